Context: an optimization exercise on an open-source flow, tuned for small area, a short achievable clock period and few clock cycles. The choices shown serve that exercise and are no tape-out recipe. RTL that was checked went through simulation tests only; none was proved equivalent to the original. Runs are listed by start time; runs that overlapped did not see each other's results, and the first one shown may already differ from the original design. Not every run is shown, and edits may drop behaviour that the tests do not exercise. Function not checked in runs 3 to 7, 10 to 13 and 18: the RTL went through the layout flow alone. Power and IR drop assume default switching activity.

<file path="run.sh">
#!/bin/bash
# synth_recipe.tcl (not shown) runs the flow's synth.tcl, then flattens the netlist and writes it again
# the make line also repeats each setting of config.mk as NAME=value (left out here)
make -C /OpenROAD-flow-scripts/flow DESIGN_CONFIG=/design/flow/config.mk WORK_HOME=/design/flow/orfs CLKGATE_MAP_FILE= SYNTH_SCRIPT=/design/flow/synth_recipe.tcl finish
</file>
<file path="config.mk">
export PLATFORM = sky130hd
export DESIGN_NAME = tp_core
export DESIGN_NICKNAME = tp_core
export VERILOG_FILES = /design/flow/design.v
export SDC_FILE = /design/flow/constraint.sdc
export NUM_CORES = 4
export LEC_CHECK = 0
export CAP_MARGIN = 20
export CORE_MARGIN = 2
export CORE_UTILIZATION = 40
export SLEW_MARGIN = 20
</file>
<file path="constraint.sdc">
create_clock -name core_clock -period 10.0 [get_ports {clk}]
set_input_delay 2.0000 -clock core_clock [delete_from_list [all_inputs] [get_ports {clk}]]
set_output_delay 2.0000 -clock core_clock [all_outputs]
set_load 0.01 [all_outputs]
</file>
<file path="design.v">
module tp_core (
    input  wire        clk,
    input  wire        rst,
    input  wire        in_valid,
    input  wire [7:0]  in_data,
    input  wire        in_last,
    output wire        in_ready,
    output reg         bit_valid,
    output reg         bit_data,
    output reg         pm_valid,
    output reg  [7:0]  pm_pos,
    output reg  [31:0] pm_obs,
    output reg  [5:0]  pm_obsn,
    output reg  [4:0]  pm_score,
    output reg         fr_valid,
    output reg  [7:0]  fr_start,
    output reg  [7:0]  fr_end,
    output wire        done,
    output reg  [9:0]  marker_count,
    output reg  [7:0]  bit_count,
    output reg  [2:0]  frame_count,
    output reg  [7:0]  frame_min_len,
    output reg  [7:0]  frame_max_len,
    output reg  [7:0]  pm_count,
    output wire        diag
);
    localparam [31:0] SYNCW = 32'hC3A55A1E;   
    localparam integer N_MAX = 512;
    localparam [2:0] S_RUN   = 3'd0,
                     S_WAIT  = 3'd1,
                     S_FLUSH = 3'd2,
                     S_CLOSE = 3'd3,
                     S_DONE  = 3'd4;
    reg [2:0] state;
    reg [2:0] fk;             
    assign in_ready = (state == S_RUN);
    assign done     = (state == S_DONE);
    assign diag     = (bit_count != 8'd0) && (frame_count == 3'd0);
    wire accept = in_valid && in_ready;
    reg [1:0] samp [0:N_MAX-1];    
    reg [8:0] t;                   
    reg [8:0] prev;                
    reg       prev_valid;
    wire       ch0    = in_data[0];
    wire       ch1    = in_data[1];
    wire       marker = ch0 & ch1;
    wire [9:0] msum   = {1'b0, prev} + {1'b0, t};
    wire [8:0] mid    = msum[9:1];
    wire [1:0] ms     = samp[mid];
    wire       dec_ok = ms[0] ^ ms[1];
    wire       dec_b  = ms[1];
    always @(posedge clk) begin
        if (accept)
            samp[t] <= {ch1, ch0};
    end
    reg  [31:0] win;               
    reg         frame_open;
    reg  [7:0]  fstart;
    reg  [8:0]  next_ok;           
    wire        shift_real  = bit_valid;
    wire        shift_flush = (state == S_FLUSH);
    wire        shift       = shift_real | shift_flush;
    wire [31:0] win_n       = {win[30:0], shift_real ? bit_data : 1'b0};
    wire [8:0]  k           = {1'b0, bit_count} + (shift_flush ? {6'd0, fk} : 9'd0);
    wire [8:0]  p           = k - 9'd31;
    wire        have_win    = (k >= 9'd31);
    wire [23:0] diff = win_n[31:8] ^ SYNCW[31:8];
    reg  [4:0]  ndiff;
    integer j;
    always @(*) begin
        ndiff = 5'd0;
        for (j = 0; j < 24; j = j + 1)
            ndiff = ndiff + {4'd0, diff[j]};
    end
    wire [4:0] score = 5'd24 - ndiff;
    wire pm_hit    = shift && have_win && (score >= 5'd20);
    wire exact_hit = shift_real && have_win && (win_n == SYNCW) && (p >= next_ok);
    wire [7:0] cur_len   = p[7:0] - fstart;
    wire [7:0] close_len = bit_count - fstart;
    always @(posedge clk) begin
        if (rst) begin
            state         <= S_RUN;
            fk            <= 3'd0;
            t             <= 9'd0;
            prev          <= 9'd0;
            prev_valid    <= 1'b0;
            marker_count  <= 10'd0;
            bit_valid     <= 1'b0;
            bit_data      <= 1'b0;
            win           <= 32'd0;
            bit_count     <= 8'd0;
            frame_open    <= 1'b0;
            fstart        <= 8'd0;
            next_ok       <= 9'd0;
            frame_count   <= 3'd0;
            frame_min_len <= 8'd0;
            frame_max_len <= 8'd0;
            pm_count      <= 8'd0;
            pm_valid      <= 1'b0;
            pm_pos        <= 8'd0;
            pm_obs        <= 32'd0;
            pm_obsn       <= 6'd0;
            pm_score      <= 5'd0;
            fr_valid      <= 1'b0;
            fr_start      <= 8'd0;
            fr_end        <= 8'd0;
        end else begin
            bit_valid <= 1'b0;
            if (accept) begin
                t <= t + 9'd1;
                if (marker) begin
                    marker_count <= marker_count + 10'd1;
                    if (prev_valid && dec_ok) begin
                        bit_valid <= 1'b1;
                        bit_data  <= dec_b;
                    end
                    prev       <= t;
                    prev_valid <= 1'b1;
                end
            end
            pm_valid <= 1'b0;
            fr_valid <= 1'b0;
            if (shift) begin
                win <= win_n;
                if (shift_real)
                    bit_count <= bit_count + 8'd1;
                if (pm_hit) begin
                    pm_valid <= 1'b1;
                    pm_pos   <= p[7:0];
                    pm_obs   <= win_n;
                    pm_obsn  <= shift_flush ? (6'd31 - {3'd0, fk}) : 6'd32;
                    pm_score <= score;
                    pm_count <= pm_count + 8'd1;
                end
                if (exact_hit) begin
                    if (frame_open) begin
                        fr_valid    <= 1'b1;
                        fr_start    <= fstart;
                        fr_end      <= p[7:0];
                        frame_count <= frame_count + 3'd1;
                        if (frame_count == 3'd0 || cur_len < frame_min_len)
                            frame_min_len <= cur_len;
                        if (frame_count == 3'd0 || cur_len > frame_max_len)
                            frame_max_len <= cur_len;
                    end
                    frame_open <= 1'b1;
                    fstart     <= p[7:0];
                    next_ok    <= p + 9'd32;
                end
            end
            case (state)
                S_RUN: begin
                    if (accept && in_last)
                        state <= S_WAIT;
                end
                S_WAIT: begin
                    state <= S_FLUSH;
                    fk    <= 3'd0;
                end
                S_FLUSH: begin
                    fk <= fk + 3'd1;
                    if (fk == 3'd7)
                        state <= S_CLOSE;
                end
                S_CLOSE: begin
                    if (frame_open) begin
                        fr_valid    <= 1'b1;
                        fr_start    <= fstart;
                        fr_end      <= bit_count;
                        frame_count <= frame_count + 3'd1;
                        if (frame_count == 3'd0 || close_len < frame_min_len)
                            frame_min_len <= close_len;
                        if (frame_count == 3'd0 || close_len > frame_max_len)
                            frame_max_len <= close_len;
                    end
                    state <= S_DONE;
                end
                S_DONE: begin
                    state         <= S_RUN;
                    t             <= 9'd0;
                    prev          <= 9'd0;
                    prev_valid    <= 1'b0;
                    marker_count  <= 10'd0;
                    win           <= 32'd0;
                    bit_count     <= 8'd0;
                    frame_open    <= 1'b0;
                    fstart        <= 8'd0;
                    next_ok       <= 9'd0;
                    frame_count   <= 3'd0;
                    frame_min_len <= 8'd0;
                    frame_max_len <= 8'd0;
                    pm_count      <= 8'd0;
                end
                default: state <= S_RUN;
            endcase
        end
    end
endmodule
</file>
==> reports/qor.yml, run 1 <==
hold_buffers: 0
fin_crit_ps: 6250
vias: 30000
route.detailed.drc: 0
dp.cells: 5222
worstPathMaxFanout: 53
wl_per_cell_um: 23.6
layout_commonest_cell: "edfxtp_1"
yosysTopAreaCell: "edfxtp_1"
dp_hpwl_mm: 74.8
post_cts_buffers: 0
htree_levels: 4
cts_root_buffer: "clkbuf_16"
viasPerCell: 5.49
worst_setup_path_start_kind: "register"
drv_cap: 0
insertion_delay_ps: 750
max_freq_mhz: 160
r2r_setup_slack_ps: 3750
cts_resized: 0
seq_area_um2: 34400
hold_slack_ps: 451
cellPowerDensity_nw_per_um2: 177
cts.sinks: 1208
fin_crit_sh_pct: 62.5
worst_slew_pin_slew_ps: 1170
worstHoldStart: "pm_obs[2]"
slew_violations: 0
final_cells: 5456
postPlaceCellArea_um2: 54800
multiInputGateArea_um2: 16200
design.die.area_um2: 133000
synth_area_um2: 51900
ys.flop_type: "edfxtp_1"
hold_violations: 0
core-area_um2: 129000
min_delay_path_depth: 2
syn_area_per_cell_um2: 14.7
fp.dieW_um: 364
nFillCells: 11400
overflow: 0
leakage_nw: 18.3
tritoncts: "done"
async_flop_share_pct: 0
final_util_pct: 45.6
ant_nets: 0
critPathKind: "reg -> reg"
hp-class: "reg -> reg"
area_growth_pct: 13.3
layout-drive-gt1-share_pct: 15.3
first_global_vias: 29800
rr_startpoint: "win[11]"
critPathArrivalTime_ps: 6870
irDropWorstVdd_mv: 0.180
rr_endpoint: "pm_count[6]"
io_pins: 131
synthCells: 3537
final_cell_area_um2: 58800
synth_seq_cells: 1208
fin_nets: 3740
fin_skew_ps: 21.1
r2r_cells: 21
clockBufferDepth: 3
port_buffers: 124
synth-edff-count: 1024
gp_congestion: 0.802
path_clk_slew_ps: 60
setup_viol: 0
grt_max_degree: 254
cp-end-kind: "register"
initial_utilization_pct: 40.2
critPathRequiredTime_ps: 10610
syn_nets: 3664
setup_tns_ps: 0
die_h_um: 364
row_count: 132
routed_wl_mm: 129
min_to: "pm_obs[2]"
firstDrtPassIters: 6
synth_top_area_share_pct: 59.2
final_cell_mix: "1,024 x edfxtp_1, 628 x nor2_1, 313 x nand2_1"
yosys_warnings: 1
relSlewSlack_pct: 21.6
grt_util_all_layers_pct: 19.4
antenna_found_initial: 0
rsz0062_at_grt: "false"
cts_inserted_buffers: 130
ys_seq_area_share_pct: 66.3
num_antenna_cells: 0
drtIter0Drc: 3280
status: "no timing/DRC/antenna violations"
grt_pass1_wl_mm: 191
synth_cell_types: 80
synth.area.top_cells: "edfxtp_1 59%, mux4_2 12%, dfxtp_1 7.1%"
cell usage after synthesis, types with 4 or more instances:
cell,n
a21oi_1,150
edfxtp_1,1024
mux4_2,284
inv_1,90
nor3b_1,5
nand3_1,38
clkbuf_1,151
mux2i_1,46
mux2_2,16
nand4_1,18
a32o_1,4
buf_4,26
nor4_1,9
nand2b_1,15
and2_1,9
a32oi_1,4
a31oi_1,4
nor2b_1,11
and3_1,35
nand2_1,331
ha_1,93
a221oi_1,6
xor2_1,34
buf_2,43
o211ai_1,11
o22ai_1,23
dfxtp_1,184
or3_1,10
a211oi_1,16
a21boi_0,4
xnor2_1,25
o21ai_0,34
nor2_1,631
buf_6,5
buf_1,7
a221o_1,4
and4_1,4
nand3b_1,4
nor3_1,17
o21a_1,15
a311oi_1,10
a21o_1,15
fa_1,22
sequential cells by signal (all words and copies together) (netlist names), 3 cells and up, named ones only:
register and cells:
pm_count 8, fk 3, next_ok 4, fr_end 8
pm_score 5, frame_max_len 8, win 31, pm_obs 32
t 9, pm_obsn 5, prev 9, frame_min_len 8
samp 1024, marker_count 10, state 3, pm_pos 8
bit_count 8, fstart 8
worst max-delay path by stage:
stage	slack, ps	startpoint	endpoint	depth (start not counted)
2_1_floorplan	4650	win[11]	pm_pos[0]	21
3_3_place_gp	3750	win[11]	pm_count[6]	21
3_5_place_dp	3750	win[11]	pm_count[6]	21
4_1_cts	3750	state[1]	frame_max_len[5]	23
5_1_grt	3220	state[1]	frame_max_len[0]	23
6_report	3750	win[11]	pm_count[6]	21
kinds of logic after synthesis:
kind of cell,count (synthesis),synth area share [%]
adders and majority gates,115,3.09
AOI/OAI and AO/OA,335,4.12
muxes,346,13.6
xor gates and xnor gates,60,1.03
DFF,1208,66.3
buffers and inverters,323,2.70
and+or+nand+nor,1150,9.18
worst max-delay path, stage by stage, from the launching register on:
cell	delay [ps]
dfxtp_1	390
inv_1	80
fa_1	430
ha_1	310
fa_1	500
fa_1	500
inv_1	50
fa_1	470
inv_1	50
fa_1	380
fa_1	460
inv_1	70
ha_1	130
inv_1	60
fa_1	430
xnor2_1	140
a21oi_1	240
and2_2	840
and3_1	300
nand4_1	120
xor2_1	140
nor2_1	50
per-stage QoR:
step | power, mW | setup WS, ps
finish | 10.4 | 3750
global route | 10.7 | 3220
CTS | 10.5 | 3750
detailed placement | 6.01 | 3750
global placement | 6.01 | 3750
floorplan | 5.86 | 4650
area by class of cell:
type                            count  share of cell area (%)
Clock inverter                     64                   0.812
Tap cell                         1742                    3.70
Clock buffer                      169                    5.90
Multi-Input combinational cell   2006                    27.6
Sequential cell                  1208                    58.5
Timing Repair Buffer              177                    2.92
Inverter                           90                   0.574
metal layers:
metal  up-vias  wire length (um)  global-route usage, %  share of wire (%)
met5         -                 0                      0                  0
met1     15300             54700                   26.7                 42
met3       191              9130                   3.54                7.1
met4         0              2770                   5.42                2.1
met2      1066             62200                   31.7                 48
li1      13400                 -                      -                  -
where the power goes:
part	switching [mW]	internal [mW]	total, mW	leakage (nW)
logic	0.255	0.180	0.435	5.71
registers	0.00551	5.46	5.46	10.7
clock network	1.98	2.54	4.52	1.92
Testbench counts, summed over its fixed seeds: cycles 49,706.
==> inputs of run 2 (changes only) <==
==> design.v (replaced) <==
module tp_core (
    input  wire        clk,
    input  wire        rst,
    input  wire        in_valid,
    input  wire [7:0]  in_data,
    input  wire        in_last,
    output reg         in_ready,
    output reg         bit_valid,
    output reg         bit_data,
    output reg         pm_valid,
    output wire [7:0]  pm_pos,
    output wire [31:0] pm_obs,
    output reg  [5:0]  pm_obsn,
    output reg  [4:0]  pm_score,
    output reg         fr_valid,
    output reg  [7:0]  fr_start,
    output wire [7:0]  fr_end,
    output reg         done,
    output reg  [9:0]  marker_count,
    output reg  [7:0]  bit_count,
    output reg  [2:0]  frame_count,
    output reg  [7:0]  frame_min_len,
    output reg  [7:0]  frame_max_len,
    output reg  [7:0]  pm_count,
    output reg         diag
);
    localparam [31:0] SYNCW = 32'hC3A55A1E;   
    localparam integer NG   = 86;             
    reg       i_v;
    reg [1:0] i_s;                  
    reg       i_last;
    wire accept = in_valid & in_ready;
    reg            pv;              
    reg            nz;              
    reg            ph;              
    reg  [1:0]     ts;
    reg  [3:0]     cs;
    reg  [6:0]     hd;
    reg  [1:0]     hs;
    reg  [4:0]     g [0:NG-1];
    wire       mk   = i_s[0] & i_s[1];
    wire       push = i_v & ~mk & (ts == 2'd2);
    wire       adv  = nz & ~ph;
    wire [4:0] gnew = {1'b0, cs} + (i_s[1] ? 5'd18 : i_s[0] ? 5'd9 : 5'd0);
    wire [3:0] csn  = (ts == 2'd0) ? {2'b00, i_s} :
                      cs + (i_s[1] ? 4'd6 : i_s[0] ? 4'd3 : 4'd0);
    wire [4:0] ge [0:127];
    genvar gi;
    generate
        for (gi = 0; gi < 128; gi = gi + 1) begin : gext
            if (gi == 0)       assign ge[gi] = {1'b0, cs};
            else if (gi <= NG) assign ge[gi] = g[gi-1];
            else               assign ge[gi] = 5'd0;
        end
    endgenerate
    wire [4:0] l1 [0:63];
    wire [4:0] l2 [0:31];
    wire [4:0] l3 [0:15];
    wire [4:0] l4 [0:7];
    wire [4:0] l5 [0:3];
    wire [4:0] l6 [0:1];
    generate
        for (gi = 0; gi < 64; gi = gi + 1) begin : m1
            assign l1[gi] = hd[0] ? ge[2*gi+1] : ge[2*gi];
        end
        for (gi = 0; gi < 32; gi = gi + 1) begin : m2
            assign l2[gi] = hd[1] ? l1[2*gi+1] : l1[2*gi];
        end
        for (gi = 0; gi < 16; gi = gi + 1) begin : m3
            assign l3[gi] = hd[2] ? l2[2*gi+1] : l2[2*gi];
        end
        for (gi = 0; gi < 8; gi = gi + 1) begin : m4
            assign l4[gi] = hd[3] ? l3[2*gi+1] : l3[2*gi];
        end
        for (gi = 0; gi < 4; gi = gi + 1) begin : m5
            assign l5[gi] = hd[4] ? l4[2*gi+1] : l4[2*gi];
        end
        for (gi = 0; gi < 2; gi = gi + 1) begin : m6
            assign l6[gi] = hd[5] ? l5[2*gi+1] : l5[2*gi];
        end
    endgenerate
    wire [4:0] gmid = hd[6] ? l6[1] : l6[0];
    reg       rd_v;
    reg [4:0] rd_g;
    reg [1:0] rd_hs;
    reg       rd_last;
    integer k;
    always @(posedge clk) begin
        if (push) begin
            g[0] <= gnew;
            for (k = 1; k < NG; k = k + 1)
                g[k] <= g[k-1];
        end
    end
    always @(posedge clk) begin
        rd_g  <= gmid;
        rd_hs <= hs;
        if (i_v & ~mk) begin
            cs <= csn;
            ts <= (ts == 2'd2) ? 2'd0 : ts + 2'd1;
            nz <= 1'b1;
            ph <= ~ph;
            if (adv)
                hs <= (hs == 2'd2) ? 2'd0 : hs + 2'd1;
            if (push)
                hd <= hd + 7'd1;
            else if (adv && hs == 2'd2)
                hd <= hd - 7'd1;
        end
        if (rst) begin
            pv <= 1'b0;
            rd_v <= 1'b0;
            rd_last <= 1'b0;
        end else begin
            rd_v    <= i_v & mk & pv & nz;
            rd_last <= i_v & i_last;
            if (i_v & mk)
                pv <= 1'b1;
            if (i_v & i_last)
                pv <= 1'b0;
        end
        if (rst || (i_v & (mk | i_last))) begin
            nz <= 1'b0;
            ph <= 1'b0;
            ts <= 2'd0;
            hd <= 7'd0;
            hs <= 2'd0;
        end
    end
    reg [1:0] trit;
    always @(*) begin
        case (rd_hs)
            2'd0:    trit = rd_g % 3;
            2'd1:    trit = (rd_g / 3) % 3;
            default: trit = rd_g / 9;
        endcase
    end
    reg r_last;
    always @(posedge clk) begin
        bit_data <= trit[1];
        if (rst) begin
            bit_valid <= 1'b0;
            r_last    <= 1'b0;
        end else begin
            bit_valid <= rd_v & (trit != 2'd0);
            r_last    <= rd_last;
        end
    end
    reg  [31:0] win;                
    reg         fl;                 
    reg         cl;                 
    reg         hw;                 
    reg  [4:0]  holdoff;            
    reg         fopen;
    reg         fup;                
    reg  [7:0]  flen;               
    reg  [7:0]  pos;                
    assign pm_obs = win;
    assign fr_end = pos;
    assign pm_pos = pos;
    wire        clr    = done;      
    wire        sh_r   = bit_valid;
    wire        shift  = sh_r | fl;
    wire        qv     = hw | (pos == 8'hFF);
    wire [23:0] diff = win[30:7] ^ SYNCW[31:8];
    reg  [4:0]  ndiff;
    integer j;
    always @(*) begin
        ndiff = 5'd0;
        for (j = 0; j < 24; j = j + 1)
            ndiff = ndiff + {4'd0, diff[j]};
    end
    wire        hit   = (ndiff <= 5'd4);
    wire        exact = sh_r & qv & ({win[30:0], bit_data} == SYNCW) & (holdoff == 5'd0);
    wire [2:0]  fc0   = clr ? 3'd0 : frame_count;
    wire        fo0   = clr ? 1'b0 : fopen;
    wire [7:0]  bc0   = clr ? 8'd0 : bit_count;
    wire        femit = (exact | cl) & fo0;       
    wire        nmin  = (fc0 == 3'd0) | (flen < frame_min_len);
    wire        nmax  = (fc0 == 3'd0) | (flen > frame_max_len);
    always @(posedge clk) begin
        if (shift)
            win <= {win[30:0], sh_r & bit_data};
        pm_score <= 5'd24 - ndiff;
        if (fup)
            fr_start <= pos;
        if (rst) begin
            fl            <= 1'b0;
            cl            <= 1'b0;
            done          <= 1'b0;
            pm_valid      <= 1'b0;
            fr_valid      <= 1'b0;
            fup           <= 1'b0;
            hw            <= 1'b0;
            holdoff       <= 5'd0;
            fopen         <= 1'b0;
            pos           <= 8'd224;
            pm_obsn       <= 6'd32;
            bit_count     <= 8'd0;
            pm_count      <= 8'd0;
            frame_count   <= 3'd0;
            frame_min_len <= 8'd0;
            frame_max_len <= 8'd0;
            marker_count  <= 10'd0;
            diag          <= 1'b0;
        end else begin
            done     <= cl;
            cl       <= fl & (pm_obsn == 6'd25);
            pm_valid <= shift & qv & hit;
            fr_valid <= femit;
            fup      <= exact;
            marker_count <= (clr ? 10'd0 : marker_count) + {9'd0, i_v & mk};
            bit_count    <= bc0 + {7'd0, sh_r};
            pm_count     <= (clr ? 8'd0 : pm_count) + {7'd0, pm_valid};
            if (r_last)
                fl <= 1'b1;
            else if (fl & (pm_obsn == 6'd25))
                fl <= 1'b0;
            if (clr) begin
                hw      <= 1'b0;
                holdoff <= 5'd0;
                pm_obsn <= 6'd32;
            end
            if (shift) begin
                pos <= (clr ? 8'd224 : pos) + 8'd1;
                if (pos == 8'hFF)
                    hw <= 1'b1;
            end else if (cl) begin
                pos <= bit_count;
            end else if (clr) begin
                pos <= 8'd224;
            end
            if (fl)
                pm_obsn <= pm_obsn - 6'd1;
            if (exact)
                holdoff <= 5'd31;
            else if (sh_r && holdoff != 5'd0)
                holdoff <= holdoff - 5'd1;
            if (exact)
                flen <= 8'd1;
            else if (sh_r)
                flen <= flen + 8'd1;
            else if (fl && pm_obsn == 6'd32)
                flen <= flen + 8'd31;
            fopen <= exact ? 1'b1 : (cl ? 1'b0 : fo0);
            frame_count <= fc0 + {2'd0, femit};
            if (clr) begin
                frame_min_len <= 8'd0;
                frame_max_len <= 8'd0;
            end
            if (femit) begin
                if (nmin) frame_min_len <= flen;
                if (nmax) frame_max_len <= flen;
            end
            if (cl)
                diag <= (bit_count != 8'd0) && (frame_count == 3'd0) && !fopen;
        end
    end
    always @(posedge clk) begin
        i_s    <= in_data[1:0];
        i_last <= in_last;
        if (rst) begin
            i_v      <= 1'b0;
            in_ready <= 1'b0;
        end else begin
            i_v <= accept;
            if (accept & in_last)
                in_ready <= 1'b0;
            else if (fl & (pm_obsn == 6'd25))
                in_ready <= 1'b1;
            else if (!in_ready && !fl && !cl && !done && !r_last && !rd_last && !i_v)
                in_ready <= 1'b1;
        end
    end
endmodule
==> reports/qor.yml, run 2 <==
reg_top3: "g x430, win x32, marker_count x10"
status: "no timing/DRC/antenna violations"
htree_levels: 2
gp_congestion: 0.767
multiInputGateArea_um2: 7800
cp-end-kind: "register"
drv_cap: 0
vias: 13500
synth_comb_area_leader: "multiplexers"
yosys_warnings: 2
synthAdderAreaFrac_pct: 4.68
route.detailed.drc: 0
finalWorstSetupSlack_ps: 4580
hp-class: "reg -> reg"
grtUsageMet2_pct: 23.4
cellPowerDensity_nw_per_um2: 171
area_growth_pct: 16.4
row_count: 91
leakage_nw: 8.99
clockBufferDepth: 3
port_buffers: 124
setup_tns_ps: 0
ys_seq_area_share_pct: 66.5
first_global_vias: 13600
num_antenna_cells: 0
nFillCells: 5254
grt_use_met1_pct: 21.3
grt_max_degree: 96
synth-edff-count: 482
drtIter0Drc: 1007
synth_seq_cells: 591
fin_crit_ps: 5420
power_mw: 4.99
use_met3_pct: 2.66
synth_top_area_share_pct: 57.8
hold_slack_ps: 395
cts_root_buffer: "clkbuf_16"
syn_nets: 1651
syn_area_per_cell_um2: 16.1
final_util_pct: 47.1
path_clk_slew_ps: 60
max_freq_mhz: 184
final_cells: 2577
grt_util_all_layers_pct: 15.0
switching_power_mw: 1.02
dp.cells: 2462
synth.area.top_cells: "edfxtp_1 58%, mux4_2 11%, dfxtp_1 8.7%"
ys.flop_type: "edfxtp_1"
dp_hpwl_mm: 29.9
cts_inserted_buffers: 61
synth_area_um2: 25000
viasPerCell: 5.23
core-area_um2: 61800
design.die.area_um2: 64600
pwr-share-comb_pct: 2.1
synth.most_common_cell: "edfxtp_1"
pwr-share-clk_pct: 44.8
insertion_delay_ps: 650
cts.sinks: 591
hold_buffers: 0
worst_setup_path_start_kind: "register"
irDropWorstVdd_mv: 0.182
layout-drive-gt1-share_pct: 14.4
fin_skew_ps: 61.9
postPlaceCellArea_um2: 27100
firstDrtPassIters: 5
post_cts_buffers: 0
critPathArrivalTime_ps: 5960
async_flop_share_pct: 0
die_h_um: 254
switching_share_pct: 20.5
antenna_found_initial: 0
relSlewSlack_pct: 33.2
final_cell_mix: "482 x edfxtp_1, 128 x nor2_1, 124 x mux4_2"
grt_busiest_layer: "met2"
initial_utilization_pct: 40.5
setup_viol: 0
final_cell_area_um2: 29100
largest_register_ffs: 430
critPathKind: "reg -> reg"
synth_xor_area_share_pct: 1.64
seq_area_um2: 16700
routed_wl_mm: 48.5
synth_compound_area_share_pct: 4.74
yosysTopAreaCell: "edfxtp_1"
overflow: 0
grt_pass1_wl_mm: 76.7
rsz0062_at_grt: "false"
io_pins: 131
synthCells: 1558
worstPathMaxFanout: 15
r2r_setup_slack_ps: 4580
fp.dieW_um: 254
tritoncts: "done"
worst_slew_pin_slew_ps: 1000
fin_crit_sh_pct: 54.2
layout_commonest_cell: "edfxtp_1"
fin_nets: 1782
wl_per_cell_um: 18.8
internal-power_mw: 3.97
synth_commonest_cells: "482 x edfxtp_1, 128 x nor2_1, 124 x mux4_2, 109 x dfxtp_1, 70 x inv_1"
muxShareOfSynthArea_pct: 13.2
dpl_worst_slack_ps: 4640
slew_violations: 0
p_seq_share_pct: 53.1
critPathRequiredTime_ps: 10530
synthSimpleGateAreaFrac_pct: 6.92
cts_resized: 0
synth_cell_types: 73
regMostFlops: "g"
ant_nets: 0
hold_violations: 0
## run 2: layer usage
metal,vias to the layer above,wire (um)
met5,-,0
met4,0,1180
met3,82,2130
met2,265,22800
met1,6883,22300
li1,6247,-
## run 2: path summary, 6_finish.rpt
path / startpoint / endpoint / cells past startpoint
setup / recovery: rd_g[2] / bit_valid / 22
setup reg to reg: rd_g[2] / bit_valid / 22
hold / removal: g[64][3] / g[65][3] / 0
hold reg to reg: g[64][3] / g[65][3] / 0
## run 2: cells by family after synthesis
family	after synthesis
flops	591
simple gates	344
compound gates	179
mux	174
buf+inv	142
fa+ha+maj	81
xor+xnor	47
## run 2: critical path, cell delays in order, from the launching register on
cell and delay [ps]:
dfxtp_1 670, inv_1 290, ha_1 280, nor2b_1 150
or3_1 410, and4_1 250, nor2_1 140, inv_1 60
ha_1 230, a41o_1 220, a31oi_1 200, nand2_1 130
a22o_1 290, ha_1 240, nor2_1 160, nand2_1 80
nor3_1 280, mux2i_1 160, ha_1 210, nor3_1 230
o211ai_2 140, and3b_1 210, o41ai_1 270
## run 2: final cells by class
type                            count  area share (%)
Sequential cell                   591            57.2
Tap cell                          837            3.59
Timing Repair Buffer              140            4.71
Clock inverter                     32            1.22
Multi-Input combinational cell    825            26.8
Inverter                           70           0.915
Clock buffer                       82            5.58
## run 2: power groups by stage
stage	combinational (mW)	clock (mW)	sequential, mW
floorplan	0.0633	0	2.70
global placement	0.107	0	2.70
detailed placement	0.108	0	2.70
CTS	0.108	2.31	2.65
global route	0.121	2.40	2.65
finish	0.107	2.23	2.65
Testbench counts for the RTL of run 2, summed over its fixed seeds: cycles 49,722.
==> inputs of run 3 (changes only) <==
--- a/design.v
+++ b/design.v
@@ -60,22 +60,22 @@
     wire [4:0] l5 [0:3];
     wire [4:0] l6 [0:1];
     generate
-        for (gi = 0; gi < 64; gi = gi + 1) begin : m1
+        for (gi = 0; gi < 64; gi = gi + 1) begin : mx1
             assign l1[gi] = hd[0] ? ge[2*gi+1] : ge[2*gi];
         end
-        for (gi = 0; gi < 32; gi = gi + 1) begin : m2
+        for (gi = 0; gi < 32; gi = gi + 1) begin : mx2
             assign l2[gi] = hd[1] ? l1[2*gi+1] : l1[2*gi];
         end
-        for (gi = 0; gi < 16; gi = gi + 1) begin : m3
+        for (gi = 0; gi < 16; gi = gi + 1) begin : mx3
             assign l3[gi] = hd[2] ? l2[2*gi+1] : l2[2*gi];
         end
-        for (gi = 0; gi < 8; gi = gi + 1) begin : m4
+        for (gi = 0; gi < 8; gi = gi + 1) begin : mx4
             assign l4[gi] = hd[3] ? l3[2*gi+1] : l3[2*gi];
         end
-        for (gi = 0; gi < 4; gi = gi + 1) begin : m5
+        for (gi = 0; gi < 4; gi = gi + 1) begin : mx5
             assign l5[gi] = hd[4] ? l4[2*gi+1] : l4[2*gi];
         end
-        for (gi = 0; gi < 2; gi = gi + 1) begin : m6
+        for (gi = 0; gi < 2; gi = gi + 1) begin : mx6
             assign l6[gi] = hd[5] ? l5[2*gi+1] : l5[2*gi];
         end
     endgenerate
@@ -127,14 +127,93 @@
             hs <= 2'd0;
         end
     end
-    reg [1:0] trit;
-    always @(*) begin
-        case (rd_hs)
-            2'd0:    trit = rd_g % 3;
-            2'd1:    trit = (rd_g / 3) % 3;
-            default: trit = rd_g / 9;
+    function [1:0] dec3(input [6:0] a);     
+        case (a)
+            7'd0: dec3 = 2'd0;
+            7'd1: dec3 = 2'd1;
+            7'd2: dec3 = 2'd2;
+            7'd3: dec3 = 2'd0;
+            7'd4: dec3 = 2'd1;
+            7'd5: dec3 = 2'd2;
+            7'd6: dec3 = 2'd0;
+            7'd7: dec3 = 2'd1;
+            7'd8: dec3 = 2'd2;
+            7'd9: dec3 = 2'd0;
+            7'd10: dec3 = 2'd1;
+            7'd11: dec3 = 2'd2;
+            7'd12: dec3 = 2'd0;
+            7'd13: dec3 = 2'd1;
+            7'd14: dec3 = 2'd2;
+            7'd15: dec3 = 2'd0;
+            7'd16: dec3 = 2'd1;
+            7'd17: dec3 = 2'd2;
+            7'd18: dec3 = 2'd0;
+            7'd19: dec3 = 2'd1;
+            7'd20: dec3 = 2'd2;
+            7'd21: dec3 = 2'd0;
+            7'd22: dec3 = 2'd1;
+            7'd23: dec3 = 2'd2;
+            7'd24: dec3 = 2'd0;
+            7'd25: dec3 = 2'd1;
+            7'd26: dec3 = 2'd2;
+            7'd32: dec3 = 2'd0;
+            7'd33: dec3 = 2'd0;
+            7'd34: dec3 = 2'd0;
+            7'd35: dec3 = 2'd1;
+            7'd36: dec3 = 2'd1;
+            7'd37: dec3 = 2'd1;
+            7'd38: dec3 = 2'd2;
+            7'd39: dec3 = 2'd2;
+            7'd40: dec3 = 2'd2;
+            7'd41: dec3 = 2'd0;
+            7'd42: dec3 = 2'd0;
+            7'd43: dec3 = 2'd0;
+            7'd44: dec3 = 2'd1;
+            7'd45: dec3 = 2'd1;
+            7'd46: dec3 = 2'd1;
+            7'd47: dec3 = 2'd2;
+            7'd48: dec3 = 2'd2;
+            7'd49: dec3 = 2'd2;
+            7'd50: dec3 = 2'd0;
+            7'd51: dec3 = 2'd0;
+            7'd52: dec3 = 2'd0;
+            7'd53: dec3 = 2'd1;
+            7'd54: dec3 = 2'd1;
+            7'd55: dec3 = 2'd1;
+            7'd56: dec3 = 2'd2;
+            7'd57: dec3 = 2'd2;
+            7'd58: dec3 = 2'd2;
+            7'd64: dec3 = 2'd0;
+            7'd65: dec3 = 2'd0;
+            7'd66: dec3 = 2'd0;
+            7'd67: dec3 = 2'd0;
+            7'd68: dec3 = 2'd0;
+            7'd69: dec3 = 2'd0;
+            7'd70: dec3 = 2'd0;
+            7'd71: dec3 = 2'd0;
+            7'd72: dec3 = 2'd0;
+            7'd73: dec3 = 2'd1;
+            7'd74: dec3 = 2'd1;
+            7'd75: dec3 = 2'd1;
+            7'd76: dec3 = 2'd1;
+            7'd77: dec3 = 2'd1;
+            7'd78: dec3 = 2'd1;
+            7'd79: dec3 = 2'd1;
+            7'd80: dec3 = 2'd1;
+            7'd81: dec3 = 2'd1;
+            7'd82: dec3 = 2'd2;
+            7'd83: dec3 = 2'd2;
+            7'd84: dec3 = 2'd2;
+            7'd85: dec3 = 2'd2;
+            7'd86: dec3 = 2'd2;
+            7'd87: dec3 = 2'd2;
+            7'd88: dec3 = 2'd2;
+            7'd89: dec3 = 2'd2;
+            7'd90: dec3 = 2'd2;
+            default: dec3 = 2'd0;
         endcase
-    end
+    endfunction
+    wire [1:0] trit = dec3({rd_hs, rd_g});
     reg r_last;
     always @(posedge clk) begin
         bit_data <= trit[1];
@@ -155,23 +234,37 @@
     reg         fup;                
     reg  [7:0]  flen;               
     reg  [7:0]  pos;                
+    reg         lpend;              
+    reg         m1, m2, m3, m4;     
     assign pm_obs = win;
     assign fr_end = pos;
     assign pm_pos = pos;
     wire        clr    = done;      
     wire        sh_r   = bit_valid;
     wire        shift  = sh_r | fl;
-    wire        qv     = hw | (pos == 8'hFF);
+    wire        qv     = ~clr & (hw | (pos == 8'hFF));
+    wire [4:0]  ho0    = clr ? 5'd0 : holdoff;
+    wire        wbusy  = fl | cl | done;
+    wire        wlast  = r_last | lpend;
     wire [23:0] diff = win[30:7] ^ SYNCW[31:8];
-    reg  [4:0]  ndiff;
-    integer j;
-    always @(*) begin
-        ndiff = 5'd0;
-        for (j = 0; j < 24; j = j + 1)
-            ndiff = ndiff + {4'd0, diff[j]};
-    end
+    wire [1:0]  pc1 [0:7];
+    wire [2:0]  pc2 [0:3];
+    wire [3:0]  pc3 [0:1];
+    genvar pi;
+    generate
+        for (pi = 0; pi < 8; pi = pi + 1) begin : pcnt1
+            assign pc1[pi] = {1'b0, diff[3*pi]} + {1'b0, diff[3*pi+1]} + {1'b0, diff[3*pi+2]};
+        end
+        for (pi = 0; pi < 4; pi = pi + 1) begin : pcnt2
+            assign pc2[pi] = {1'b0, pc1[2*pi]} + {1'b0, pc1[2*pi+1]};
+        end
+        for (pi = 0; pi < 2; pi = pi + 1) begin : pcnt3
+            assign pc3[pi] = {1'b0, pc2[2*pi]} + {1'b0, pc2[2*pi+1]};
+        end
+    endgenerate
+    wire [4:0]  ndiff = {1'b0, pc3[0]} + {1'b0, pc3[1]};
     wire        hit   = (ndiff <= 5'd4);
-    wire        exact = sh_r & qv & ({win[30:0], bit_data} == SYNCW) & (holdoff == 5'd0);
+    wire        exact = sh_r & qv & ({win[30:0], bit_data} == SYNCW) & (ho0 == 5'd0);
     wire [2:0]  fc0   = clr ? 3'd0 : frame_count;
     wire        fo0   = clr ? 1'b0 : fopen;
     wire [7:0]  bc0   = clr ? 8'd0 : bit_count;
@@ -191,6 +284,8 @@
             pm_valid      <= 1'b0;
             fr_valid      <= 1'b0;
             fup           <= 1'b0;
+            lpend         <= 1'b0;
+            {m1, m2, m3, m4} <= 4'd0;
             hw            <= 1'b0;
             holdoff       <= 5'd0;
             fopen         <= 1'b0;
@@ -209,22 +304,23 @@
             pm_valid <= shift & qv & hit;
             fr_valid <= femit;
             fup      <= exact;
-            marker_count <= (clr ? 10'd0 : marker_count) + {9'd0, i_v & mk};
+            {m1, m2, m3, m4} <= {i_v & mk, m1, m2, m3};
+            marker_count <= (clr ? 10'd0 : marker_count) + {9'd0, m4};
             bit_count    <= bc0 + {7'd0, sh_r};
             pm_count     <= (clr ? 8'd0 : pm_count) + {7'd0, pm_valid};
-            if (r_last)
+            if (wlast & ~wbusy)
                 fl <= 1'b1;
             else if (fl & (pm_obsn == 6'd25))
                 fl <= 1'b0;
-            if (clr) begin
-                hw      <= 1'b0;
-                holdoff <= 5'd0;
+            lpend <= wlast & wbusy;
+            if (clr)
                 pm_obsn <= 6'd32;
-            end
+            if (shift)
+                hw <= qv;
+            else if (clr)
+                hw <= 1'b0;
             if (shift) begin
                 pos <= (clr ? 8'd224 : pos) + 8'd1;
-                if (pos == 8'hFF)
-                    hw <= 1'b1;
             end else if (cl) begin
                 pos <= bit_count;
             end else if (clr) begin
@@ -234,8 +330,10 @@
                 pm_obsn <= pm_obsn - 6'd1;
             if (exact)
                 holdoff <= 5'd31;
-            else if (sh_r && holdoff != 5'd0)
-                holdoff <= holdoff - 5'd1;
+            else if (sh_r)
+                holdoff <= (ho0 != 5'd0) ? ho0 - 5'd1 : 5'd0;
+            else if (clr)
+                holdoff <= 5'd0;
             if (exact)
                 flen <= 8'd1;
             else if (sh_r)
@@ -261,14 +359,12 @@
         i_last <= in_last;
         if (rst) begin
             i_v      <= 1'b0;
-            in_ready <= 1'b0;
+            in_ready <= 1'b1;
         end else begin
             i_v <= accept;
             if (accept & in_last)
                 in_ready <= 1'b0;
-            else if (fl & (pm_obsn == 6'd25))
-                in_ready <= 1'b1;
-            else if (!in_ready && !fl && !cl && !done && !r_last && !rd_last && !i_v)
+            else if (fl & (pm_obsn == 6'd29))
                 in_ready <= 1'b1;
         end
     end
--- a/config.mk
+++ b/config.mk
@@ -8,4 +8,5 @@
 export CAP_MARGIN = 20
 export CORE_MARGIN = 2
 export CORE_UTILIZATION = 40
+export SETUP_SLACK_MARGIN = 5
 export SLEW_MARGIN = 20
==> reports/qor.yml, run 3 <==
status: "no timing/DRC/antenna violations"
fin_skew_ps: 18.7
final_cells: 2533
rr_startpoint: "hd[0]"
p_seq_share_pct: 52.3
switching_power_mw: 1.04
min_delay_path_depth: 0
first_global_vias: 13700
num_antenna_cells: 0
synth.area.top_cells: "edfxtp_1 58%, mux4_2 9.8%, dfxtp_1 8.8%"
routed_wl_mm: 48.4
core-area_um2: 61500
internal-power_mw: 4.05
largest_register_ffs: 430
vias: 13500
hp-class: "reg -> reg"
layout_commonest_cell: "edfxtp_1"
grt_max_degree: 215
finalWorstSetupSlack_ps: 5460
port_buffers: 124
grt_pass1_wl_mm: 77.5
r2r_cells: 10
synth_commonest_cells: "482 x edfxtp_1, 118 x nor2_1, 109 x dfxtp_1, 108 x mux4_2, 79 x inv_1"
setup_viol: 0
rr_endpoint: "trit[0]"
drv_cap: 0
row_count: 91
hold_slack_ps: 360
initial_utilization_pct: 40.2
dpl_worst_slack_ps: 5370
antenna_found_initial: 1
synthCells: 1563
setup_tns_ps: 0
synth_area_um2: 24700
post_cts_buffers: 0
irDropWorstVdd_mv: 0.122
switching_share_pct: 20.5
worst_setup_path_start_kind: "register"
drtIter0Drc: 1025
async_flop_share_pct: 0
power_mw: 5.09
final_util_pct: 46.8
ys.flop_type: "edfxtp_1"
wl_per_cell_um: 19.1
viasPerCell: 5.34
critPathKind: "reg -> reg"
fin_crit_ps: 4540
synth.most_common_cell: "edfxtp_1"
overflow: 0
fin_crit_sh_pct: 45.4
yosysTopAreaCell: "edfxtp_1"
cts_inserted_buffers: 66
final_cell_area_um2: 28800
insertion_delay_ps: 590
cts_resized: 0
gp_congestion: 0.797
postPlaceCellArea_um2: 26700
cp-end-kind: "register"
dp_hpwl_mm: 29.2
firstDrtPassIters: 5
worstPathMaxFanout: 45
cellPowerDensity_nw_per_um2: 177
synth-edff-count: 482
slew_violations: 0
hold_violations: 0
die_h_um: 253
critPathArrivalTime_ps: 5040
syn_area_per_cell_um2: 15.8
reg_top3: "g x430, win x32, marker_count x10"
critPathRequiredTime_ps: 10500
synth_cell_types: 71
slowest_stage: "dfxtp_4"
max_freq_mhz: 220
r2r_setup_slack_ps: 5460
yosys_warnings: 2
leakage_nw: 8.92
synth_seq_cells: 591
rsz0062_at_grt: "false"
hold_buffers: 0
area_growth_pct: 16.4
io_pins: 131
relSlewSlack_pct: 26.2
regMostFlops: "g"
cp_slowest_stage_delay_ps: 970
clockBufferDepth: 3
worst_slew_pin_slew_ps: 1110
pwr-share-clk_pct: 44.7
dp.cells: 2418
synth_top_area_share_pct: 58.5
design.die.area_um2: 63900
tritoncts: "done"
fin_nets: 1782
worstHoldStart: "trit[1]"
layout-drive-gt1-share_pct: 14.5
pwr-share-comb_pct: 3.0
syn_nets: 1648
crit_chain: "buf_4, mux4_2, mux4_2, a21oi_1, o32a_1, ha_1, a21oi_1, or3b_1, and4_4, a221oi_2"
cts.sinks: 591
min_to: "bit_data"
path_clk_slew_ps: 60
final_cell_mix: "482 x edfxtp_1, 123 x clkdlybuf4s50_1, 118 x nor2_1"
ys_seq_area_share_pct: 67.3
route.detailed.drc: 0
cts_root_buffer: "clkbuf_16"
ant_nets: 0
htree_levels: 3
fp.dieW_um: 253
grt_util_all_layers_pct: 15.3
==> run 3: cell types whose count changed after synthesis, sizes merged, moves of 7 or more <==
cell / change
nand3: +10
ha: -8
xor2: -7
clkbuf: -14
inv: +12
nor2b: +12
nor3: -7
buf: +17
nor2: -10
nand2: +15
mux4: -16
==> run 3: how the worst max path moves through the flow <==
| stage | startpoint | depth (start not counted) | endpoint |
|---|---|---|---|
| floorplan | i_s[1] | 5 | g[0][0] |
| global placement | hd[0] | 10 | trit[0] |
| detailed placement | hd[0] | 11 | trit[1] |
| CTS | hd[0] | 11 | trit[1] |
| global route | hd[0] | 10 | trit[0] |
| finish | hd[0] | 10 | trit[0] |
==> run 3: area by class of cell <==
type                            instances  area, um2
Fill cell                            5207      32700
Sequential cell                       591      16700
Multi-Input combinational cell        813       7380
Clock buffer                           83       1840
Timing Repair Buffer                  141       1400
Tap cell                              790        988
Inverter                               84        322
Clock inverter                         31        190
==> run 3: routing by layer <==
metal	track usage (%)	part of all wire (%)	wire (um)
met5	0	0	0
met4	3.82	1.8	888
met3	3.01	4.8	2320
met2	24.4	48	23000
met1	21.6	46	22200
==> run 3: power by group through the flow <==
stage	registers (mW)	clock network, mW	logic, mW
3_3_place_gp	2.71	0	0.151
3_5_place_dp	2.71	0	0.152
5_1_grt	2.66	2.44	0.170
6_report	2.66	2.28	0.151
2_1_floorplan	2.72	0	0.0947
4_1_cts	2.66	2.35	0.154
==> run 3: worst max-delay path: cells and delay by family (launching register included) <==
family                     cells  cell delay (ps)
muxes                          2             1060
adders and majority gates      1              270
and+or+nand+nor                2              560
buffers and inverters          1              700
AOI/OAI and AO/OA              4              840
DFF                            1              970
==> run 3: kinds of logic (layout without fill, tap and decap cells) <==
kind of cell               count (synthesis)  count (layout)  share of synthesized area, %
AOI/OAI and AO/OA                        173             173                          4.70
and+or+nand+nor                          369             369                          7.42
muxes                                    160             160                          12.0
xor gates and xnor gates                  38              38                          1.34
DFF                                      591             591                          67.3
adders and majority gates                 73              73                          4.33
buffers and inverters                    159             339                          2.94
==> inputs of run 4 (changes only) <==
--- a/config.mk
+++ b/config.mk
@@ -8,5 +8,4 @@
 export CAP_MARGIN = 20
 export CORE_MARGIN = 2
 export CORE_UTILIZATION = 40
-export SETUP_SLACK_MARGIN = 5
 export SLEW_MARGIN = 20
==> reports/qor.yml, run 4 <==
path_buf_inv: 2
initial_utilization_pct: 40.2
setup_tns_ps: 0
critPathKind: "reg -> out"
insertion_delay_ps: 630
fin_skew_ps: 23.1
synth.most_common_cell: "edfxtp_1"
ys.flop_type: "edfxtp_1"
fin_nets: 1778
use_met3_pct: 2.48
final_cell_mix: "482 x edfxtp_1, 123 x clkdlybuf4s50_1, 118 x nor2_1"
wl_per_cell_um: 19.1
ys_seq_area_share_pct: 67.3
port_buffers: 124
viasPerCell: 5.31
worst_setup_path_start_kind: "register"
ant_nets: 0
core-area_um2: 61500
dp_hpwl_mm: 29.6
critPathRequiredTime_ps: 8000
drtIter0Drc: 1133
synthCells: 1563
setup_viol: 0
cts_root_buffer: "clkbuf_16"
grt_busiest_layer: "met2"
seq_area_um2: 16700
design.die.area_um2: 63900
grt_use_met1_pct: 21.8
multiInputGateArea_um2: 7370
status: "no timing/DRC/antenna violations"
cp_top_family: "buffers and inverters"
fin_crit_sh_pct: 46.2
cts_resized: 0
fin_crit_ps: 4620
io_pins: 131
critPathArrivalTime_ps: 2620
hold_buffers: 0
layout_commonest_cell: "edfxtp_1"
irDropWorstVdd_mv: 0.129
yosys_warnings: 2
layout-drive-gt1-share_pct: 13.9
grt_pass1_wl_mm: 77.2
fp.dieW_um: 253
syn_area_per_cell_um2: 15.8
postPlaceCellArea_um2: 26700
row_count: 91
path_clk_slew_ps: 60
synth_commonest_cells: "482 x edfxtp_1, 118 x nor2_1, 109 x dfxtp_1, 108 x mux4_2, 79 x inv_1"
regMostFlops: "g"
num_antenna_cells: 0
synth_seq_cells: 591
relSlewSlack_pct: 29.5
cellPowerDensity_nw_per_um2: 175
async_flop_share_pct: 0
slew_violations: 0
firstDrtPassIters: 5
gp_congestion: 0.805
clockBufferDepth: 3
routed_wl_mm: 48.4
first_global_vias: 13700
cp_slowest_stage_delay_ps: 970
synth_area_um2: 24700
worst_slew_pin_slew_ps: 1060
post_cts_buffers: 0
area_growth_pct: 15.8
cts.sinks: 591
synth.area.top_cells: "edfxtp_1 58%, mux4_2 9.8%, dfxtp_1 8.8%"
power_mw: 5.02
antenna_found_initial: 1
hp-class: "reg -> reg"
grt_util_all_layers_pct: 15.3
final_cell_area_um2: 28700
grt_max_degree: 86
leakage_nw: 8.86
synth_cell_types: 71
cts_inserted_buffers: 61
largest_register_ffs: 430
overflow: 0
max_freq_mhz: 216
nFillCells: 5230
vias: 13500
hold_violations: 0
die_h_um: 253
syn_nets: 1648
grtUsageMet2_pct: 24.1
crit_chain: "buf_4, clkdlybuf4s50_1"
htree_levels: 2
rsz0062_at_grt: "false"
synth_top_area_share_pct: 58.5
drv_cap: 0
slowest_stage: "dfxtp_1"
reg_top3: "g x430, win x32, marker_count x10"
hold_slack_ps: 371
worstPathMaxFanout: 25
route.detailed.drc: 0
tritoncts: "done"
yosysTopAreaCell: "edfxtp_1"
synth-edff-count: 482
cp-end-kind: "output port"
-- run 4: cell counts after synthesis --
No cell type changed its count.
-- run 4: kinds of logic (layout without fill, tap and decap cells) --
logic type | Yosys count | in the layout | share of synthesized area [%]
adders and majority gates | 73 | 73 | 4.33
AOI/OAI and AO/OA | 173 | 173 | 4.70
xor gates and xnor gates | 38 | 38 | 1.34
and+or+nand+nor | 369 | 369 | 7.42
buffers and inverters | 159 | 342 | 2.94
muxes | 160 | 160 | 12.0
DFF | 591 | 591 | 67.3
-- run 4: worst paths after layout --
path,to,slack [ps],cells after the start,startpoint
max,done,5380,2,done
min,bit_data,370,0,trit[1]
max reg2reg,trit[0],5480,14,hd[0]
min reg2reg,bit_data,370,0,trit[1]
-- run 4: stage by stage --
stage	setup slack, ps	utilization [%]	instances
final	5380	46.6	2536
after global routing	5030	46.6	2536
after CTS	5320	46.6	2536
after detailed placement	5360	43.4	2420
after global placement	5390	43.4	2420
after floorplan	1930	-	1563
-- run 4: where the power goes --
part / internal [mW] / leakage [nW] / switching, mW
Combinational: 0.0703 / 3.32 / 0.0788
Sequential: 2.65 / 4.59 / 0.0137
Clock: 1.27 / 0.954 / 0.940
-- run 4: metal layers --
layer  share of wire (%)  vias to the layer above
li1                    -                     6222
met1                  46                     6775
met2                  46                      402
met3                 5.6                       74
met4                 2.3                        2
met5               0.017                        -
-- run 4: layout make-up --
class                           instances  share of cell area (%)
Sequential cell                       591                    58.1
Multi-Input combinational cell        813                    25.7
Clock buffer                           77                    5.75
Timing Repair Buffer                  142                    4.78
Tap cell                              790                    3.45
Inverter                               84                    1.11
Clock inverter                         39                    1.04
==> inputs of run 5 (changes only) <==
==> flow/run.sh (new file) <==
#!/bin/bash
# Standard ORFS layout, with timing repair aiming at a larger setup margin.
set -euo pipefail
bash standard.sh SETUP_SLACK_MARGIN=6.5 finish > standard_flow.log 2>&1
==> standard.sh (new file) <==
#!/bin/bash
# synth_recipe.tcl (not shown) runs the flow's synth.tcl, then flattens the netlist and writes it again
# the make line also repeats each setting of config.mk as NAME=value (left out here)
make -C /OpenROAD-flow-scripts/flow DESIGN_CONFIG=/design/flow/config.mk WORK_HOME=/design/flow/orfs CLKGATE_MAP_FILE= SYNTH_SCRIPT=/design/flow/synth_recipe.tcl "${@:-finish}"
removed: run.sh
==> reports/qor.yml, run 5 <==
layout_commonest_cell: "edfxtp_1"
tritoncts: "done"
synth.area.top_cells: "edfxtp_1 58%, mux4_2 9.8%, dfxtp_1 8.8%"
relSlewSlack_pct: 15.6
worst_slew_pin_slew_ps: 1270
worst_setup_path_start_kind: "register"
final_cell_mix: "482 x edfxtp_1, 118 x nor2_1, 108 x mux4_2"
slowest_stage: "fa_1"
setup_tns_ps: 0
syn_area_per_cell_um2: 15.8
synth_commonest_cells: "482 x edfxtp_1, 118 x nor2_1, 109 x dfxtp_1, 108 x mux4_2, 79 x inv_1"
largest_register_ffs: 430
cellPowerDensity_nw_per_um2: 174
num_antenna_cells: 0
setup_viol: 0
critPathKind: "reg -> reg"
critPathRequiredTime_ps: 10460
synth.most_common_cell: "edfxtp_1"
final_util_pct: 47.9
path_buf_inv: 5
die_h_um: 253
yosys_warnings: 2
cts.sinks: 591
yosysTopAreaCell: "edfxtp_1"
io_pins: 131
routed_wl_mm: 52.0
synth_area_um2: 24700
insertion_delay_ps: 590
dp.cells: 2416
layout-drive-gt1-share_pct: 18.1
hold_buffers: 0
dp_hpwl_mm: 29.7
vias: 13900
cpMostUsedCell: "fa_1"
grt_util_all_layers_pct: 16.2
synthCells: 1563
initial_utilization_pct: 40.2
synth_seq_cells: 591
clockBufferDepth: 3
synth_top_area_share_pct: 58.5
ys.flop_type: "edfxtp_1"
regMostFlops: "g"
cts_root_buffer: "clkbuf_16"
dpl_worst_slack_ps: 5380
overflow: 0
antenna_found_initial: 0
drtIter0Drc: 1056
area_growth_pct: 18.9
htree_levels: 3
first_global_vias: 13800
hold_violations: 0
cp_slowest_stage_delay_ps: 520
critPathArrivalTime_ps: 4790
reg_top3: "g x430, win x32, marker_count x10"
core-area_um2: 61500
ys_seq_area_share_pct: 67.3
status: "no timing/DRC/antenna violations"
viasPerCell: 5.39
syn_nets: 1648
fin_skew_ps: 27.3
drv_cap: 0
cp_top_family: "adder cells"
grt_pass1_wl_mm: 81.0
hold_slack_ps: 406
worstPathMaxFanout: 3
synth-edff-count: 482
firstDrtPassIters: 5
fp.dieW_um: 253
hp-class: "reg -> reg"
final_cells: 2576
cp-end-kind: "register"
wl_per_cell_um: 20.2
max_freq_mhz: 231
port_buffers: 124
nFillCells: 5284
route.detailed.drc: 0
irDropWorstVdd_mv: 0.0991
fin_crit_ps: 4330
slew_violations: 0
gp_congestion: 0.774
grt_max_degree: 205
fin_crit_sh_pct: 43.3
crit_chain: "fa_1, inv_1, fa_1, inv_2, fa_1, inv_1, fa_1, fa_1, inv_1, ha_4, inv_2, fa_2, ha_4, nand2_1, nand2_1, xor2_1"
row_count: 91
fin_nets: 1821
path_clk_slew_ps: 60
finalWorstSetupSlack_ps: 5670
synth_cell_types: 71
rsz0062_at_grt: "true"
cts_inserted_buffers: 66
async_flop_share_pct: 0
design.die.area_um2: 63900
ant_nets: 0
leakage_nw: 9.59
==> run 5: cell counts after synthesis <==
No cell type changed its count.
==> run 5: worst paths after layout <==
path | startpoint | cells after the start | endpoint | slack [ps]
setup / recovery | win[28] | 16 | pm_score[4] | 5670
hold / removal | trit[1] | 0 | bit_data | 410
setup reg to reg | win[28] | 16 | pm_score[4] | 5670
hold reg to reg | trit[1] | 0 | bit_data | 410
==> run 5: cell type report <==
| type | instances | area (um2) | share of cell area, % |
|---|---|---|---|
| sequential | 591 | 16700 | 56.8 |
| multi-input combinational | 813 | 7490 | 25.5 |
| timing repair buffer | 180 | 1850 | 6.30 |
| clock buffer | 82 | 1830 | 6.21 |
| tap | 790 | 988 | 3.36 |
| inverter | 84 | 322 | 1.09 |
| clock inverter | 36 | 221 | 0.753 |
==> run 5: power by group <==
| group | internal [mW] | switching (mW) | leakage [nW] |
|---|---|---|---|
| combinational | 0.0867 | 0.0896 | 3.99 |
| sequential | 2.64 | 0.0126 | 4.60 |
| clock | 1.35 | 0.953 | 0.998 |
| total | 4.08 | 1.05 | 9.59 |
==> run 5: cell families after synthesis <==
family / share of synthesized area (%)
AOI/OAI and AO/OA: 4.70
adders and majority gates: 4.33
DFF: 67.3
xor gates and xnor gates: 1.34
muxes: 12.0
buffers and inverters: 2.94
and+or+nand+nor: 7.42
==> run 5: metal layers <==
| metal | GRT usage, % | up-vias | wire [um] |
|---|---|---|---|
| met2 | 25.7 | 410 | 24300 |
| met1 | 23.1 | 7115 | 24000 |
| met5 | 0 | - | 0 |
| met4 | 4.58 | 0 | 811 |
| met3 | 2.82 | 55 | 2910 |
| li1 | - | 6312 | - |
==> run 5: per-stage QoR <==
| stage | power, mW | cell area, um2 |
|---|---|---|
| 5_1_grt | 5.32 | 29400 |
| 6_report | 5.13 | 29400 |
| 3_3_place_gp | 2.87 | 26800 |
| 4_1_cts | 5.20 | 29200 |
| 3_5_place_dp | 2.87 | 26800 |
| 2_1_floorplan | 2.82 | 24800 |
==> run 5: repair_timing <==
item	in CTS	in global routing
endpoints found under the hold margin	0	0
gates resized for setup	154	25
pin swaps	5	8
setup buffers	27	9
setup endpoints to repair	113	14
gates cloned	3	3
==> inputs of run 6 (changes only) <==
--- a/design.v
+++ b/design.v
@@ -246,23 +246,16 @@
     wire [4:0]  ho0    = clr ? 5'd0 : holdoff;
     wire        wbusy  = fl | cl | done;
     wire        wlast  = r_last | lpend;
-    wire [23:0] diff = win[30:7] ^ SYNCW[31:8];
-    wire [1:0]  pc1 [0:7];
-    wire [2:0]  pc2 [0:3];
-    wire [3:0]  pc3 [0:1];
-    genvar pi;
-    generate
-        for (pi = 0; pi < 8; pi = pi + 1) begin : pcnt1
-            assign pc1[pi] = {1'b0, diff[3*pi]} + {1'b0, diff[3*pi+1]} + {1'b0, diff[3*pi+2]};
-        end
-        for (pi = 0; pi < 4; pi = pi + 1) begin : pcnt2
-            assign pc2[pi] = {1'b0, pc1[2*pi]} + {1'b0, pc1[2*pi+1]};
-        end
-        for (pi = 0; pi < 2; pi = pi + 1) begin : pcnt3
-            assign pc3[pi] = {1'b0, pc2[2*pi]} + {1'b0, pc2[2*pi+1]};
-        end
-    endgenerate
-    wire [4:0]  ndiff = {1'b0, pc3[0]} + {1'b0, pc3[1]};
+    wire [23:0] dnext = win[29:6] ^ SYNCW[31:8];
+    reg  [2:0]  ps [0:3];
+    integer pj;
+    always @(posedge clk) begin
+        if (shift)
+            for (pj = 0; pj < 4; pj = pj + 1)
+                ps[pj] <= {2'd0, dnext[6*pj]}   + {2'd0, dnext[6*pj+1]} + {2'd0, dnext[6*pj+2]}
+                        + {2'd0, dnext[6*pj+3]} + {2'd0, dnext[6*pj+4]} + {2'd0, dnext[6*pj+5]};
+    end
+    wire [4:0]  ndiff = ({2'd0, ps[0]} + {2'd0, ps[1]}) + ({2'd0, ps[2]} + {2'd0, ps[3]});
     wire        hit   = (ndiff <= 5'd4);
     wire        exact = sh_r & qv & ({win[30:0], bit_data} == SYNCW) & (ho0 == 5'd0);
     wire [2:0]  fc0   = clr ? 3'd0 : frame_count;
==> reports/qor.yml, run 6 <==
syn_nets: 1657
gp_congestion: 0.813
port_buffers: 124
synth_top_area_share_pct: 59.0
die_h_um: 255
critPathArrivalTime_ps: 4040
grt_max_degree: 178
dp_hpwl_mm: 30.9
fin_skew_ps: 34.8
final_cell_mix: "494 x edfxtp_1, 114 x nor2_1, 104 x dlygate4sd2_1"
leakage_nw: 10.0
grt_util_all_layers_pct: 16.4
switching_share_pct: 20.1
cellPowerDensity_nw_per_um2: 169
synth-edff-count: 494
fin_crit_sh_pct: 35.6
viasPerCell: 5.39
regMostFlops: "g"
cts.sinks: 603
layout_commonest_cell: "edfxtp_1"
pwr-share-comb_pct: 1.6
insertion_delay_ps: 600
dpl_worst_slack_ps: 5150
setup_viol: 0
cts_root_buffer: "clkbuf_16"
setup_tns_ps: 0
p_seq_share_pct: 53.1
hold_buffers: 0
antenna_found_initial: 0
fp.dieW_um: 255
synth_area_um2: 25200
design.die.area_um2: 64900
status: "no timing/DRC/antenna violations"
ys.flop_type: "edfxtp_1"
route.detailed.drc: 0
switching_power_mw: 1.03
path_clk_slew_ps: 70
critPathRequiredTime_ps: 10480
fin_crit_ps: 3560
pwr-share-clk_pct: 45.2
async_flop_share_pct: 0
overflow: 0
grt_pass1_wl_mm: 82.6
final_cell_area_um2: 30100
worstPathMaxFanout: 6
area_growth_pct: 19.7
io_pins: 131
finalWorstSetupSlack_ps: 6440
syn_area_per_cell_um2: 16.0
hold_violations: 0
critPathKind: "reg -> reg"
synth_seq_cells: 603
routed_wl_mm: 53.7
relSlewSlack_pct: 28.9
tritoncts: "done"
worst_setup_path_start_kind: "register"
yosys_warnings: 3
firstDrtPassIters: 5
cp-end-kind: "register"
rsz0062_at_grt: "true"
largest_register_ffs: 430
num_antenna_cells: 0
postPlaceCellArea_um2: 27200
synthCells: 1569
hp-class: "reg -> reg"
worst_slew_pin_slew_ps: 1070
synth_commonest_cells: "494 x edfxtp_1, 115 x nor2_1, 109 x dfxtp_1, 96 x mux4_2, 69 x inv_1"
cts_inserted_buffers: 66
layout-drive-gt1-share_pct: 18.4
htree_levels: 3
slew_violations: 0
synth.area.top_cells: "edfxtp_1 59%, dfxtp_1 8.7%, mux4_2 8.6%"
irDropWorstVdd_mv: 0.106
synth.most_common_cell: "edfxtp_1"
ant_nets: 0
max_freq_mhz: 281
vias: 14300
initial_utilization_pct: 40.6
internal-power_mw: 4.07
drv_cap: 0
final_util_pct: 48.6
hold_slack_ps: 427
core-area_um2: 61900
drtIter0Drc: 1323
first_global_vias: 14100
ys_seq_area_share_pct: 67.6
yosysTopAreaCell: "edfxtp_1"
row_count: 91
wl_per_cell_um: 20.3
clockBufferDepth: 3
synth_cell_types: 72
fin_nets: 1853
reg_top3: "g x430, win x32, ps x12"
## run 6: logic make-up (layout without fill, tap and decap cells)
family	after synthesis	after routing	share of synthesized area [%]
flops	603	603	67.6
simple gates	351	351	7.15
compound gates	188	188	5.22
mux	167	167	11.5
buf+inv	145	391	2.75
fa+ha+maj	76	76	4.44
xor+xnor	39	39	1.36
## run 6: layout make-up
| class | instances | area (um2) |
|---|---|---|
| clock buffers | 93 | 1880 |
| fillers | 5276 | 31800 |
| flip-flops and latches | 603 | 17000 |
| clock inverters | 25 | 149 |
| inverters | 73 | 292 |
| multi-input cells | 821 | 7590 |
| repair inverters | 1 | 5.00 |
| repair buffers | 199 | 2110 |
| well taps | 837 | 1050 |
## run 6: layer usage
| metal | routed length [um] | share of wire [%] | track usage (%) | vias to the layer above |
|---|---|---|---|---|
| met2 | 24800 | 46 | 25.3 | 456 |
| met3 | 3270 | 6.1 | 3.11 | 84 |
| met1 | 24400 | 45 | 23.6 | 7321 |
| met5 | 0 | 0 | 0 | - |
| met4 | 1220 | 2.3 | 5.38 | 0 |
| li1 | - | - | - | 6436 |
## run 6: power groups by stage
stage | sequential (mW) | combinational, mW | clock (mW)
after global routing | 2.70 | 0.0937 | 2.47
final | 2.70 | 0.0840 | 2.30
after floorplan | 2.76 | 0.0507 | 0
after global placement | 2.76 | 0.0803 | 0
after detailed placement | 2.76 | 0.0819 | 0
after CTS | 2.70 | 0.0810 | 2.37
## run 6: path summary, 6_finish.rpt
path,cells past startpoint,from,endpoint,slack (ps)
setup / recovery,14,hd[0],trit[1],6440
hold / removal,0,g[27][2],g[28][2],430
setup reg to reg,14,hd[0],trit[1],6440
hold reg to reg,0,g[27][2],g[28][2],430
## run 6: through the flow
step / instances / power, mW
finish: 2652 / 5.09
global route: 2652 / 5.27
CTS: 2617 / 5.15
detailed placement: 2472 / 2.84
global placement: 2472 / 2.84
floorplan: 1569 / 2.81
## run 6: what timing repair did
action / 4_1_cts / 5_1_grt
setup endpoints to repair: 179 / 87
resized for setup: 152 / 46
setup buffers: 23 / 31
pin swaps: 1 / 12
cloned: 4 / 4
## run 6: worst max-delay path, cell delays in order, from the launching register on
cell	delay [ps]
dfxtp_4	410
buf_6	140
clkbuf_16	160
buf_8	130
mux4_2	320
mux2i_1	70
o311a_1	440
a221oi_4	450
inv_2	110
ha_4	300
inv_2	40
mux4_2	440
nor3b_4	160
a211oi_2	210
a31oi_1	60
==> inputs of run 7 (changes only) <==
==> flow/run.sh (replaced) <==
#!/bin/bash
# Standard ORFS layout, with timing repair aiming at a larger setup margin.
set -euo pipefail
bash standard.sh SETUP_SLACK_MARGIN=7.0 finish > standard_flow.log 2>&1
==> reports/qor.yml, run 7 <==
syn_area_per_cell_um2: 16.0
routed_wl_mm: 54.6
reg_top3: "g x430, win x32, ps x12"
setup_viol: 0
tritoncts: "done"
grt_util_all_layers_pct: 16.8
synth.area.top_cells: "edfxtp_1 59%, dfxtp_1 8.7%, mux4_2 8.6%"
cts_inserted_buffers: 61
max_freq_mhz: 292
synth_seq_cells: 603
cts_root_buffer: "clkbuf_16"
yosysTopAreaCell: "edfxtp_1"
fin_crit_sh_pct: 34.2
cp_slowest_stage_delay_ps: 500
worst_slew_pin_slew_ps: 1050
largest_register_ffs: 430
route.detailed.drc: 0
regMostFlops: "g"
synth.most_common_cell: "edfxtp_1"
firstDrtPassIters: 5
ant_nets: 0
cpMostUsedCell: "mux4_2"
synth-edff-count: 494
async_flop_share_pct: 0
rsz0062_at_grt: "true"
htree_levels: 2
nFillCells: 5216
path_clk_slew_ps: 70
viasPerCell: 5.29
ys.flop_type: "edfxtp_1"
critPathRequiredTime_ps: 10510
critPathArrivalTime_ps: 3930
row_count: 91
wl_per_cell_um: 20.0
irDropWorstVdd_mv: 0.128
dp.cells: 2473
antenna_found_initial: 2
status: "no timing/DRC/antenna violations"
ys_seq_area_share_pct: 67.6
hold_violations: 0
yosys_warnings: 3
port_buffers: 124
initial_utilization_pct: 40.6
cts.sinks: 603
insertion_delay_ps: 630
cp_top_family: "multiplexers"
die_h_um: 255
final_cell_area_um2: 31000
cp-end-kind: "register"
cellPowerDensity_nw_per_um2: 166
layout_commonest_cell: "edfxtp_1"
synth_top_area_share_pct: 59.0
syn_nets: 1657
drtIter0Drc: 1085
core-area_um2: 61900
leakage_nw: 10.2
drv_cap: 0
slowest_stage: "mux4_2"
grt_pass1_wl_mm: 85.4
first_global_vias: 14700
area_growth_pct: 23.0
dp_hpwl_mm: 31.1
crit_chain: "buf_12, clkbuf_16, mux4_2, mux4_2, a21oi_2, o32a_2, inv_2, ha_2, mux4_2, nor3b_2, a211oi_1, a31oi_1"
fin_skew_ps: 26.5
fin_crit_ps: 3420
hold_buffers: 0
relSlewSlack_pct: 30.1
synth_area_um2: 25200
layout-drive-gt1-share_pct: 31.9
critPathKind: "reg -> reg"
grt_max_degree: 90
clockBufferDepth: 3
path_buf_inv: 3
design.die.area_um2: 64900
postPlaceCellArea_um2: 27200
io_pins: 131
worst_setup_path_start_kind: "register"
slew_violations: 0
fin_nets: 1935
final_cell_mix: "494 x edfxtp_1, 134 x buf_4, 113 x nor2_1"
synthCells: 1569
gp_congestion: 0.790
final_cells: 2737
setup_tns_ps: 0
synth_commonest_cells: "494 x edfxtp_1, 115 x nor2_1, 109 x dfxtp_1, 96 x mux4_2, 69 x inv_1"
vias: 14500
fp.dieW_um: 255
overflow: 0
synth_cell_types: 72
hp-class: "reg -> reg"
worstPathMaxFanout: 8
[run 7: cell counts after synthesis]
No cell type changed its count.
[run 7: final timing paths]
check,startpoint,endpoint,slack (ps),cells past startpoint
setup / recovery,hd[0],trit[1],6580,12
hold / removal,trit[1],bit_data,400,0
setup reg to reg,hd[0],trit[1],6580,12
hold reg to reg,trit[1],bit_data,400,0
[run 7: timing repair]
item	CTS	global route
gates cloned	6	1
setup buffers	118	23
pin swaps	6	9
resized for setup	701	29
endpoints found under the setup margin	565	166
[run 7: cells by family (layout without fill, tap and decap cells)]
| family | after synthesis | after routing | share of synthesized area [%] |
|---|---|---|---|
| flip-flops | 603 | 603 | 67.6 |
| AND/OR/NAND/NOR | 351 | 351 | 7.15 |
| AO/OA/AOI/OAI | 188 | 188 | 5.22 |
| multiplexers | 167 | 167 | 11.5 |
| buffers and inverters | 145 | 475 | 2.75 |
| adder cells (fa/ha/maj) | 76 | 76 | 4.44 |
| XOR/XNOR | 39 | 39 | 1.36 |
| other | 0 | 1 | 0 |
[run 7: routing by layer]
metal | vias to the layer above | GRT usage (%) | wire (um)
li1 | 6600 | - | -
met1 | 7354 | 24.2 | 24900
met2 | 444 | 26.8 | 25700
met3 | 70 | 2.98 | 3210
met4 | 2 | 3.79 | 884
met5 | - | 0 | 13
[run 7: final cells by class]
class	count	area (um2)	share of cell area, %
Antenna cell	1	2.50	0.00808
Clock buffer	86	1770	5.73
Clock inverter	29	295	0.954
Inverter	73	299	0.966
Multi-Input combinational cell	821	7610	24.6
Sequential cell	603	17200	55.5
Tap cell	837	1050	3.38
Timing Repair Buffer	285	2730	8.82
Timing Repair inverter	2	12.5	0.0404
[run 7: worst reg2reg max path, stage by stage, from the launching register on]
cell and delay, ps:
dfxtp_4 450, buf_12 140, clkbuf_16 150, mux4_2 500
mux4_2 500, a21oi_2 160, o32a_2 250, inv_2 60
ha_2 200, mux4_2 450, nor3b_2 170, a211oi_1 230
a31oi_1 70
[run 7: per-stage QoR]
| step | hold WS (ps) | worst slack [ps] | power, mW | util, % |
|---|---|---|---|---|
| after floorplan | 331 | 1340 | 2.81 | - |
| after global placement | 386 | 5200 | 2.84 | 43.9 |
| after detailed placement | 380 | 5110 | 2.84 | 43.9 |
| after CTS | 381 | 6640 | 5.18 | 49.4 |
| after global routing | 400 | 6460 | 5.29 | 50.0 |
| final | 396 | 6580 | 5.13 | 50.0 |
[run 7: power by group]
group	switching (mW)	internal (mW)
clock network	0.954	1.38
logic	0.0501	0.0428
registers	0.0105	2.69
total	1.01	4.11
==> inputs of run 8 (changes only) <==
--- a/design.v
+++ b/design.v
@@ -127,93 +127,11 @@
             hs <= 2'd0;
         end
     end
-    function [1:0] dec3(input [6:0] a);     
-        case (a)
-            7'd0: dec3 = 2'd0;
-            7'd1: dec3 = 2'd1;
-            7'd2: dec3 = 2'd2;
-            7'd3: dec3 = 2'd0;
-            7'd4: dec3 = 2'd1;
-            7'd5: dec3 = 2'd2;
-            7'd6: dec3 = 2'd0;
-            7'd7: dec3 = 2'd1;
-            7'd8: dec3 = 2'd2;
-            7'd9: dec3 = 2'd0;
-            7'd10: dec3 = 2'd1;
-            7'd11: dec3 = 2'd2;
-            7'd12: dec3 = 2'd0;
-            7'd13: dec3 = 2'd1;
-            7'd14: dec3 = 2'd2;
-            7'd15: dec3 = 2'd0;
-            7'd16: dec3 = 2'd1;
-            7'd17: dec3 = 2'd2;
-            7'd18: dec3 = 2'd0;
-            7'd19: dec3 = 2'd1;
-            7'd20: dec3 = 2'd2;
-            7'd21: dec3 = 2'd0;
-            7'd22: dec3 = 2'd1;
-            7'd23: dec3 = 2'd2;
-            7'd24: dec3 = 2'd0;
-            7'd25: dec3 = 2'd1;
-            7'd26: dec3 = 2'd2;
-            7'd32: dec3 = 2'd0;
-            7'd33: dec3 = 2'd0;
-            7'd34: dec3 = 2'd0;
-            7'd35: dec3 = 2'd1;
-            7'd36: dec3 = 2'd1;
-            7'd37: dec3 = 2'd1;
-            7'd38: dec3 = 2'd2;
-            7'd39: dec3 = 2'd2;
-            7'd40: dec3 = 2'd2;
-            7'd41: dec3 = 2'd0;
-            7'd42: dec3 = 2'd0;
-            7'd43: dec3 = 2'd0;
-            7'd44: dec3 = 2'd1;
-            7'd45: dec3 = 2'd1;
-            7'd46: dec3 = 2'd1;
-            7'd47: dec3 = 2'd2;
-            7'd48: dec3 = 2'd2;
-            7'd49: dec3 = 2'd2;
-            7'd50: dec3 = 2'd0;
-            7'd51: dec3 = 2'd0;
-            7'd52: dec3 = 2'd0;
-            7'd53: dec3 = 2'd1;
-            7'd54: dec3 = 2'd1;
-            7'd55: dec3 = 2'd1;
-            7'd56: dec3 = 2'd2;
-            7'd57: dec3 = 2'd2;
-            7'd58: dec3 = 2'd2;
-            7'd64: dec3 = 2'd0;
-            7'd65: dec3 = 2'd0;
-            7'd66: dec3 = 2'd0;
-            7'd67: dec3 = 2'd0;
-            7'd68: dec3 = 2'd0;
-            7'd69: dec3 = 2'd0;
-            7'd70: dec3 = 2'd0;
-            7'd71: dec3 = 2'd0;
-            7'd72: dec3 = 2'd0;
-            7'd73: dec3 = 2'd1;
-            7'd74: dec3 = 2'd1;
-            7'd75: dec3 = 2'd1;
-            7'd76: dec3 = 2'd1;
-            7'd77: dec3 = 2'd1;
-            7'd78: dec3 = 2'd1;
-            7'd79: dec3 = 2'd1;
-            7'd80: dec3 = 2'd1;
-            7'd81: dec3 = 2'd1;
-            7'd82: dec3 = 2'd2;
-            7'd83: dec3 = 2'd2;
-            7'd84: dec3 = 2'd2;
-            7'd85: dec3 = 2'd2;
-            7'd86: dec3 = 2'd2;
-            7'd87: dec3 = 2'd2;
-            7'd88: dec3 = 2'd2;
-            7'd89: dec3 = 2'd2;
-            7'd90: dec3 = 2'd2;
-            default: dec3 = 2'd0;
-        endcase
-    endfunction
-    wire [1:0] trit = dec3({rd_hs, rd_g});
+    wire [1:0] dg2 = (rd_g >= 5'd18) ? 2'd2 : (rd_g >= 5'd9) ? 2'd1 : 2'd0;
+    wire [3:0] rm2 = rd_g[3:0] - (dg2[1] ? 4'd2 : dg2[0] ? 4'd9 : 4'd0);    
+    wire [1:0] dg1 = (rm2 >= 4'd6) ? 2'd2 : (rm2 >= 4'd3) ? 2'd1 : 2'd0;
+    wire [1:0] dg0 = rm2[1:0] - (dg1[1] ? 2'd2 : dg1[0] ? 2'd3 : 2'd0);     
+    wire [1:0] trit = (rd_hs == 2'd0) ? dg0 : (rd_hs == 2'd1) ? dg1 : dg2;
     reg r_last;
     always @(posedge clk) begin
         bit_data <= trit[1];
@@ -229,7 +147,6 @@
     reg         fl;                 
     reg         cl;                 
     reg         hw;                 
-    reg  [4:0]  holdoff;            
     reg         fopen;
     reg         fup;                
     reg  [7:0]  flen;               
@@ -243,7 +160,6 @@
     wire        sh_r   = bit_valid;
     wire        shift  = sh_r | fl;
     wire        qv     = ~clr & (hw | (pos == 8'hFF));
-    wire [4:0]  ho0    = clr ? 5'd0 : holdoff;
     wire        wbusy  = fl | cl | done;
     wire        wlast  = r_last | lpend;
     wire [23:0] dnext = win[29:6] ^ SYNCW[31:8];
@@ -257,7 +173,7 @@
     end
     wire [4:0]  ndiff = ({2'd0, ps[0]} + {2'd0, ps[1]}) + ({2'd0, ps[2]} + {2'd0, ps[3]});
     wire        hit   = (ndiff <= 5'd4);
-    wire        exact = sh_r & qv & ({win[30:0], bit_data} == SYNCW) & (ho0 == 5'd0);
+    wire        exact = sh_r & qv & ({win[30:0], bit_data} == SYNCW) & (~fo0 | (flen >= 8'd32));
     wire [2:0]  fc0   = clr ? 3'd0 : frame_count;
     wire        fo0   = clr ? 1'b0 : fopen;
     wire [7:0]  bc0   = clr ? 8'd0 : bit_count;
@@ -280,7 +196,6 @@
             lpend         <= 1'b0;
             {m1, m2, m3, m4} <= 4'd0;
             hw            <= 1'b0;
-            holdoff       <= 5'd0;
             fopen         <= 1'b0;
             pos           <= 8'd224;
             pm_obsn       <= 6'd32;
@@ -322,12 +237,6 @@
             if (fl)
                 pm_obsn <= pm_obsn - 6'd1;
             if (exact)
-                holdoff <= 5'd31;
-            else if (sh_r)
-                holdoff <= (ho0 != 5'd0) ? ho0 - 5'd1 : 5'd0;
-            else if (clr)
-                holdoff <= 5'd0;
-            if (exact)
                 flen <= 8'd1;
             else if (sh_r)
                 flen <= flen + 8'd1;
--- a/config.mk
+++ b/config.mk
@@ -7,5 +7,7 @@
 export LEC_CHECK = 0
 export CAP_MARGIN = 20
 export CORE_MARGIN = 2
-export CORE_UTILIZATION = 40
+export CORE_UTILIZATION = 55
+export CTS_BUF_LIST = sky130_fd_sc_hd__clkbuf_8
+export CTS_CLUSTER_SIZE = 40
 export SLEW_MARGIN = 20
==> reports/qor.yml, run 8 <==
status: "no timing/DRC/antenna violations"
layout_commonest_cell: "edfxtp_1"
tritoncts: "done"
reg_top3: "g x430, win x32, ps x12"
vias: 14100
dp_hpwl_mm: 27.9
async_flop_share_pct: 0
crit_start: "win[0]"
synth-edff-count: 494
grt_util_all_layers_pct: 21.7
routed_wl_mm: 50.7
firstDrtPassIters: 5
crit_chain: "buf_2"
cellPowerDensity_nw_per_um2: 162
cp_slowest_stage_delay_ps: 430
pwr-share-clk_pct: 41.6
max_freq_mhz: 306
ys.flop_type: "edfxtp_1"
critPathArrivalTime_ps: 1260
hold_slack_ps: 390
synth_top_area_share_pct: 59.7
ant_nets: 0
worst_setup_path_start_kind: "register"
switching_share_pct: 21.7
rsz0062_at_grt: "true"
hold_violations: 0
worst_slew_pin_slew_ps: 1040
viasPerCell: 5.62
final_cells: 2517
cts_root_buffer: "clkbuf_8"
core-area_um2: 44400
syn_area_per_cell_um2: 16.0
path_clk_slew_ps: 60
wl_per_cell_um: 20.1
yosys_warnings: 3
r2r_cells: 15
synth_seq_cells: 603
slew_violations: 0
synth_commonest_cells: "494 x edfxtp_1, 109 x dfxtp_1, 100 x nor2_1, 86 x mux4_2, 78 x a21oi_1"
largest_register_ffs: 430
first_global_vias: 14300
setup_tns_ps: 0
min_to: "rd_hs[0]"
insertion_delay_ps: 680
layout-drive-gt1-share_pct: 31.3
route.detailed.drc: 0
fin_crit_ps: 3260
p_seq_share_pct: 56.0
drv_cap: 0
io_pins: 131
rr_endpoint: "bit_data"
slowest_stage: "edfxtp_1"
die_h_um: 217
path_buf_inv: 1
ys_seq_area_share_pct: 68.5
num_antenna_cells: 0
worstPathMaxFanout: 2
r2r_setup_slack_ps: 7010
row_count: 77
pwr-share-comb_pct: 2.4
cp_top_family: "flip-flops"
rr_startpoint: "rd_g[2]"
cp-end-kind: "output port"
synth_area_um2: 24900
synth_cell_types: 67
critPathKind: "reg -> out"
cts.sinks: 603
internal-power_mw: 3.78
syn_nets: 1642
design.die.area_um2: 46900
dp.cells: 2212
area_growth_pct: 19.9
port_buffers: 124
yosysTopAreaCell: "edfxtp_1"
clockBufferDepth: 3
gp_congestion: 0.789
nFillCells: 3153
irDropWorstVdd_mv: 0.106
regMostFlops: "g"
setup_viol: 0
min_delay_path_depth: 0
cts_inserted_buffers: 97
fin_skew_ps: 20.1
grt_pass1_wl_mm: 79.4
drtIter0Drc: 1030
final_cell_mix: "494 x edfxtp_1, 128 x buf_4, 103 x clkbuf_8"
critPathRequiredTime_ps: 8000
fp.dieW_um: 217
initial_utilization_pct: 56.0
antenna_found_initial: 0
fin_crit_sh_pct: 32.6
synth.area.top_cells: "edfxtp_1 60%, dfxtp_1 8.8%, mux4_2 7.8%"
synth.most_common_cell: "edfxtp_1"
leakage_nw: 9.87
overflow: 0
grt_max_degree: 209
hp-class: "reg -> reg"
worstHoldStart: "hs[0]"
relSlewSlack_pct: 30.5
switching_power_mw: 1.04
synthCells: 1555
htree_levels: 3
fin_nets: 1936
run 8: through the flow:
step | cell area, um2 | setup slack [ps] | power, mW | utilization, %
CTS | 29300 | 6660 | 4.86 | 65.9
finish | 29800 | 6740 | 4.82 | 67.1
global route | 29800 | 6660 | 5.00 | 67.1
floorplan | 24900 | 1350 | 2.82 | -
global placement | 26600 | 6060 | 2.85 | 59.9
detailed placement | 26600 | 6070 | 2.85 | 59.9
run 8: cell families (layout without fill, tap and decap cells):
logic type | Yosys count | count (layout) | share of synthesized area (%)
xor+xnor | 42 | 42 | 1.48
mux | 168 | 168 | 11.1
compound gates | 190 | 190 | 4.96
buf+inv | 130 | 500 | 2.47
flops | 603 | 603 | 68.5
fa+ha+maj | 75 | 75 | 4.47
simple gates | 347 | 347 | 7.05
run 8: worst max path at each step:
stage	to	depth (start not counted)
after detailed placement	rd_g[4]	7
after floorplan	hd[1]	8
after CTS	pm_obs[0]	1
after global routing	pm_obs[0]	1
final	pm_obs[0]	1
after global placement	rd_g[4]	7
run 8: power groups by stage:
stage	logic, mW	registers (mW)	clock network [mW]
floorplan	0.0577	2.76	0
global placement	0.0879	2.76	0
detailed placement	0.0893	2.76	0
CTS	0.0976	2.70	2.06
global route	0.125	2.70	2.17
finish	0.114	2.70	2.01
run 8: cell type report:
cell class                 count  area [um2]  area share (%)
multi-input combinational    822        7420            24.9
clock buffer                 103        1420            4.76
inverter                      58         230           0.773
tap                          592         741            2.49
timing repair buffer         267        2410            8.09
sequential                   603       17200            57.6
clock inverter                72         398            1.34
run 8: routing by layer:
layer / vias up / wire, um / track usage (%)
met1: 7160 / 23700 / 31.7
li1: 6563 / - / -
met2: 345 / 23600 / 33.4
met4: 0 / 981 / 6.62
met5: - / 0 / 0
met3: 78 / 2400 / 4.29
run 8: timing repair:
item	CTS	global route
pin swaps	6	15
resized for setup	671	39
endpoints found under the hold margin	0	0
setup endpoints to repair	285	300
setup buffers	92	35
cloned	1	2
hold buffers	0	0
Testbench counts for the RTL of run 8, summed over its fixed seeds: cycles 49,242.
==> inputs of run 9 (changes only) <==
--- a/config.mk
+++ b/config.mk
@@ -7,7 +7,5 @@
 export LEC_CHECK = 0
 export CAP_MARGIN = 20
 export CORE_MARGIN = 2
-export CORE_UTILIZATION = 55
-export CTS_BUF_LIST = sky130_fd_sc_hd__clkbuf_8
-export CTS_CLUSTER_SIZE = 40
+export CORE_UTILIZATION = 40
 export SLEW_MARGIN = 20
==> reports/qor.yml, run 9 <==
status: "no timing/DRC/antenna violations"
yosysTopAreaCell: "edfxtp_1"
finalWorstSetupSlack_ps: 6830
cellPowerDensity_nw_per_um2: 169
die_h_um: 253
min_to: "rd_hs[0]"
num_antenna_cells: 0
worst_setup_path_start_kind: "register"
reg_top3: "g x430, win x32, ps x12"
firstDrtPassIters: 5
internal-power_mw: 4.08
design.die.area_um2: 64200
row_count: 91
layout_commonest_cell: "edfxtp_1"
fin_crit_ps: 3170
async_flop_share_pct: 0
insertion_delay_ps: 580
largest_register_ffs: 430
grt_util_all_layers_pct: 15.6
setup_viol: 0
switching_share_pct: 20.0
path_buf_inv: 1
area_growth_pct: 21.3
final_cell_area_um2: 30200
synth_area_um2: 24900
viasPerCell: 5.16
dp_hpwl_mm: 29.1
core-area_um2: 61600
synth_seq_cells: 603
cp_top_family: "flip-flops"
final_cell_mix: "494 x edfxtp_1, 125 x buf_4, 95 x nor2_1"
relSlewSlack_pct: 27.8
synth_comb_area_leader: "multiplexers"
leakage_nw: 9.76
cts_inserted_buffers: 66
hold_violations: 0
fp.dieW_um: 253
final_util_pct: 49.0
cp-end-kind: "output port"
yosys_warnings: 3
synth_xor_area_share_pct: 1.48
rsz0062_at_grt: "true"
setup_tns_ps: 0
antenna_found_initial: 0
slew_violations: 0
first_global_vias: 14100
cts_root_buffer: "clkbuf_16"
drtIter0Drc: 1146
synth_top_area_share_pct: 59.7
clockBufferDepth: 3
muxShareOfSynthArea_pct: 11.1
postPlaceCellArea_um2: 26900
rr_endpoint: "bit_data"
htree_levels: 3
worstPathMaxFanout: 2
synthCells: 1555
routed_wl_mm: 50.6
irDropWorstVdd_mv: 0.137
synth.area.top_cells: "edfxtp_1 60%, dfxtp_1 8.8%, mux4_2 7.8%"
syn_nets: 1642
path_clk_slew_ps: 60
grt_pass1_wl_mm: 79.2
io_pins: 131
pwr-share-clk_pct: 45.0
hold_buffers: 0
power_mw: 5.10
p_seq_share_pct: 53.0
slowest_stage: "edfxtp_1"
crit_chain: "buf_2"
nFillCells: 5182
dpl_worst_slack_ps: 5860
critPathKind: "reg -> out"
synth_commonest_cells: "494 x edfxtp_1, 109 x dfxtp_1, 100 x nor2_1, 86 x mux4_2, 78 x a21oi_1"
r2r_setup_slack_ps: 7070
vias: 13900
min_delay_path_depth: 0
r2r_cells: 15
final_cells: 2701
synth.most_common_cell: "edfxtp_1"
overflow: 0
synthSimpleGateAreaFrac_pct: 7.05
dp.cells: 2458
ys.flop_type: "edfxtp_1"
pwr-share-comb_pct: 2.0
synth-edff-count: 494
wl_per_cell_um: 18.7
synth_compound_area_share_pct: 4.96
regMostFlops: "g"
critPathRequiredTime_ps: 8000
tritoncts: "done"
ys_seq_area_share_pct: 68.5
rr_startpoint: "rd_g[0]"
cts.sinks: 603
critPathArrivalTime_ps: 1170
synthAdderAreaFrac_pct: 4.47
initial_utilization_pct: 40.4
layout-drive-gt1-share_pct: 29.3
ant_nets: 0
fin_crit_sh_pct: 31.7
grt_max_degree: 85
max_freq_mhz: 316
hp-class: "reg -> reg"
synth_cell_types: 67
cp_slowest_stage_delay_ps: 430
syn_area_per_cell_um2: 16.0
fin_nets: 1899
hold_slack_ps: 412
switching_power_mw: 1.02
drv_cap: 0
worstHoldStart: "hs[0]"
worst_slew_pin_slew_ps: 1080
fin_skew_ps: 18.2
gp_congestion: 0.769
port_buffers: 124
route.detailed.drc: 0
## run 9: power groups by stage
stage | Clock, mW | Combinational (mW) | Sequential [mW]
final | 2.29 | 0.103 | 2.70
after global routing | 2.44 | 0.116 | 2.70
after CTS | 2.35 | 0.0964 | 2.70
after detailed placement | 0 | 0.0886 | 2.76
after global placement | 0 | 0.0861 | 2.76
after floorplan | 0 | 0.0577 | 2.76
## run 9: kinds of logic after synthesis
family,count (synthesis)
AO/OA/AOI/OAI,190
XOR/XNOR,42
adder cells (fa/ha/maj),75
buffers and inverters,130
flip-flops,603
multiplexers,168
AND/OR/NAND/NOR,347
## run 9: repair_timing
item                       CTS  global route
resized for setup          692            25
pin swaps                    4             8
setup buffers               95            27
gates cloned                 1             0
setup endpoints to repair  543           368
## run 9: per-layer routing
metal	vias up	wire length (um)	GRT usage, %
li1	6462	-	-
met3	81	1690	2.83
met4	0	1150	4.60
met1	7159	23300	22.1
met5	-	0	0
met2	231	24400	24.7
## run 9: how the worst max path moves through the flow
stage,startpoint,endpoint,cells after the start
2_1_floorplan,i_s[1],hd[1],8
3_3_place_gp,i_v,g[66][3],6
3_5_place_dp,i_v,g[79][3],6
4_1_cts,win[9],pm_obs[9],1
5_1_grt,win[8],pm_obs[8],1
6_report,win[8],pm_obs[8],1
## run 9: cell type report
cell class	instances	area, um2	share of cell area, %
Sequential cell	603	17200	57.0
Multi-Input combinational cell	822	7380	24.5
Timing Repair Buffer	260	2270	7.54
Clock buffer	94	1880	6.25
Tap cell	837	1050	3.47
Inverter	58	228	0.755
Clock inverter	26	149	0.494
Timing Repair inverter	1	5.00	0.0166
## run 9: worst reg2reg max path: stages (launching register included)
cell and delay (ps):
dfxtp_2 340, o31ai_4 270, nor2_2 60, a21oi_2 120, inv_1 60, ha_2 180, fa_2 380, xnor2_4 260
nor2_2 80, a21oi_2 120, a21oi_2 50, ha_2 220, buf_4 130, xnor2_1 120, or3_4 340, a22oi_2 120
==> inputs of run 10 (changes only) <==
--- a/design.v
+++ b/design.v
@@ -156,9 +156,9 @@
     assign pm_obs = win;
     assign fr_end = pos;
     assign pm_pos = pos;
-    wire        clr    = done;      
-    wire        sh_r   = bit_valid;
-    wire        shift  = sh_r | fl;
+    wire        clr    = done | rst;    
+    wire        sh_r   = bit_valid & ~rst;
+    wire        shift  = (bit_valid | fl) & ~rst;
     wire        qv     = ~clr & (hw | (pos == 8'hFF));
     wire        wbusy  = fl | cl | done;
     wire        wlast  = r_last | lpend;
@@ -195,17 +195,6 @@
             fup           <= 1'b0;
             lpend         <= 1'b0;
             {m1, m2, m3, m4} <= 4'd0;
-            hw            <= 1'b0;
-            fopen         <= 1'b0;
-            pos           <= 8'd224;
-            pm_obsn       <= 6'd32;
-            bit_count     <= 8'd0;
-            pm_count      <= 8'd0;
-            frame_count   <= 3'd0;
-            frame_min_len <= 8'd0;
-            frame_max_len <= 8'd0;
-            marker_count  <= 10'd0;
-            diag          <= 1'b0;
         end else begin
             done     <= cl;
             cl       <= fl & (pm_obsn == 6'd25);
@@ -213,48 +202,47 @@
             fr_valid <= femit;
             fup      <= exact;
             {m1, m2, m3, m4} <= {i_v & mk, m1, m2, m3};
-            marker_count <= (clr ? 10'd0 : marker_count) + {9'd0, m4};
-            bit_count    <= bc0 + {7'd0, sh_r};
-            pm_count     <= (clr ? 8'd0 : pm_count) + {7'd0, pm_valid};
             if (wlast & ~wbusy)
                 fl <= 1'b1;
             else if (fl & (pm_obsn == 6'd25))
                 fl <= 1'b0;
             lpend <= wlast & wbusy;
-            if (clr)
-                pm_obsn <= 6'd32;
-            if (shift)
-                hw <= qv;
-            else if (clr)
-                hw <= 1'b0;
-            if (shift) begin
-                pos <= (clr ? 8'd224 : pos) + 8'd1;
-            end else if (cl) begin
-                pos <= bit_count;
-            end else if (clr) begin
-                pos <= 8'd224;
-            end
-            if (fl)
-                pm_obsn <= pm_obsn - 6'd1;
             if (exact)
                 flen <= 8'd1;
             else if (sh_r)
                 flen <= flen + 8'd1;
             else if (fl && pm_obsn == 6'd32)
                 flen <= flen + 8'd31;
-            fopen <= exact ? 1'b1 : (cl ? 1'b0 : fo0);
-            frame_count <= fc0 + {2'd0, femit};
-            if (clr) begin
-                frame_min_len <= 8'd0;
-                frame_max_len <= 8'd0;
-            end
-            if (femit) begin
-                if (nmin) frame_min_len <= flen;
-                if (nmax) frame_max_len <= flen;
-            end
-            if (cl)
-                diag <= (bit_count != 8'd0) && (frame_count == 3'd0) && !fopen;
-        end
+        end
+        marker_count <= (clr ? 10'd0 : marker_count) + {9'd0, m4 & ~rst};
+        bit_count    <= bc0 + {7'd0, sh_r};
+        pm_count     <= (clr ? 8'd0 : pm_count) + {7'd0, pm_valid & ~rst};
+        if (fl)
+            pm_obsn <= pm_obsn - 6'd1;
+        if (clr)
+            pm_obsn <= 6'd32;
+        if (shift)
+            hw <= qv;
+        else if (clr)
+            hw <= 1'b0;
+        if (shift)
+            pos <= (clr ? 8'd224 : pos) + 8'd1;
+        else if (clr)
+            pos <= 8'd224;
+        else if (cl)
+            pos <= bit_count;
+        fopen <= exact ? 1'b1 : (cl ? 1'b0 : fo0);
+        frame_count <= fc0 + {2'd0, femit};
+        if (clr) begin
+            frame_min_len <= 8'd0;
+            frame_max_len <= 8'd0;
+        end
+        if (femit) begin
+            if (nmin) frame_min_len <= flen;
+            if (nmax) frame_max_len <= flen;
+        end
+        if (cl)
+            diag <= (bit_count != 8'd0) && (frame_count == 3'd0) && !fopen;
     end
     always @(posedge clk) begin
         i_s    <= in_data[1:0];
==> reports/qor.yml, run 10 <==
drv_cap: 0
initial_utilization_pct: 40.3
status: "no timing/DRC/antenna violations"
port_buffers: 124
slew_violations: 0
fin_nets: 1860
switching_share_pct: 20.2
grt_use_met1_pct: 22.3
grt_util_all_layers_pct: 16.0
max_freq_mhz: 301
ys_seq_area_share_pct: 69.3
hold_violations: 0
io_pins: 131
synth_commonest_cells: "504 x edfxtp_1, 99 x dfxtp_1, 91 x mux4_2, 80 x nor2_1, 63 x nand2_1"
synth.most_common_cell: "edfxtp_1"
syn_area_per_cell_um2: 16.6
route.detailed.drc: 0
clockBufferDepth: 3
final_util_pct: 49.9
viasPerCell: 5.26
synth_cell_types: 66
syn_nets: 1578
switching_power_mw: 1.01
die_h_um: 253
gp_congestion: 0.758
area_growth_pct: 23.8
ys.flop_type: "edfxtp_1"
vias: 13700
final_cell_area_um2: 30600
first_global_vias: 13900
overflow: 0
fin_crit_sh_pct: 33.2
synth_seq_cells: 603
synth.area.top_cells: "edfxtp_1 61%, mux4_2 8.3%, dfxtp_1 8.0%"
synth_top_area_share_pct: 61.2
setup_tns_ps: 0
tritoncts: "done"
grt_pass1_wl_mm: 79.9
use_met3_pct: 2.44
synth-edff-count: 504
fp.dieW_um: 253
ant_nets: 0
worstPathMaxFanout: 8
critPathArrivalTime_ps: 3850
antenna_found_initial: 0
grt_busiest_layer: "met2"
pwr-share-clk_pct: 43.7
largest_register_ffs: 430
async_flop_share_pct: 0
layout-drive-gt1-share_pct: 35.4
p_seq_share_pct: 54.0
synth_area_um2: 24700
row_count: 91
nFillCells: 5001
grtUsageMet2_pct: 25.5
grt_max_degree: 111
routed_wl_mm: 52.4
worst_setup_path_start_kind: "input port"
yosys_warnings: 3
regMostFlops: "g"
leakage_nw: 9.63
postPlaceCellArea_um2: 27000
core-area_um2: 61400
drtIter0Drc: 935
cts_root_buffer: "clkbuf_16"
relSlewSlack_pct: 37.0
dp_hpwl_mm: 28.3
wl_per_cell_um: 20.1
pwr-share-comb_pct: 2.3
critPathRequiredTime_ps: 10530
reg_top3: "g x430, win x32, ps x12"
num_antenna_cells: 0
cts.sinks: 603
fin_crit_ps: 3320
setup_viol: 0
rsz0062_at_grt: "true"
critPathKind: "in -> reg"
cp-end-kind: "register"
hp-class: "reg -> reg"
fin_skew_ps: 28.6
final_cell_mix: "504 x edfxtp_1, 129 x buf_4, 91 x mux4_2"
path_clk_slew_ps: 60
insertion_delay_ps: 630
cellPowerDensity_nw_per_um2: 164
synthCells: 1490
layout_commonest_cell: "edfxtp_1"
htree_levels: 2
internal-power_mw: 4.00
irDropWorstVdd_mv: 0.127
yosysTopAreaCell: "edfxtp_1"
firstDrtPassIters: 5
design.die.area_um2: 63800
cts_inserted_buffers: 60
worst_slew_pin_slew_ps: 945
==> run 10: cell count changes in the layout (fill, tap and decap cells not counted), sizes merged, moves of 11 or more <==
cell    delta
clkbuf    -13
mux2      +16
nor2b     -15
nor2      -19
buf       +16
o21ai     +22
a21oi     -39
mux2i     -38
o31ai     +11
and2      +12
==> run 10: cell type report <==
| cell class | instances | area, um2 | area share (%) |
|---|---|---|---|
| Multi-Input combinational cell | 767 | 7540 | 24.7 |
| Inverter | 53 | 208 | 0.679 |
| Timing Repair Buffer | 284 | 2670 | 8.71 |
| Tap cell | 790 | 988 | 3.23 |
| Clock buffer | 79 | 1630 | 5.34 |
| Sequential cell | 603 | 17300 | 56.4 |
| Timing Repair inverter | 3 | 22.5 | 0.0736 |
| Clock inverter | 31 | 273 | 0.891 |
==> run 10: cell families after synthesis <==
kind of cell	after synthesis	synth area share [%]
flip-flops	603	69.3
AND/OR/NAND/NOR	310	6.36
AO/OA/AOI/OAI	180	4.97
multiplexers	151	10.8
buffers and inverters	121	2.30
adder cells (fa/ha/maj)	76	4.55
XOR/XNOR	49	1.74
==> run 10: routing by layer <==
layer  wire length, um  vias up  part of all wire, %
li1                  -     6341                    -
met1             23700     7009                   45
met2             25100      291                   48
met3              2100       93                  4.0
met4              1460        0                  2.8
met5                 0        -                    0
==> run 10: worst paths after layout <==
check,start,end,slack (ps),depth (start not counted)
max,rst,frame_max_len[5],6680,11
min,hs[1],rd_hs[1],410,0
max reg2reg,rd_g[1],bit_valid,7080,12
min reg2reg,hs[1],rd_hs[1],410,0
==> run 10: what timing repair did <==
| item | 4_1_cts | 5_1_grt |
|---|---|---|
| gates resized for setup | 681 | 40 |
| cloned | 9 | 3 |
| setup endpoints to repair | 331 | 184 |
| pin swaps | 14 | 30 |
| hold buffers | 0 | 0 |
| setup buffers | 102 | 38 |
==> run 10: through the flow <==
step / std cells / hold slack, ps / setup slack (ps) / total power [mW]
global route: 2610 / 437 / 6640 / 5.18
floorplan: 1490 / 379 / -5180 / 2.82
finish: 2610 / 412 / 6680 / 5.02
CTS: 2569 / 415 / 6670 / 5.07
global placement: 2348 / 398 / 4970 / 2.85
detailed placement: 2348 / 406 / 4950 / 2.85
==> run 10: power by group through the flow <==
stage	sequential [mW]	clock, mW	combinational, mW
4_1_cts	2.71	2.26	0.108
6_report	2.71	2.19	0.116
2_1_floorplan	2.77	0	0.0558
5_1_grt	2.71	2.35	0.126
3_5_place_dp	2.77	0	0.0862
3_3_place_gp	2.77	0	0.0842
==> run 10: critical path: stages <==
cell and delay [ps]:
buf_8 100, buf_12 130, nor3b_2 180, nand4_1 220
a2111oi_4 340, buf_4 200, o21ai_4 110, a41oi_4 230
buf_6 180, nand3_2 80, o31ai_2 80
==> inputs of run 11 (changes only) <==
==> flow/run.sh (replaced) <==
#!/bin/bash
# Standard ORFS layout, with timing repair aiming at a larger setup margin.
set -euo pipefail
bash standard.sh SETUP_SLACK_MARGIN=6.8 finish > standard_flow.log 2>&1
==> reports/qor.yml, run 11 <==
synth.most_common_cell: "edfxtp_1"
irDropWorstVdd_mv: 0.162
num_antenna_cells: 0
critPathArrivalTime_ps: 3920
async_flop_share_pct: 0
synth.area.top_cells: "edfxtp_1 61%, mux4_2 8.3%, dfxtp_1 8.0%"
setup_tns_ps: 0
syn_nets: 1578
fin_crit_ps: 3410
crit_start: "rst"
synthCells: 1490
grt_util_all_layers_pct: 15.4
viasPerCell: 5.24
die_h_um: 253
path_clk_slew_ps: 60
hold_violations: 0
slew_violations: 0
cts_root_buffer: "clkbuf_16"
row_count: 91
synth_top_area_share_pct: 61.2
hp-class: "reg -> reg"
synth_commonest_cells: "504 x edfxtp_1, 99 x dfxtp_1, 91 x mux4_2, 80 x nor2_1, 63 x nand2_1"
syn_area_per_cell_um2: 16.6
grt_max_degree: 209
cp-end-kind: "register"
ys.flop_type: "edfxtp_1"
ys_seq_area_share_pct: 69.3
fp.dieW_um: 253
initial_utilization_pct: 40.3
tritoncts: "done"
final_cell_mix: "504 x edfxtp_1, 99 x buf_2, 93 x buf_4"
area_growth_pct: 19.7
routed_wl_mm: 50.1
vias: 13400
core-area_um2: 61400
fin_nets: 1811
dp_hpwl_mm: 28.2
relSlewSlack_pct: 27.6
critPathKind: "in -> reg"
cts_inserted_buffers: 61
antenna_found_initial: 0
yosys_warnings: 3
synth_seq_cells: 603
status: "no timing/DRC/antenna violations"
regMostFlops: "g"
gp_congestion: 0.781
design.die.area_um2: 63800
final_util_pct: 48.2
firstDrtPassIters: 5
r2r_setup_slack_ps: 6960
critPathRequiredTime_ps: 10510
leakage_nw: 9.27
io_pins: 131
port_buffers: 124
drv_cap: 0
ant_nets: 0
route.detailed.drc: 0
synth_cell_types: 66
synth_area_um2: 24700
htree_levels: 2
cellPowerDensity_nw_per_um2: 170
layout_commonest_cell: "edfxtp_1"
largest_register_ffs: 430
wl_per_cell_um: 19.6
max_freq_mhz: 294
rsz0062_at_grt: "true"
synth-edff-count: 504
hold_buffers: 0
layout-drive-gt1-share_pct: 31.3
yosysTopAreaCell: "edfxtp_1"
worstPathMaxFanout: 8
cts.sinks: 603
rr_startpoint: "rd_g[1]"
first_global_vias: 13600
worst_setup_path_start_kind: "input port"
fin_skew_ps: 29.6
clockBufferDepth: 3
worstHoldStart: "hs[1]"
reg_top3: "g x430, win x32, ps x12"
setup_viol: 0
fin_crit_sh_pct: 34.1
overflow: 0
drtIter0Drc: 937
worst_slew_pin_slew_ps: 1090
grt_pass1_wl_mm: 77.7
insertion_delay_ps: 630
run 11: cell counts after synthesis:
No cell type changed its count.
run 11: kinds of logic (layout without fill, tap and decap cells):
family | count (synthesis) | count (layout) | synth area share [%]
multiplexers | 151 | 151 | 10.8
adder cells (fa/ha/maj) | 76 | 76 | 4.55
AO/OA/AOI/OAI | 180 | 181 | 4.97
AND/OR/NAND/NOR | 310 | 310 | 6.36
flip-flops | 603 | 603 | 69.3
buffers and inverters | 121 | 404 | 2.30
XOR/XNOR | 49 | 49 | 1.74
run 11: final cells by class:
class / count / area, um2
Clock buffer: 75 / 1600
Sequential cell: 603 / 17200
Multi-Input combinational cell: 767 / 7400
Fill cell: 5126 / 31800
Tap cell: 790 / 988
Timing Repair inverter: 2 / 12.5
Inverter: 53 / 205
Timing Repair Buffer: 235 / 1820
Clock inverter: 39 / 339
run 11: what timing repair did:
item / 4_1_cts / 5_1_grt
cloned: 4 / 5
endpoints found under the setup margin: 309 / 158
pin swaps: 6 / 6
resized for setup: 573 / 22
setup buffers: 78 / 15
run 11: path summary, 6_finish.rpt:
check,end,cells after the start
worst max-delay path,frame_min_len[6],10
worst min-delay path,rd_hs[1],0
worst max register to register,bit_valid,12
worst min register to register,rd_hs[1],0
run 11: through the flow:
stage / power, mW / area (um2) / instances / setup WS, ps / hold slack [ps]
floorplan: 2.82 / 25100 / 1490 / -5180 / 379
global placement: 2.85 / 27000 / 2348 / 4960 / 397
detailed placement: 2.85 / 27000 / 2348 / 4990 / 406
CTS: 5.09 / 29300 / 2544 / 6670 / 422
global route: 5.21 / 29600 / 2564 / 6550 / 432
finish: 5.03 / 29600 / 2564 / 6590 / 418
run 11: critical path, cell delays in order:
cell and delay [ps]:
buf_8 100, buf_12 130, nor3b_2 180, nand4_1 260, a2111oi_4 490, o21ai_4 160, buf_4 170, a41o_4 280
nand3_2 80, o21ai_1 50
run 11: per-layer routing:
layer	track usage [%]	vias up	part of all wire, %	wire (um)
met3	2.33	89	3.9	1950
met2	24.3	282	47	23600
met4	5.21	0	2.6	1310
li1	-	6249	-	-
met5	0	-	0	0
met1	21.9	6811	46	23300
run 11: report_power, final:
| part | switching, mW | internal [mW] | total [mW] |
|---|---|---|---|
| clock | 0.956 | 1.26 | 2.22 |
| combinational | 0.0525 | 0.0467 | 0.0992 |
| sequential | 0.0113 | 2.70 | 2.71 |
==> inputs of run 12 (changes only) <==
--- a/design.v
+++ b/design.v
@@ -17,7 +17,7 @@
     output wire [7:0]  fr_end,
     output reg         done,
     output reg  [9:0]  marker_count,
-    output reg  [7:0]  bit_count,
+    output wire [7:0]  bit_count,
     output reg  [2:0]  frame_count,
     output reg  [7:0]  frame_min_len,
     output reg  [7:0]  frame_max_len,
@@ -29,6 +29,7 @@
     reg       i_v;
     reg [1:0] i_s;                  
     reg       i_last;
+    reg       rst_q;                
     wire accept = in_valid & in_ready;
     reg            pv;              
     reg            nz;              
@@ -107,7 +108,7 @@
             else if (adv && hs == 2'd2)
                 hd <= hd - 7'd1;
         end
-        if (rst) begin
+        if (rst_q) begin
             pv <= 1'b0;
             rd_v <= 1'b0;
             rd_last <= 1'b0;
@@ -119,7 +120,7 @@
             if (i_v & i_last)
                 pv <= 1'b0;
         end
-        if (rst || (i_v & (mk | i_last))) begin
+        if (rst_q || (i_v & (mk | i_last))) begin
             nz <= 1'b0;
             ph <= 1'b0;
             ts <= 2'd0;
@@ -135,7 +136,7 @@
     reg r_last;
     always @(posedge clk) begin
         bit_data <= trit[1];
-        if (rst) begin
+        if (rst_q) begin
             bit_valid <= 1'b0;
             r_last    <= 1'b0;
         end else begin
@@ -156,9 +157,10 @@
     assign pm_obs = win;
     assign fr_end = pos;
     assign pm_pos = pos;
-    wire        clr    = done | rst;    
-    wire        sh_r   = bit_valid & ~rst;
-    wire        shift  = (bit_valid | fl) & ~rst;
+    assign bit_count = pos;       
+    wire        clr    = done | rst_q;    
+    wire        sh_r   = bit_valid & ~rst_q;
+    wire        shift  = (bit_valid | fl) & ~rst_q;
     wire        qv     = ~clr & (hw | (pos == 8'hFF));
     wire        wbusy  = fl | cl | done;
     wire        wlast  = r_last | lpend;
@@ -176,7 +178,6 @@
     wire        exact = sh_r & qv & ({win[30:0], bit_data} == SYNCW) & (~fo0 | (flen >= 8'd32));
     wire [2:0]  fc0   = clr ? 3'd0 : frame_count;
     wire        fo0   = clr ? 1'b0 : fopen;
-    wire [7:0]  bc0   = clr ? 8'd0 : bit_count;
     wire        femit = (exact | cl) & fo0;       
     wire        nmin  = (fc0 == 3'd0) | (flen < frame_min_len);
     wire        nmax  = (fc0 == 3'd0) | (flen > frame_max_len);
@@ -186,7 +187,7 @@
         pm_score <= 5'd24 - ndiff;
         if (fup)
             fr_start <= pos;
-        if (rst) begin
+        if (rst_q) begin
             fl            <= 1'b0;
             cl            <= 1'b0;
             done          <= 1'b0;
@@ -214,9 +215,8 @@
             else if (fl && pm_obsn == 6'd32)
                 flen <= flen + 8'd31;
         end
-        marker_count <= (clr ? 10'd0 : marker_count) + {9'd0, m4 & ~rst};
-        bit_count    <= bc0 + {7'd0, sh_r};
-        pm_count     <= (clr ? 8'd0 : pm_count) + {7'd0, pm_valid & ~rst};
+        marker_count <= (clr ? 10'd0 : marker_count) + {9'd0, m4 & ~rst_q};
+        pm_count     <= (clr ? 8'd0 : pm_count) + {7'd0, pm_valid & ~rst_q};
         if (fl)
             pm_obsn <= pm_obsn - 6'd1;
         if (clr)
@@ -230,7 +230,7 @@
         else if (clr)
             pos <= 8'd224;
         else if (cl)
-            pos <= bit_count;
+            pos <= pos + 8'd24;         
         fopen <= exact ? 1'b1 : (cl ? 1'b0 : fo0);
         frame_count <= fc0 + {2'd0, femit};
         if (clr) begin
@@ -242,20 +242,20 @@
             if (nmax) frame_max_len <= flen;
         end
         if (cl)
-            diag <= (bit_count != 8'd0) && (frame_count == 3'd0) && !fopen;
+            diag <= (pos != 8'd232) && (frame_count == 3'd0) && !fopen;
     end
     always @(posedge clk) begin
         i_s    <= in_data[1:0];
         i_last <= in_last;
-        if (rst) begin
-            i_v      <= 1'b0;
+        rst_q  <= rst;
+        i_v    <= accept & ~rst_q;
+        if (rst)
+            in_ready <= 1'b0;
+        else if (rst_q)
             in_ready <= 1'b1;
-        end else begin
-            i_v <= accept;
-            if (accept & in_last)
-                in_ready <= 1'b0;
-            else if (fl & (pm_obsn == 6'd29))
-                in_ready <= 1'b1;
-        end
+        else if (accept & in_last)
+            in_ready <= 1'b0;
+        else if (fl & (pm_obsn == 6'd29))
+            in_ready <= 1'b1;
     end
 endmodule
==> flow/run.sh (replaced) <==
#!/bin/bash
# Standard ORFS layout, with timing repair aiming at a larger setup margin.
set -euo pipefail
bash standard.sh SETUP_SLACK_MARGIN=7.0 finish > standard_flow.log 2>&1
==> reports/qor.yml, run 12 <==
nFillCells: 5052
internal-power_mw: 3.94
path_clk_slew_ps: 60
crit_chain: "buf_6, buf_6"
synth_commonest_cells: "504 x edfxtp_1, 92 x dfxtp_1, 86 x mux4_2, 85 x mux2i_1, 68 x nand2_1"
final_cell_area_um2: 29400
route.detailed.drc: 0
drv_cap: 0
pwr-share-clk_pct: 44.2
fin_skew_ps: 17.2
ys_seq_area_share_pct: 69.3
critPathArrivalTime_ps: 1310
first_global_vias: 13400
cts_inserted_buffers: 60
synth_xor_area_share_pct: 1.50
syn_area_per_cell_um2: 16.7
synth_top_area_share_pct: 61.8
antenna_found_initial: 0
critPathKind: "reg -> out"
yosys_warnings: 3
hold_slack_ps: 401
synth_comb_area_leader: "multiplexers"
io_pins: 131
overflow: 0
hp-class: "reg -> reg"
use_met3_pct: 2.73
design.die.area_um2: 63200
relSlewSlack_pct: 48.0
cpMostUsedCell: "buf_6"
async_flop_share_pct: 0
worst_slew_pin_slew_ps: 769
routed_wl_mm: 48.9
tritoncts: "done"
cellPowerDensity_nw_per_um2: 168
synth-edff-count: 504
pwr-share-comb_pct: 1.5
max_freq_mhz: 302
status: "no timing/DRC/antenna violations"
synth.most_common_cell: "edfxtp_1"
insertion_delay_ps: 610
row_count: 90
reg_top3: "g x430, win x32, ps x12"
synthSimpleGateAreaFrac_pct: 6.08
htree_levels: 2
core-area_um2: 60500
synth.area.top_cells: "edfxtp_1 62%, mux4_2 7.9%, dfxtp_1 7.5%"
port_buffers: 124
worst_setup_path_start_kind: "register"
synth_cell_types: 67
largest_register_ffs: 430
cp_slowest_stage_delay_ps: 430
synth_seq_cells: 596
area_growth_pct: 19.9
synth_area_um2: 24500
postPlaceCellArea_um2: 26400
grt_pass1_wl_mm: 77.2
num_antenna_cells: 0
grtUsageMet2_pct: 24.0
grt_use_met1_pct: 22.5
yosysTopAreaCell: "edfxtp_1"
ant_nets: 0
synth_compound_area_share_pct: 4.11
slowest_stage: "edfxtp_1"
final_cells: 2543
p_seq_share_pct: 54.3
setup_tns_ps: 0
syn_nets: 1555
leakage_nw: 9.39
dp_hpwl_mm: 27.8
ys.flop_type: "edfxtp_1"
worstPathMaxFanout: 3
final_cell_mix: "504 x edfxtp_1, 106 x buf_4, 86 x mux4_2"
critPathRequiredTime_ps: 8000
fin_crit_sh_pct: 33.1
grt_busiest_layer: "met2"
multiInputGateArea_um2: 6930
switching_power_mw: 0.980
muxShareOfSynthArea_pct: 11.8
fin_nets: 1797
cts.sinks: 596
clockBufferDepth: 3
dp.cells: 2317
drtIter0Drc: 1006
viasPerCell: 5.21
synthAdderAreaFrac_pct: 4.54
rsz0062_at_grt: "true"
synthCells: 1468
seq_area_um2: 17100
regMostFlops: "g"
irDropWorstVdd_mv: 0.142
vias: 13200
slew_violations: 0
layout_commonest_cell: "edfxtp_1"
layout-drive-gt1-share_pct: 29.4
fp.dieW_um: 251
wl_per_cell_um: 19.2
grt_max_degree: 114
die_h_um: 251
cts_root_buffer: "clkbuf_16"
firstDrtPassIters: 5
hold_violations: 0
fin_crit_ps: 3310
r2r_setup_slack_ps: 7140
grt_util_all_layers_pct: 15.5
initial_utilization_pct: 40.5
gp_congestion: 0.771
setup_viol: 0
cp-end-kind: "output port"
switching_share_pct: 19.9
## run 12: cell types whose count changed after synthesis, sizes merged, moves of 9 or more
cell and change:
buf +9, nand3 -12, nor3 +9, inv +11, o21ai -9, mux2 -13, mux2i +47, nor2 -15
o31ai -13
## run 12: power groups by stage
stage / Sequential, mW / Clock, mW / Combinational (mW)
after global placement: 2.73 / 0 / 0.0595
after global routing: 2.67 / 2.34 / 0.0810
after CTS: 2.67 / 2.24 / 0.0708
final: 2.67 / 2.18 / 0.0735
after detailed placement: 2.73 / 0 / 0.0606
after floorplan: 2.73 / 0 / 0.0396
## run 12: per-layer routing
metal | share of wire, % | wire length, um
met5 | 0 | 0
met4 | 2.1 | 1030
met3 | 4.6 | 2230
met2 | 46 | 22500
met1 | 47 | 23100
## run 12: final timing paths
path,startpoint,to,depth (start not counted)
hold / removal,hs[1],rd_hs[1],0
setup reg to reg,rd_g[3],bit_valid,13
setup / recovery,pos[4],bit_count[4],2
hold reg to reg,hs[1],rd_hs[1],0
## run 12: metrics by stage
stage	power, mW	util, %	setup WS (ps)
finish	4.92	48.5	6690
global route	5.09	48.5	6630
CTS	4.98	48.2	6670
detailed placement	2.79	43.7	6250
global placement	2.79	43.7	6310
floorplan	2.77	-	1390
## run 12: cell type report
| class | count | share of cell area (%) |
|---|---|---|
| flip-flops and latches | 596 | 58.2 |
| well taps | 782 | 3.33 |
| multi-input cells | 738 | 23.6 |
| clock buffers | 78 | 5.49 |
| repair buffers | 250 | 7.57 |
| clock inverters | 35 | 1.01 |
| inverters | 64 | 0.831 |
## run 12: cell families (layout without fill, tap and decap cells)
group / count (synthesis) / count (layout)
AOI/OAI and AO/OA: 150 / 150
and+or+nand+nor: 291 / 291
xor gates and xnor gates: 42 / 42
DFF: 596 / 596
muxes: 180 / 180
buffers and inverters: 134 / 427
adders and majority gates: 75 / 75
## run 12: critical path, delay by kind of cell, from the launching register on
| kind | cells | cell delay [ps] |
|---|---|---|
| DFF | 1 | 430 |
| buffers and inverters | 2 | 270 |
## run 12: timing repair
action                                  CTS  global route
hold buffers                              0             0
gates cloned                              3             0
gates resized for setup                 619            20
endpoints found under the setup margin  333           123
pin swaps                                 5             7
setup buffers                            94            16
==> inputs of run 13 (changes only) <==
==> flow/run.sh (replaced) <==
#!/bin/bash
# Standard ORFS layout, with timing repair aiming at a larger setup margin.
set -euo pipefail
bash standard.sh SETUP_SLACK_MARGIN=6.8 finish > standard_flow.log 2>&1
==> reports/qor.yml, run 13 <==
layout_commonest_cell: "edfxtp_1"
cp_slowest_stage_delay_ps: 430
die_h_um: 251
layout-drive-gt1-share_pct: 26.8
seq_area_um2: 17100
ys.flop_type: "edfxtp_1"
final_util_pct: 47.4
routed_wl_mm: 47.7
final_cell_mix: "504 x edfxtp_1, 98 x buf_2, 86 x mux4_2"
leakage_nw: 9.09
pwr-share-clk_pct: 44.2
worstPathMaxFanout: 3
hold_violations: 0
num_antenna_cells: 0
min_delay_path_depth: 0
r2r_cells: 13
slew_violations: 0
viasPerCell: 5.22
multiInputGateArea_um2: 6910
cp-end-kind: "output port"
port_buffers: 124
clockBufferDepth: 3
final_cells: 2503
area_growth_pct: 17.0
yosysTopAreaCell: "edfxtp_1"
core-area_um2: 60500
cts.sinks: 596
initial_utilization_pct: 40.5
cts_inserted_buffers: 60
ant_nets: 0
max_freq_mhz: 303
async_flop_share_pct: 0
first_global_vias: 13200
antenna_found_initial: 0
dp.cells: 2317
fin_crit_sh_pct: 33.1
route.detailed.drc: 0
fin_nets: 1757
design.die.area_um2: 63200
drtIter0Drc: 990
synth_cell_types: 67
firstDrtPassIters: 6
cp.depth: 2
internal-power_mw: 3.94
relSlewSlack_pct: 40.8
synth_commonest_cells: "504 x edfxtp_1, 92 x dfxtp_1, 86 x mux4_2, 85 x mux2i_1, 68 x nand2_1"
hp-class: "reg -> reg"
fin_crit_ps: 3310
hold_slack_ps: 401
row_count: 90
crit_chain: "buf_6, buf_6"
pwr-share-comb_pct: 1.4
p_seq_share_pct: 54.4
grt_max_degree: 115
cp_top_family: "flip-flops"
setup_viol: 0
htree_levels: 2
reg_top3: "g x430, win x32, ps x12"
io_pins: 131
tritoncts: "done"
critPathArrivalTime_ps: 1310
synth_top_area_share_pct: 61.8
syn_area_per_cell_um2: 16.7
cellPowerDensity_nw_per_um2: 171
hold_buffers: 0
path_clk_slew_ps: 60
switching_power_mw: 0.976
overflow: 0
insertion_delay_ps: 610
critPathKind: "reg -> out"
slowest_stage: "edfxtp_1"
cts_root_buffer: "clkbuf_16"
ys_seq_area_share_pct: 69.3
worst_slew_pin_slew_ps: 888
synthCells: 1468
cpMostUsedCell: "buf_6"
synth.area.top_cells: "edfxtp_1 62%, mux4_2 7.9%, dfxtp_1 7.5%"
path_buf_inv: 2
synth.most_common_cell: "edfxtp_1"
synth_seq_cells: 596
switching_share_pct: 19.9
wl_per_cell_um: 19.0
fp.dieW_um: 251
grt_pass1_wl_mm: 75.8
synth-edff-count: 504
setup_tns_ps: 0
synth_area_um2: 24500
status: "no timing/DRC/antenna violations"
dp_hpwl_mm: 27.8
gp_congestion: 0.771
critPathRequiredTime_ps: 8000
irDropWorstVdd_mv: 0.140
power_mw: 4.91
worst_setup_path_start_kind: "register"
vias: 13100
yosys_warnings: 3
nFillCells: 5142
rsz0062_at_grt: "true"
fin_skew_ps: 15.0
grt_util_all_layers_pct: 15.1
regMostFlops: "g"
drv_cap: 0
largest_register_ffs: 430
syn_nets: 1555
-- run 13: changes by cell type in the layout (fill, tap and decap cells not counted), sizes merged --
cell / before / now
bufbuf: 2 / 1
buf: 243 / 194
clkdlybuf4s15: 0 / 10
-- run 13: path summary, 6_finish.rpt --
check                 endpoint  slack [ps]    start
hold / removal        rd_hs[1]         400    hs[1]
hold reg to reg       rd_hs[1]         400    hs[1]
setup reg to reg     bit_valid        6980  rd_g[1]
setup / recovery  bit_count[4]        6690   pos[4]
-- run 13: area by class of cell --
class                   instances  area share (%)
clock buffers                  78            5.62
inverters                      64           0.851
multi-input cells             738            24.1
repair buffers                210            5.48
well taps                     782            3.41
clock inverters                35            1.03
flip-flops and latches        596            59.5
-- run 13: cells by family after synthesis --
kind of cell	share of synthesized area, %
AND/OR/NAND/NOR	6.08
XOR/XNOR	1.50
multiplexers	11.8
adder cells (fa/ha/maj)	4.54
buffers and inverters	2.64
flip-flops	69.3
AO/OA/AOI/OAI	4.11
-- run 13: per-stage QoR --
step | setup WS, ps | cell area, um2
floorplan | 1390 | 24500
global placement | 6310 | 26400
detailed placement | 6250 | 26400
CTS | 6670 | 28600
global route | 6630 | 28700
finish | 6690 | 28700
-- run 13: worst register-to-register path, delay by kind of cell, from the launching register on --
kind | cells | cell delay (ps)
AO/OA/AOI/OAI | 6 | 890
adder cells (fa/ha/maj) | 3 | 1030
flip-flops | 1 | 350
AND/OR/NAND/NOR | 4 | 670
-- run 13: power by group through the flow --
stage / combinational (mW) / sequential, mW / clock, mW
floorplan: 0.0396 / 2.73 / 0
global placement: 0.0595 / 2.73 / 0
detailed placement: 0.0606 / 2.73 / 0
CTS: 0.0682 / 2.67 / 2.24
global route: 0.0757 / 2.67 / 2.34
finish: 0.0684 / 2.67 / 2.17
-- run 13: what timing repair did --
action | CTS | global route
gates resized for setup | 515 | 31
gates cloned | 2 | 0
pin swaps | 0 | 2
setup endpoints to repair | 329 | 219
setup buffers | 61 | 10
-- run 13: layer usage --
layer | track usage (%) | up-vias | wire, um
met5 | 0 | - | 0
met4 | 3.98 | 0 | 869
met3 | 2.60 | 67 | 2280
met2 | 23.3 | 285 | 21900
met1 | 22.3 | 6677 | 22700
li1 | - | 6042 | -
==> inputs of run 14 (changes only) <==
--- a/design.v
+++ b/design.v
@@ -54,33 +54,13 @@
             else               assign ge[gi] = 5'd0;
         end
     endgenerate
-    wire [4:0] l1 [0:63];
-    wire [4:0] l2 [0:31];
-    wire [4:0] l3 [0:15];
-    wire [4:0] l4 [0:7];
-    wire [4:0] l5 [0:3];
-    wire [4:0] l6 [0:1];
-    generate
-        for (gi = 0; gi < 64; gi = gi + 1) begin : mx1
-            assign l1[gi] = hd[0] ? ge[2*gi+1] : ge[2*gi];
-        end
-        for (gi = 0; gi < 32; gi = gi + 1) begin : mx2
-            assign l2[gi] = hd[1] ? l1[2*gi+1] : l1[2*gi];
-        end
-        for (gi = 0; gi < 16; gi = gi + 1) begin : mx3
-            assign l3[gi] = hd[2] ? l2[2*gi+1] : l2[2*gi];
-        end
-        for (gi = 0; gi < 8; gi = gi + 1) begin : mx4
-            assign l4[gi] = hd[3] ? l3[2*gi+1] : l3[2*gi];
-        end
-        for (gi = 0; gi < 4; gi = gi + 1) begin : mx5
-            assign l5[gi] = hd[4] ? l4[2*gi+1] : l4[2*gi];
-        end
-        for (gi = 0; gi < 2; gi = gi + 1) begin : mx6
-            assign l6[gi] = hd[5] ? l5[2*gi+1] : l5[2*gi];
-        end
-    endgenerate
-    wire [4:0] gmid = hd[6] ? l6[1] : l6[0];
+    reg  [4:0] gmid;
+    integer gx;
+    always @(*) begin
+        gmid = 5'd0;
+        for (gx = 0; gx <= NG; gx = gx + 1)
+            gmid = gmid | (ge[gx] & {5{hd == gx}});
+    end
     reg       rd_v;
     reg [4:0] rd_g;
     reg [1:0] rd_hs;
@@ -181,12 +161,11 @@
     wire        femit = (exact | cl) & fo0;       
     wire        nmin  = (fc0 == 3'd0) | (flen < frame_min_len);
     wire        nmax  = (fc0 == 3'd0) | (flen > frame_max_len);
-    always @(posedge clk) begin
-        if (shift)
-            win <= {win[30:0], sh_r & bit_data};
+    wire        c24   = cl & ~shift & ~clr;
+    always @(posedge clk) begin
+        win      <= ({win[30:0], sh_r & bit_data} & {32{shift}}) | (win & {32{~shift}});
         pm_score <= 5'd24 - ndiff;
-        if (fup)
-            fr_start <= pos;
+        fr_start <= (pos & {8{fup}}) | (fr_start & {8{~fup}});
         if (rst_q) begin
             fl            <= 1'b0;
             cl            <= 1'b0;
@@ -217,45 +196,23 @@
         end
         marker_count <= (clr ? 10'd0 : marker_count) + {9'd0, m4 & ~rst_q};
         pm_count     <= (clr ? 8'd0 : pm_count) + {7'd0, pm_valid & ~rst_q};
-        if (fl)
-            pm_obsn <= pm_obsn - 6'd1;
-        if (clr)
-            pm_obsn <= 6'd32;
+        pm_obsn <= clr ? 6'd32 : pm_obsn - {5'd0, fl};
         if (shift)
             hw <= qv;
         else if (clr)
             hw <= 1'b0;
-        if (shift)
-            pos <= (clr ? 8'd224 : pos) + 8'd1;
-        else if (clr)
-            pos <= 8'd224;
-        else if (cl)
-            pos <= pos + 8'd24;         
+        pos <= (clr ? 8'd224 : pos) + {3'd0, c24, c24, 2'd0, shift};
         fopen <= exact ? 1'b1 : (cl ? 1'b0 : fo0);
         frame_count <= fc0 + {2'd0, femit};
-        if (clr) begin
-            frame_min_len <= 8'd0;
-            frame_max_len <= 8'd0;
-        end
-        if (femit) begin
-            if (nmin) frame_min_len <= flen;
-            if (nmax) frame_max_len <= flen;
-        end
-        if (cl)
-            diag <= (pos != 8'd232) && (frame_count == 3'd0) && !fopen;
+        frame_min_len <= (flen & {8{femit & nmin}}) | (frame_min_len & {8{~(femit & nmin) & ~clr}});
+        frame_max_len <= (flen & {8{femit & nmax}}) | (frame_max_len & {8{~(femit & nmax) & ~clr}});
+        diag <= (cl & (pos != 8'd232) & (frame_count == 3'd0) & ~fopen) | (~cl & diag);
     end
     always @(posedge clk) begin
         i_s    <= in_data[1:0];
         i_last <= in_last;
         rst_q  <= rst;
         i_v    <= accept & ~rst_q;
-        if (rst)
-            in_ready <= 1'b0;
-        else if (rst_q)
-            in_ready <= 1'b1;
-        else if (accept & in_last)
-            in_ready <= 1'b0;
-        else if (fl & (pm_obsn == 6'd29))
-            in_ready <= 1'b1;
+        in_ready <= ~rst & (rst_q | (((fl & (pm_obsn == 6'd29)) | in_ready) & ~(accept & in_last)));
     end
 endmodule
--- a/config.mk
+++ b/config.mk
@@ -8,4 +8,6 @@
 export CAP_MARGIN = 20
 export CORE_MARGIN = 2
 export CORE_UTILIZATION = 40
+export CTS_CLUSTER_DIAMETER = 100
+export CTS_CLUSTER_SIZE = 30
 export SLEW_MARGIN = 20
==> reports/qor.yml, run 14 <==
fp.dieW_um: 247
row_count: 89
port_buffers: 124
final_util_pct: 46.2
ys.flop_type: "edfxtp_1"
ys_seq_area_share_pct: 71.2
fin_skew_ps: 32.8
grt_pass1_wl_mm: 89.7
dp.cells: 2414
max_freq_mhz: 303
design.die.area_um2: 61300
layout_commonest_cell: "edfxtp_1"
critPathKind: "reg -> out"
grt_max_degree: 97
initial_utilization_pct: 40.3
synth_cell_types: 71
first_global_vias: 14300
rsz0062_at_grt: "true"
worstHoldStart: "hs[0]"
route.detailed.drc: 0
final_cell_mix: "495 x edfxtp_1, 113 x a22oi_1, 113 x buf_4"
synth_area_um2: 23700
worstPathMaxFanout: 3
synth.area.top_cells: "edfxtp_1 63%, dfxtp_1 8.5%, a22oi_1 3.6%"
worst_setup_path_start_kind: "register"
fin_crit_ps: 3300
ant_nets: 0
drv_cap: 0
fin_crit_sh_pct: 33.0
synth.most_common_cell: "edfxtp_1"
cts_inserted_buffers: 25
clockBufferDepth: 3
relSlewSlack_pct: 20.1
worst_slew_pin_slew_ps: 1200
cp-end-kind: "output port"
yosys_warnings: 3
fin_nets: 1855
hp-class: "reg -> reg"
die_h_um: 247
synth_seq_cells: 596
synth_top_area_share_pct: 62.7
firstDrtPassIters: 6
reg_top3: "g x430, ps x12, marker_count x10"
path_clk_slew_ps: 110
dp_hpwl_mm: 37.1
critPathArrivalTime_ps: 1300
synth_commonest_cells: "495 x edfxtp_1, 113 x a22oi_1, 101 x dfxtp_1, 69 x nand3_1"
regMostFlops: "g"
synth-edff-count: 495
routed_wl_mm: 60.5
wl_per_cell_um: 23.6
syn_nets: 1673
synthCells: 1586
io_pins: 131
cts.sinks: 596
viasPerCell: 5.79
grt_util_all_layers_pct: 19.3
area_growth_pct: 14.6
status: "no timing/DRC/antenna violations"
yosysTopAreaCell: "edfxtp_1"
async_flop_share_pct: 0
largest_register_ffs: 430
core-area_um2: 58800
antenna_found_initial: 0
vias: 14800
drtIter0Drc: 1840
cts_root_buffer: "clkbuf_16"
htree_levels: 1
insertion_delay_ps: 610
setup_viol: 0
num_antenna_cells: 0
crit_start: "pos[4]"
hold_slack_ps: 406
overflow: 0
final_cells: 2559
gp_congestion: 0.839
hold_violations: 0
layout-drive-gt1-share_pct: 21.6
critPathRequiredTime_ps: 8000
setup_tns_ps: 0
slew_violations: 0
syn_area_per_cell_um2: 15.0
rr_startpoint: "hd[1]"
tritoncts: "done"
## run 14: cell count changes after synthesis, moves of 14 or more
cell and change:
a22oi_1 +106, mux4_2 -86, mux2i_1 -72, nand3_1 +42
clkbuf_1 +31, a31oi_1 +27, a22o_1 +21, o22ai_1 +19
nand2_1 -17, and3_1 +16, nor4_1 +15, a222oi_1 +14
## run 14: repair_timing
item	in CTS	in global routing
hold buffers	0	0
setup buffers	79	20
endpoints found under the setup margin	399	256
pin swaps	1	2
cloned	1	0
gates resized for setup	550	40
## run 14: layer usage
metal,GRT usage (%),routed length (um)
met2,30.3,27500
met1,27.6,25600
met4,6.96,2260
met5,0,0
met3,2.50,5140
## run 14: cell type report
type	count	area [um2]
multi-input combinational	831	6250
tap	773	967
inverter	62	259
timing repair buffer	251	1880
clock inverter	8	109
sequential	596	17000
clock buffer	37	702
fill	5202	31600
timing repair inverter	1	16.3
## run 14: cells by family after synthesis
logic type	count (synthesis)	share of synthesized area, %
simple gates	355	8.26
flops	596	71.2
xor+xnor	41	1.57
compound gates	344	10.6
mux	16	0.691
buf+inv	159	2.98
fa+ha+maj	75	4.65
## run 14: per-stage QoR
stage	cell area, um2	setup WS, ps
2_1_floorplan	23700	6890
3_3_place_gp	25700	5570
3_5_place_dp	25700	5460
4_1_cts	27100	6670
5_1_grt	27200	6670
6_report	27200	6700
## run 14: worst max-delay path, stage by stage (launching register included)
cell and delay (ps):
dfxtp_4 370, buf_6 120, buf_6 110, buf_6 110
## run 14: path summary, 6_finish.rpt
check / endpoint / slack [ps] / cells after the start
setup / recovery: fr_end[4] / 6700 / 3
setup reg to reg: rd_g[2] / 6750 / 9
hold / removal: rd_hs[0] / 410 / 0
hold reg to reg: rd_hs[0] / 410 / 0
Testbench counts for the RTL of run 14, summed over its fixed seeds: cycles 49,242.
Power of run 14 is not shown: the default activity estimate is doubtful for this run.
==> inputs of run 15 (changes only) <==
--- a/config.mk
+++ b/config.mk
@@ -8,6 +8,4 @@
 export CAP_MARGIN = 20
 export CORE_MARGIN = 2
 export CORE_UTILIZATION = 40
-export CTS_CLUSTER_DIAMETER = 100
-export CTS_CLUSTER_SIZE = 30
 export SLEW_MARGIN = 20
==> reports/qor.yml, run 15 <==
yosys_warnings: 3
worst_slew_pin_slew_ps: 1170
critPathRequiredTime_ps: 8000
clockBufferDepth: 3
overflow: 0
hold_violations: 0
antenna_found_initial: 0
io_pins: 131
hp-class: "reg -> reg"
max_freq_mhz: 309
relSlewSlack_pct: 21.9
area_growth_pct: 17.8
hold_buffers: 0
final_cell_mix: "495 x edfxtp_1, 113 x a22oi_1, 106 x buf_2"
cts_root_buffer: "clkbuf_16"
synth_cell_types: 71
worstPathMaxFanout: 2
wl_per_cell_um: 23.6
fp.dieW_um: 247
cts_inserted_buffers: 60
synth_area_um2: 23700
ant_nets: 0
drtIter0Drc: 1997
die_h_um: 247
grt_pass1_wl_mm: 91.2
synth.most_common_cell: "edfxtp_1"
design.die.area_um2: 61300
crit_chain: "buf_2"
synth_seq_cells: 596
first_global_vias: 14600
drv_cap: 0
setup_viol: 0
status: "no timing/DRC/antenna violations"
syn_nets: 1673
postPlaceCellArea_um2: 25700
insertion_delay_ps: 640
critPathKind: "reg -> out"
layout_commonest_cell: "edfxtp_1"
fin_crit_sh_pct: 32.3
cts.sinks: 596
syn_area_per_cell_um2: 15.0
synth-edff-count: 495
tritoncts: "done"
routed_wl_mm: 61.4
critPathArrivalTime_ps: 1230
dp_hpwl_mm: 37.1
regMostFlops: "g"
cp_slowest_stage_delay_ps: 430
synth.area.top_cells: "edfxtp_1 63%, dfxtp_1 8.5%, a22oi_1 3.6%"
synth_top_area_share_pct: 62.7
firstDrtPassIters: 5
grt_max_degree: 97
reg_top3: "g x430, ps x12, marker_count x10"
largest_register_ffs: 430
slew_violations: 0
setup_tns_ps: 0
cp.depth: 1
initial_utilization_pct: 40.3
final_cell_area_um2: 27900
row_count: 89
route.detailed.drc: 0
cp_top_family: "flip-flops"
slowest_stage: "edfxtp_1"
layout-drive-gt1-share_pct: 22.5
synth_commonest_cells: "495 x edfxtp_1, 113 x a22oi_1, 101 x dfxtp_1, 69 x nand3_1"
fin_skew_ps: 44.4
rsz0062_at_grt: "true"
path_clk_slew_ps: 60
viasPerCell: 5.75
min_delay_path_depth: 0
port_buffers: 124
ys_seq_area_share_pct: 71.2
core-area_um2: 58800
htree_levels: 2
yosysTopAreaCell: "edfxtp_1"
grt_util_all_layers_pct: 19.8
fin_crit_ps: 3230
synthCells: 1586
r2r_cells: 8
cp-end-kind: "output port"
async_flop_share_pct: 0
gp_congestion: 0.839
ys.flop_type: "edfxtp_1"
fin_nets: 1866
worst_setup_path_start_kind: "register"
path_buf_inv: 1
vias: 15000
[run 15: cell families after synthesis]
logic type,Yosys count,synth area share [%]
AND/OR/NAND/NOR,355,8.26
XOR/XNOR,41,1.57
buffers and inverters,159,2.98
AO/OA/AOI/OAI,344,10.6
adder cells (fa/ha/maj),75,4.65
flip-flops,596,71.2
multiplexers,16,0.691
[run 15: what timing repair did]
item                                    4_1_cts  5_1_grt
resized for setup                           584       14
endpoints found under the setup margin      398      229
gates cloned                                  1        0
endpoints found under the hold margin         0        0
setup buffers                                63       12
pin swaps                                     1        1
[run 15: metrics by stage]
stage / setup slack [ps] / std cells / util [%] / hold WS (ps)
4_1_cts: 6730 / 2591 / 47.3 / 397
3_3_place_gp: 5570 / 2414 / 43.8 / 380
3_5_place_dp: 5460 / 2414 / 43.8 / 386
2_1_floorplan: 6890 / 1586 / - / 367
6_report: 6770 / 2604 / 47.5 / 399
5_1_grt: 6740 / 2603 / 47.5 / 414
[run 15: final timing paths]
check	start	to	slack [ps]
min reg2reg	hs[0]	rd_hs[0]	400
max	register	pm_obs[18]	6770
min	hs[0]	rd_hs[0]	400
max reg2reg	hd[0]	rd_g[1]	6840
[run 15: cell type report]
type / instances / area (um2)
multi-input cells: 831 / 6250
repair buffers: 227 / 1530
fillers: 5135 / 30900
repair inverters: 1 / 16.3
well taps: 773 / 967
clock inverters: 47 / 395
clock buffers: 66 / 1520
diodes: 1 / 2.50
inverters: 62 / 259
flip-flops and latches: 596 / 17000
[run 15: metal layers]
layer	vias to the layer above	GRT usage, %	routed length, um
met3	135	3.50	5690
met4	0	7.59	2200
li1	6601	-	-
met5	-	0	0
met1	7471	28.1	25700
met2	765	30.3	27800
Power of run 15 is not shown: the default activity estimate is doubtful for this run.
==> inputs of run 16 (changes only) <==
==> flow/run.sh (replaced) <==
#!/bin/bash
# Standard ORFS layout, with timing repair aiming at a larger setup margin.
set -euo pipefail
bash standard.sh SETUP_SLACK_MARGIN=7.0 finish > standard_flow.log 2>&1
--- a/config.mk
+++ b/config.mk
@@ -8,4 +8,6 @@
 export CAP_MARGIN = 20
 export CORE_MARGIN = 2
 export CORE_UTILIZATION = 40
+export CTS_CLUSTER_DIAMETER = 60
+export CTS_CLUSTER_SIZE = 20
 export SLEW_MARGIN = 20
==> reports/qor.yml, run 16 <==
r2r_setup_slack_ps: 6820
firstDrtPassIters: 6
ant_nets: 0
layout-drive-gt1-share_pct: 25.1
port_buffers: 124
viasPerCell: 5.76
synthSimpleGateAreaFrac_pct: 8.26
layout_commonest_cell: "edfxtp_1"
yosysTopAreaCell: "edfxtp_1"
fin_nets: 1893
die_h_um: 247
setup_viol: 0
ys.flop_type: "edfxtp_1"
synth_cell_types: 71
gp_congestion: 0.848
worst_slew_pin_slew_ps: 1030
first_global_vias: 14500
area_growth_pct: 19.8
use_met3_pct: 4.21
grt_pass1_wl_mm: 91.1
htree_levels: 2
grt_use_met1_pct: 28.0
fp.dieW_um: 247
grt_busiest_layer: "met2"
fin_skew_ps: 44.3
min_to: "rd_hs[0]"
status: "no timing/DRC/antenna violations"
worst_setup_path_start_kind: "register"
insertion_delay_ps: 620
yosys_warnings: 3
synth.area.top_cells: "edfxtp_1 63%, dfxtp_1 8.5%, a22oi_1 3.6%"
hp-class: "reg -> reg"
largest_register_ffs: 430
rsz0062_at_grt: "true"
crit_chain: "buf_2"
synth_area_um2: 23700
synth_seq_cells: 596
muxShareOfSynthArea_pct: 0.691
fin_crit_ps: 3180
critPathKind: "reg -> out"
overflow: 0
core-area_um2: 58800
synth_xor_area_share_pct: 1.57
path_buf_inv: 1
synth_comb_area_leader: "compound AO/OA/AOI/OAI gates"
grt_max_degree: 114
synthAdderAreaFrac_pct: 4.65
max_freq_mhz: 314
row_count: 89
cts_root_buffer: "clkbuf_16"
min_delay_path_depth: 0
critPathArrivalTime_ps: 1180
fin_crit_sh_pct: 31.8
route.detailed.drc: 0
multiInputGateArea_um2: 6350
antenna_found_initial: 3
syn_area_per_cell_um2: 15.0
wl_per_cell_um: 23.6
synth_top_area_share_pct: 62.7
drv_cap: 0
cp_slowest_stage_delay_ps: 430
worstHoldStart: "hs[0]"
hold_violations: 0
clockBufferDepth: 3
final_cell_mix: "495 x edfxtp_1, 140 x buf_4, 113 x a22oi_1"
syn_nets: 1673
synth-edff-count: 495
routed_wl_mm: 61.7
design.die.area_um2: 61300
critPathRequiredTime_ps: 8000
cp_top_family: "flip-flops"
io_pins: 131
final_cell_area_um2: 28400
seq_area_um2: 17000
synthCells: 1586
rr_endpoint: "bit_data"
synth_compound_area_share_pct: 10.6
postPlaceCellArea_um2: 25800
async_flop_share_pct: 0
vias: 15000
r2r_cells: 15
relSlewSlack_pct: 30.8
rr_startpoint: "rd_g[2]"
drtIter0Drc: 1949
initial_utilization_pct: 40.3
dp_hpwl_mm: 37.2
tritoncts: "done"
nFillCells: 5022
setup_tns_ps: 0
regMostFlops: "g"
worstPathMaxFanout: 2
path_clk_slew_ps: 80
grt_util_all_layers_pct: 19.8
slowest_stage: "edfxtp_1"
synth.most_common_cell: "edfxtp_1"
reg_top3: "g x430, ps x12, marker_count x10"
grtUsageMet2_pct: 30.6
ys_seq_area_share_pct: 71.2
synth_commonest_cells: "495 x edfxtp_1, 113 x a22oi_1, 101 x dfxtp_1, 69 x nand3_1"
cts_inserted_buffers: 43
final_util_pct: 48.3
cts.sinks: 596
slew_violations: 0
cp-end-kind: "output port"
==> run 16: repair_timing <==
| action | in CTS | in global routing |
|---|---|---|
| resized for setup | 672 | 31 |
| cloned | 2 | 0 |
| setup endpoints to repair | 354 | 134 |
| hold buffers | 0 | 0 |
| setup buffers | 94 | 22 |
| pin swaps | 8 | 18 |
==> run 16: worst max-delay path by stage <==
stage	startpoint	to	slack (ps)	depth (start not counted)
detailed placement	i_v	g[71][3]	6500	5
floorplan	rd_g[1]	bit_data	7010	15
CTS	register	pm_obs[12]	6780	1
global placement	i_v	g[72][3]	6580	5
finish	register	pm_obs[12]	6820	1
global route	rd_g[2]	bit_data	6690	15
==> run 16: layout make-up <==
cell class,instances,area share [%]
Sequential cell,596,59.9
Multi-Input combinational cell,831,22.3
Timing Repair Buffer,271,8.24
Clock buffer,52,4.02
Tap cell,773,3.40
Clock inverter,24,1.10
Inverter,62,0.916
Timing Repair inverter,1,0.0572
Antenna cell,1,0.00881
==> run 16: per-layer routing <==
metal / wire (um) / part of all wire, % / vias to the layer above
met3: 6070 / 9.8 / 113
met5: 27 / 0.044 / -
li1: - / - / 6627
met2: 28100 / 46 / 765
met4: 1920 / 3.1 / 4
met1: 25600 / 41 / 7522
==> run 16: logic make-up after synthesis <==
family,after synthesis
flops,596
simple gates,355
compound gates,344
buf+inv,159
fa+ha+maj,75
xor+xnor,41
mux,16
==> run 16: through the flow <==
step	setup WS, ps	hold WS, ps	cells
floorplan	7010	367	1586
global placement	6580	379	2415
detailed placement	6500	387	2415
CTS	6780	400	2587
global route	6690	427	2611
finish	6820	404	2611
Power of run 16 is not shown: the default activity estimate is doubtful for this run.
==> inputs of run 17 (changes only) <==
==> flow/run.sh (replaced) <==
#!/bin/bash
# Standard ORFS layout, with timing repair aiming at a larger setup margin.
set -euo pipefail
bash standard.sh SETUP_SLACK_MARGIN=6.8 finish > standard_flow.log 2>&1
--- a/config.mk
+++ b/config.mk
@@ -7,7 +7,7 @@
 export LEC_CHECK = 0
 export CAP_MARGIN = 20
 export CORE_MARGIN = 2
-export CORE_UTILIZATION = 40
+export CORE_UTILIZATION = 50
 export CTS_CLUSTER_DIAMETER = 60
 export CTS_CLUSTER_SIZE = 20
 export SLEW_MARGIN = 20
==> reports/qor.yml, run 17 <==
synthCells: 1586
synth_commonest_cells: "495 x edfxtp_1, 113 x a22oi_1, 101 x dfxtp_1, 69 x nand3_1"
ant_nets: 0
viasPerCell: 6.16
cp-end-kind: "output port"
initial_utilization_pct: 50.8
largest_register_ffs: 430
cts_inserted_buffers: 42
syn_nets: 1673
area_growth_pct: 16.4
rsz0062_at_grt: "true"
worst_slew_pin_slew_ps: 1060
yosys_warnings: 3
setup_viol: 0
ys_seq_area_share_pct: 71.2
ys.flop_type: "edfxtp_1"
grt_util_all_layers_pct: 24.2
reg_top3: "g x430, ps x12, marker_count x10"
drtIter0Drc: 1718
layout_commonest_cell: "edfxtp_1"
synth-edff-count: 495
num_antenna_cells: 0
fin_skew_ps: 24.2
antenna_found_initial: 0
relSlewSlack_pct: 29.1
first_global_vias: 14500
worst_setup_path_start_kind: "register"
nFillCells: 3669
synth_cell_types: 71
hold_violations: 0
slew_violations: 0
setup_tns_ps: 0
synth.most_common_cell: "edfxtp_1"
tritoncts: "done"
regMostFlops: "g"
syn_area_per_cell_um2: 15.0
fp.dieW_um: 222
fin_nets: 1854
overflow: 0
clockBufferDepth: 3
gp_congestion: 0.818
grt_max_degree: 99
critPathArrivalTime_ps: 1280
synth.area.top_cells: "edfxtp_1 63%, dfxtp_1 8.5%, a22oi_1 3.6%"
dp_hpwl_mm: 36.7
max_freq_mhz: 305
critPathKind: "reg -> out"
route.detailed.drc: 0
critPathRequiredTime_ps: 8000
fin_crit_ps: 3280
hp-class: "reg -> reg"
drv_cap: 0
layout-drive-gt1-share_pct: 22.4
row_count: 79
die_h_um: 222
cts.sinks: 596
fin_crit_sh_pct: 32.8
firstDrtPassIters: 18
async_flop_share_pct: 0
seq_area_um2: 17000
design.die.area_um2: 49200
port_buffers: 124
synth_top_area_share_pct: 62.7
cts_root_buffer: "clkbuf_16"
multiInputGateArea_um2: 6340
insertion_delay_ps: 600
synth_area_um2: 23700
yosysTopAreaCell: "edfxtp_1"
routed_wl_mm: 60.2
final_cell_mix: "495 x edfxtp_1, 112 x a22oi_1, 98 x buf_4"
path_clk_slew_ps: 80
vias: 14800
core-area_um2: 46700
wl_per_cell_um: 25.0
synth_seq_cells: 596
io_pins: 131
grt_pass1_wl_mm: 90.1
status: "no timing/DRC/antenna violations"
worstPathMaxFanout: 5
htree_levels: 2
-- run 17: cell count changes in the layout (fill, tap and decap cells not counted), sizes merged, moves of 2 or more --
cell,previous run,this run
buf,265,184
clkdlybuf4s15,0,33
clkbuf,52,62
clkinv,17,15
-- run 17: final timing paths --
path,slack (ps),end,cells after the start,start
min,390,rd_hs[0],0,hs[0]
max,6720,pm_pos[5],3,pos[5]
min reg2reg,390,rd_hs[0],0,hs[0]
max reg2reg,6730,bit_valid,15,rd_g[2]
-- run 17: through the flow --
stage               utilization [%]  instances  area (um2)  setup slack, ps  hold WS, ps
floorplan                         -       1586       23700             6890          367
global placement               54.7       2249       25500             5650          380
detailed placement             54.7       2249       25500             5580          381
CTS                            58.8       2383       27400             6670          394
global route                   59.1       2405       27600             6570          410
finish                         59.1       2405       27600             6720          391
-- run 17: worst max-delay path, cell delays in order (launching register included) --
cell and delay (ps):
dfxtp_4 350, buf_6 120, buf_6 120, buf_6 110
-- run 17: kinds of logic (layout without fill, tap and decap cells) --
logic type	after synthesis	after routing	synth area share [%]
compound gates	344	344	10.6
xor+xnor	41	41	1.57
fa+ha+maj	75	75	4.65
buf+inv	159	371	2.98
flops	596	596	71.2
mux	16	16	0.691
simple gates	355	355	8.26
-- run 17: what timing repair did --
item | in CTS | in global routing
setup buffers | 58 | 22
pin swaps | 1 | 15
gates cloned | 1 | 0
resized for setup | 489 | 74
endpoints found under the setup margin | 398 | 163
hold buffers | 0 | 0
-- run 17: routing by layer --
| layer | global-route usage, % | wire length (um) | vias to the layer above |
|---|---|---|---|
| met5 | 0 | 0 | - |
| met4 | 7.04 | 1630 | 0 |
| met3 | 5.25 | 5740 | 114 |
| met2 | 37.9 | 27800 | 685 |
| met1 | 34.3 | 25000 | 7453 |
| li1 | - | - | 6554 |
-- run 17: cell type report --
cell class,instances,area share (%)
inverters,62,0.939
repair inverters,1,0.0589
repair buffers,233,6.44
clock inverters,23,0.902
well taps,607,2.75
flip-flops and latches,596,61.6
clock buffers,52,4.33
multi-input cells,831,23.0
Power of run 17 is not shown: the default activity estimate is doubtful for this run.
==> inputs of run 18 (changes only) <==
--- a/design.v
+++ b/design.v
@@ -37,6 +37,7 @@
     reg  [1:0]     ts;
     reg  [3:0]     cs;
     reg  [6:0]     hd;
+    reg  [3:0]     hl;              
     reg  [1:0]     hs;
     reg  [4:0]     g [0:NG-1];
     wire       mk   = i_s[0] & i_s[1];
@@ -59,8 +60,11 @@
     always @(*) begin
         gmid = 5'd0;
         for (gx = 0; gx <= NG; gx = gx + 1)
-            gmid = gmid | (ge[gx] & {5{hd == gx}});
-    end
+            gmid = gmid | (ge[gx] & {5{hl[gx % 4] & (hd[6:2] == gx / 4)}});
+    end
+    wire [6:0] hd_n = (rst_q | (i_v & (mk | i_last))) ? 7'd0 :
+                      push                                ? hd + 7'd1 :
+                      (i_v & ~mk & adv & (hs == 2'd2))    ? hd - 7'd1 : hd;
     reg       rd_v;
     reg [4:0] rd_g;
     reg [1:0] rd_hs;
@@ -83,10 +87,6 @@
             ph <= ~ph;
             if (adv)
                 hs <= (hs == 2'd2) ? 2'd0 : hs + 2'd1;
-            if (push)
-                hd <= hd + 7'd1;
-            else if (adv && hs == 2'd2)
-                hd <= hd - 7'd1;
         end
         if (rst_q) begin
             pv <= 1'b0;
@@ -104,23 +104,27 @@
             nz <= 1'b0;
             ph <= 1'b0;
             ts <= 2'd0;
-            hd <= 7'd0;
             hs <= 2'd0;
         end
-    end
-    wire [1:0] dg2 = (rd_g >= 5'd18) ? 2'd2 : (rd_g >= 5'd9) ? 2'd1 : 2'd0;
-    wire [3:0] rm2 = rd_g[3:0] - (dg2[1] ? 4'd2 : dg2[0] ? 4'd9 : 4'd0);    
-    wire [1:0] dg1 = (rm2 >= 4'd6) ? 2'd2 : (rm2 >= 4'd3) ? 2'd1 : 2'd0;
-    wire [1:0] dg0 = rm2[1:0] - (dg1[1] ? 2'd2 : dg1[0] ? 2'd3 : 2'd0);     
-    wire [1:0] trit = (rd_hs == 2'd0) ? dg0 : (rd_hs == 2'd1) ? dg1 : dg2;
+        hd <= hd_n;
+        hl <= 4'b0001 << hd_n[1:0];
+    end
+    wire dz0 = (rd_g == 5'd2) | (rd_g == 5'd5) | (rd_g == 5'd8) | (rd_g == 5'd11) | (rd_g == 5'd14) | (rd_g == 5'd17) | (rd_g == 5'd20) | (rd_g == 5'd23) | (rd_g == 5'd26);    
+    wire do0 = (rd_g == 5'd1) | (rd_g == 5'd4) | (rd_g == 5'd7) | (rd_g == 5'd10) | (rd_g == 5'd13) | (rd_g == 5'd16) | (rd_g == 5'd19) | (rd_g == 5'd22) | (rd_g == 5'd25);    
+    wire dz1 = (rd_g == 5'd6) | (rd_g == 5'd7) | (rd_g == 5'd8) | (rd_g == 5'd15) | (rd_g == 5'd16) | (rd_g == 5'd17) | (rd_g == 5'd24) | (rd_g == 5'd25) | (rd_g == 5'd26);    
+    wire do1 = (rd_g == 5'd3) | (rd_g == 5'd4) | (rd_g == 5'd5) | (rd_g == 5'd12) | (rd_g == 5'd13) | (rd_g == 5'd14) | (rd_g == 5'd21) | (rd_g == 5'd22) | (rd_g == 5'd23);    
+    wire dz2 = (rd_g == 5'd18) | (rd_g == 5'd19) | (rd_g == 5'd20) | (rd_g == 5'd21) | (rd_g == 5'd22) | (rd_g == 5'd23) | (rd_g == 5'd24) | (rd_g == 5'd25) | (rd_g == 5'd26);    
+    wire do2 = (rd_g == 5'd9) | (rd_g == 5'd10) | (rd_g == 5'd11) | (rd_g == 5'd12) | (rd_g == 5'd13) | (rd_g == 5'd14) | (rd_g == 5'd15) | (rd_g == 5'd16) | (rd_g == 5'd17);    
+    wire dig2 = (rd_hs == 2'd0) ? dz0 : (rd_hs == 2'd1) ? dz1 : dz2;
+    wire dig1 = (rd_hs == 2'd0) ? do0 : (rd_hs == 2'd1) ? do1 : do2;
     reg r_last;
     always @(posedge clk) begin
-        bit_data <= trit[1];
+        bit_data <= dig2;
         if (rst_q) begin
             bit_valid <= 1'b0;
             r_last    <= 1'b0;
         end else begin
-            bit_valid <= rd_v & (trit != 2'd0);
+            bit_valid <= rd_v & (dig2 | dig1);
             r_last    <= rd_last;
         end
     end
--- a/config.mk
+++ b/config.mk
@@ -7,7 +7,7 @@
 export LEC_CHECK = 0
 export CAP_MARGIN = 20
 export CORE_MARGIN = 2
-export CORE_UTILIZATION = 50
+export CORE_UTILIZATION = 40
 export CTS_CLUSTER_DIAMETER = 60
 export CTS_CLUSTER_SIZE = 20
 export SLEW_MARGIN = 20
==> reports/qor.yml, run 18 <==
worst_slew_pin_slew_ps: 1130
fin_nets: 1958
met3_wirelength_mm: 7.59
worstPathMaxFanout: 4
drt-met1-wl_mm: 29.5
yosysTopAreaCell: "edfxtp_1"
rsz0062_at_grt: "true"
synth_cell_types: 77
status: "no timing/DRC/antenna violations"
synth.area.top_cells: "edfxtp_1 61%, dfxtp_1 8.6%, a22oi_1 2.4%"
port_buffers: 124
max_freq_mhz: 308
rr_endpoint: "rd_g[2]"
synth_seq_cells: 600
insertion_delay_ps: 630
gp_congestion: 0.893
die_h_um: 252
r2r_cells: 8
initial_utilization_pct: 40.6
path_clk_slew_ps: 80
viasPerCell: 6.07
wl_per_cell_um: 26.5
design.die.area_um2: 63300
slowest_stage: "edfxtp_1"
route.detailed.drc: 0
grt_pass1_wl_mm: 105
hold_violations: 0
regMostFlops: "g"
cts_inserted_buffers: 46
rr_startpoint: "hd[6]"
synthCells: 1736
hp-class: "reg -> reg"
async_flop_share_pct: 0
critPathKind: "reg -> out"
fin_crit_ps: 3250
min_to: "rd_hs[1]"
cts_root_buffer: "clkbuf_16"
firstDrtPassIters: 6
htree_levels: 2
syn_area_per_cell_um2: 14.1
slew_violations: 0
fp.dieW_um: 252
setup_viol: 0
cts.sinks: 600
tritoncts: "done"
r2r_setup_slack_ps: 6870
wl_met2_mm: 31.7
cp_top_family: "flip-flops"
synth.most_common_cell: "edfxtp_1"
grt_max_degree: 105
synth_area_um2: 24500
critPathRequiredTime_ps: 8000
setup_tns_ps: 0
min_delay_path_depth: 0
row_count: 90
critPathArrivalTime_ps: 1250
hold_buffers: 0
overflow: 0
first_global_vias: 15900
fin_skew_ps: 49.7
cp_slowest_stage_delay_ps: 460
worst_setup_path_start_kind: "register"
final_cell_mix: "495 x edfxtp_1, 99 x buf_2, 83 x nand2_1"
synth_commonest_cells: "495 x edfxtp_1, 105 x dfxtp_1, 84 x nand2_1, 79 x a22oi_1, 78 x nand3_1"
drv_cap: 0
vias: 16400
yosys_warnings: 3
largest_register_ffs: 430
drtIter0Drc: 2173
layout_commonest_cell: "edfxtp_1"
grt_util_all_layers_pct: 22.1
layout-drive-gt1-share_pct: 19.4
core-area_um2: 60500
routed_wl_mm: 71.4
fin_crit_sh_pct: 32.5
reg_top3: "g x430, ps x12, marker_count x10"
clockBufferDepth: 3
synth-edff-count: 495
highest_layer: "met5"
area_growth_pct: 14.6
worstHoldStart: "hs[1]"
path_buf_inv: 1
syn_nets: 1816
relSlewSlack_pct: 24.9
ys.flop_type: "edfxtp_1"
crit_chain: "buf_2"
ys_seq_area_share_pct: 69.2
io_pins: 131
antenna_found_initial: 2
cp-end-kind: "output port"
synth_top_area_share_pct: 60.6
dp_hpwl_mm: 44.3
ant_nets: 0
## run 18: area by class of cell
class                      instances  area (um2)
clock buffer                      52        1190
timing repair inverter             2        17.5
clock inverter                    30         328
fill                            5294       32400
timing repair buffer             204        1380
multi-input combinational        953        6850
tap                              782         978
sequential                       600       17100
inverter                          71         283
antenna                            2        5.00
## run 18: cell families (layout without fill, tap and decap cells)
| logic type | Yosys count | in the layout | synth area share [%] |
|---|---|---|---|
| mux | 29 | 29 | 1.29 |
| simple gates | 447 | 447 | 9.85 |
| xor+xnor | 40 | 40 | 1.43 |
| other cells | 0 | 2 | 0 |
| compound gates | 369 | 369 | 10.8 |
| fa+ha+maj | 68 | 68 | 4.11 |
| flops | 600 | 600 | 69.2 |
| buf+inv | 183 | 359 | 3.32 |
## run 18: worst max path at each step
stage	to	slack, ps	cells after the start
final	pm_obs[0]	6750	1
after global routing	pm_obs[0]	6710	1
after CTS	pm_obs[14]	6710	1
after detailed placement	g[12][3]	6310	6
after global placement	rd_g[0]	6290	7
after floorplan	pos[6]	6830	11
## run 18: routing by layer
metal | track usage, % | vias to the layer above
li1 | - | 7012
met5 | 0 | -
met3 | 5.30 | 169
met4 | 7.93 | 2
met1 | 31.1 | 8258
met2 | 33.4 | 915
## run 18: repair_timing
action	CTS	global route
gates resized for setup	544	27
setup buffers	42	8
endpoints found under the setup margin	356	63
gates cloned	2	0
pin swaps	1	0
## run 18: stage by stage
stage / std cells / cell area (um2) / hold WS [ps] / worst slack [ps] / util, %
after global placement: 2560 / 26500 / 385 / 6290 / 43.8
final: 2696 / 28100 / 401 / 6750 / 46.5
after floorplan: 1736 / 24500 / 372 / 6830 / -
after global routing: 2694 / 28100 / 422 / 6710 / 46.5
after CTS: 2686 / 28000 / 402 / 6710 / 46.3
after detailed placement: 2560 / 26500 / 389 / 6310 / 43.8
Power of run 18 is not shown: the default activity estimate is doubtful for this run.
==> inputs of run 19 (changes only) <==
==> design.v: back to that of run 14 <==
==> reports/qor.yml, run 19 <==
fin_crit_sh_pct: 31.8
insertion_delay_ps: 610
cp-end-kind: "output port"
io_pins: 131
cp_top_family: "flip-flops"
grt_util_all_layers_pct: 19.6
viasPerCell: 5.81
drtIter0Drc: 1848
overflow: 0
design.die.area_um2: 61300
r2r_cells: 8
cts_inserted_buffers: 41
htree_levels: 2
synthCells: 1586
synth_commonest_cells: "495 x edfxtp_1, 113 x a22oi_1, 101 x dfxtp_1, 69 x nand3_1"
area_growth_pct: 15.8
r2r_setup_slack_ps: 6850
tritoncts: "done"
gp_congestion: 0.839
min_to: "rd_hs[0]"
ant_nets: 0
ys_seq_area_share_pct: 71.2
rr_startpoint: "hd[0]"
path_clk_slew_ps: 90
fin_skew_ps: 30.3
relSlewSlack_pct: 23.8
syn_area_per_cell_um2: 15.0
syn_nets: 1673
setup_viol: 0
layout_commonest_cell: "edfxtp_1"
synth_cell_types: 71
core-area_um2: 58800
hp-class: "reg -> reg"
row_count: 89
final_cell_mix: "495 x edfxtp_1, 113 x a22oi_1, 97 x buf_4"
antenna_found_initial: 1
drv_cap: 0
grt_pass1_wl_mm: 90.1
yosys_warnings: 3
synth_top_area_share_pct: 62.7
grt_max_degree: 97
dp_hpwl_mm: 37.1
wl_per_cell_um: 23.8
synth-edff-count: 495
firstDrtPassIters: 5
first_global_vias: 14400
path_buf_inv: 1
status: "no timing/DRC/antenna violations"
routed_wl_mm: 61.1
nFillCells: 5174
max_freq_mhz: 314
synth_area_um2: 23700
hold_violations: 0
synth.area.top_cells: "edfxtp_1 63%, dfxtp_1 8.5%, a22oi_1 3.6%"
worst_slew_pin_slew_ps: 1140
crit_chain: "buf_2"
layout-drive-gt1-share_pct: 21.3
cp_slowest_stage_delay_ps: 430
route.detailed.drc: 0
regMostFlops: "g"
reg_top3: "g x430, ps x12, marker_count x10"
critPathRequiredTime_ps: 8000
slew_violations: 0
yosysTopAreaCell: "edfxtp_1"
critPathArrivalTime_ps: 1180
min_delay_path_depth: 0
vias: 14900
slowest_stage: "edfxtp_1"
worstPathMaxFanout: 2
fin_crit_ps: 3180
die_h_um: 247
fin_nets: 1848
setup_tns_ps: 0
cts_root_buffer: "clkbuf_16"
worstHoldStart: "hs[0]"
ys.flop_type: "edfxtp_1"
rsz0062_at_grt: "true"
async_flop_share_pct: 0
initial_utilization_pct: 40.3
clockBufferDepth: 3
fp.dieW_um: 247
synth.most_common_cell: "edfxtp_1"
synth_seq_cells: 596
largest_register_ffs: 430
rr_endpoint: "rd_g[2]"
worst_setup_path_start_kind: "register"
port_buffers: 124
critPathKind: "reg -> out"
cts.sinks: 596
run 19: cell count changes in the layout (fill, tap and decap cells not counted), sizes merged, moves of 10 or more:
cell / change
nand3b: -10
nor2: -11
a21oi: -18
inv: -18
a31oi: +15
clkdlybuf4s15: +26
a22oi: +34
o21ai: -32
nand2: -33
run 19: layer usage:
layer  vias to the layer above  GRT usage [%]  share of wire, %
met1                      7452           27.7                42
met2                       753           30.2                45
met5                         -              0                 0
li1                       6546              -                 -
met4                         0           7.13               3.6
met3                       128           3.57               9.1
run 19: final cells by class:
class | instances | area, um2 | share of cell area, %
Tap cell | 773 | 967 | 3.52
Clock buffer | 48 | 1070 | 3.90
Timing Repair inverter | 1 | 16.3 | 0.0592
Sequential cell | 596 | 17000 | 61.9
Timing Repair Buffer | 228 | 1700 | 6.20
Clock inverter | 21 | 195 | 0.711
Antenna cell | 1 | 2.50 | 0.00911
Inverter | 62 | 259 | 0.943
Multi-Input combinational cell | 831 | 6260 | 22.8
run 19: cells by family (layout without fill, tap and decap cells):
logic type | count (synthesis) | after routing | synth area share (%)
AO/OA/AOI/OAI | 344 | 344 | 10.6
XOR/XNOR | 41 | 41 | 1.57
adder cells (fa/ha/maj) | 75 | 75 | 4.65
buffers and inverters | 159 | 360 | 2.98
flip-flops | 596 | 596 | 71.2
multiplexers | 16 | 16 | 0.691
other | 0 | 1 | 0
AND/OR/NAND/NOR | 355 | 355 | 8.26
run 19: timing repair:
action / CTS / global route
setup buffers: 56 / 20
setup endpoints to repair: 398 / 245
gates resized for setup: 509 / 46
hold buffers: 0 / 0
cloned: 1 / 0
pin swaps: 1 / 1
run 19: stage by stage:
| stage | std cells | setup WS [ps] | util, % | hold slack [ps] | instance area, um2 |
|---|---|---|---|---|---|
| floorplan | 1586 | 6890 | - | 367 | 23700 |
| global placement | 2414 | 5570 | 43.8 | 380 | 25700 |
| detailed placement | 2414 | 5460 | 43.8 | 386 | 25700 |
| CTS | 2540 | 6770 | 46.6 | 396 | 27400 |
| global route | 2561 | 6720 | 46.7 | 415 | 27500 |
| finish | 2561 | 6820 | 46.7 | 397 | 27500 |
run 19: how the worst max path moves through the flow:
stage                 endpoint  slack [ps]  cells past startpoint
floorplan                hd[5]        6890                      9
global placement      g[15][4]        5570                      6
detailed placement    g[78][4]        5460                      6
CTS                  pm_pos[0]        6770                      2
global route          bit_data        6720                     14
finish              pm_obs[13]        6820                      1
Testbench counts for the RTL of run 19, summed over its fixed seeds: cycles 49,242.
Power of run 19 is not shown: the default activity estimate is doubtful for this run.
==> inputs of run 20 (changes only) <==
==> flow/run.sh (replaced) <==
#!/bin/bash
# Standard ORFS layout, with timing repair aiming at a larger setup margin.
set -euo pipefail
bash standard.sh SETUP_SLACK_MARGIN=6.5 finish > standard_flow.log 2>&1
==> reports/qor.yml, run 20 <==
grt_pass1_wl_mm: 89.7
max_freq_mhz: 290
final_cell_mix: "495 x edfxtp_1, 113 x a22oi_1, 106 x dlygate4sd2_1"
overflow: 0
synth-edff-count: 495
drv_cap: 0
dp.cells: 2412
layout_commonest_cell: "edfxtp_1"
cts_inserted_buffers: 42
tritoncts: "done"
drtIter0Drc: 1710
antenna_found_initial: 2
htree_levels: 2
cts.sinks: 596
fin_crit_ps: 3450
largest_register_ffs: 430
cp_slowest_stage_delay_ps: 510
final_cell_area_um2: 27300
setup_viol: 0
route.detailed.drc: 0
slew_violations: 0
critPathArrivalTime_ps: 3910
reg_top3: "g x430, ps x12, marker_count x10"
rsz0062_at_grt: "false"
hp-class: "reg -> reg"
fin_nets: 1792
synth.most_common_cell: "edfxtp_1"
fin_skew_ps: 35.0
ant_nets: 0
relSlewSlack_pct: 28.7
port_buffers: 124
worstPathMaxFanout: 17
slowest_stage: "or4_1"
synth_seq_cells: 596
path_clk_slew_ps: 80
yosys_warnings: 3
ys_seq_area_share_pct: 71.2
postPlaceCellArea_um2: 25700
final_util_pct: 46.4
synth_cell_types: 71
core-area_um2: 58800
cts_root_buffer: "clkbuf_16"
synth_top_area_share_pct: 62.7
setup_tns_ps: 0
cpMostUsedCell: "buf_4"
grt_util_all_layers_pct: 19.5
nFillCells: 5166
crit_chain: "buf_4, and3b_1, buf_4, and2_1, a32oi_1, nand4_1, or4_1, or3_1"
critPathRequiredTime_ps: 10460
critPathKind: "reg -> reg"
wl_per_cell_um: 24.0
syn_area_per_cell_um2: 15.0
synthCells: 1586
routed_wl_mm: 60.2
first_global_vias: 14100
ys.flop_type: "edfxtp_1"
regMostFlops: "g"
fp.dieW_um: 247
design.die.area_um2: 61300
worst_setup_path_start_kind: "register"
hold_violations: 0
grt_max_degree: 107
layout-drive-gt1-share_pct: 9.12
gp_congestion: 0.835
dp_hpwl_mm: 36.8
synth_commonest_cells: "495 x edfxtp_1, 113 x a22oi_1, 101 x dfxtp_1, 69 x nand3_1"
io_pins: 131
worst_slew_pin_slew_ps: 1070
seq_area_um2: 16900
synth.area.top_cells: "edfxtp_1 63%, dfxtp_1 8.5%, a22oi_1 3.6%"
cp-end-kind: "register"
die_h_um: 247
area_growth_pct: 15.0
insertion_delay_ps: 610
viasPerCell: 5.83
fin_crit_sh_pct: 34.5
yosysTopAreaCell: "edfxtp_1"
syn_nets: 1673
multiInputGateArea_um2: 6200
final_cells: 2507
initial_utilization_pct: 40.3
synth_area_um2: 23700
clockBufferDepth: 3
vias: 14600
firstDrtPassIters: 5
async_flop_share_pct: 0
row_count: 89
status: "no timing/DRC/antenna violations"
run 20: cell counts after synthesis:
No cell type changed its count.
run 20: final timing paths:
kind / start / to / slack [ps] / cells after the start
max reg2reg: hd[2] / rd_g[4] / 6550 / 8
max: hd[2] / rd_g[4] / 6550 / 8
min reg2reg: hs[0] / rd_hs[0] / 390 / 0
min: hs[0] / rd_hs[0] / 390 / 0
run 20: final cells by class:
type	count	area share, %
sequential	596	62.0
multi-input combinational	831	22.8
timing repair buffer	171	5.51
clock buffer	49	4.07
tap	773	3.55
clock inverter	23	1.17
inverter	62	0.913
timing repair inverter	1	0.0321
antenna	1	0.00918
run 20: what timing repair did:
action                                  in CTS  in global routing
endpoints found under the setup margin     271                242
resized for setup                          119                 21
setup buffers                               20                  1
gates cloned                                 1                  0
hold buffers                                 0                  0
run 20: logic make-up after synthesis:
family / after synthesis / share of synthesized area (%)
AO/OA/AOI/OAI: 344 / 10.6
XOR/XNOR: 41 / 1.57
adder cells (fa/ha/maj): 75 / 4.65
buffers and inverters: 159 / 2.98
flip-flops: 596 / 71.2
multiplexers: 16 / 0.691
AND/OR/NAND/NOR: 355 / 8.26
run 20: per-stage QoR:
stage                     setup WS (ps)  hold slack [ps]
after detailed placement           6270              381
after CTS                          6500              390
after global routing               6500              401
after global placement             6340              376
final                              6550              391
after floorplan                    6570              367
run 20: worst max-delay path: cells and delay by family, from the launching register on:
family,cells,cell delay (ps)
and+or+nand+nor,5,1830
buffers and inverters,2,670
AOI/OAI and AO/OA,1,290
DFF,1,500
run 20: metal layers:
metal	vias up	wire, um	GRT usage (%)
li1	6412	-	-
met1	7332	25100	27.6
met2	757	27300	30.4
met3	117	5990	3.86
met4	0	1810	5.94
met5	-	0	0
Power of run 20 is not shown: the default activity estimate is doubtful for this run.
==> inputs of run 21 (changes only) <==
==> flow/run.sh (replaced) <==
#!/bin/bash
# Standard ORFS layout, with timing repair aiming at a larger setup margin.
set -euo pipefail
bash standard.sh SETUP_SLACK_MARGIN=6.8 finish > standard_flow.log 2>&1
--- a/config.mk
+++ b/config.mk
@@ -8,6 +8,6 @@
 export CAP_MARGIN = 20
 export CORE_MARGIN = 2
 export CORE_UTILIZATION = 40
-export CTS_CLUSTER_DIAMETER = 60
-export CTS_CLUSTER_SIZE = 20
+export CTS_CLUSTER_DIAMETER = 50
+export CTS_CLUSTER_SIZE = 16
 export SLEW_MARGIN = 20
==> reports/qor.yml, run 21 <==
status: "no timing/DRC/antenna violations"
final_cell_area_um2: 27900
cp.depth: 1
ant_nets: 0
ys_seq_area_share_pct: 71.2
path_clk_slew_ps: 70
hold_violations: 0
syn_area_per_cell_um2: 15.0
first_global_vias: 14700
fin_nets: 1860
critPathArrivalTime_ps: 1200
dp_hpwl_mm: 37.1
gp_congestion: 0.839
crit_end: "pm_obs[18]"
drv_cap: 0
vias: 15000
io_pins: 131
critPathRequiredTime_ps: 8000
cts.sinks: 596
crit_chain: "buf_2"
critPathKind: "reg -> out"
largest_register_ffs: 430
fin_crit_sh_pct: 32.0
syn_nets: 1673
route.detailed.drc: 0
cp-end-kind: "output port"
layout-drive-gt1-share_pct: 22.5
ys.flop_type: "edfxtp_1"
port_buffers: 124
die_h_um: 247
wl_per_cell_um: 23.8
slowest_stage: "edfxtp_1"
synth_seq_cells: 596
hold_buffers: 0
reg_top3: "g x430, ps x12, marker_count x10"
worstHoldStart: "hs[0]"
synth-edff-count: 495
postPlaceCellArea_um2: 25700
dpl_worst_slack_ps: 5460
max_freq_mhz: 312
row_count: 89
area_growth_pct: 17.8
rr_endpoint: "rd_g[2]"
worstPathMaxFanout: 2
slew_violations: 0
fin_crit_ps: 3200
grt_pass1_wl_mm: 90.9
finalWorstSetupSlack_ps: 6800
cts_inserted_buffers: 54
htree_levels: 2
synth_top_area_share_pct: 62.7
hp-class: "reg -> reg"
fin_skew_ps: 23.3
insertion_delay_ps: 620
clockBufferDepth: 3
core-area_um2: 58800
layout_commonest_cell: "edfxtp_1"
setup_viol: 0
design.die.area_um2: 61300
nFillCells: 5134
relSlewSlack_pct: 18.6
overflow: 0
hold_slack_ps: 398
grt_util_all_layers_pct: 19.7
final_cell_mix: "495 x edfxtp_1, 113 x a22oi_1, 98 x buf_4"
tritoncts: "done"
cp_slowest_stage_delay_ps: 430
cp_top_family: "flip-flops"
synth_commonest_cells: "495 x edfxtp_1, 113 x a22oi_1, 101 x dfxtp_1, 69 x nand3_1"
grt_max_degree: 97
async_flop_share_pct: 0
synth_area_um2: 23700
worst_slew_pin_slew_ps: 1220
regMostFlops: "g"
setup_tns_ps: 0
synth_cell_types: 71
drtIter0Drc: 1819
yosys_warnings: 3
initial_utilization_pct: 40.3
r2r_setup_slack_ps: 6840
routed_wl_mm: 61.5
cts_root_buffer: "clkbuf_16"
rsz0062_at_grt: "true"
synthCells: 1586
firstDrtPassIters: 6
path_buf_inv: 1
viasPerCell: 5.79
antenna_found_initial: 1
synth.most_common_cell: "edfxtp_1"
worst_setup_path_start_kind: "register"
synth.area.top_cells: "edfxtp_1 63%, dfxtp_1 8.5%, a22oi_1 3.6%"
fp.dieW_um: 247
r2r_cells: 8
yosysTopAreaCell: "edfxtp_1"
rr_startpoint: "hd[0]"
[run 21: worst min path at each step]
stage,endpoint,cells after the start
final,rd_hs[0],0
after global routing,rd_hs[0],0
after CTS,rd_hs[0],0
after detailed placement,rd_hs[0],0
after global placement,rd_hs[0],0
after floorplan,rd_hs[0],0
[run 21: cell type report]
class / instances / area (um2) / area share, %
Timing Repair inverter: 1 / 16.3 / 0.0582
Sequential cell: 596 / 17000 / 60.8
Timing Repair Buffer: 227 / 1670 / 5.96
Inverter: 62 / 259 / 0.927
Antenna cell: 1 / 2.50 / 0.00896
Clock buffer: 61 / 1400 / 5.01
Tap cell: 773 / 967 / 3.46
Clock inverter: 34 / 378 / 1.35
Multi-Input combinational cell: 831 / 6250 / 22.4
[run 21: logic make-up (layout without fill, tap and decap cells)]
group / Yosys count / in the layout / share of synthesized area (%)
xor+xnor: 41 / 41 / 1.57
buf+inv: 159 / 385 / 2.98
fa+ha+maj: 75 / 75 / 4.65
flops: 596 / 596 / 71.2
compound gates: 344 / 344 / 10.6
other cells: 0 / 1 / 0
mux: 16 / 16 / 0.691
simple gates: 355 / 355 / 8.26
[run 21: metrics by stage]
step / instances / util [%]
floorplan: 1586 / -
global placement: 2414 / 43.8
detailed placement: 2414 / 43.8
CTS: 2573 / 47.3
global route: 2586 / 47.5
finish: 2586 / 47.5
[run 21: repair_timing]
| item | 4_1_cts | 5_1_grt |
|---|---|---|
| resized for setup | 547 | 21 |
| endpoints found under the setup margin | 399 | 222 |
| gates cloned | 1 | 0 |
| pin swaps | 1 | 1 |
| setup buffers | 63 | 12 |
[run 21: routing by layer]
| layer | GRT usage [%] | part of all wire, % |
|---|---|---|
| met5 | 0.556 | 0.080 |
| met4 | 8.52 | 3.8 |
| met2 | 29.9 | 45 |
| met3 | 3.62 | 8.9 |
| met1 | 27.7 | 42 |
Power of run 21 is not shown: the default activity estimate is doubtful for this run.
==> inputs of run 22 (changes only) <==
--- a/config.mk
+++ b/config.mk
@@ -8,6 +8,6 @@
 export CAP_MARGIN = 20
 export CORE_MARGIN = 2
 export CORE_UTILIZATION = 40
-export CTS_CLUSTER_DIAMETER = 50
-export CTS_CLUSTER_SIZE = 16
+export CTS_CLUSTER_DIAMETER = 70
+export CTS_CLUSTER_SIZE = 24
 export SLEW_MARGIN = 20
==> reports/qor.yml, run 22 <==
status: "no timing/DRC/antenna violations"
initial_utilization_pct: 40.3
crit_start: "pos[0]"
gp_congestion: 0.839
ant_nets: 0
overflow: 0
synth_seq_cells: 596
synth_area_um2: 23700
hold_violations: 0
critPathArrivalTime_ps: 1170
setup_tns_ps: 0
fin_skew_ps: 29.1
final_cell_mix: "495 x edfxtp_1, 113 x a22oi_1, 81 x buf_4"
synthCells: 1586
fin_crit_ps: 3170
rr_startpoint: "hd[0]"
fin_nets: 1827
route.detailed.drc: 0
layout_commonest_cell: "edfxtp_1"
wl_per_cell_um: 23.9
design.die.area_um2: 61300
grt_util_all_layers_pct: 19.4
rsz0062_at_grt: "true"
worst_slew_pin_slew_ps: 1230
synth.area.top_cells: "edfxtp_1 63%, dfxtp_1 8.5%, a22oi_1 3.6%"
crit_chain: "buf_6, buf_6"
slew_violations: 0
htree_levels: 2
port_buffers: 124
yosys_warnings: 3
cts_inserted_buffers: 35
grt_max_degree: 97
setup_viol: 0
ys_seq_area_share_pct: 71.2
relSlewSlack_pct: 18.3
critPathRequiredTime_ps: 8000
hp-class: "reg -> reg"
core-area_um2: 58800
routed_wl_mm: 60.7
antenna_found_initial: 0
syn_nets: 1673
drtIter0Drc: 1814
fin_crit_sh_pct: 31.7
row_count: 89
critPathKind: "reg -> out"
drv_cap: 0
cp_slowest_stage_delay_ps: 360
worst_setup_path_start_kind: "register"
vias: 14900
num_antenna_cells: 0
path_clk_slew_ps: 90
cpMostUsedCell: "buf_6"
insertion_delay_ps: 590
layout-drive-gt1-share_pct: 19.8
regMostFlops: "g"
cp_top_family: "flip-flops"
synth_top_area_share_pct: 62.7
worstPathMaxFanout: 6
cp-end-kind: "output port"
nFillCells: 5188
viasPerCell: 5.86
path_buf_inv: 2
max_freq_mhz: 315
async_flop_share_pct: 0
area_growth_pct: 14.7
clockBufferDepth: 3
cts.sinks: 596
ys.flop_type: "edfxtp_1"
synth_cell_types: 71
die_h_um: 247
tritoncts: "done"
first_global_vias: 14400
grt_pass1_wl_mm: 89.6
syn_area_per_cell_um2: 15.0
dp_hpwl_mm: 37.1
synth-edff-count: 495
cts_root_buffer: "clkbuf_16"
hold_buffers: 0
reg_top3: "g x430, ps x12, marker_count x10"
io_pins: 131
slowest_stage: "dfxtp_4"
synth.most_common_cell: "edfxtp_1"
worstHoldStart: "hs[0]"
largest_register_ffs: 430
fp.dieW_um: 247
firstDrtPassIters: 6
yosysTopAreaCell: "edfxtp_1"
synth_commonest_cells: "495 x edfxtp_1, 113 x a22oi_1, 101 x dfxtp_1, 69 x nand3_1"
## run 22: cell counts after synthesis
No cell type changed its count.
## run 22: kinds of logic (layout without fill, tap and decap cells)
logic type	Yosys count	after routing	synth area share (%)
fa+ha+maj	75	75	4.65
compound gates	344	344	10.6
buf+inv	159	336	2.98
mux	16	16	0.691
simple gates	355	355	8.26
xor+xnor	41	41	1.57
flops	596	596	71.2
## run 22: path summary, 6_finish.rpt
path                    end  slack (ps)  depth (start not counted)
setup / recovery  pm_pos[0]        6830                          2
hold / removal     rd_hs[0]         400                          0
setup reg to reg    rd_g[2]        6850                          8
hold reg to reg    rd_hs[0]         400                          0
## run 22: routing by layer
metal | vias to the layer above | track usage (%) | part of all wire (%)
met1 | 7511 | 27.4 | 42
met2 | 734 | 30.1 | 45
met3 | 131 | 3.49 | 8.6
met4 | 0 | 7.41 | 3.6
li1 | 6482 | - | -
met5 | - | 0 | 0
## run 22: stage by stage
stage	instances	hold slack (ps)	instance area [um2]	utilization (%)	setup slack, ps
after floorplan	1586	367	23700	-	6890
after global placement	2414	380	25700	43.8	5570
after detailed placement	2414	386	25700	43.8	5460
after CTS	2525	399	27200	46.3	6780
after global routing	2536	419	27200	46.3	6720
final	2536	404	27200	46.3	6830
## run 22: area by class of cell
type | instances | area (um2) | share of cell area [%]
Sequential cell | 596 | 17000 | 62.5
Multi-Input combinational cell | 831 | 6250 | 23.0
Timing Repair Buffer | 213 | 1610 | 5.92
Tap cell | 773 | 967 | 3.56
Clock buffer | 43 | 927 | 3.41
Inverter | 62 | 259 | 0.952
Clock inverter | 17 | 178 | 0.653
Timing Repair inverter | 1 | 16.3 | 0.0598
## run 22: timing repair
action                     4_1_cts  5_1_grt
pin swaps                        1        1
gates cloned                     1        0
setup buffers                   50       11
setup endpoints to repair      398      245
gates resized for setup        467       54
Power of run 22 is not shown: the default activity estimate is doubtful for this run.
==> inputs of run 23 (changes only) <==
--- a/config.mk
+++ b/config.mk
@@ -8,6 +8,7 @@
 export CAP_MARGIN = 20
 export CORE_MARGIN = 2
 export CORE_UTILIZATION = 40
+export CTS_BUF_LIST = sky130_fd_sc_hd__clkbuf_8 sky130_fd_sc_hd__clkbuf_16
 export CTS_CLUSTER_DIAMETER = 70
 export CTS_CLUSTER_SIZE = 24
 export SLEW_MARGIN = 20
==> reports/qor.yml, run 23 <==
hold_violations: 0
synth_seq_cells: 596
synth_cell_types: 71
worst_setup_path_start_kind: "register"
viasPerCell: 5.83
path_clk_slew_ps: 90
critPathArrivalTime_ps: 1170
wl_per_cell_um: 24.0
dp_hpwl_mm: 37.1
cts_inserted_buffers: 35
worstHoldStart: "hs[0]"
fin_skew_ps: 30.8
overflow: 0
design.die.area_um2: 61300
fin_crit_sh_pct: 31.7
slew_violations: 0
layout-drive-gt1-share_pct: 19.8
htree_levels: 2
fp.dieW_um: 247
relSlewSlack_pct: 21.7
rr_startpoint: "hd[0]"
ys_seq_area_share_pct: 71.2
insertion_delay_ps: 590
clockBufferDepth: 3
route.detailed.drc: 0
worstPathMaxFanout: 6
nFillCells: 5188
synth-edff-count: 495
cp-end-kind: "output port"
routed_wl_mm: 60.8
firstDrtPassIters: 7
synth_commonest_cells: "495 x edfxtp_1, 113 x a22oi_1, 101 x dfxtp_1, 69 x nand3_1"
fin_crit_ps: 3170
synth.area.top_cells: "edfxtp_1 63%, dfxtp_1 8.5%, a22oi_1 3.6%"
yosys_warnings: 3
crit_start: "pos[0]"
row_count: 89
largest_register_ffs: 430
hp-class: "reg -> reg"
layout_commonest_cell: "edfxtp_1"
async_flop_share_pct: 0
hold_buffers: 0
area_growth_pct: 14.7
vias: 14800
core-area_um2: 58800
hold_slack_ps: 404
fin_nets: 1827
initial_utilization_pct: 40.3
first_global_vias: 14400
grt_util_all_layers_pct: 19.4
num_antenna_cells: 0
final_cell_mix: "495 x edfxtp_1, 113 x a22oi_1, 81 x buf_4"
critPathRequiredTime_ps: 8000
final_cells: 2536
reg_top3: "g x430, ps x12, marker_count x10"
setup_viol: 0
setup_tns_ps: 0
dp.cells: 2414
grt_max_degree: 97
status: "no timing/DRC/antenna violations"
critPathKind: "reg -> out"
cts_root_buffer: "clkbuf_16"
synth.most_common_cell: "edfxtp_1"
gp_congestion: 0.839
rsz0062_at_grt: "true"
tritoncts: "done"
drtIter0Drc: 1820
synth_area_um2: 23700
syn_nets: 1673
syn_area_per_cell_um2: 15.0
synthCells: 1586
regMostFlops: "g"
synth_top_area_share_pct: 62.7
max_freq_mhz: 315
ant_nets: 0
io_pins: 131
ys.flop_type: "edfxtp_1"
yosysTopAreaCell: "edfxtp_1"
port_buffers: 124
cts.sinks: 596
antenna_found_initial: 0
grt_pass1_wl_mm: 89.6
die_h_um: 247
worst_slew_pin_slew_ps: 1180
drv_cap: 0
-- run 23: cell count changes in the layout (fill, tap and decap cells not counted) --
cell / previous run / this run
clkbuf_1: 7 / 0
inv_1: 60 / 67
-- run 23: timing repair --
action | 4_1_cts | 5_1_grt
resized for setup | 467 | 54
gates cloned | 1 | 0
setup buffers | 50 | 11
pin swaps | 1 | 1
endpoints found under the setup margin | 398 | 245
-- run 23: path summary, 6_finish.rpt --
path / depth (start not counted) / endpoint / slack (ps)
hold reg to reg: 0 / rd_hs[0] / 400
setup reg to reg: 8 / rd_g[2] / 6860
hold / removal: 0 / rd_hs[0] / 400
setup / recovery: 2 / pm_pos[0] / 6830
-- run 23: final cells by class --
| type | instances | area, um2 | share of cell area [%] |
|---|---|---|---|
| Clock buffer | 36 | 901 | 3.31 |
| Clock inverter | 24 | 204 | 0.750 |
| Inverter | 62 | 259 | 0.952 |
| Multi-Input combinational cell | 831 | 6250 | 23.0 |
| Sequential cell | 596 | 17000 | 62.5 |
| Tap cell | 773 | 967 | 3.56 |
| Timing Repair Buffer | 213 | 1610 | 5.92 |
| Timing Repair inverter | 1 | 16.3 | 0.0598 |
-- run 23: metal layers --
layer | GRT usage, % | vias to the layer above | part of all wire [%]
met5 | 0 | - | 0
met4 | 7.41 | 0 | 3.6
met3 | 3.49 | 128 | 9.4
met2 | 30.1 | 742 | 45
met1 | 27.4 | 7424 | 42
li1 | - | 6487 | -
-- run 23: critical path, stage by stage, from the launching register on --
cell and delay [ps]:
dfxtp_4 360, buf_6 130, buf_6 110
-- run 23: kinds of logic after synthesis --
group,Yosys count,share of synthesized area (%)
AO/OA/AOI/OAI,344,10.6
multiplexers,16,0.691
AND/OR/NAND/NOR,355,8.26
flip-flops,596,71.2
XOR/XNOR,41,1.57
buffers and inverters,159,2.98
adder cells (fa/ha/maj),75,4.65
-- run 23: metrics by stage --
step	util [%]	instance area, um2	worst slack, ps
finish	46.3	27200	6830
floorplan	-	23700	6890
detailed placement	43.8	25700	5460
global placement	43.8	25700	5570
global route	46.3	27200	6720
CTS	46.3	27200	6780
Power of run 23 is not shown: the default activity estimate is doubtful for this run.
==> inputs of run 24 (changes only) <==
--- a/config.mk
+++ b/config.mk
@@ -7,8 +7,7 @@
 export LEC_CHECK = 0
 export CAP_MARGIN = 20
 export CORE_MARGIN = 2
-export CORE_UTILIZATION = 40
-export CTS_BUF_LIST = sky130_fd_sc_hd__clkbuf_8 sky130_fd_sc_hd__clkbuf_16
+export CORE_UTILIZATION = 33
 export CTS_CLUSTER_DIAMETER = 70
 export CTS_CLUSTER_SIZE = 24
 export SLEW_MARGIN = 20
==> reports/qor.yml, run 24 <==
fp.dieW_um: 272
grt_pass1_wl_mm: 93.2
worstPathMaxFanout: 2
regMostFlops: "g"
fin_crit_sh_pct: 32.6
route.detailed.drc: 0
clockBufferDepth: 3
cts_root_buffer: "clkbuf_16"
largest_register_ffs: 430
path_clk_slew_ps: 90
synth_commonest_cells: "495 x edfxtp_1, 113 x a22oi_1, 101 x dfxtp_1, 69 x nand3_1"
yosys_warnings: 3
initial_utilization_pct: 33.2
row_count: 98
grt_busiest_layer: "met2"
grtUsageMet2_pct: 25.8
synth_cell_types: 71
synthCells: 1586
dp_hpwl_mm: 37.4
layout_commonest_cell: "edfxtp_1"
drtIter0Drc: 1987
vias: 15000
io_pins: 131
synth.area.top_cells: "edfxtp_1 63%, dfxtp_1 8.5%, a22oi_1 3.6%"
firstDrtPassIters: 8
grt_use_met1_pct: 23.2
setup_tns_ps: 0
setup_viol: 0
critPathArrivalTime_ps: 1260
area_growth_pct: 16.2
cts.sinks: 596
num_antenna_cells: 0
hp-class: "reg -> reg"
drv_cap: 0
first_global_vias: 14900
worst_setup_path_start_kind: "register"
antenna_found_initial: 1
tritoncts: "done"
port_buffers: 124
status: "no timing/DRC/antenna violations"
reg_top3: "g x430, ps x12, marker_count x10"
synth_seq_cells: 596
synth_top_area_share_pct: 62.7
core-area_um2: 71400
synth.most_common_cell: "edfxtp_1"
final_cell_mix: "495 x edfxtp_1, 113 x a22oi_1, 83 x buf_4"
ant_nets: 0
use_met3_pct: 2.73
htree_levels: 2
critPathKind: "reg -> out"
wl_per_cell_um: 22.8
syn_area_per_cell_um2: 15.0
fin_crit_ps: 3260
dpl_worst_slack_ps: 5550
critPathRequiredTime_ps: 8000
routed_wl_mm: 62.0
cts_inserted_buffers: 35
hold_violations: 0
finalWorstSetupSlack_ps: 6740
async_flop_share_pct: 0
fin_skew_ps: 35.4
syn_nets: 1673
fin_nets: 1833
gp_congestion: 0.814
design.die.area_um2: 74000
grt_max_degree: 101
max_freq_mhz: 307
overflow: 0
cp-end-kind: "output port"
rsz0062_at_grt: "true"
yosysTopAreaCell: "edfxtp_1"
relSlewSlack_pct: 23.4
grt_util_all_layers_pct: 16.3
slew_violations: 0
die_h_um: 272
synth_area_um2: 23700
ys_seq_area_share_pct: 71.2
insertion_delay_ps: 600
layout-drive-gt1-share_pct: 20.7
viasPerCell: 5.53
ys.flop_type: "edfxtp_1"
worst_slew_pin_slew_ps: 1150
synth-edff-count: 495
==> run 24: cell types whose count changed in the layout (fill, tap and decap cells not counted), moves of 3 or more <==
cell             change
and3b_1              +3
and3b_4              -5
buf_2               +12
buf_6               +11
clkbuf_1             +6
clkbuf_2            -25
clkdlybuf4s15_2      +3
dfxtp_1              -5
dfxtp_2              +5
dlygate4sd2_1        +3
inv_1                -8
inv_6                +3
nand2_1              -3
nand2_2              +3
==> run 24: cells by family after synthesis <==
kind of cell	share of synthesized area, %
XOR/XNOR	1.57
adder cells (fa/ha/maj)	4.65
flip-flops	71.2
AO/OA/AOI/OAI	10.6
multiplexers	0.691
buffers and inverters	2.98
AND/OR/NAND/NOR	8.26
==> run 24: metrics by stage <==
step / std cells / hold WS, ps / area (um2) / util (%)
3_3_place_gp: 2588 / 380 / 25900 / 36.3
4_1_cts: 2703 / 397 / 27400 / 38.4
2_1_floorplan: 1586 / 367 / 23700 / -
5_1_grt: 2718 / 413 / 27600 / 38.6
6_report: 2718 / 398 / 27600 / 38.6
3_5_place_dp: 2588 / 383 / 25900 / 36.3
==> run 24: final timing paths <==
check / endpoint / slack, ps / depth (start not counted) / from
max: pm_pos[1] / 6740 / 3 / pos[1]
min: rd_hs[0] / 400 / 0 / hs[0]
max reg2reg: bit_data / 6790 / 15 / rd_g[1]
min reg2reg: rd_hs[0] / 400 / 0 / hs[0]
==> run 24: timing repair <==
item | CTS | global route
setup buffers | 55 | 15
gates cloned | 1 | 0
hold buffers | 0 | 0
gates resized for setup | 497 | 53
pin swaps | 2 | 12
endpoints found under the setup margin | 402 | 65
==> run 24: critical path, cell delays in order (launching register included) <==
cell and delay, ps:
dfxtp_4 350, buf_6 120, buf_6 110, buf_6 110
==> run 24: layout make-up <==
class / count / area (um2)
repair buffers: 219 / 1730
inverters: 62 / 259
well taps: 950 / 1190
clock buffers: 43 / 937
clock inverters: 16 / 146
multi-input cells: 831 / 6290
repair inverters: 1 / 16.3
flip-flops and latches: 596 / 17000
fillers: 6638 / 43800
==> run 24: per-layer routing <==
metal | routed length, um | part of all wire, %
met2 | 28200 | 45
met1 | 26600 | 43
met5 | 16 | 0.026
met3 | 5510 | 8.9
met4 | 1760 | 2.8
Power of run 24 is not shown: the default activity estimate is doubtful for this run.
==> inputs of run 25 (changes only) <==
==> run.sh (new file) <==
#!/bin/bash
# synth_recipe.tcl (not shown) runs the flow's synth.tcl, then flattens the netlist and writes it again
# the make line also repeats each setting of config.mk as NAME=value (left out here)
make -C /OpenROAD-flow-scripts/flow DESIGN_CONFIG=/design/flow/config.mk WORK_HOME=/design/flow/orfs CLKGATE_MAP_FILE= SYNTH_SCRIPT=/design/flow/synth_recipe.tcl finish
--- a/config.mk
+++ b/config.mk
@@ -7,7 +7,8 @@
 export LEC_CHECK = 0
 export CAP_MARGIN = 20
 export CORE_MARGIN = 2
-export CORE_UTILIZATION = 33
+export CORE_UTILIZATION = 40
 export CTS_CLUSTER_DIAMETER = 70
 export CTS_CLUSTER_SIZE = 24
+export SETUP_SLACK_MARGIN = 5
 export SLEW_MARGIN = 20
removed: flow/run.sh
removed: standard.sh
==> reports/qor.yml, run 25 <==
min_to: "rd_hs[0]"
final_cell_mix: "495 x edfxtp_1, 124 x clkdlybuf4s50_1, 113 x a22oi_1"
synth_top_area_share_pct: 62.7
slew_violations: 0
critPathArrivalTime_ps: 4350
cp-end-kind: "register"
critPathKind: "reg -> reg"
first_global_vias: 13900
min_delay_path_depth: 0
ys_seq_area_share_pct: 71.2
syn_nets: 1673
r2r_setup_slack_ps: 5850
core-area_um2: 58800
fin_crit_sh_pct: 41.5
grt_util_all_layers_pct: 18.9
cts_resized: 0
yosysTopAreaCell: "edfxtp_1"
hold_buffers: 0
drtIter0Drc: 1712
yosys_warnings: 3
regMostFlops: "g"
row_count: 89
initial_utilization_pct: 40.3
critPathRequiredTime_ps: 10200
drv_cap: 0
grt_pass1_wl_mm: 87.3
area_growth_pct: 13.0
ys.flop_type: "edfxtp_1"
largest_register_ffs: 430
post_cts_buffers: 0
tritoncts: "done"
insertion_delay_ps: 600
io_pins: 131
synth_seq_cells: 596
setup_viol: 0
worstPathMaxFanout: 187
synth_cell_types: 71
dp_hpwl_mm: 36.8
htree_levels: 2
routed_wl_mm: 58.5
syn_area_per_cell_um2: 15.0
status: "no timing/DRC/antenna violations"
fp.dieW_um: 247
worst_setup_path_start_kind: "register"
crit_start: "i_v"
layout_commonest_cell: "edfxtp_1"
viasPerCell: 5.82
route.detailed.drc: 0
vias: 14400
cts.sinks: 596
hold_violations: 0
grt_max_degree: 188
synth_area_um2: 23700
rsz0062_at_grt: "false"
synth.most_common_cell: "edfxtp_1"
fin_nets: 1760
wl_per_cell_um: 23.7
reg_top3: "g x430, ps x12, marker_count x10"
clockBufferDepth: 3
gp_congestion: 0.824
cts_inserted_buffers: 34
synth_commonest_cells: "495 x edfxtp_1, 113 x a22oi_1, 101 x dfxtp_1, 69 x nand3_1"
path_clk_slew_ps: 90
fin_skew_ps: 26.3
ant_nets: 0
max_freq_mhz: 241
hp-class: "reg -> reg"
synthCells: 1586
firstDrtPassIters: 6
rr_endpoint: "g[71][3]"
async_flop_share_pct: 0
design.die.area_um2: 61300
fin_crit_ps: 4150
worstHoldStart: "hs[0]"
synth.area.top_cells: "edfxtp_1 63%, dfxtp_1 8.5%, a22oi_1 3.6%"
layout-drive-gt1-share_pct: 5.85
cts_root_buffer: "clkbuf_16"
rr_startpoint: "i_v"
antenna_found_initial: 1
setup_tns_ps: 0
relSlewSlack_pct: 29.7
overflow: 0
r2r_cells: 6
die_h_um: 247
synth-edff-count: 495
port_buffers: 124
worst_slew_pin_slew_ps: 1050
-- run 25: cell counts after synthesis --
Identical to the previous run, type by type.
-- run 25: area by class of cell --
class / count / area [um2]
antenna: 1 / 2.50
fill: 5164 / 32000
tap: 773 / 967
clock buffer: 42 / 902
sequential: 596 / 16900
timing repair buffer: 148 / 1430
clock inverter: 14 / 185
inverter: 62 / 249
multi-input combinational: 831 / 6180
-- run 25: cells by family (layout without fill, tap and decap cells) --
logic type,after synthesis,after routing,synth area share (%)
adders and majority gates,75,75,4.65
xor gates and xnor gates,41,41,1.57
muxes,16,16,0.691
buffers and inverters,159,266,2.98
and+or+nand+nor,355,355,8.26
AOI/OAI and AO/OA,344,344,10.6
other,0,1,0
DFF,596,596,71.2
-- run 25: worst max-delay path, stage by stage, from the launching register on --
cell and delay [ps]:
dfxtp_1 450, a21bo_2 270, clkinv_1 180, nand3b_1 480
inv_16 630, buf_4 800, buf_12 710
-- run 25: how the worst max path moves through the flow --
stage                          end  slack [ps]  cells past startpoint
final                     g[71][3]        5850                      6
after detailed placement  g[73][3]        5770                      6
after global routing      g[75][3]        5430                      6
after CTS                 g[73][3]        5760                      6
after global placement    g[51][3]        5850                      6
after floorplan              hd[5]        5520                      9
-- run 25: layer usage --
| layer | share of wire, % | track usage [%] | wire length [um] | vias up |
|---|---|---|---|---|
| li1 | - | - | - | 6344 |
| met1 | 43 | 27.0 | 24900 | 7212 |
| met2 | 46 | 29.3 | 26700 | 729 |
| met3 | 9.5 | 4.07 | 5560 | 80 |
| met4 | 2.3 | 5.14 | 1330 | 0 |
| met5 | 0 | 0 | 0 | - |
-- run 25: per-stage QoR --
step	utilization, %	instances	instance area (um2)	worst slack, ps	hold slack, ps
final	45.6	2467	26800	5850	399
after global routing	45.6	2467	26800	5430	416
after CTS	45.6	2466	26800	5760	399
after detailed placement	43.7	2410	25700	5770	386
after global placement	43.7	2410	25700	5850	376
after floorplan	-	1586	23700	5520	367
Power of run 25 is not shown: the default activity estimate is doubtful for this run.

==> what the ideal ports hide <==
In the flow no input, the clock included, has a driving cell. The finished layouts below were timed again as built, in two steps.
Step 1 assumes that a clkbuf_16 drives the clock port and a buf_2 every other input.
Step 2, shift: input delay + t, output delay - t, t = (earliest + latest rising clock arrival at the registers) / 2. This alone moves slack from input paths to output paths.
Slacks: ideal ports / drivers / drivers and shift; pairs: ideal ports / drivers.
| run | shift t [ns] | slack for setup (ns) | worst hold slack (ns) | worst setup path after step 2 | worst slew at a driven data input, ns |
|---|---|---|---|---|---|
| run 1 | 0.813 | 3.746 / 3.746 / 3.746 | 0.451 / 0.451 / 0.451 | register to register | 0.05 |
| run 2 | 0.678 | 4.576 / 4.576 / 4.576 | 0.395 / 0.395 / 0.395 | register to register | 0.05 |
| run 3 | 0.637 | 5.462 / 5.462 / 5.462 | 0.360 / 0.360 / 0.360 | register to register | 0.08 |
| run 4 | 0.667 | 5.381 / 5.325 / 5.476 | 0.371 / 0.371 / 0.371 | register to register | 0.07 |
| run 5 | 0.631 | 5.674 / 5.674 / 5.674 | 0.406 / 0.406 / 0.406 | register to register | 0.09 |
| run 6 | 0.645 | 6.437 / 6.437 / 6.437 | 0.427 / 0.427 / 0.427 | register to register | 0.08 |
| run 7 | 0.670 | 6.576 / 6.576 / 6.553 | 0.396 / 0.396 / 0.396 | input to register | 0.08 |
| run 8 | 0.726 | 6.736 / 6.682 / 6.559 | 0.390 / 0.390 / 0.390 | input to register | 0.04 |
| run 9 | 0.635 | 6.834 / 6.772 / 6.555 | 0.412 / 0.412 / 0.412 | input to register | 0.04 |
| run 10 | 0.677 | 6.679 / 6.638 / 6.021 | 0.412 / 0.412 / 0.412 | input to register | 0.05 |
| run 11 | 0.665 | 6.594 / 6.609 / 5.944 | 0.418 / 0.418 / 0.418 | input to register | 0.05 |
| run 12 | 0.664 | 6.692 / 6.635 / 7.053 | 0.401 / 0.401 / 0.401 | input to register | 0.08 |
| run 13 | 0.663 | 6.694 / 6.637 / 6.976 | 0.401 / 0.401 / 0.401 | register to register | 0.08 |
| run 14 | 0.653 | 6.704 / 6.648 / 6.746 | 0.406 / 0.406 / 0.406 | register to register | 0.09 |
| run 15 | 0.681 | 6.767 / 6.705 / 6.842 | 0.399 / 0.399 / 0.399 | register to register | 0.09 |
| run 16 | 0.655 | 6.818 / 6.756 / 6.821 | 0.404 / 0.404 / 0.404 | register to register | 0.10 |
| run 17 | 0.639 | 6.717 / 6.664 / 6.733 | 0.391 / 0.391 / 0.391 | register to register | 0.07 |
| run 18 | 0.663 | 6.754 / 6.695 / 6.873 | 0.401 / 0.401 / 0.401 | register to register | 0.06 |
| run 19 | 0.650 | 6.819 / 6.758 / 6.847 | 0.397 / 0.397 / 0.397 | register to register | 0.09 |
| run 20 | 0.647 | 6.553 / 6.505 / 6.553 | 0.391 / 0.391 / 0.391 | register to register | 0.08 |
| run 21 | 0.659 | 6.797 / 6.740 / 6.842 | 0.398 / 0.398 / 0.398 | register to register | 0.09 |
| run 22 | 0.631 | 6.828 / 6.768 / 6.852 | 0.404 / 0.404 / 0.404 | register to register | 0.08 |
| run 23 | 0.632 | 6.827 / 6.767 / 6.857 | 0.404 / 0.404 / 0.404 | register to register | 0.08 |
| run 24 | 0.637 | 6.738 / 6.682 / 6.790 | 0.398 / 0.398 / 0.398 | register to register | 0.08 |
| run 25 | 0.633 | 5.852 / 5.852 / 5.852 | 0.399 / 0.399 / 0.399 | register to register | 0.08 |
After both steps every run listed still meets setup and hold. The setup slack of run 10, which loses most, moves by -0.041 ns with the drivers and by -0.658 ns with both steps.
